This is an optimization exercise on Yosys and OpenROAD, whose aim is small area and a short achievable clock period, not a production implementation.
Function was checked by simulation only, so behaviour that the tests miss may differ from the original.
The runs stand in the order in which they began. Some may have run side by side, so a run need not build on the results above it, and the first need not be the original design.
Not every run is shown, and edits may drop behaviour that the tests do not exercise.
Power figures rest on the tool's default switching activity, not on a simulated workload.

[design.v]
module wiz_pixel_decoder #(
    parameter N           = 64,
    parameter FRAME_BYTES = 6 * N,
    parameter [7:0] ACK_BYTE = 8'h06
) (
    input  wire                 clk,
    input  wire                 rst,
    input  wire                 rx_valid,
    input  wire [7:0]           rx_data,
    output wire                 rx_ready,
    output wire                 tx_valid,
    output wire [7:0]           tx_data,
    input  wire                 tx_ready,
    output wire                 disp_start,
    input  wire                 disp_done,
    input  wire [$clog2(N)-1:0] s1_raddr,
    input  wire [$clog2(N)-1:0] s2_raddr,
    output reg  [23:0]          s1_rdata,
    output reg  [23:0]          s2_rdata
);
    localparam CNT_W = $clog2(FRAME_BYTES + 1);
    localparam AW    = $clog2(N);
    localparam [1:0] S_ACC  = 2'd0,    
                     S_DISP = 2'd1,    
                     S_WAIT = 2'd2,    
                     S_ACK  = 2'd3;    
    reg [1:0]       state;
    reg [CNT_W-1:0] cnt;       
    reg [1:0]       pt_len;    
    reg [7:0]       pt_r;      
    reg [7:0]       pt_g;      
    reg [23:0] strip1 [0:N-1];
    reg [23:0] strip2 [0:N-1];
    wire rx_fire = rx_valid && rx_ready;
    wire [CNT_W-1:0] pix = cnt / 3;
    always @(posedge clk) begin
        if (rx_fire) begin
            case (pt_len)
                2'd0: pt_r <= rx_data;
                2'd1: pt_g <= rx_data;
                default: begin
                    if (pix < N)
                        strip1[pix[AW-1:0]] <= {pt_r, pt_g, rx_data};
                    else if (pix < 2 * N)
                        strip2[pix - N] <= {pt_r, pt_g, rx_data};
                end
            endcase
        end
    end
    always @(posedge clk) begin
        if (rst) begin
            state  <= S_ACC;
            cnt    <= {CNT_W{1'b0}};
            pt_len <= 2'd0;
        end else begin
            case (state)
                S_ACC: begin
                    if (rx_fire) begin
                        pt_len <= (pt_len == 2'd2) ? 2'd0 : pt_len + 2'd1;
                        cnt    <= cnt + 1'b1;
                        if (cnt + 1'b1 == FRAME_BYTES)
                            state <= S_DISP;
                    end
                end
                S_DISP: state <= S_WAIT;
                S_WAIT: if (disp_done) state <= S_ACK;
                S_ACK: begin
                    if (tx_ready) begin
                        cnt    <= {CNT_W{1'b0}};
                        pt_len <= 2'd0;
                        state  <= S_ACC;
                    end
                end
            endcase
        end
    end
    assign rx_ready   = (state == S_ACC);
    assign disp_start = (state == S_DISP);
    assign tx_valid   = (state == S_ACK);
    assign tx_data    = ACK_BYTE;
    always @(posedge clk) begin
        s1_rdata <= strip1[s1_raddr];
        s2_rdata <= strip2[s2_raddr];
    end
endmodule
[run.sh]
#!/bin/bash
# synth_recipe.tcl (not shown) runs the flow's synth.tcl, then flattens the netlist and writes it again
# the make line also repeats each setting of config.mk as NAME=value (left out here)
make -C /OpenROAD-flow-scripts/flow DESIGN_CONFIG=/design/flow/config.mk WORK_HOME=/design/flow/orfs CLKGATE_MAP_FILE= SYNTH_SCRIPT=/design/flow/synth_recipe.tcl finish
[config.mk]
export PLATFORM = sky130hd
export DESIGN_NAME = wiz_pixel_decoder
export DESIGN_NICKNAME = wiz_pixel_decoder
export VERILOG_FILES = /design/flow/design.v
export SDC_FILE = /design/flow/constraint.sdc
export NUM_CORES = 4
export LEC_CHECK = 0
export CAP_MARGIN = 20
export CORE_MARGIN = 2
export CORE_UTILIZATION = 40
export SLEW_MARGIN = 20
[constraint.sdc]
create_clock -name core_clock -period 6.0 [get_ports {clk}]
set_input_delay 1.2000 -clock core_clock [delete_from_list [all_inputs] [get_ports {clk}]]
set_output_delay 1.2000 -clock core_clock [all_outputs]
set_load 0.01 [all_outputs]
==> flow_summary_export.csv, run 1 <==
group,metric,value,unit
floorplanning,io_pins,84,
placed_design,port_buffers,75,
critical_path,cp_cell_sequence,"ha_1 -> nand2b_1 -> a31oi_2 -> and2_1 -> nand3_1 -> o2111ai_1 -> mux2i_1 -> ha_1 -> inv_1 -> nand2_1 -> or3b_1 -> a21oi_4 -> xnor2_1 -> a21boi_4 -> buf_12 -> nor3_2 -> buf_4",
layout,seqCellArea,94000,sq um
critical_path,crit_fanout,24,
timing,period_minus_slack,5.54,ns
global_route,antenna_found_initial,33,
timing,hold_violations,0,
floorplanning,dieArea,304000,sq um
critical_path,path_common_cell,"ha_1",
pwr,ir_drop,0.253,mV
detailed_routing,drtAntennaViolNets,0,
global_route,grt_pass1_vias,54600,
layout,final_util,0.460,
layout,multi_input_area,25700,sq um
pwr,power.density,329,nW/um^2
global_route,grt_usage,0.200,
layout,syn_to_final_growth,14.8,%
hold_path,hold_class,"reg -> reg",
yosys,syn_inst,4820,
placed_design,gp_congestion,0.847,
yosys,ys_warn_count,1,
clocking,cts_tree,"built",
timing,fin_ws,0.463,ns
clocking,clockBufferDepth,4,
critical_path,cp-end-kind,"flop",
critical_path,crit_buf_inv,3,
yosys,synthesis.area,120000,sq um
floorplanning,die_height,552,um
layout,stdcell_area,138000,sq um
yosys,synth_async_sr_flop_share,0,
layout,final_common_cell,"edfxtp_1",
floorplanning,initial_core_util,0.401,
timing,period_share,0.923,
clocking,clk_latency,0.89,ns
timing,worst_pin_slew,1.15,ns
timing,fin_skew,0.0690,ns
global_route,grt_pass1_wl,429000,um
layout,fillers,24209,
yosys,seq_area_frac_synth,0.783,
timing,whs,0.541,ns
floorplanning,core,299000,sq um
job,maxCapViolations,0,
global_route,grt_max_degree,131,
timing,fmax,181,MHz
hold_path,hold_path_depth,2,
clocking,numCtsBuffers,315,
yosys,synth_seq_cells,3149,
critical_path,critPathMaxStageDelay,0.84,ns
layout,mostFrequentLayoutCells,"edfxtp_1 (3,088), mux4_2 (1,008), clkbuf_16 (324), buf_4 (244), clkbuf_1 (75)",
placed_design,dp.cells,8849,
timing,maxSlewHeadroom,0.231,
placed_design,post-place-ws,0.572,ns
floorplanning,die_x,552,um
layout,fin_nets,5242,
detailed_routing,post_drt_wl_per_cell,32.4,um
critical_path,crit_slowest_cell,"a21boi_4",
critical_path,worstSetupStartpointType,"flop",
outcome,status,"complete, no violations",
detailed_routing,firstDrtPassIters,6,
critical_path,criticalPathCategory,"reg -> reg",
yosys,ys_types,64,
yosys,syn_area_per_cell,24.9,sq um
timing,setup_violations,0,
critical_path,cp_top_family,"compound AO/OA/AOI/OAI gates",
floorplanning,rows,201,
clocking,h-tree-depth,5,
pwr,leakagePower,42.1,nW
timing,slew_violations,0,
layout,drive_gt1_frac,0.344,
global_route,overflow,0,
critical_path,worstPathArrival,6.09,ns
placed_design,dpl.hpwl,186000,um
critical_path,worst-path-stages,17,
critical_path,worstPathRequired,6.55,ns
placed_design,dpl_cell_area,128000,sq um
detailed_routing,drc,0,
clocking,cts_root_buf,"clkbuf_16",
clocking,cts.clk_slew.worst_paths,0.06,ns
critical_path,reg2regPathDepth,17,
yosys,synth-edff-count,3088,
detailed_routing,vias,55211,
clocking,ctsResizeCount,0,
detailed_routing,routed_via_density,5.85,
clocking,cts.sinks,3149,
timing,rsz0062_at_grt,"false",
clocking,cts_setup_buffers,0,
detailed_routing,drt_wl_total,306000,um
yosys,dominantRegCellSynth,"edfxtp_1",
layout,stdcell_count,9433,
clocking,cts-hold-fix-buffers,0,
detailed_routing,dr.first_iter.drc_count,7537,
## power breakdown
| part | switching [mW] | internal (mW) | leakage (nW) |
|---|---|---|---|
| Clock | 8.08 | 10.7 | 4.77 |
| Combinational | 1.42 | 0.899 | 9.12 |
| Sequential | 0.0432 | 24.2 | 28.3 |
| Total | 9.55 | 35.8 | 42.1 |
## final cells by class
cell class / instances / share of cell area
repair buffers: 351 / 0.0240
flip-flops and latches: 3149 / 0.682
inverters: 8 / 0.000218
diodes: 28 / 0.000509
multi-input cells: 1383 / 0.187
well taps: 3958 / 0.0360
clock inverters: 152 / 0.00941
clock buffers: 404 / 0.0614
## per-layer routing
| metal | global-route usage | vias to the layer above | share of wire |
|---|---|---|---|
| li1 | - | 21880 | - |
| met1 | 0.300 | 30292 | 0.42 |
| met2 | 0.309 | 2663 | 0.47 |
| met3 | 0.0328 | 366 | 0.088 |
| met4 | 0.0440 | 10 | 0.021 |
| met5 | 0 | - | 0.00024 |
## Yosys cell counts (6+ instances only)
| cell type | number | share of area |
|---|---|---|
| a21o_1 | 6 | 0.00038 |
| a21oi_1 | 17 | 0.00071 |
| buf_1 | 85 | 0.0027 |
| buf_2 | 13 | 0.00054 |
| buf_4 | 9 | 0.00056 |
| clkbuf_1 | 176 | 0.0055 |
| dfxtp_1 | 61 | 0.010 |
| edfxtp_1 | 3088 | 0.77 |
| ha_1 | 9 | 0.00094 |
| inv_1 | 8 | 0.00025 |
| mux4_2 | 1008 | 0.19 |
| nand2_1 | 37 | 0.0012 |
| nand3_1 | 13 | 0.00054 |
| nor2_1 | 56 | 0.0018 |
| nor3_1 | 71 | 0.0030 |
| nor4_1 | 45 | 0.0023 |
| o21ai_0 | 14 | 0.00058 |
| or3_1 | 11 | 0.00057 |
## registers in the layout, summed over array words and instances, names as in the netlist
name and count:
pt_r 8, strip2 1536, s2_rdata 24, strip1 1536
state 2, s1_rdata 24, pt_len 2, pt_g 8
cnt 9
## through the flow
step | total power [mW] | TNS, ns
global route | 46.6 | 0
finish | 45.4 | 0
CTS | 45.7 | 0
global placement | 27.0 | 0
detailed placement | 27.1 | 0
floorplan | 25.9 | -661.80
## kinds of logic (layout without fill, tap and decap cells)
group,Yosys count,count (layout),share of synthesized area
other,2,36,0.0000626
AO/OA/AOI/OAI,83,83,0.00504
XOR/XNOR,2,2,0.000209
multiplexers,1014,1014,0.190
buffers and inverters,294,915,0.00980
flip-flops,3149,3149,0.783
AND/OR/NAND/NOR,265,265,0.0113
adder cells (fa/ha/maj),11,11,0.00111
## worst reg2reg max path, delay by kind of cell (launching register included)
| kind | cells | cell delay, ns |
|---|---|---|
| adder cells (fa/ha/maj) | 2 | 0.64 |
| flip-flops | 1 | 0.32 |
| AND/OR/NAND/NOR | 6 | 1.43 |
| AO/OA/AOI/OAI | 4 | 1.77 |
| multiplexers | 1 | 0.15 |
| buffers and inverters | 3 | 0.74 |
| XOR/XNOR | 1 | 0.17 |
## worst paths after layout
check,endpoint,slack (ns),from
setup reg to reg,strip2[25][10],0.46,cnt[8]
setup / recovery,strip2[25][10],0.46,cnt[8]
hold reg to reg,state[0],0.54,state[0]
hold / removal,state[0],0.54,state[0]
==> run 2, diff against run 1 <==
==> design.v (replaced) <==
module wiz_pixel_decoder #(
    parameter N           = 64,
    parameter FRAME_BYTES = 6 * N,
    parameter [7:0] ACK_BYTE = 8'h06
) (
    input  wire                 clk,
    input  wire                 rst,
    input  wire                 rx_valid,
    input  wire [7:0]           rx_data,
    output wire                 rx_ready,
    output wire                 tx_valid,
    output wire [7:0]           tx_data,
    input  wire                 tx_ready,
    output wire                 disp_start,
    input  wire                 disp_done,
    input  wire [$clog2(N)-1:0] s1_raddr,
    input  wire [$clog2(N)-1:0] s2_raddr,
    output reg  [23:0]          s1_rdata,
    output reg  [23:0]          s2_rdata
);
    localparam CNT_W = $clog2(FRAME_BYTES);
    localparam SB    = 8 * FRAME_BYTES;
    reg             rdy;
    reg             dst;
    reg             wt;
    reg             tv;
    reg [CNT_W-1:0] cnt;       
    reg             last;      
    wire rx_fire = rx_valid && rdy;
    always @(posedge clk) begin
        if (rst) begin
            rdy  <= 1'b1;
            dst  <= 1'b0;
            wt   <= 1'b0;
            tv   <= 1'b0;
            cnt  <= {CNT_W{1'b0}};
            last <= 1'b0;
        end else begin
            dst <= rx_fire && last;
            if (rx_fire) begin
                cnt  <= cnt + 1'b1;
                last <= (cnt == FRAME_BYTES - 2);
                if (last) rdy <= 1'b0;
            end
            if (dst) wt <= 1'b1;
            if (wt && disp_done) begin
                wt <= 1'b0;
                tv <= 1'b1;
            end
            if (tv && tx_ready) begin
                tv   <= 1'b0;
                rdy  <= 1'b1;
                cnt  <= {CNT_W{1'b0}};
                last <= 1'b0;
            end
        end
    end
    assign rx_ready   = rdy;
    assign disp_start = dst;
    assign tx_valid   = tv;
    assign tx_data    = ACK_BYTE;
    reg          sh_en;
    reg [7:0]    sh_d;
    reg [SB-1:0] fb;
    always @(posedge clk) begin
        sh_en <= rx_fire;
        sh_d  <= rx_data;
        if (sh_en)
            fb <= {fb[SB-9:0], sh_d};
    end
    wire [24*N-1:0] strip1 = fb[SB-1 -: 24*N];
    wire [24*N-1:0] strip2 = fb[SB-1-24*N -: 24*N];
    wire [N-1:0] sel1, sel2;
    genvar gi, gb;
    generate
        for (gi = 0; gi < N; gi = gi + 1) begin : g_dec
            assign sel1[gi] = (s1_raddr == gi);
            assign sel2[gi] = (s2_raddr == gi);
        end
    endgenerate
    wire [23:0] rd1, rd2;
    generate
        for (gb = 0; gb < 24; gb = gb + 1) begin : g_bit
            wire [N-1:0] col1, col2;
            for (gi = 0; gi < N; gi = gi + 1) begin : g_col
                assign col1[gi] = strip1[24*(N-1-gi) + gb];
                assign col2[gi] = strip2[24*(N-1-gi) + gb];
            end
            wpd_sel64 u_m1 (.sel(sel1), .d(col1), .y(rd1[gb]));
            wpd_sel64 u_m2 (.sel(sel2), .d(col2), .y(rd2[gb]));
        end
    endgenerate
    always @(posedge clk) begin
        s1_rdata <= rd1;
        s2_rdata <= rd2;
    end
endmodule
module wpd_sel64 (
    input  wire [63:0] sel,
    input  wire [63:0] d,
    output wire        y
);
    wire [21:0] n;
    genvar g;
    generate
        for (g = 0; g < 20; g = g + 1) begin : g_a3
            wpd_aoi222 u (.a1(sel[3*g]), .a2(d[3*g]), .b1(sel[3*g+1]), .b2(d[3*g+1]),
                          .c1(sel[3*g+2]), .c2(d[3*g+2]), .y(n[g]));
        end
        for (g = 0; g < 2; g = g + 1) begin : g_a2
            wpd_aoi22 u (.a1(sel[60+2*g]), .a2(d[60+2*g]), .b1(sel[61+2*g]), .b2(d[61+2*g]),
                         .y(n[20+g]));
        end
    endgenerate
    assign y = ~&n;
endmodule
module wpd_aoi222 (
    input  wire a1, a2, b1, b2, c1, c2,
    output wire y
);
    assign y = ~((a1 & a2) | (b1 & b2) | (c1 & c2));
endmodule
module wpd_aoi22 (
    input  wire a1, a2, b1, b2,
    output wire y
);
    assign y = ~((a1 & a2) | (b1 & b2));
endmodule
--- a/config.mk
+++ b/config.mk
@@ -11 +11,2 @@
 export SLEW_MARGIN = 20
+export SYNTH_HIERARCHICAL = 1
==> run 2 against run 1 <==
Net effect:
- still clean
- worst hold slack got worse by 0.12 ns
- register-to-register slack improved by 2.8 ns
- sequential share of layout area rose by 6.8 points
- via count up 4.4%
- global-route usage is 0.98 points lower
- wire length down 12%
- die area is 10% lower
- count of clock-buffer cells in the layout is 7 higher
- largest cell class unchanged
- largest power group unchanged
==> flow_summary_export.csv, run 2 <==
group,metric,value,unit
outcome,status,"complete, no violations",
clocking,numCtsBuffers,323,
floorplanning,io_pins,84,
critical_path,crit_fanout,18,
yosys,synthXorXnorAreaFrac,0.000162,
clocking,cts_setup_buffers,0,
timing,hold_violations,0,
detailed_routing,met3WireLength,27200,um
yosys,muxShareOfSynthArea,0,
global_route,grt_pass1_wl,386000,um
yosys,synth_comb_area_leader,"compound AO/OA/AOI/OAI gates",
critical_path,criticalPathCategory,"in -> reg",
hold_path,hold_class,"reg -> reg",
detailed_routing,topRoutingLayerUsed,"met5",
global_route,overflow,0,
yosys,syn_area_per_cell,22.5,sq um
yosys,synth-edff-count,3072,
yosys,synth-compound-area-share,0.101,
layout,regMostFlops,"fb",
placed_design,dpl_cell_area,115000,sq um
clocking,clk_latency,0.87,ns
timing,finalSetupTns,0,ns
yosys,synth_fa_ha_area_frac,0.000232,
yosys,dominantRegCellSynth,"edfxtp_1",
clocking,cts.clk_slew.worst_paths,0.06,ns
critical_path,cp-end-kind,"flop",
timing,period_share,0.731,
timing,rsz0062_at_grt,"false",
detailed_routing,firstDrtPassIters,13,
pwr,power.density,361,nW/um^2
floorplanning,initial_core_util,0.402,
critical_path,worstPathArrival,5.05,ns
global_route,grt_pass1_vias,54742,
clocking,cts_tree,"built",
timing,fin_skew,0.0468,ns
detailed_routing,vias,57662,
clocking,h-tree-depth,5,
critical_path,critPathMaxStageDelay,0.81,ns
global_route,grt_max_degree,212,
yosys,ys_types,31,
layout,fin_nets,5392,
floorplanning,dieArea,274000,sq um
detailed_routing,wl_met1,108000,um
layout,stdcell_count,9161,
placed_design,port_buffers,75,
critical_path,worstSetupStartpointType,"input pin",
yosys,syn_inst,4790,
global_route,antenna_found_initial,12,
job,maxCapViolations,0,
layout,stdcell_area,125000,sq um
pwr,ir_drop,0.241,mV
layout,drive_gt1_frac,0.145,
clocking,cts_root_buf,"clkbuf_16",
clocking,cts.sinks,3143,
layout,mostFrequentLayoutCells,"edfxtp_1 (3,072), a222oi_1 (960), clkbuf_16 (326), nand4_1 (244), buf_4 (174)",
yosys,synthSimpleGateAreaFrac,0.0286,
detailed_routing,drt_wl_total,270000,um
placed_design,dp.cells,8591,
timing,setup_violations,0,
critical_path,crit_slowest_cell,"nor4_1",
clocking,clockBufferDepth,4,
critical_path,cp_cell_sequence,"clkdlybuf4s50_1 -> nand2b_1 -> nor2_1 -> buf_4 -> a222oi_1 -> nand4_1 -> nor4_1 -> nand4_1",
floorplanning,rows,190,
layout,fillers,22039,
yosys,synth_seq_cells,3143,
timing,maxSlewHeadroom,0.224,
layout,seqCellArea,93700,sq um
yosys,yosysMostFrequentCell,"edfxtp_1",
critical_path,worstPathRequired,6.67,ns
critical_path,path_common_cell,"nand4_1",
floorplanning,die_height,523,um
layout,final_common_cell,"edfxtp_1",
placed_design,gp_congestion,0.895,
yosys,ys_warn_count,7,
clocking,cts-hold-fix-buffers,0,
pwr,leakagePower,32.4,nW
layout,syn_to_final_growth,15.8,%
detailed_routing,drtAntennaViolNets,0,
floorplanning,core,268000,sq um
detailed_routing,drc,0,
critical_path,cp_top_family,"simple AND/OR/NAND/NOR gates",
detailed_routing,dr.first_iter.drc_count,12614,
timing,slew_violations,0,
detailed_routing,post_drt_wl_per_cell,29.5,um
yosys,synth_async_sr_flop_share,0,
yosys,synthTopCellsByCount,"edfxtp_1 (3,072), a222oi_1 (960), nand4_1 (244), nor2_1 (138), a22oi_2 (96)",
timing,fmax,228,MHz
timing,worst_pin_slew,1.16,ns
timing,period_minus_slack,4.38,ns
layout,multi_input_area,14400,sq um
layout,largest_register_ffs,3072,
yosys,synthesis.area,108000,sq um
yosys,synthTopCellsByArea,"edfxtp_1 (86%), a222oi_1 (8.9%), nand4_1 (1.4%)",
detailed_routing,routed_via_density,6.29,
layout,final_util,0.466,
yosys,yosysTopAreaCell,"edfxtp_1",
pwr,power.total,45.1,mW
clocking,ctsResizeCount,0,
yosys,seq_area_frac_synth,0.868,
placed_design,dpl.hpwl,179000,um
global_route,grt_usage,0.190,
critical_path,crit_buf_inv,2,
yosys,synth.top_cell.area_share,0.855,
detailed_routing,dr_wl_met2,127000,um
floorplanning,die_x,523,um
run 2: cell types whose count changed in the layout (fill, tap and decap cells not counted), sizes merged, moves of 48 or more:
cell    before  now
mux4      1008    0
buf        294  192
nor2        56  138
a22oi        2   96
nor3        71    0
nand4        3  245
and4         0   48
a222oi       0  960
run 2: final cells by class:
type                       count  share of cell area
tap                         3552              0.0356
multi-input combinational   1626               0.115
timing repair buffer         267              0.0194
clock buffer                 411              0.0687
antenna                        4           0.0000802
clock inverter               154              0.0110
sequential                  3143               0.750
inverter                       4            0.000120
run 2: modules after synthesis (local to each module, per instance):
| module | cells inside | flops+latches | cell area (sq um) | copies in the design |
|---|---|---|---|---|
| wpd_sel64 | 7 | 0 | 46.3 | 48 |
| wpd_aoi22 | 1 | 0 | 12.5 | 96 |
| wiz_pixel_decoder | 3398 | 3143 | 94800 | 1 |
| wpd_aoi222 | 1 | 0 | 10.0 | 960 |
run 2: through the flow:
| step | setup WS [ns] | hold slack [ns] |
|---|---|---|
| CTS | 1.60 | 0.414 |
| global placement | 0.762 | 0.396 |
| finish | 1.62 | 0.418 |
| global route | 1.65 | 0.421 |
| floorplan | -15.87 | 0.386 |
| detailed placement | 0.695 | 0.389 |
run 2: worst paths after layout:
check | startpoint | depth (start not counted) | slack (ns) | to
worst max-delay path | s2_raddr[5] | 8 | 1.62 | s2_rdata[5]
worst min-delay path | sh_d[1] | 0 | 0.42 | fb[1]
worst max register to register | fb[1533] | 4 | 3.31 | s2_rdata[21]
worst min register to register | sh_d[1] | 0 | 0.42 | fb[1]
run 2: metal layers:
layer	GRT usage	up-vias
met3	0.0304	428
met4	0.0524	8
met2	0.300	3848
met5	0	-
li1	-	23744
met1	0.274	29634
run 2: power by group:
| group | total, mW | switching [mW] | internal [mW] |
|---|---|---|---|
| logic | 1.44 | 0.995 | 0.442 |
| registers | 24.5 | 0.201 | 24.3 |
| clock network | 19.2 | 8.25 | 10.9 |
| total | 45.1 | 9.44 | 35.6 |
run 2: kinds of logic after synthesis:
kind of cell,after synthesis
flip-flops,3143
other,2
AND/OR/NAND/NOR,539
AO/OA/AOI/OAI,1075
adder cells (fa/ha/maj),2
XOR/XNOR,2
buffers and inverters,27
==> run 3, diff against run 2 <==
--- a/design.v
+++ b/design.v
@@ -76,4 +76,4 @@
         for (gi = 0; gi < N; gi = gi + 1) begin : g_dec
-            assign sel1[gi] = (s1_raddr == gi);
-            assign sel2[gi] = (s2_raddr == gi);
+            assign sel1[gi] = (s1_raddr != gi);
+            assign sel2[gi] = (s2_raddr != gi);
         end
@@ -102,23 +102,13 @@
 );
-    wire [21:0] n;
+    wire [31:0] m;
     genvar g;
     generate
-        for (g = 0; g < 20; g = g + 1) begin : g_a3
-            wpd_aoi222 u (.a1(sel[3*g]), .a2(d[3*g]), .b1(sel[3*g+1]), .b2(d[3*g+1]),
-                          .c1(sel[3*g+2]), .c2(d[3*g+2]), .y(n[g]));
-        end
-        for (g = 0; g < 2; g = g + 1) begin : g_a2
-            wpd_aoi22 u (.a1(sel[60+2*g]), .a2(d[60+2*g]), .b1(sel[61+2*g]), .b2(d[61+2*g]),
-                         .y(n[20+g]));
+        for (g = 0; g < 32; g = g + 1) begin : g_o2
+            wpd_oai22 u (.a1(d[2*g]), .a2(sel[2*g]), .b1(d[2*g+1]), .b2(sel[2*g+1]),
+                         .y(m[g]));
         end
     endgenerate
-    assign y = ~&n;
+    assign y = ~|m;
 endmodule
-module wpd_aoi222 (
-    input  wire a1, a2, b1, b2, c1, c2,
-    output wire y
-);
-    assign y = ~((a1 & a2) | (b1 & b2) | (c1 & c2));
-endmodule
-module wpd_aoi22 (
+module wpd_oai22 (
     input  wire a1, a2, b1, b2,
@@ -126,3 +116,3 @@
 );
-    assign y = ~((a1 & a2) | (b1 & b2));
+    assign y = ~((a1 | a2) & (b1 | b2));
 endmodule
--- a/config.mk
+++ b/config.mk
@@ -9,3 +9,6 @@
 export CORE_MARGIN = 2
-export CORE_UTILIZATION = 40
+export CORE_UTILIZATION = 60
+export CTS_CLUSTER_DIAMETER = 60
+export CTS_CLUSTER_SIZE = 28
+export SETUP_SLACK_MARGIN = 3.6
 export SLEW_MARGIN = 20
==> run 3 against run 2 <==
Net effect:
- wire length rose by 2.7%
- worst setup slack improved by 1.6 ns
- first-iteration DRC count fell by 34%
- synthesized cell count rose by 14%
- cell area rose by 2.0%
- critical path depth rose by 2
- final cell count fell by 5.2%
- area after synthesis barely moved
- critical path type unchanged
- critical endpoint is now s2_rdata[20]
- largest cell class unchanged
==> flow_summary_export.csv, run 3 <==
group,metric,value,unit
outcome,status,"complete, no violations",
critical_path,r2r-end,"fb[529]",
yosys,yosysTopAreaCell,"edfxtp_1",
hold_path,hold_start,"sh_d[4]",
critical_path,cp-end-kind,"flop",
yosys,synthesis.area,108000,sq um
yosys,synth_async_sr_flop_share,0,
yosys,synth-edff-count,3072,
timing,period_share,0.461,
yosys,dominantRegCellSynth,"edfxtp_1",
clocking,clk_latency,0.86,ns
detailed_routing,drtAntennaViolNets,0,
detailed_routing,drt_wl_total,277000,um
global_route,grt_util_met1,0.423,
critical_path,worstSetupStartpointType,"input pin",
floorplanning,die_x,428,um
yosys,seq_area_frac_synth,0.868,
yosys,muxShareOfSynthArea,0,
pwr,ir_drop,0.276,mV
clocking,cts_root_buf,"clkbuf_16",
layout,regMostFlops,"fb",
critical_path,crit_start,"s2_raddr[1]",
detailed_routing,vias,60173,
global_route,antenna_found_initial,3,
floorplanning,dieArea,183000,sq um
yosys,synth_seq_cells,3143,
floorplanning,core,179000,sq um
clocking,clockBufferDepth,3,
yosys,synth_comb_area_leader,"compound AO/OA/AOI/OAI gates",
timing,slew_violations,0,
clocking,numCtsBuffers,174,
global_route,grt_usage,0.289,
layout,largest_register_ffs,3072,
layout,stdcell_count,8685,
yosys,synth_fa_ha_area_frac,0.000232,
detailed_routing,dr.first_iter.drc_count,8344,
detailed_routing,post_drt_wl_per_cell,31.9,um
clocking,h-tree-depth,4,
critical_path,reg2regPathDepth,2,
clocking,cts_tree,"built",
yosys,synth.top_cell.area_share,0.855,
placed_design,post-place-ws,0.909,ns
job,maxCapViolations,0,
yosys,ys_warn_count,7,
yosys,synthTopCellsByArea,"edfxtp_1 (85%), o22ai_1 (8.9%), nor4_1 (2.0%)",
yosys,syn_area_per_cell,19.8,sq um
critical_path,criticalPathCategory,"in -> reg",
timing,hold_violations,0,
pwr,leakagePower,32.9,nW
critical_path,critPathMaxStageDelay,0.66,ns
critical_path,worstPathArrival,3.53,ns
layout,drive_gt1_frac,0.210,
yosys,synth-compound-area-share,0.0901,
global_route,overflow,0,
placed_design,dp.cells,8073,
global_route,met3_usage,0.0428,
layout,mostFrequentLayoutCells,"edfxtp_1 (3,072), o22ai_1 (1,482), buf_4 (257), clkbuf_16 (195), nor4_1 (180)",
critical_path,r2r_slack,3.67,ns
timing,period_minus_slack,2.76,ns
timing,fmax,362,MHz
hold_path,hold_path_depth,0,
layout,syn_to_final_growth,18.0,%
critical_path,crit_slowest_cell,"nand4_1",
critical_path,path_common_cell,"buf_12",
global_route,grt_pass1_vias,56846,
hold_path,hold_class,"reg -> reg",
yosys,ys_types,31,
global_route,grt_max_degree,189,
floorplanning,io_pins,84,
timing,fin_ws,3.24,ns
layout,antenna_cells,0,
global_route,grt_use_met2,0.448,
clocking,cts-hold-fix-buffers,0,
critical_path,r2r_start,"sh_en",
yosys,syn_inst,5462,
global_route,grt.busiest_layer,"met2",
layout,final_common_cell,"edfxtp_1",
detailed_routing,routed_via_density,6.93,
placed_design,dpl.hpwl,172000,um
timing,rsz0062_at_grt,"true",
floorplanning,rows,155,
yosys,synthTopCellsByCount,"edfxtp_1 (3,072), o22ai_1 (1,536), nor4_1 (339), nand2_1 (136), nand4_1 (98)",
detailed_routing,drc,0,
critical_path,worstPathRequired,6.76,ns
clocking,cts.clk_slew.worst_paths,0.09,ns
critical_path,crit_fanout,13,
critical_path,cp_cell_sequence,"buf_12 -> nand2b_4 -> nor3_4 -> buf_4 -> nand2_4 -> buf_12 -> o22ai_1 -> nor4_4 -> nand4_1 -> nor2_1",
yosys,yosysMostFrequentCell,"edfxtp_1",
critical_path,cp_top_family,"simple AND/OR/NAND/NOR gates",
detailed_routing,firstDrtPassIters,6,
placed_design,port_buffers,75,
floorplanning,initial_core_util,0.604,
timing,setup_violations,0,
yosys,synthSimpleGateAreaFrac,0.0402,
critical_path,crit_buf_inv,3,
clocking,cts.sinks,3143,
hold_path,holdPathEnd,"fb[4]",
floorplanning,die_height,428,um
timing,finalSetupTns,0,ns
yosys,synthXorXnorAreaFrac,0.000162,
layout,fillers,10873,
timing,maxSlewHeadroom,0.245,
timing,fin_skew,0.0308,ns
global_route,grt_pass1_wl,388000,um
timing,worst_pin_slew,1.13,ns
layout,fin_nets,6203,
pwr,power.density,311,nW/um^2
placed_design,gp_congestion,0.892,
run 3: how the worst max path moves through the flow:
stage | end | cells after the start | slack (ns)
CTS | s2_rdata[10] | 1 | 3.32
finish | s2_rdata[20] | 10 | 3.24
global route | s2_rdata[20] | 10 | 3.32
detailed placement | s2_rdata[20] | 9 | 0.91
global placement | s2_rdata[21] | 8 | 0.85
floorplan | fb[0] | 0 | -15.87
run 3: Yosys stat by module (local to each module, per instance):
module,cell area [sq um],flip-flops and latches
wiz_pixel_decoder,94800,3143
wpd_oai22,6.26,0
wpd_sel64,72.6,0
run 3: worst register-to-register path, delay by kind of cell, from the launching register on:
| family | cells | cell delay (ns) |
|---|---|---|
| DFF | 1 | 0.79 |
| buffers and inverters | 2 | 0.99 |
run 3: per-stage QoR:
step                hold slack, ns  total power [mW]   util  cell area, sq um
floorplan                    0.386              26.0      -            108000
global placement             0.386              25.5  0.634            113000
detailed placement           0.389              25.5  0.634            113000
CTS                          0.410              39.7  0.700            125000
global route                 0.422              40.6  0.713            127000
finish                       0.409              39.6  0.713            127000
run 3: final cells by class:
| type | count | area [sq um] | area share |
|---|---|---|---|
| flip-flops and latches | 3143 | 93800 | 0.736 |
| multi-input cells | 2308 | 17600 | 0.138 |
| repair buffers | 545 | 6600 | 0.0518 |
| clock buffers | 194 | 4670 | 0.0367 |
| well taps | 2355 | 2950 | 0.0231 |
| clock inverters | 136 | 1760 | 0.0138 |
| inverters | 4 | 15.0 | 0.000118 |
run 3: kinds of logic after synthesis:
kind of cell / Yosys count
adders and majority gates: 2
buffers and inverters: 27
xor gates and xnor gates: 2
AOI/OAI and AO/OA: 1555
other: 2
and+or+nand+nor: 731
DFF: 3143
run 3: power breakdown:
group | leakage, nW | switching (mW) | internal (mW)
sequential | 22.5 | 0.126 | 24.2
combinational | 7.28 | 0.728 | 0.245
clock | 3.11 | 7.71 | 6.58
total | 32.9 | 8.56 | 31.0
run 3: timing repair:
| action | in CTS | in global routing |
|---|---|---|
| endpoints found under the setup margin | 1271 | 291 |
| setup buffers | 159 | 93 |
| pin swaps | 146 | 150 |
| cloned | 18 | 12 |
| gates resized for setup | 1055 | 241 |
run 3: routing by layer:
layer / vias to the layer above / share of wire
li1: 25460 / -
met1: 31203 / 0.40
met2: 3004 / 0.48
met3: 500 / 0.076
met4: 6 / 0.044
met5: - / 0.00014
==> run 4, diff against run 3 <==
--- a/config.mk
+++ b/config.mk
@@ -9,5 +9,5 @@
 export CORE_MARGIN = 2
-export CORE_UTILIZATION = 60
-export CTS_CLUSTER_DIAMETER = 60
-export CTS_CLUSTER_SIZE = 28
+export CORE_UTILIZATION = 70
+export CTS_CLUSTER_DIAMETER = 50
+export CTS_CLUSTER_SIZE = 24
 export SETUP_SLACK_MARGIN = 3.6
==> run 4 against run 3 <==
Net effect:
- still clean
- core utilization grew 16 points
- power grew 2.8%
- area after synthesis is the same
- worst hold slack gained 0.0022 ns
- sequential power is essentially flat
- critical path type unchanged
- sequential share of layout area shrank 3.4 points
- maximum frequency shrank 13%
- clock skew grew 0.021 ns
- via count grew 14%
- cell area grew 4.9%
- wire length grew 29%
==> flow_summary_export.csv, run 4 <==
group,metric,value,unit
layout,final_util,0.870,
layout,regMostFlops,"fb",
detailed_routing,drt_wl_total,358000,um
timing,period_minus_slack,3.18,ns
critical_path,critPathMaxStageDelay,1.07,ns
yosys,syn_area_per_cell,19.8,sq um
layout,mostFrequentLayoutCells,"edfxtp_1 (3,072), o22ai_1 (1,340), buf_4 (329), clkbuf_16 (212), buf_12 (188)",
detailed_routing,drc,0,
detailed_routing,drtAntennaViolNets,0,
yosys,synthesis.area,108000,sq um
timing,period_share,0.529,
detailed_routing,dr_wl_met2,159000,um
clocking,cts_tree,"built",
clocking,h-tree-depth,4,
critical_path,crit_fanout,5,
critical_path,r2r_slack,3.66,ns
floorplanning,rows,144,
timing,finalSetupTns,0,ns
pwr,power.density,304,nW/um^2
layout,final_common_cell,"edfxtp_1",
outcome,status,"complete, no violations",
floorplanning,io_pins,84,
detailed_routing,topRoutingLayerUsed,"met5",
critical_path,r2r_start,"sh_en",
yosys,yosysTopAreaCell,"edfxtp_1",
yosys,ys_warn_count,7,
timing,worst_pin_slew,1.23,ns
floorplanning,dieArea,157000,sq um
layout,syn_to_final_growth,23.8,%
floorplanning,initial_core_util,0.703,
timing,hold_violations,0,
placed_design,port_buffers,75,
detailed_routing,vias,68692,
critical_path,worstPathRequired,6.78,ns
layout,largest_register_ffs,3072,
yosys,synth-edff-count,3072,
critical_path,worstPathArrival,3.96,ns
detailed_routing,routed_via_density,7.95,
detailed_routing,post_drt_wl_per_cell,41.4,um
critical_path,r2r-end,"fb[346]",
critical_path,cp_cell_sequence,"buf_12 -> buf_12 -> nand2_8 -> nor2_4 -> buf_12 -> nand2_8 -> buf_4 -> buf_4 -> o22ai_1 -> nor4_2 -> nand4_1 -> nor2_1",
global_route,antenna_found_initial,10,
yosys,synthTopCellsByArea,"edfxtp_1 (85%), o22ai_1 (8.9%), nor4_1 (2.0%)",
floorplanning,core,154000,sq um
global_route,grt_pass1_vias,61716,
global_route,grt_max_degree,206,
hold_path,hold_class,"reg -> reg",
hold_path,hold_start,"sh_d[3]",
floorplanning,die_height,397,um
floorplanning,die_x,397,um
yosys,ys_types,31,
layout,stdcell_count,8642,
critical_path,criticalPathCategory,"in -> reg",
placed_design,gp_congestion,0.928,
layout,fin_nets,6452,
timing,setup_violations,0,
global_route,overflow,0,
detailed_routing,firstDrtPassIters,9,
yosys,yosysMostFrequentCell,"edfxtp_1",
global_route,grt_usage,0.405,
critical_path,reg2regPathDepth,2,
pwr,ir_drop,0.485,mV
yosys,dominantRegCellSynth,"edfxtp_1",
clocking,cts.clk_slew.worst_paths,0.09,ns
timing,maxSlewHeadroom,0.175,
pwr,leakagePower,35.8,nW
yosys,synth.top_cell.area_share,0.855,
placed_design,post-place-ws,1.03,ns
critical_path,cp-end-kind,"flop",
detailed_routing,met3WireLength,54500,um
yosys,seq_area_frac_synth,0.868,
detailed_routing,wl_met1,110000,um
layout,drive_gt1_frac,0.270,
clocking,cts.sinks,3143,
critical_path,path_common_cell,"buf_12",
clocking,clockBufferDepth,3,
pwr,power.total,40.7,mW
yosys,synthTopCellsByCount,"edfxtp_1 (3,072), o22ai_1 (1,536), nor4_1 (339), nand2_1 (136), nand4_1 (98)",
detailed_routing,dr.first_iter.drc_count,13279,
yosys,synth_async_sr_flop_share,0,
clocking,cts-hold-fix-buffers,0,
clocking,clk_latency,0.88,ns
yosys,syn_inst,5462,
clocking,cts_root_buf,"clkbuf_16",
hold_path,hold_path_depth,0,
timing,fmax,315,MHz
hold_path,holdPathEnd,"fb[3]",
timing,slew_violations,0,
yosys,synth_seq_cells,3143,
timing,rsz0062_at_grt,"true",
job,maxCapViolations,0,
global_route,grt_pass1_wl,447000,um
placed_design,dpl.hpwl,175000,um
critical_path,crit_slowest_cell,"nor4_2",
placed_design,dp.cells,7762,
clocking,numCtsBuffers,195,
timing,fin_skew,0.0515,ns
critical_path,worstSetupStartpointType,"input pin",
timing,fin_ws,2.82,ns
run 4: cell counts after synthesis:
No cell type changed its count.
run 4: Yosys stat by module, one instance, submodules excluded:
module	cell area (sq um)	flip-flops and latches	cells inside
wpd_oai22	6.26	0	1
wiz_pixel_decoder	94800	3143	3398
wpd_sel64	72.6	0	11
run 4: layout make-up:
type / count / area (sq um)
Antenna cell: 3 / 7.51
Clock buffer: 215 / 4990
Clock inverter: 152 / 1890
Fill cell: 5562 / 19900
Inverter: 4 / 15.0
Multi-Input combinational cell: 2309 / 19800
Sequential cell: 3143 / 93800
Tap cell: 2044 / 2560
Timing Repair Buffer: 772 / 10500
run 4: what timing repair did:
action	in CTS	in global routing
endpoints found under the setup margin	1138	98
gates resized for setup	1364	467
pin swaps	209	233
gates cloned	66	17
setup buffers	267	160
run 4: kinds of logic after synthesis:
kind of cell    after synthesis  synth area share
other cells                   2         0.0000696
compound gates             1555            0.0901
fa+ha+maj                     2          0.000232
simple gates                731            0.0402
flops                      3143             0.868
buf+inv                      27           0.00122
xor+xnor                      2          0.000162
run 4: worst max-delay path by stage:
stage / to / from / cells past startpoint
floorplan: fb[0] / sh_en / 0
global placement: s1_rdata[12] / s1_raddr[1] / 8
detailed placement: s2_rdata[3] / s2_raddr[1] / 8
CTS: s1_rdata[21] / s1_rdata[21] / 1
global route: s2_rdata[18] / s2_raddr[3] / 12
finish: s2_rdata[18] / s2_raddr[3] / 12
run 4: report_power, final:
group | leakage [nW] | switching [mW] | internal, mW
sequential | 22.5 | 0.160 | 24.2
clock | 3.32 | 8.25 | 6.97
combinational | 9.96 | 0.817 | 0.305
total | 35.8 | 9.23 | 31.4
run 4: per-layer routing:
metal  global-route usage  vias up
met1                0.551    33598
met5                    0        -
met3                0.100     1781
li1                     -    25953
met4                0.241       10
met2                0.605     7350
run 4: critical path: cells and delay by family:
kind                   cells  cell delay [ns]
AOI/OAI and AO/OA          1             0.14
buffers and inverters      5             0.78
and+or+nand+nor            6             1.81
run 4: metrics by stage:
stage / area [sq um] / hold slack, ns
2_1_floorplan: 108000 / 0.386
3_3_place_gp: 113000 / 0.386
3_5_place_dp: 113000 / 0.389
4_1_cts: 129000 / 0.409
5_1_grt: 134000 / 0.425
6_report: 134000 / 0.411
==> run 5, diff against run 4 <==
--- a/design.v
+++ b/design.v
@@ -103,2 +103,4 @@
     wire [31:0] m;
+    wire [15:0] p;
+    wire [3:0]  q;
     genvar g;
@@ -109,4 +111,10 @@
         end
+        for (g = 0; g < 16; g = g + 1) begin : g_r2
+            wpd_nor2 u (.a(m[2*g]), .b(m[2*g+1]), .y(p[g]));
+        end
+        for (g = 0; g < 4; g = g + 1) begin : g_n4
+            wpd_nand4 u (.a(p[4*g]), .b(p[4*g+1]), .c(p[4*g+2]), .d(p[4*g+3]), .y(q[g]));
+        end
     endgenerate
-    assign y = ~|m;
+    wpd_nor4 u_y (.a(q[0]), .b(q[1]), .c(q[2]), .d(q[3]), .y(y));
 endmodule
@@ -118 +126,19 @@
 endmodule
+module wpd_nor2 (
+    input  wire a, b,
+    output wire y
+);
+    assign y = ~(a | b);
+endmodule
+module wpd_nand4 (
+    input  wire a, b, c, d,
+    output wire y
+);
+    assign y = ~(a & b & c & d);
+endmodule
+module wpd_nor4 (
+    input  wire a, b, c, d,
+    output wire y
+);
+    assign y = ~(a | b | c | d);
+endmodule
--- a/config.mk
+++ b/config.mk
@@ -9,5 +9,5 @@
 export CORE_MARGIN = 2
-export CORE_UTILIZATION = 70
-export CTS_CLUSTER_DIAMETER = 50
-export CTS_CLUSTER_SIZE = 24
+export CORE_UTILIZATION = 65
+export CTS_CLUSTER_DIAMETER = 60
+export CTS_CLUSTER_SIZE = 28
 export SETUP_SLACK_MARGIN = 3.6
@@ -15 +15,2 @@
 export SYNTH_HIERARCHICAL = 1
+export TNS_END_PERCENT = 5
==> run 5 against run 4 <==
Net effect:
- non-clock buffer count shrank 421
- worst setup slack gained 0.57 ns
- die area grew 8.8%
- global-route usage shrank 9.0 points
- maximum frequency grew 22%
- final cell count grew 1.8%
- via count shrank 11%
- cell area shrank 7.1%
- largest cell class unchanged
==> flow_summary_export.csv, run 5 <==
group,metric,value,unit
yosys,syn_area_per_cell,18.4,sq um
layout,mostFrequentLayoutCells,"edfxtp_1 (3,072), o22ai_1 (1,529), nor2_1 (767), nand4_1 (194), clkbuf_16 (175)",
clocking,cts_root_buf,"clkbuf_16",
yosys,synth_seq_cells,3143,
floorplanning,rows,150,
critical_path,cp-end-kind,"output pin",
timing,rsz0062_at_grt,"true",
clocking,numCtsBuffers,168,
floorplanning,io_pins,84,
clocking,cts_tree,"built",
detailed_routing,vias,61034,
timing,period_minus_slack,2.61,ns
layout,fillers,9831,
global_route,grt.busiest_layer,"met2",
job,maxCapViolations,0,
timing,slew_violations,0,
timing,setup_violations,0,
critical_path,worstPathRequired,4.80,ns
placed_design,dp.cells,8351,
detailed_routing,routed_via_density,6.94,
timing,maxSlewHeadroom,0.254,
yosys,ys_types,31,
pwr,leakagePower,31.9,nW
layout,stdcell_count,8796,
timing,worst_pin_slew,1.12,ns
yosys,synthTopCellsByCount,"edfxtp_1 (3,072), o22ai_1 (1,536), nor2_1 (794), nand4_1 (194), nand2_1 (136)",
timing,finalSetupTns,0,ns
yosys,synth-edff-count,3072,
critical_path,crit_slowest_cell,"dfxtp_4",
layout,fin_nets,6475,
yosys,syn_inst,5942,
detailed_routing,post_drt_wl_per_cell,31.1,um
clocking,clk_latency,0.86,ns
pwr,power.density,313,nW/um^2
global_route,antenna_found_initial,2,
layout,largest_register_ffs,3072,
timing,fin_skew,0.0316,ns
critical_path,critPathMaxStageDelay,0.43,ns
global_route,grt_pass1_wl,388000,um
layout,syn_to_final_growth,13.7,%
detailed_routing,drc,0,
yosys,synthTopCellsByArea,"edfxtp_1 (85%), o22ai_1 (8.8%), nor2_1 (2.7%)",
critical_path,cp_top_family,"flip-flops",
clocking,cts.clk_slew.worst_paths,0.10,ns
clocking,clockBufferDepth,3,
floorplanning,core,167000,sq um
floorplanning,dieArea,171000,sq um
layout,final_common_cell,"edfxtp_1",
critical_path,crit_buf_inv,1,
critical_path,worstSetupStartpointType,"flop",
clocking,h-tree-depth,4,
yosys,yosysTopAreaCell,"edfxtp_1",
yosys,yosysMostFrequentCell,"edfxtp_1",
global_route,grt_util_met1,0.451,
clocking,cts.sinks,3143,
hold_path,hold_class,"reg -> reg",
critical_path,criticalPathCategory,"reg -> out",
critical_path,cp_cell_sequence,"buf_6",
yosys,synth.top_cell.area_share,0.845,
timing,fmax,383,MHz
yosys,dominantRegCellSynth,"edfxtp_1",
placed_design,dpl.hpwl,169000,um
detailed_routing,dr.first_iter.drc_count,8543,
placed_design,gp_congestion,0.868,
detailed_routing,drt_wl_total,274000,um
critical_path,worstPathArrival,1.41,ns
yosys,synth_async_sr_flop_share,0,
layout,drive_gt1_frac,0.134,
detailed_routing,firstDrtPassIters,6,
global_route,grt_use_met2,0.489,
global_route,overflow,0,
layout,regMostFlops,"fb",
outcome,status,"complete, no violations",
floorplanning,die_height,414,um
pwr,ir_drop,0.325,mV
yosys,synthesis.area,109000,sq um
global_route,grt_usage,0.315,
clocking,cts-hold-fix-buffers,0,
critical_path,crit_fanout,1,
yosys,ys_warn_count,7,
yosys,seq_area_frac_synth,0.858,
global_route,met3_usage,0.0530,
global_route,grt_max_degree,192,
placed_design,port_buffers,75,
global_route,grt_pass1_vias,57380,
detailed_routing,drtAntennaViolNets,0,
floorplanning,die_x,414,um
floorplanning,initial_core_util,0.653,
timing,period_share,0.435,
timing,hold_violations,0,
[run 5: cell count changes in the layout (fill, tap and decap cells not counted), moves of 104 or more]
cell,before,now
nor4_1,145,1
buf_4,329,144
o22ai_2,133,5
nor2_1,48,767
nor4_2,152,48
o22ai_1,1340,1529
[run 5: logic make-up (layout without fill, tap and decap cells)]
kind of cell | count (synthesis) | in the layout | synth area share
AO/OA/AOI/OAI | 1555 | 1555 | 0.0891
XOR/XNOR | 2 | 2 | 0.000161
adder cells (fa/ha/maj) | 2 | 2 | 0.000229
buffers and inverters | 27 | 667 | 0.00120
flip-flops | 3143 | 3143 | 0.858
other | 2 | 10 | 0.0000688
AND/OR/NAND/NOR | 1211 | 1213 | 0.0508
[run 5: path summary, 6_finish.rpt]
kind | cells past startpoint | slack, ns | to | startpoint
setup / recovery | 1 | 3.39 | s2_rdata[3] | s2_rdata[3]
hold / removal | 0 | 0.41 | fb[5] | sh_d[5]
setup reg to reg | 2 | 3.54 | fb[985] | sh_en
hold reg to reg | 0 | 0.41 | fb[5] | sh_d[5]
[run 5: report_power, final]
| part | leakage (nW) | switching, mW | total, mW | internal [mW] |
|---|---|---|---|---|
| logic | 6.47 | 0.655 | 0.850 | 0.195 |
| registers | 22.5 | 0.119 | 24.3 | 24.2 |
| clock network | 2.92 | 7.48 | 13.7 | 6.26 |
[run 5: what timing repair did]
item	in CTS	in global routing
setup buffers	48	48
setup endpoints to repair	1805	1012
resized for setup	819	64
pin swaps	71	36
cloned	34	1
[run 5: area by class of cell]
class                   instances  area (sq um)  share of cell area
diodes                          2          5.00           0.0000403
clock buffers                 186          4410              0.0355
clock inverters               126          1640              0.0132
inverters                       4          15.0            0.000121
multi-input cells            2780         16500               0.133
flip-flops and latches       3143         93800               0.756
well taps                    2204          2760              0.0222
repair buffers                351          4930              0.0397
[run 5: through the flow]
step	util	hold slack, ns	power [mW]	instance area, sq um	setup slack, ns
global placement	0.682	0.387	25.5	114000	1.47
finish	0.743	0.413	38.9	124000	3.39
global route	0.743	0.419	39.8	124000	3.35
floorplan	-	0.386	26.0	109000	-15.87
detailed placement	0.682	0.390	25.5	114000	1.36
CTS	0.738	0.412	39.0	123000	3.33
[run 5: layer usage]
layer | vias to the layer above | routed length (um)
met5 | - | 13
met4 | 2 | 13100
met3 | 475 | 23800
met2 | 3274 | 130000
met1 | 31306 | 107000
li1 | 25977 | -
[run 5: modules after synthesis, one instance, submodules excluded, excerpt]
module	cells inside	area, sq um
wpd_oai22	1	6.26
wiz_pixel_decoder	3398	94800
wpd_nor4	1	12.5
wpd_nand4	1	6.26
wpd_nor2	1	3.75
==> run 6, diff against run 5 <==
--- a/config.mk
+++ b/config.mk
@@ -9,3 +9,3 @@
 export CORE_MARGIN = 2
-export CORE_UTILIZATION = 65
+export CORE_UTILIZATION = 55
 export CTS_CLUSTER_DIAMETER = 60
==> run 6 against run 5 <==
Net effect:
- flip-flop and latch count is the same
- maximum frequency shrank 1.7%
- area after synthesis is the same
- worst setup slack lost 0.046 ns
- highest routed layer unchanged
- first-iteration DRC count shrank 2.1%
- clock skew grew 0.014 ns
- largest cell class unchanged
- clock power grew 3%
- non-clock buffer count grew 108
- still clean
- count of clock-buffer cells in the layout grew 5
- combinational power grew 3.2%
==> flow_summary_export.csv, run 6 <==
group,metric,value,unit
global_route,antenna_found_initial,2,
detailed_routing,vias,61434,
layout,largest_register_ffs,3072,
job,maxCapViolations,0,
pwr,comb_power_share,0.022,
critical_path,criticalPathCategory,"reg -> out",
critical_path,crit_slowest_cell,"dfxtp_4",
global_route,grt_usage,0.282,
yosys,synthXorXnorAreaFrac,0.000161,
yosys,synth.top_cell.area_share,0.845,
pwr,leakagePower,32.9,nW
critical_path,cp_top_family,"flip-flops",
pwr,netSwitchingPower,8.62,mW
timing,period_minus_slack,2.66,ns
detailed_routing,drt_wl_total,290000,um
clocking,cts.sinks,3143,
timing,hold_violations,0,
layout,regMostFlops,"fb",
hold_path,hold_class,"reg -> reg",
critical_path,crit_fanout,1,
detailed_routing,dr.first_iter.drc_count,8367,
layout,drive_gt1_frac,0.156,
clocking,cts_root_buf,"clkbuf_16",
clocking,cts_tree,"built",
layout,fin_nets,6590,
yosys,synth_async_sr_flop_share,0,
yosys,ys_warn_count,7,
timing,maxSlewHeadroom,0.224,
layout,mostFrequentLayoutCells,"edfxtp_1 (3,072), o22ai_1 (1,496), nor2_1 (749), nand4_1 (194), clkbuf_16 (176)",
yosys,muxShareOfSynthArea,0,
yosys,ys_types,31,
placed_design,port_buffers,75,
critical_path,critPathMaxStageDelay,0.46,ns
floorplanning,rows,163,
pwr,power.total,39.3,mW
clocking,cts.clk_slew.worst_paths,0.09,ns
timing,setup_violations,0,
critical_path,worstPathRequired,4.80,ns
yosys,synthSimpleGateAreaFrac,0.0508,
timing,fin_skew,0.0460,ns
yosys,yosysTopAreaCell,"edfxtp_1",
layout,stdcell_count,9357,
critical_path,worstSetupStartpointType,"flop",
pwr,power.density,310,nW/um^2
yosys,dominantRegCellSynth,"edfxtp_1",
pwr,p_sw_frac,0.220,
floorplanning,die_height,449,um
detailed_routing,routed_via_density,6.57,
timing,whs,0.411,ns
yosys,syn_inst,5942,
yosys,yosysMostFrequentCell,"edfxtp_1",
critical_path,cp-end-kind,"output pin",
detailed_routing,drtAntennaViolNets,0,
critical_path,worstPathArrival,1.46,ns
floorplanning,initial_core_util,0.553,
yosys,synthesis.area,109000,sq um
timing,slew_violations,0,
critical_path,cp_cell_sequence,"buf_6",
global_route,overflow,0,
yosys,syn_area_per_cell,18.4,sq um
yosys,synth_comb_area_leader,"compound AO/OA/AOI/OAI gates",
detailed_routing,post_drt_wl_per_cell,31.0,um
yosys,seq_area_frac_synth,0.858,
timing,finalSetupTns,0,ns
timing,period_share,0.443,
yosys,synthTopCellsByCount,"edfxtp_1 (3,072), o22ai_1 (1,536), nor2_1 (794), nand4_1 (194), nand2_1 (136)",
timing,fmax,377,MHz
floorplanning,dieArea,202000,sq um
pwr,seqPwrFrac,0.618,
floorplanning,core,197000,sq um
layout,fillers,13549,
global_route,grt_pass1_vias,58745,
timing,fin_ws,3.34,ns
yosys,synth_seq_cells,3143,
clocking,h-tree-depth,4,
outcome,status,"complete, no violations",
detailed_routing,drc,0,
detailed_routing,firstDrtPassIters,6,
clocking,clockBufferDepth,3,
pwr,ir_drop,0.340,mV
pwr,p_clk_frac,0.359,
yosys,synth-edff-count,3072,
timing,rsz0062_at_grt,"true",
yosys,synth_fa_ha_area_frac,0.000229,
global_route,grt_pass1_wl,413000,um
placed_design,dp.cells,8811,
yosys,synthTopCellsByArea,"edfxtp_1 (85%), o22ai_1 (8.8%), nor2_1 (2.7%)",
layout,syn_to_final_growth,16.2,%
floorplanning,io_pins,84,
timing,worst_pin_slew,1.16,ns
placed_design,dpl.hpwl,174000,um
critical_path,crit_buf_inv,1,
pwr,intPower,30.6,mW
placed_design,gp_congestion,0.893,
yosys,synth-compound-area-share,0.0891,
floorplanning,die_x,449,um
global_route,grt_max_degree,196,
layout,final_common_cell,"edfxtp_1",
placed_design,post-place-ws,1.33,ns
clocking,numCtsBuffers,174,
clocking,clk_latency,0.88,ns
[run 6: cell counts after synthesis]
No cell type changed its count.
[run 6: final timing paths]
| check | depth (start not counted) | startpoint | slack (ns) | endpoint |
|---|---|---|---|---|
| max | 1 | s1_rdata[2] | 3.34 | s1_rdata[2] |
| min | 0 | sh_d[5] | 0.41 | fb[5] |
| max reg2reg | 2 | sh_en | 3.68 | fb[3016] |
| min reg2reg | 0 | sh_d[5] | 0.41 | fb[5] |
[run 6: cell type report]
type	instances	area, sq um	area share
inverters	4	15.0	0.000118
well taps	2640	3300	0.0260
repair buffers	459	6660	0.0525
diodes	2	5.00	0.0000395
flip-flops and latches	3143	93800	0.740
clock buffers	191	4480	0.0353
clock inverters	137	1800	0.0142
multi-input cells	2781	16800	0.132
[run 6: what timing repair did]
item / 4_1_cts / 5_1_grt
hold buffers: 0 / 0
hold endpoints to repair: 0 / 0
resized for setup: 882 / 74
gates cloned: 64 / 0
setup endpoints to repair: 1246 / 1910
pin swaps: 177 / 0
setup buffers: 150 / 2
[run 6: modules after synthesis, one instance, submodules excluded, a selection]
module / copies in the design / flip-flops and latches
wpd_nor4: 48 / 0
wpd_oai22: 1536 / 0
wpd_nor2: 768 / 0
wiz_pixel_decoder: 1 / 3143
wpd_nand4: 192 / 0
[run 6: cell families after synthesis]
| group | count (synthesis) |
|---|---|
| DFF | 3143 |
| and+or+nand+nor | 1211 |
| buffers and inverters | 27 |
| AOI/OAI and AO/OA | 1555 |
| xor gates and xnor gates | 2 |
| adders and majority gates | 2 |
| other | 2 |
[run 6: per-layer routing]
layer	wire [um]	up-vias	GRT usage
met4	14800	2	0.129
met1	116000	31784	0.396
li1	-	26279	-
met2	138000	2930	0.445
met3	21200	439	0.0385
met5	14	-	0
[run 6: power by group through the flow]
stage / Clock, mW / Combinational (mW) / Sequential [mW]
final: 14.1 / 0.877 / 24.3
after global placement: 0 / 0.689 / 24.8
after CTS: 14.4 / 0.856 / 24.3
after floorplan: 0 / 0.123 / 25.9
after detailed placement: 0 / 0.707 / 24.8
after global routing: 15.1 / 0.925 / 24.3
[run 6: metrics by stage]
step,cell area [sq um],utilization
after floorplan,109000,-
after global placement,115000,0.581
after detailed placement,115000,0.581
after CTS,127000,0.643
after global routing,127000,0.643
final,127000,0.643
==> run 7, diff against run 6 <==
--- a/design.v
+++ b/design.v
@@ -61,10 +61,6 @@
     assign tx_data    = ACK_BYTE;
-    reg          sh_en;
-    reg [7:0]    sh_d;
     reg [SB-1:0] fb;
     always @(posedge clk) begin
-        sh_en <= rx_fire;
-        sh_d  <= rx_data;
-        if (sh_en)
-            fb <= {fb[SB-9:0], sh_d};
+        if (rx_fire)
+            fb <= {fb[SB-9:0], rx_data};
     end
--- a/config.mk
+++ b/config.mk
@@ -9,6 +9,6 @@
 export CORE_MARGIN = 2
-export CORE_UTILIZATION = 55
+export CORE_UTILIZATION = 65
 export CTS_CLUSTER_DIAMETER = 60
 export CTS_CLUSTER_SIZE = 28
-export SETUP_SLACK_MARGIN = 3.6
+export SETUP_SLACK_MARGIN = 3.45
 export SLEW_MARGIN = 20
==> run 7 against run 6 <==
Net effect:
- still clean
- power decreased by 2.0%
- maximum frequency decreased by 2.3%
- sequential power about the same
- die area decreased by 15%
- clock skew decreased by 0.013 ns
- area after synthesis decreased by 0.17%
- flip-flop and latch count decreased by 9
- first-iteration DRC count increased by 4.9%
- worst hold slack improved by 0.029 ns
- non-clock buffer count decreased by 162
- largest cell class unchanged
==> flow_summary_export.csv, run 7 <==
group,metric,value,unit
outcome,status,"complete, no violations",
timing,period_share,0.453,
floorplanning,dieArea,171000,sq um
floorplanning,io_pins,84,
layout,drive_gt1_frac,0.117,
critical_path,cp-end-kind,"flop",
yosys,synthTopCellsByArea,"edfxtp_1 (85%), o22ai_1 (8.8%), nor2_1 (2.7%)",
floorplanning,rows,150,
layout,syn_to_final_growth,11.8,%
placed_design,dpl_cell_area,114000,sq um
layout,regMostFlops,"fb",
layout,stdcell_area,122000,sq um
placed_design,dpl.hpwl,171000,um
timing,slew_violations,0,
yosys,synth_comb_area_leader,"compound AO/OA/AOI/OAI gates",
timing,worst_pin_slew,0.798,ns
pwr,netSwitchingPower,8.08,mW
layout,mostFrequentLayoutCells,"edfxtp_1 (3,072), o22ai_1 (1,536), nor2_1 (766), nand4_1 (194), clkbuf_16 (177)",
layout,stdcell_count,8733,
global_route,grt_usage,0.311,
placed_design,gp_congestion,0.945,
timing,fmax,368,MHz
critical_path,worstPathArrival,3.39,ns
yosys,synthTopCellsByCount,"edfxtp_1 (3,072), o22ai_1 (1,536), nor2_1 (794), nand4_1 (194), nand2_1 (136)",
yosys,synth-compound-area-share,0.0893,
pwr,intPower,30.4,mW
pwr,comb_power_share,0.021,
yosys,ys_warn_count,7,
yosys,synth_seq_cells,3134,
critical_path,reg2regPathDepth,7,
clocking,cts.clk_slew.worst_paths,0.10,ns
global_route,grt_max_degree,177,
global_route,overflow,0,
yosys,synth.top_cell.area_share,0.847,
timing,setup_violations,0,
yosys,syn_area_per_cell,18.4,sq um
pwr,ir_drop,0.330,mV
placed_design,dp.cells,8386,
timing,rsz0062_at_grt,"true",
global_route,antenna_found_initial,3,
hold_path,hold_class,"reg -> reg",
detailed_routing,vias,60498,
detailed_routing,routed_via_density,6.93,
clocking,cts_tree,"built",
timing,hold_violations,0,
clocking,h-tree-depth,4,
yosys,synthXorXnorAreaFrac,0.000161,
yosys,yosysMostFrequentCell,"edfxtp_1",
job,maxCapViolations,0,
layout,fin_nets,6415,
clocking,numCtsBuffers,163,
timing,period_minus_slack,2.72,ns
yosys,synth-edff-count,3072,
clocking,clk_latency,0.83,ns
global_route,grt_pass1_wl,383000,um
yosys,muxShareOfSynthArea,0,
floorplanning,die_height,413,um
global_route,grt_pass1_vias,56557,
timing,finalSetupTns,0,ns
clocking,clockBufferDepth,3,
detailed_routing,drtAntennaViolNets,0,
yosys,synth_fa_ha_area_frac,0.000230,
placed_design,post-place-ws,1.31,ns
layout,largest_register_ffs,3072,
detailed_routing,post_drt_wl_per_cell,30.7,um
critical_path,criticalPathCategory,"in -> reg",
floorplanning,die_x,413,um
yosys,syn_inst,5933,
pwr,power.density,316,nW/um^2
detailed_routing,firstDrtPassIters,6,
yosys,synthesis.area,109000,sq um
pwr,p_sw_frac,0.210,
pwr,seqPwrFrac,0.629,
timing,maxSlewHeadroom,0.467,
timing,whs,0.440,ns
clocking,cts.sinks,3134,
pwr,leakagePower,30.5,nW
detailed_routing,dr.first_iter.drc_count,8778,
pwr,p_clk_frac,0.350,
timing,fin_skew,0.0331,ns
layout,final_common_cell,"edfxtp_1",
timing,fin_ws,3.28,ns
detailed_routing,drc,0,
floorplanning,core,167000,sq um
critical_path,worstSetupStartpointType,"input pin",
yosys,synth_async_sr_flop_share,0,
hold_path,hold_path_depth,0,
clocking,cts_root_buf,"clkbuf_16",
pwr,power.total,38.5,mW
yosys,dominantRegCellSynth,"edfxtp_1",
floorplanning,initial_core_util,0.653,
yosys,yosysTopAreaCell,"edfxtp_1",
placed_design,port_buffers,75,
critical_path,crit_fanout,24,
critical_path,worstPathRequired,6.68,ns
yosys,synthSimpleGateAreaFrac,0.0509,
yosys,ys_types,31,
yosys,seq_area_frac_synth,0.858,
layout,final_util,0.730,
detailed_routing,drt_wl_total,268000,um
## run 7: changes by cell type in the layout (fill, tap and decap cells not counted), sizes merged, moves of 2 or more
cell and delta:
clkbuf +3, clkinv -5, bufinv +3, buf -140, bufbuf -37, clkinvlp +8, inv -26, nand2 +5
and2 +2, clkdlybuf4s15 +9, dfxtp -9
## run 7: per-layer routing
| metal | vias up | global-route usage | wire [um] |
|---|---|---|---|
| met3 | 488 | 0.0470 | 21600 |
| met4 | 4 | 0.141 | 13600 |
| met1 | 30999 | 0.450 | 106000 |
| met2 | 3209 | 0.477 | 126000 |
| met5 | - | 0 | 21 |
| li1 | 25798 | - | - |
## run 7: what timing repair did
item	in CTS	in global routing
setup buffers	23	0
endpoints found under the setup margin	2957	1717
hold buffers	0	0
gates cloned	16	2
pin swaps	44	3
gates resized for setup	635	14
## run 7: final cells by class
type | instances | area (sq um)
sequential | 3134 | 93600
inverter | 4 | 18.8
tap | 2204 | 2760
clock inverter | 116 | 1440
timing repair buffer | 297 | 3520
antenna | 2 | 5.00
multi-input combinational | 2787 | 16000
fill | 10095 | 45100
timing repair inverter | 1 | 5.00
clock buffer | 188 | 4440
## run 7: cell families (layout without fill, tap and decap cells)
logic type,after synthesis,after routing
DFF,3134,3134
other,2,10
and+or+nand+nor,1211,1220
buffers and inverters,27,606
xor gates and xnor gates,2,2
adders and majority gates,2,2
AOI/OAI and AO/OA,1555,1555
## run 7: worst paths after layout
kind                               endpoint  slack (ns)   startpoint
worst max-delay path            s1_rdata[5]        3.28  s1_raddr[3]
worst min-delay path               fb[2733]        0.44     fb[2725]
worst max register to register     fb[2170]        3.76          rdy
worst min register to register     fb[2733]        0.44     fb[2725]
## run 7: modules after synthesis (local to each module, per instance), excerpt
module	copies in the design	cell area [sq um]	cells inside
wiz_pixel_decoder	1	94600	3389
wpd_nor4	48	12.5	1
wpd_nand4	192	6.26	1
wpd_oai22	1536	6.26	1
wpd_nor2	768	3.75	1
## run 7: power groups by stage
stage	clock network, mW	logic (mW)	registers, mW
floorplan	0	0.411	26.5
global placement	0	0.724	24.7
detailed placement	0	0.743	24.7
CTS	13.7	0.799	24.2
global route	14.4	0.862	24.2
finish	13.5	0.814	24.2
## run 7: worst max-delay path, cell delays in order
cell and delay [ns]:
buf_4 0.16, nand2b_4 0.18, nor3_2 0.49, nand2_1 0.21, buf_12 0.21, o22ai_1 0.17, nor2_1 0.08, nand4_1 0.53
nor4_2 0.12
==> run 8, diff against run 7 <==
--- a/design.v
+++ b/design.v
@@ -61,6 +61,10 @@
     assign tx_data    = ACK_BYTE;
+    reg          sh_en;
+    reg [7:0]    sh_d;
     reg [SB-1:0] fb;
     always @(posedge clk) begin
-        if (rx_fire)
-            fb <= {fb[SB-9:0], rx_data};
+        sh_en <= rx_fire;
+        sh_d  <= rx_data;
+        if (sh_en)
+            fb <= {fb[SB-9:0], sh_d};
     end
--- a/config.mk
+++ b/config.mk
@@ -12,3 +12,3 @@
 export CTS_CLUSTER_SIZE = 28
-export SETUP_SLACK_MARGIN = 3.45
+export SETUP_SLACK_MARGIN = 3.8
 export SLEW_MARGIN = 20
==> run 8 against run 7 <==
Net effect:
- combinational power up 33%
- core utilization increased by 5.5 points
- cell area rose by 7.6%
- die area grew 0.16%
- via count rose by 7.6%
- first-iteration DRC count grew 13%
- clock power about the same
- critical endpoint is now s1_rdata[11]
==> flow_summary_export.csv, run 8 <==
group,metric,value,unit
floorplanning,initial_core_util,0.653,
pwr,leakagePower,34.8,nW
hold_path,hold_class,"reg -> reg",
critical_path,path_common_cell,"buf_12",
placed_design,dpl.hpwl,169000,um
detailed_routing,post_drt_wl_per_cell,34.3,um
layout,regMostFlops,"fb",
global_route,met3_usage,0.0677,
floorplanning,dieArea,171000,sq um
detailed_routing,routed_via_density,7.15,
placed_design,port_buffers,75,
layout,antenna_cells,0,
pwr,p_clk_frac,0.353,
yosys,syn_area_per_cell,18.4,sq um
pwr,netSwitchingPower,8.48,mW
critical_path,criticalPathCategory,"in -> reg",
global_route,antenna_found_initial,2,
global_route,grt_pass1_wl,434000,um
critical_path,worstSetupStartpointType,"input pin",
timing,fin_skew,0.0353,ns
timing,finalSetupTns,0,ns
yosys,synth_seq_cells,3143,
timing,rsz0062_at_grt,"true",
layout,largest_register_ffs,3072,
clocking,cts_tree,"built",
detailed_routing,drt_wl_total,312000,um
clocking,cts.clk_slew.worst_paths,0.09,ns
timing,period_minus_slack,2.70,ns
pwr,p_sw_frac,0.216,
yosys,synth-edff-count,3072,
yosys,seq_area_frac_synth,0.858,
yosys,synthTopCellsByCount,"edfxtp_1 (3,072), o22ai_1 (1,536), nor2_1 (794), nand4_1 (194), nand2_1 (136)",
placed_design,gp_congestion,0.868,
pwr,seqPwrFrac,0.619,
pwr,ir_drop,0.331,mV
yosys,yosysTopAreaCell,"edfxtp_1",
floorplanning,rows,150,
yosys,synth_async_sr_flop_share,0,
layout,final_common_cell,"edfxtp_1",
critical_path,cp_cell_sequence,"buf_12 -> nand2b_4 -> buf_12 -> buf_12 -> nor2_4 -> nand2_4 -> buf_12 -> o22ai_1 -> nor2_2 -> nand4_1 -> nor4_2",
critical_path,worstPathArrival,3.45,ns
critical_path,cp_top_family,"simple AND/OR/NAND/NOR gates",
timing,worst_pin_slew,1.04,ns
yosys,syn_inst,5942,
placed_design,post-place-ws,1.36,ns
yosys,synthTopCellsByArea,"edfxtp_1 (85%), o22ai_1 (8.8%), nor2_1 (2.7%)",
critical_path,crit_fanout,7,
layout,syn_to_final_growth,20.1,%
timing,hold_violations,0,
layout,fillers,8667,
clocking,clk_latency,0.88,ns
global_route,grt_use_met2,0.555,
critical_path,cp-end-kind,"flop",
job,maxCapViolations,0,
layout,drive_gt1_frac,0.201,
global_route,grt.busiest_layer,"met2",
detailed_routing,vias,65120,
outcome,status,"complete, no violations",
pwr,power.density,299,nW/um^2
layout,multi_input_area,18400,sq um
global_route,grt_usage,0.359,
detailed_routing,drc,0,
layout,seqCellArea,93800,sq um
yosys,synthesis.area,109000,sq um
timing,maxSlewHeadroom,0.306,
detailed_routing,firstDrtPassIters,8,
critical_path,critPathMaxStageDelay,0.71,ns
global_route,grt_util_met1,0.486,
clocking,cts.sinks,3143,
pwr,intPower,30.7,mW
timing,fin_ws,3.30,ns
yosys,ys_types,31,
timing,setup_violations,0,
timing,period_share,0.450,
global_route,grt_pass1_vias,61307,
critical_path,crit_slowest_cell,"nand4_1",
critical_path,worstPathRequired,6.75,ns
yosys,yosysMostFrequentCell,"edfxtp_1",
floorplanning,io_pins,84,
layout,mostFrequentLayoutCells,"edfxtp_1 (3,072), o22ai_1 (1,424), nor2_1 (718), buf_4 (232), nand4_1 (194)",
clocking,clockBufferDepth,3,
yosys,dominantRegCellSynth,"edfxtp_1",
detailed_routing,dr.first_iter.drc_count,9942,
layout,fin_nets,6791,
floorplanning,core,167000,sq um
pwr,comb_power_share,0.027,
global_route,grt_max_degree,192,
detailed_routing,drtAntennaViolNets,0,
global_route,overflow,0,
floorplanning,die_height,414,um
clocking,h-tree-depth,4,
clocking,numCtsBuffers,168,
timing,slew_violations,0,
critical_path,crit_buf_inv,4,
floorplanning,die_x,414,um
timing,fmax,370,MHz
clocking,cts_root_buf,"clkbuf_16",
yosys,ys_warn_count,7,
clocking,cts-hold-fix-buffers,0,
yosys,synth.top_cell.area_share,0.845,
timing,whs,0.410,ns
run 8: changes by cell type in the layout (fill, tap and decap cells not counted), moves of 43 or more:
cell	before	now
nor2_1	766	718
buf_6	69	112
buf_12	52	178
buf_16	2	77
nand2_8	7	63
nand2_1	95	20
o22ai_1	1536	1424
o22ai_2	0	79
buf_4	120	232
run 8: kinds of logic after synthesis:
group / synth area share
compound gates: 0.0891
xor+xnor: 0.000161
fa+ha+maj: 0.000229
buf+inv: 0.00120
flops: 0.858
other cells: 0.0000688
simple gates: 0.0508
run 8: metrics by stage:
stage / utilization / cells / total power [mW] / area (sq um)
5_1_grt: 0.785 / 9110 / 40.1 / 131000
4_1_cts: 0.779 / 9042 / 39.2 / 130000
2_1_floorplan: - / 5948 / 26.0 / 109000
6_report: 0.785 / 9110 / 39.2 / 131000
3_3_place_gp: 0.682 / 8351 / 25.5 / 114000
3_5_place_dp: 0.682 / 8351 / 25.5 / 114000
run 8: metal layers:
layer	share of wire	routed length, um	up-vias
met5	0.000080	25	-
met4	0.071	22100	4
met3	0.10	32600	904
met2	0.47	146000	4601
met1	0.36	111000	32970
li1	-	-	26641
run 8: worst reg2reg max path: cells and delay by family (launching register included):
| family | cells | cell delay, ns |
|---|---|---|
| buf+inv | 2 | 1.04 |
| flops | 1 | 0.72 |
run 8: worst paths after layout:
path	from	endpoint	slack, ns	depth (start not counted)
max	s1_raddr[0]	s1_rdata[11]	3.30	11
min	sh_d[2]	fb[2]	0.41	0
max reg2reg	sh_en	fb[2958]	3.67	2
min reg2reg	sh_d[2]	fb[2]	0.41	0
run 8: layout make-up:
| type | instances | share of cell area |
|---|---|---|
| clock buffers | 186 | 0.0336 |
| clock inverters | 126 | 0.0125 |
| inverters | 4 | 0.000115 |
| multi-input cells | 2792 | 0.141 |
| flip-flops and latches | 3143 | 0.716 |
| well taps | 2204 | 0.0210 |
| repair buffers | 655 | 0.0760 |
run 8: power groups by stage:
stage	registers [mW]	clock network [mW]	logic (mW)
floorplan	25.9	0	0.123
global placement	24.8	0	0.687
detailed placement	24.8	0	0.706
CTS	24.3	13.9	1.01
global route	24.3	14.7	1.12
finish	24.3	13.8	1.08
run 8: what timing repair did:
item,in CTS,in global routing
endpoints found under the setup margin,2591,1278
pin swaps,377,64
setup buffers,261,68
cloned,118,0
gates resized for setup,1397,51
run 8: per-module statistics from Yosys, one instance, submodules excluded, excerpt:
module | copies in the design | area [sq um]
wpd_nor4 | 48 | 12.5
wpd_nand4 | 192 | 6.26
wiz_pixel_decoder | 1 | 94800
wpd_nor2 | 768 | 3.75
wpd_oai22 | 1536 | 6.26
==> run 9, diff against run 8 <==
--- a/config.mk
+++ b/config.mk
@@ -9,6 +9,6 @@
 export CORE_MARGIN = 2
-export CORE_UTILIZATION = 65
+export CORE_UTILIZATION = 70
 export CTS_CLUSTER_DIAMETER = 60
 export CTS_CLUSTER_SIZE = 28
-export SETUP_SLACK_MARGIN = 3.8
+export SETUP_SLACK_MARGIN = 3.6
 export SLEW_MARGIN = 20
==> run 9 against run 8 <==
Net effect:
- highest routed layer unchanged
- clock power shrank 7%
- area after synthesis is the same
- sequential share of layout area grew 3.2 points
- clock skew grew 0.0034 ns
- core utilization grew 2.7 points
- maximum frequency shrank 1.5%
- sequential power is essentially flat
- power shrank 3.1%
- largest power group unchanged
==> flow_summary_export.csv, run 9 <==
group,metric,value,unit
outcome,status,"complete, no violations",
timing,finalSetupTns,0,ns
yosys,synth_fa_ha_area_frac,0.000229,
placed_design,dpl_cell_area,114000,sq um
detailed_routing,drt_wl_total,293000,um
detailed_routing,vias,64028,
yosys,dominantRegCellSynth,"edfxtp_1",
layout,multi_input_area,16900,sq um
clocking,cts.clk_slew.worst_paths,0.10,ns
layout,fin_nets,6623,
clocking,clockBufferDepth,3,
yosys,syn_area_per_cell,18.4,sq um
yosys,seq_area_frac_synth,0.858,
layout,regMostFlops,"fb",
yosys,ys_warn_count,7,
layout,syn_to_final_growth,14.8,%
critical_path,worstPathRequired,6.70,ns
yosys,synthesis.area,109000,sq um
critical_path,cp-end-kind,"flop",
yosys,synthTopCellsByArea,"edfxtp_1 (85%), o22ai_1 (8.8%), nor2_1 (2.7%)",
clocking,cts_tree,"built",
critical_path,cp_cell_sequence,"buf_12 -> nand2b_4 -> nor2_4 -> nand2_8 -> buf_12 -> buf_16 -> buf_12 -> buf_4 -> o22ai_1 -> nor2_1 -> nand4_1 -> nor4_2",
timing,fmax,364,MHz
layout,seqCellArea,93800,sq um
yosys,synthXorXnorAreaFrac,0.000161,
yosys,yosysMostFrequentCell,"edfxtp_1",
hold_path,hold_class,"reg -> reg",
layout,stdcell_count,8770,
timing,period_minus_slack,2.74,ns
critical_path,crit_fanout,6,
pwr,p_sw_frac,0.209,
yosys,muxShareOfSynthArea,0,
timing,setup_violations,0,
clocking,cts_root_buf,"clkbuf_16",
yosys,synth_async_sr_flop_share,0,
floorplanning,initial_core_util,0.707,
yosys,yosysTopAreaCell,"edfxtp_1",
placed_design,gp_congestion,0.941,
layout,fillers,7410,
critical_path,worstSetupStartpointType,"input pin",
layout,final_util,0.812,
pwr,power.total,38.0,mW
pwr,intPower,30.1,mW
yosys,synthTopCellsByCount,"edfxtp_1 (3,072), o22ai_1 (1,536), nor2_1 (794), nand4_1 (194), nand2_1 (136)",
yosys,ys_types,31,
detailed_routing,post_drt_wl_per_cell,33.4,um
critical_path,worstPathArrival,3.44,ns
floorplanning,dieArea,159000,sq um
placed_design,dp.cells,8191,
floorplanning,rows,144,
critical_path,critPathMaxStageDelay,0.51,ns
critical_path,path_common_cell,"buf_12",
placed_design,dpl.hpwl,167000,um
pwr,seqPwrFrac,0.639,
placed_design,port_buffers,75,
pwr,comb_power_share,0.024,
yosys,synth.top_cell.area_share,0.845,
critical_path,criticalPathCategory,"in -> reg",
pwr,leakagePower,32.6,nW
clocking,cts.sinks,3143,
detailed_routing,firstDrtPassIters,7,
yosys,synthSimpleGateAreaFrac,0.0508,
clocking,cts-hold-fix-buffers,0,
pwr,netSwitchingPower,7.92,mW
yosys,synth_seq_cells,3143,
detailed_routing,drtAntennaViolNets,0,
layout,final_common_cell,"edfxtp_1",
floorplanning,die_x,399,um
global_route,antenna_found_initial,8,
layout,stdcell_area,125000,sq um
timing,worst_pin_slew,1.05,ns
timing,slew_violations,0,
clocking,clk_latency,0.83,ns
clocking,h-tree-depth,4,
floorplanning,core,154000,sq um
global_route,grt_usage,0.361,
floorplanning,io_pins,84,
layout,largest_register_ffs,3072,
critical_path,cp_top_family,"simple AND/OR/NAND/NOR gates",
yosys,synth-compound-area-share,0.0891,
layout,mostFrequentLayoutCells,"edfxtp_1 (3,072), o22ai_1 (1,501), nor2_1 (757), buf_4 (221), nand4_1 (194)",
global_route,grt_pass1_wl,410000,um
timing,rsz0062_at_grt,"true",
critical_path,crit_buf_inv,5,
global_route,overflow,0,
yosys,synth_comb_area_leader,"compound AO/OA/AOI/OAI gates",
floorplanning,die_height,399,um
job,maxCapViolations,0,
layout,drive_gt1_frac,0.155,
timing,period_share,0.457,
timing,hold_violations,0,
global_route,grt_pass1_vias,60017,
pwr,ir_drop,0.324,mV
clocking,numCtsBuffers,153,
detailed_routing,routed_via_density,7.30,
yosys,synth-edff-count,3072,
detailed_routing,drc,0,
critical_path,crit_slowest_cell,"nand4_1",
timing,fin_skew,0.0387,ns
pwr,power.density,303,nW/um^2
yosys,syn_inst,5942,
detailed_routing,dr.first_iter.drc_count,10521,
timing,maxSlewHeadroom,0.302,
pwr,p_clk_frac,0.337,
global_route,grt_max_degree,182,
==> run 9: cell counts after synthesis <==
No cell type changed its count.
==> run 9: timing repair <==
| item | 4_1_cts | 5_1_grt |
|---|---|---|
| setup endpoints to repair | 1182 | 1824 |
| setup buffers | 183 | 59 |
| hold endpoints to repair | 0 | 0 |
| cloned | 50 | 2 |
| resized for setup | 893 | 69 |
| pin swaps | 175 | 81 |
==> run 9: path summary, 6_finish.rpt <==
path	startpoint	endpoint	slack, ns	cells after the start
setup / recovery	s2_raddr[3]	s2_rdata[10]	3.26	12
hold / removal	sh_d[1]	fb[1]	0.41	0
setup reg to reg	sh_en	fb[1067]	3.64	2
hold reg to reg	sh_d[1]	fb[1]	0.41	0
==> run 9: worst register-to-register path, delay by kind of cell (launching register included) <==
kind / cells / cell delay [ns]
buffers and inverters: 2 / 1.04
DFF: 1 / 0.74
==> run 9: area by class of cell <==
type	instances	area share
diodes	3	0.0000599
clock buffers	183	0.0329
clock inverters	99	0.00970
inverters	4	0.000120
multi-input cells	2779	0.135
flip-flops and latches	3143	0.748
well taps	2044	0.0204
repair buffers	515	0.0538
==> run 9: cell families after synthesis <==
logic type / count (synthesis)
flops: 3143
other cells: 2
buf+inv: 27
fa+ha+maj: 2
compound gates: 1555
xor+xnor: 2
simple gates: 1211
==> run 9: modules after synthesis, one instance, submodules excluded, excerpt <==
module             cells  times used  flip-flops and latches
wiz_pixel_decoder   3398           1                    3143
wpd_nand4              1         192                       0
wpd_nor2               1         768                       0
wpd_nor4               1          48                       0
wpd_oai22              1        1536                       0
==> run 9: stage by stage <==
| step | worst slack, ns | hold WS (ns) |
|---|---|---|
| after global placement | 1.45 | 0.386 |
| after CTS | 3.40 | 0.412 |
| final | 3.26 | 0.412 |
| after detailed placement | 1.40 | 0.389 |
| after floorplan | -15.87 | 0.386 |
| after global routing | 3.29 | 0.422 |
==> run 9: power groups by stage <==
stage                     Combinational, mW  Sequential (mW)  Clock [mW]
final                                 0.907             24.3        12.8
after global routing                  0.949             24.3        13.5
after CTS                             0.843             24.3        12.8
after detailed placement              0.689             24.8           0
after global placement                0.666             24.8           0
after floorplan                       0.123             25.9           0
==> run 9: per-layer routing <==
| metal | share of wire | wire (um) | vias up | global-route usage |
|---|---|---|---|---|
| li1 | - | - | 26230 | - |
| met1 | 0.35 | 102000 | 32007 | 0.491 |
| met2 | 0.46 | 136000 | 4873 | 0.555 |
| met3 | 0.11 | 32400 | 910 | 0.0659 |
| met4 | 0.078 | 23000 | 8 | 0.220 |
| met5 | 0.00020 | 60 | - | 0 |
==> run 10, diff against run 9 <==
--- a/config.mk
+++ b/config.mk
@@ -8,4 +8,5 @@
 export CAP_MARGIN = 20
+export CORE_ASPECT_RATIO = 0.5
 export CORE_MARGIN = 2
-export CORE_UTILIZATION = 70
+export CORE_UTILIZATION = 65
 export CTS_CLUSTER_DIAMETER = 60
==> run 10 against run 9 <==
Net effect:
- largest power group unchanged
- final cell count down 0.96%
- via count down 5.7%
- sequential share of layout area up 2.6 points
- wire length down 13%
- non-clock buffer count down 222
- area after synthesis unchanged
- die area up 7.7%
- register-to-register slack about the same
==> flow_summary_export.csv, run 10 <==
group,metric,value,unit
outcome,status,"complete, no violations",
layout,fillers,10071,
yosys,synth_seq_cells,3143,
critical_path,worstPathArrival,3.32,ns
placed_design,dpl.hpwl,157000,um
yosys,synth_async_sr_flop_share,0,
global_route,grt_max_degree,215,
clocking,numCtsBuffers,146,
timing,setup_violations,0,
timing,slew_violations,0,
global_route,grt_usage,0.295,
yosys,synthTopCellsByArea,"edfxtp_1 (85%), o22ai_1 (8.8%), nor2_1 (2.7%)",
critical_path,r2r-end,"fb[2930]",
critical_path,r2r_slack,3.65,ns
critical_path,worstPathRequired,6.70,ns
global_route,grt_pass1_vias,57441,
pwr,p_clk_frac,0.319,
yosys,ys_types,31,
global_route,overflow,0,
pwr,seqPwrFrac,0.660,
layout,fin_nets,6398,
clocking,clk_latency,0.83,ns
critical_path,reg2regPathDepth,2,
critical_path,r2r_start,"sh_en",
detailed_routing,drtAntennaViolNets,0,
clocking,cts_root_buf,"clkbuf_16",
layout,final_util,0.726,
timing,fin_skew,0.0303,ns
hold_path,hold_path_depth,0,
hold_path,hold_class,"reg -> reg",
detailed_routing,drt_wl_total,256000,um
placed_design,gp_congestion,0.898,
pwr,netSwitchingPower,7.31,mW
yosys,syn_area_per_cell,18.4,sq um
timing,worst_pin_slew,1.02,ns
critical_path,criticalPathCategory,"in -> reg",
pwr,ir_drop,0.213,mV
pwr,power.density,304,nW/um^2
floorplanning,rows,106,
floorplanning,die_x,583,um
global_route,grt_pass1_wl,373000,um
global_route,antenna_found_initial,1,
pwr,p_sw_frac,0.199,
critical_path,worstSetupStartpointType,"input pin",
detailed_routing,firstDrtPassIters,5,
hold_path,holdPathEnd,"fb[5]",
floorplanning,io_pins,84,
placed_design,post-place-ws,1.51,ns
detailed_routing,dr.first_iter.drc_count,8177,
detailed_routing,drc,0,
placed_design,port_buffers,75,
clocking,clockBufferDepth,4,
clocking,h-tree-depth,4,
floorplanning,initial_core_util,0.653,
yosys,synth.top_cell.area_share,0.845,
timing,hold_violations,0,
layout,regMostFlops,"fb",
critical_path,crit_fanout,24,
layout,multi_input_area,16400,sq um
pwr,intPower,29.5,mW
yosys,ys_warn_count,7,
detailed_routing,post_drt_wl_per_cell,29.5,um
layout,seqCellArea,93800,sq um
timing,finalSetupTns,0,ns
detailed_routing,routed_via_density,6.95,
yosys,syn_inst,5942,
floorplanning,core,167000,sq um
detailed_routing,vias,60386,
floorplanning,die_height,294,um
clocking,cts.sinks,3143,
layout,final_common_cell,"edfxtp_1",
layout,syn_to_final_growth,11.0,%
yosys,yosysTopAreaCell,"edfxtp_1",
yosys,dominantRegCellSynth,"edfxtp_1",
layout,drive_gt1_frac,0.109,
job,maxCapViolations,0,
timing,fmax,381,MHz
yosys,synth-edff-count,3072,
clocking,cts-hold-fix-buffers,0,
yosys,synthesis.area,109000,sq um
yosys,synthTopCellsByCount,"edfxtp_1 (3,072), o22ai_1 (1,536), nor2_1 (794), nand4_1 (194), nand2_1 (136)",
clocking,cts.clk_slew.worst_paths,0.10,ns
timing,maxSlewHeadroom,0.322,
layout,mostFrequentLayoutCells,"edfxtp_1 (3,072), o22ai_1 (1,536), nor2_1 (771), nand4_1 (194), clkbuf_16 (151)",
floorplanning,dieArea,171000,sq um
layout,largest_register_ffs,3072,
timing,period_minus_slack,2.62,ns
yosys,yosysMostFrequentCell,"edfxtp_1",
hold_path,hold_start,"sh_d[5]",
timing,period_share,0.437,
clocking,cts_tree,"built",
pwr,comb_power_share,0.022,
timing,fin_ws,3.38,ns
timing,rsz0062_at_grt,"true",
critical_path,cp-end-kind,"flop",
pwr,leakagePower,30.5,nW
yosys,seq_area_frac_synth,0.858,
[run 10: cell counts after synthesis]
No cell type changed its count.
[run 10: critical path: stages]
cell and delay, ns:
buf_4 0.17, nand2b_2 0.26, nor2_2 0.42, nand2_1 0.28
buf_12 0.24, o22ai_1 0.17, nor2_1 0.07, nand4_1 0.38
nor4_2 0.10
[run 10: how the worst max path moves through the flow]
stage	startpoint	endpoint	slack, ns	cells after the start
after floorplan	sh_en	fb[0]	-15.87	0
after global placement	s1_raddr[5]	s1_rdata[22]	1.57	7
after detailed placement	s1_raddr[5]	s1_rdata[14]	1.51	7
after CTS	s2_rdata[13]	s2_rdata[13]	3.41	1
after global routing	s2_raddr[0]	s2_rdata[8]	3.42	9
final	s2_raddr[1]	s2_rdata[16]	3.38	9
[run 10: final cells by class]
cell class                      instances  share of cell area
Sequential cell                      3143               0.774
Antenna cell                            5            0.000103
Tap cell                             2214              0.0229
Clock buffer                          198              0.0328
Timing Repair Buffer                  293              0.0306
Multi-Input combinational cell       2783               0.135
Inverter                                4            0.000124
Clock inverter                         46             0.00459
[run 10: power groups by stage]
stage               Combinational (mW)  Sequential (mW)  Clock (mW)
floorplan                        0.123             25.9           0
global placement                 0.655             24.8           0
detailed placement               0.693             24.8           0
CTS                              0.778             24.3        11.9
finish                           0.800             24.3        11.7
global route                     0.846             24.3        12.6
[run 10: per-stage QoR]
step | hold slack, ns | total power, mW | cell area, sq um | instances
2_1_floorplan | 0.386 | 26.0 | 109000 | 5948
3_3_place_gp | 0.392 | 25.4 | 114000 | 8342
3_5_place_dp | 0.390 | 25.5 | 114000 | 8344
4_1_cts | 0.419 | 37.0 | 121000 | 8679
5_1_grt | 0.423 | 37.8 | 121000 | 8682
6_report | 0.417 | 36.8 | 121000 | 8686
[run 10: timing repair]
action / CTS / global route
pin swaps: 50 / 4
setup buffers: 68 / 1
resized for setup: 745 / 3
cloned: 23 / 0
setup endpoints to repair: 1122 / 1472
[run 10: modules after synthesis (local to each module, per instance), a selection]
module / flops+latches / cells inside / times used / area [sq um]
wiz_pixel_decoder: 3143 / 3398 / 1 / 94800
wpd_nand4: 0 / 1 / 192 / 6.26
wpd_nor2: 0 / 1 / 768 / 3.75
wpd_nor4: 0 / 1 / 48 / 12.5
wpd_oai22: 0 / 1 / 1536 / 6.26
[run 10: cell families after synthesis]
logic type | Yosys count | synth area share
adders and majority gates | 2 | 0.000229
DFF | 3143 | 0.858
other | 2 | 0.0000688
xor gates and xnor gates | 2 | 0.000161
and+or+nand+nor | 1211 | 0.0508
buffers and inverters | 27 | 0.00120
AOI/OAI and AO/OA | 1555 | 0.0891
[run 10: metal layers]
layer	global-route usage	routed length, um
met1	0.444	105000
met2	0.457	119000
met5	0	0
met4	0.0809	7750
met3	0.0486	25500
==> run 11, diff against run 10 <==
--- a/config.mk
+++ b/config.mk
@@ -8,6 +8,5 @@
 export CAP_MARGIN = 20
-export CORE_ASPECT_RATIO = 0.5
 export CORE_MARGIN = 2
 export CORE_UTILIZATION = 65
-export CTS_CLUSTER_DIAMETER = 60
+export CTS_CLUSTER_DIAMETER = 90
 export CTS_CLUSTER_SIZE = 28
==> run 11 against run 10 <==
Net effect:
- still clean
- first-iteration DRC count grew 5.3%
- sequential power is essentially flat
- worst setup slack lost 0.025 ns
- power shrank 2.6%
- cell area grew 1.0%
- register-to-register slack lost 0.12 ns
- sequential share of layout area shrank 0.74 points
- clock skew is essentially flat
- final cell count grew 0.32%
- non-clock buffer count grew 78
- critical path depth grew 2
- critical path type unchanged
- critical endpoint is now s1_rdata[13]
- largest cell class unchanged
- highest routed layer is now met5
==> flow_summary_export.csv, run 11 <==
group,metric,value,unit
yosys,synth_async_sr_flop_share,0,
hold_path,hold_path_depth,0,
layout,largest_register_ffs,3072,
placed_design,gp_congestion,0.868,
placed_design,port_buffers,75,
yosys,syn_inst,5942,
global_route,grt_util_met1,0.457,
critical_path,reg2regPathDepth,2,
yosys,yosysTopAreaCell,"edfxtp_1",
timing,setup_violations,0,
layout,seqCellArea,93800,sq um
critical_path,r2r_start,"sh_en",
yosys,synthTopCellsByCount,"edfxtp_1 (3,072), o22ai_1 (1,536), nor2_1 (794), nand4_1 (194), nand2_1 (136)",
floorplanning,core,167000,sq um
floorplanning,rows,150,
yosys,synthesis.area,109000,sq um
yosys,dominantRegCellSynth,"edfxtp_1",
global_route,grt_usage,0.316,
timing,period_minus_slack,2.65,ns
layout,multi_input_area,16500,sq um
detailed_routing,dr.first_iter.drc_count,8608,
detailed_routing,post_drt_wl_per_cell,31.6,um
placed_design,dp.cells,8351,
clocking,clockBufferDepth,3,
layout,syn_to_final_growth,12.2,%
floorplanning,io_pins,84,
critical_path,worstPathRequired,6.72,ns
detailed_routing,drc,0,
timing,finalSetupTns,0,ns
timing,maxSlewHeadroom,0.290,
pwr,ir_drop,0.304,mV
clocking,clk_latency,0.82,ns
timing,fin_skew,0.0305,ns
yosys,ys_warn_count,7,
global_route,grt_pass1_vias,57007,
floorplanning,die_x,414,um
job,maxCapViolations,0,
global_route,grt.busiest_layer,"met2",
timing,fmax,378,MHz
critical_path,worstPathArrival,3.37,ns
hold_path,hold_class,"reg -> reg",
yosys,synth-compound-area-share,0.0891,
critical_path,crit_fanout,7,
detailed_routing,vias,60846,
global_route,grt_use_met2,0.501,
critical_path,cp-end-kind,"flop",
clocking,cts_tree,"built",
layout,regMostFlops,"fb",
clocking,cts_root_buf,"clkbuf_16",
layout,stdcell_count,8714,
global_route,grt_max_degree,192,
yosys,synth_fa_ha_area_frac,0.000229,
outcome,status,"complete, no violations",
critical_path,worstSetupStartpointType,"input pin",
yosys,synth-edff-count,3072,
layout,final_common_cell,"edfxtp_1",
clocking,cts.clk_slew.worst_paths,0.11,ns
timing,rsz0062_at_grt,"true",
floorplanning,dieArea,171000,sq um
placed_design,dpl.hpwl,169000,um
clocking,h-tree-depth,4,
hold_path,hold_start,"sh_d[5]",
yosys,synthSimpleGateAreaFrac,0.0508,
global_route,overflow,0,
yosys,synth.top_cell.area_share,0.845,
floorplanning,die_height,414,um
layout,mostFrequentLayoutCells,"edfxtp_1 (3,072), o22ai_1 (1,532), nor2_1 (767), nand4_1 (194), clkbuf_16 (140)",
layout,fin_nets,6458,
floorplanning,initial_core_util,0.653,
clocking,numCtsBuffers,131,
placed_design,post-place-ws,1.36,ns
global_route,antenna_found_initial,2,
global_route,met3_usage,0.0447,
layout,drive_gt1_frac,0.117,
detailed_routing,firstDrtPassIters,6,
critical_path,criticalPathCategory,"in -> reg",
detailed_routing,drt_wl_total,275000,um
global_route,grt_pass1_wl,389000,um
timing,period_share,0.441,
clocking,cts-hold-fix-buffers,0,
yosys,muxShareOfSynthArea,0,
timing,worst_pin_slew,1.06,ns
clocking,cts.sinks,3143,
detailed_routing,routed_via_density,6.98,
yosys,syn_area_per_cell,18.4,sq um
yosys,synthTopCellsByArea,"edfxtp_1 (85%), o22ai_1 (8.8%), nor2_1 (2.7%)",
yosys,seq_area_frac_synth,0.858,
critical_path,r2r-end,"fb[3010]",
pwr,leakagePower,31.2,nW
yosys,ys_types,31,
timing,fin_ws,3.35,ns
layout,stdcell_area,122000,sq um
timing,hold_violations,0,
pwr,power.total,35.8,mW
pwr,power.density,293,nW/um^2
layout,fillers,10009,
timing,slew_violations,0,
yosys,synth_seq_cells,3143,
placed_design,dpl_cell_area,114000,sq um
yosys,synth_comb_area_leader,"compound AO/OA/AOI/OAI gates",
critical_path,r2r_slack,3.53,ns
detailed_routing,drtAntennaViolNets,0,
yosys,yosysMostFrequentCell,"edfxtp_1",
yosys,synthXorXnorAreaFrac,0.000161,
hold_path,holdPathEnd,"fb[5]",
run 11: cell counts after synthesis:
Identical to the previous run, type by type.
run 11: kinds of logic after synthesis:
group                    Yosys count
AO/OA/AOI/OAI                   1555
XOR/XNOR                           2
adder cells (fa/ha/maj)            2
buffers and inverters             27
flip-flops                      3143
other                              2
AND/OR/NAND/NOR                 1211
run 11: what timing repair did:
| action | CTS | global route |
|---|---|---|
| resized for setup | 878 | 58 |
| setup buffers | 57 | 49 |
| endpoints found under the setup margin | 1800 | 1147 |
| cloned | 44 | 1 |
| pin swaps | 76 | 43 |
run 11: critical path, stage by stage:
cell      delay, ns
buf_12         0.12
nand2b_4       0.20
nor3_4         0.09
nand2_8        0.10
buf_4          0.13
buf_12         0.13
buf_4          0.12
o22ai_1        0.08
nor2_1         0.20
nand4_1        0.58
nor4_2         0.41
run 11: cell type report:
class                           instances  share of cell area
Sequential cell                      3143               0.767
Timing Repair Buffer                  371              0.0445
Inverter                                4            0.000123
Clock buffer                          199              0.0303
Antenna cell                            1           0.0000204
Multi-Input combinational cell       2780               0.135
Clock inverter                         12            0.000767
Tap cell                             2204              0.0225
run 11: worst max-delay path by stage:
| stage | slack (ns) | from | depth (start not counted) | end |
|---|---|---|---|---|
| after CTS | 3.36 | s2_rdata[19] | 1 | s2_rdata[19] |
| after global routing | 3.37 | s1_raddr[2] | 11 | s1_rdata[22] |
| after detailed placement | 1.36 | s1_raddr[4] | 7 | s1_rdata[19] |
| final | 3.35 | s1_raddr[0] | 11 | s1_rdata[13] |
| after floorplan | -15.87 | sh_en | 0 | fb[0] |
| after global placement | 1.47 | s1_raddr[1] | 7 | s1_rdata[19] |
run 11: per-module statistics from Yosys, one instance, submodules excluded, excerpt:
module             copies in the design  area, sq um  flops+latches  cells inside
wpd_nor2                            768         3.75              0             1
wpd_nor4                             48         12.5              0             1
wiz_pixel_decoder                     1        94800           3143          3398
wpd_nand4                           192         6.26              0             1
wpd_oai22                          1536         6.26              0             1
run 11: power by group:
part	switching (mW)	internal (mW)
logic	0.663	0.204
registers	0.118	24.2
clock network	6.34	4.36
total	7.12	28.7
run 11: layer usage:
layer / vias to the layer above / share of wire
met5: - / 0.000087
met4: 4 / 0.045
met3: 479 / 0.086
met2: 3297 / 0.48
met1: 31236 / 0.39
li1: 25830 / -
run 11: metrics by stage:
step / hold WS, ns / util
5_1_grt: 0.421 / 0.733
4_1_cts: 0.414 / 0.729
3_5_place_dp: 0.390 / 0.682
6_report: 0.413 / 0.733
2_1_floorplan: 0.386 / -
3_3_place_gp: 0.387 / 0.682
==> run 12, diff against run 11 <==
--- a/config.mk
+++ b/config.mk
@@ -8,2 +8,3 @@
 export CAP_MARGIN = 20
+export CORE_ASPECT_RATIO = 0.5
 export CORE_MARGIN = 2
==> run 12 against run 11 <==
Net effect:
- critical path type unchanged
- combinational power down 3.7%
- sequential share of layout area is 0.44 points higher
- power is 0.24% higher
- die area up 0.12%
- via count decreased by 0.70%
- worst setup slack gained 0.091 ns
- count of clock-buffer cells in the layout rose by 25
- clock skew increased by 0.0022 ns
- final cell count shrank 0.13%
- wire length decreased by 5.3%
- still clean
- non-clock buffer count down 45
- synthesized cell count stayed put
==> flow_summary_export.csv, run 12 <==
group,metric,value,unit
outcome,status,"complete, no violations",
pwr,ir_drop,0.213,mV
layout,final_common_cell,"edfxtp_1",
yosys,synthTopCellsByArea,"edfxtp_1 (85%), o22ai_1 (8.8%), nor2_1 (2.7%)",
layout,mostFrequentLayoutCells,"edfxtp_1 (3,072), o22ai_1 (1,535), nor2_1 (769), nand4_1 (194), clkbuf_16 (151)",
layout,syn_to_final_growth,11.5,%
floorplanning,io_pins,84,
detailed_routing,drc,0,
yosys,synth.top_cell.area_share,0.845,
yosys,muxShareOfSynthArea,0,
global_route,grt_max_degree,215,
hold_path,holdPathEnd,"fb[1]",
timing,finalSetupTns,0,ns
hold_path,hold_path_depth,0,
yosys,syn_area_per_cell,18.4,sq um
global_route,overflow,0,
detailed_routing,drtAntennaViolNets,0,
critical_path,r2r_slack,3.59,ns
placed_design,dpl.hpwl,157000,um
critical_path,crit_fanout,24,
floorplanning,initial_core_util,0.653,
yosys,synth_async_sr_flop_share,0,
yosys,synth-edff-count,3072,
placed_design,post-place-ws,1.51,ns
critical_path,r2r_start,"sh_en",
job,maxCapViolations,0,
critical_path,worstPathRequired,6.68,ns
hold_path,hold_start,"sh_d[1]",
clocking,numCtsBuffers,138,
clocking,cts.clk_slew.worst_paths,0.10,ns
yosys,syn_inst,5942,
clocking,clk_latency,0.82,ns
layout,largest_register_ffs,3072,
floorplanning,die_x,583,um
critical_path,worstPathArrival,3.24,ns
layout,fin_nets,6421,
critical_path,cp-end-kind,"flop",
floorplanning,core,167000,sq um
placed_design,gp_congestion,0.898,
yosys,synthSimpleGateAreaFrac,0.0508,
pwr,power.density,295,nW/um^2
placed_design,port_buffers,75,
yosys,synth_fa_ha_area_frac,0.000229,
timing,slew_violations,0,
layout,fillers,10038,
yosys,synthXorXnorAreaFrac,0.000161,
critical_path,reg2regPathDepth,2,
detailed_routing,post_drt_wl_per_cell,29.9,um
clocking,cts_tree,"built",
timing,period_share,0.426,
hold_path,hold_class,"reg -> reg",
yosys,ys_types,31,
yosys,synth_comb_area_leader,"compound AO/OA/AOI/OAI gates",
yosys,ys_warn_count,7,
floorplanning,rows,106,
detailed_routing,routed_via_density,6.94,
layout,stdcell_count,8703,
yosys,seq_area_frac_synth,0.858,
floorplanning,die_height,294,um
timing,fin_skew,0.0328,ns
yosys,dominantRegCellSynth,"edfxtp_1",
global_route,grt_pass1_vias,57434,
global_route,grt_pass1_wl,373000,um
clocking,cts-hold-fix-buffers,0,
yosys,synthTopCellsByCount,"edfxtp_1 (3,072), o22ai_1 (1,536), nor2_1 (794), nand4_1 (194), nand2_1 (136)",
layout,regMostFlops,"fb",
placed_design,dp.cells,8344,
floorplanning,dieArea,171000,sq um
yosys,synthesis.area,109000,sq um
clocking,clockBufferDepth,4,
pwr,leakagePower,30.7,nW
yosys,synth_seq_cells,3143,
clocking,h-tree-depth,4,
detailed_routing,drt_wl_total,261000,um
critical_path,criticalPathCategory,"in -> reg",
detailed_routing,firstDrtPassIters,6,
timing,setup_violations,0,
critical_path,r2r-end,"fb[250]",
clocking,cts_root_buf,"clkbuf_16",
layout,drive_gt1_frac,0.110,
global_route,grt_usage,0.295,
detailed_routing,vias,60422,
timing,worst_pin_slew,1.07,ns
timing,fin_ws,3.44,ns
timing,maxSlewHeadroom,0.288,
yosys,yosysMostFrequentCell,"edfxtp_1",
clocking,cts.sinks,3143,
timing,rsz0062_at_grt,"true",
detailed_routing,dr.first_iter.drc_count,7910,
timing,fmax,391,MHz
yosys,synth-compound-area-share,0.0891,
global_route,antenna_found_initial,3,
yosys,yosysTopAreaCell,"edfxtp_1",
timing,hold_violations,0,
critical_path,worstSetupStartpointType,"input pin",
timing,whs,0.412,ns
timing,period_minus_slack,2.56,ns
run 12: cell counts after synthesis:
Identical to the previous run, type by type.
run 12: logic make-up after synthesis:
kind of cell    count (synthesis)
xor+xnor                        2
buf+inv                        27
flops                        3143
simple gates                 1211
other cells                     2
compound gates               1555
fa+ha+maj                       2
run 12: per-layer routing:
| layer | share of wire | global-route usage |
|---|---|---|
| met1 | 0.40 | 0.439 |
| met2 | 0.46 | 0.455 |
| met3 | 0.096 | 0.0540 |
| met4 | 0.036 | 0.0912 |
| met5 | 0.00010 | 0 |
run 12: power by group:
part | total [mW] | internal (mW) | switching, mW
logic | 0.835 | 0.178 | 0.657
clock network | 10.8 | 4.46 | 6.35
registers | 24.3 | 24.2 | 0.106
run 12: timing repair:
item,in CTS,in global routing
endpoints found under the setup margin,1088,1498
gates cloned,27,11
resized for setup,810,58
setup buffers,67,18
pin swaps,54,10
run 12: worst max path at each step:
stage	startpoint	endpoint	depth (start not counted)
floorplan	sh_en	fb[0]	0
CTS	s2_rdata[13]	s2_rdata[13]	1
finish	s1_raddr[0]	s1_rdata[7]	8
global placement	s1_raddr[5]	s1_rdata[22]	7
detailed placement	s1_raddr[5]	s1_rdata[14]	7
global route	s2_rdata[13]	s2_rdata[13]	1
run 12: worst max-delay path, cell delays in order:
cell and delay [ns]:
buf_4 0.18, nor4_4 0.64, nand2_1 0.21, buf_12 0.21, o22ai_1 0.22, nor2_1 0.08
nand4_1 0.35, nor4_2 0.11
run 12: area by class of cell:
cell class                      count  area (sq um)  share of cell area
Sequential cell                  3143         93800               0.771
Multi-Input combinational cell   2781         16700               0.137
Timing Repair Buffer              326          4480              0.0368
Clock buffer                      224          3820              0.0314
Tap cell                         2214          2770              0.0228
Clock inverter                      6          81.3            0.000669
Inverter                            4          15.0            0.000123
Antenna cell                        5          12.5            0.000103
run 12: stage by stage:
step / total power, mW / cell area, sq um / utilization
6_report: 35.9 / 122000 / 0.728
5_1_grt: 36.9 / 122000 / 0.728
4_1_cts: 36.1 / 121000 / 0.724
3_5_place_dp: 25.5 / 114000 / 0.681
3_3_place_gp: 25.4 / 114000 / 0.681
2_1_floorplan: 26.0 / 109000 / -
run 12: Yosys stat by module, one instance, submodules excluded, excerpt:
| module | cell area [sq um] | cells | flip-flops and latches |
|---|---|---|---|
| wpd_oai22 | 6.26 | 1 | 0 |
| wiz_pixel_decoder | 94800 | 3398 | 3143 |
| wpd_nor4 | 12.5 | 1 | 0 |
| wpd_nand4 | 6.26 | 1 | 0 |
| wpd_nor2 | 3.75 | 1 | 0 |
==> run 13, diff against run 12 <==
--- a/config.mk
+++ b/config.mk
@@ -8,3 +8,2 @@
 export CAP_MARGIN = 20
-export CORE_ASPECT_RATIO = 0.5
 export CORE_MARGIN = 2
@@ -13,3 +12,3 @@
 export CTS_CLUSTER_SIZE = 28
-export SETUP_SLACK_MARGIN = 3.6
+export SETUP_SLACK_MARGIN = 3.5
 export SLEW_MARGIN = 20
==> run 13 against run 12 <==
Net effect:
- clock power about the same
- flip-flop and latch count stayed put
- synthesized cell count is the same
- area after synthesis stayed put
- wire length grew 2.1%
- worst setup slack lost 0.10 ns
==> flow_summary_export.csv, run 13 <==
group,metric,value,unit
global_route,grt_pass1_wl,379000,um
detailed_routing,drt_wl_total,266000,um
pwr,leakagePower,30.2,nW
global_route,met3_usage,0.0428,
yosys,synthTopCellsByArea,"edfxtp_1 (85%), o22ai_1 (8.8%), nor2_1 (2.7%)",
critical_path,worstSetupStartpointType,"input pin",
yosys,synth_seq_cells,3143,
timing,slew_violations,0,
pwr,comb_power_share,0.022,
timing,fin_skew,0.0322,ns
hold_path,holdPathEnd,"fb[2]",
pwr,netSwitchingPower,7.06,mW
yosys,syn_area_per_cell,18.4,sq um
timing,setup_violations,0,
floorplanning,dieArea,171000,sq um
layout,drive_gt1_frac,0.104,
detailed_routing,vias,60015,
yosys,synth.top_cell.area_share,0.845,
clocking,cts.sinks,3143,
critical_path,crit_start,"s1_raddr[2]",
yosys,synthesis.area,109000,sq um
floorplanning,io_pins,84,
pwr,ir_drop,0.302,mV
yosys,synth_async_sr_flop_share,0,
layout,final_util,0.722,
critical_path,r2r_slack,3.53,ns
global_route,antenna_found_initial,2,
layout,fin_nets,6386,
timing,period_share,0.444,
critical_path,r2r-end,"fb[825]",
detailed_routing,firstDrtPassIters,8,
critical_path,crit_slowest_cell,"nand4_1",
global_route,grt_use_met2,0.483,
yosys,seq_area_frac_synth,0.858,
clocking,cts.clk_slew.worst_paths,0.10,ns
layout,mostFrequentLayoutCells,"edfxtp_1 (3,072), o22ai_1 (1,536), nor2_1 (771), nand4_1 (194), clkbuf_16 (143)",
global_route,grt.busiest_layer,"met2",
clocking,cts-hold-fix-buffers,0,
layout,largest_register_ffs,3072,
pwr,seqPwrFrac,0.679,
hold_path,hold_class,"reg -> reg",
clocking,h-tree-depth,4,
critical_path,cp_cell_sequence,"buf_8 -> nand2b_4 -> nor3_1 -> buf_4 -> nand2_8 -> buf_12 -> o22ai_1 -> nor2_1 -> nand4_1 -> nor4_2",
yosys,synth-edff-count,3072,
global_route,grt_pass1_vias,56562,
job,maxCapViolations,0,
critical_path,r2r_start,"sh_en",
layout,stdcell_area,121000,sq um
yosys,synthTopCellsByCount,"edfxtp_1 (3,072), o22ai_1 (1,536), nor2_1 (794), nand4_1 (194), nand2_1 (136)",
global_route,grt_usage,0.306,
critical_path,reg2regPathDepth,2,
timing,finalSetupTns,0,ns
critical_path,criticalPathCategory,"in -> reg",
clocking,cts_tree,"built",
timing,worst_pin_slew,1.06,ns
timing,period_minus_slack,2.66,ns
pwr,p_sw_frac,0.198,
detailed_routing,post_drt_wl_per_cell,30.8,um
yosys,ys_warn_count,7,
hold_path,hold_path_depth,0,
clocking,numCtsBuffers,131,
placed_design,dpl_cell_area,114000,sq um
layout,final_common_cell,"edfxtp_1",
critical_path,crit_buf_inv,3,
layout,regMostFlops,"fb",
global_route,grt_max_degree,192,
placed_design,port_buffers,75,
layout,multi_input_area,16200,sq um
global_route,overflow,0,
outcome,status,"complete, no violations",
floorplanning,initial_core_util,0.653,
detailed_routing,dr.first_iter.drc_count,8474,
layout,syn_to_final_growth,10.6,%
yosys,yosysTopAreaCell,"edfxtp_1",
critical_path,critPathMaxStageDelay,0.70,ns
yosys,dominantRegCellSynth,"edfxtp_1",
global_route,grt_util_met1,0.447,
detailed_routing,drtAntennaViolNets,0,
clocking,clk_latency,0.81,ns
clocking,cts_root_buf,"clkbuf_16",
pwr,intPower,28.7,mW
clocking,clockBufferDepth,3,
pwr,power.density,296,nW/um^2
critical_path,worstPathArrival,3.37,ns
timing,hold_violations,0,
floorplanning,core,167000,sq um
detailed_routing,routed_via_density,6.94,
yosys,yosysMostFrequentCell,"edfxtp_1",
timing,whs,0.412,ns
critical_path,cp_top_family,"simple AND/OR/NAND/NOR gates",
critical_path,worstPathRequired,6.70,ns
pwr,power.total,35.8,mW
timing,rsz0062_at_grt,"true",
timing,fmax,376,MHz
yosys,ys_types,31,
floorplanning,die_x,414,um
timing,maxSlewHeadroom,0.296,
floorplanning,die_height,414,um
floorplanning,rows,150,
layout,seqCellArea,93800,sq um
critical_path,cp-end-kind,"flop",
yosys,syn_inst,5942,
pwr,p_clk_frac,0.298,
placed_design,gp_congestion,0.868,
hold_path,hold_start,"sh_d[2]",
placed_design,dpl.hpwl,169000,um
detailed_routing,drc,0,
critical_path,crit_fanout,7,
layout,fillers,10300,
==> run 13: cell types whose count changed in the layout (fill, tap and decap cells not counted), moves of 8 or more <==
cell,previous run,this run
nor2_4,15,3
buf_2,40,11
clkbuf_1,84,59
dfxtp_2,30,12
nor2_2,10,20
clkbuf_16,151,143
buf_6,25,53
nand2_4,58,45
nand2_8,27,11
nand2_1,37,59
dfxtp_4,18,40
buf_12,86,70
==> run 13: logic make-up after synthesis <==
| group | count (synthesis) | synth area share |
|---|---|---|
| AO/OA/AOI/OAI | 1555 | 0.0891 |
| AND/OR/NAND/NOR | 1211 | 0.0508 |
| flip-flops | 3143 | 0.858 |
| buffers and inverters | 27 | 0.00120 |
| XOR/XNOR | 2 | 0.000161 |
| adder cells (fa/ha/maj) | 2 | 0.000229 |
| other | 2 | 0.0000688 |
==> run 13: power by group through the flow <==
| stage | combinational (mW) | sequential [mW] | clock (mW) |
|---|---|---|---|
| after global placement | 0.687 | 24.8 | 0 |
| final | 0.802 | 24.3 | 10.7 |
| after floorplan | 0.123 | 25.9 | 0 |
| after global routing | 0.853 | 24.3 | 11.5 |
| after detailed placement | 0.706 | 24.8 | 0 |
| after CTS | 0.782 | 24.3 | 10.9 |
==> run 13: routing by layer <==
metal / routed length, um / share of wire / vias to the layer above
met5: 11 / 0.000041 / -
met4: 10900 / 0.041 / 2
met3: 21600 / 0.081 / 408
met2: 128000 / 0.48 / 3055
met1: 106000 / 0.40 / 30869
li1: - / - / 25681
==> run 13: through the flow <==
step           worst slack, ns  std cells
6_report                  3.34       8644
5_1_grt                   3.37       8641
2_1_floorplan           -15.87       5948
3_5_place_dp              1.36       8351
3_3_place_gp              1.47       8351
4_1_cts                   3.30       8616
==> run 13: how the worst max path moves through the flow <==
stage | endpoint | slack, ns | cells after the start
2_1_floorplan | fb[0] | -15.87 | 0
3_3_place_gp | s1_rdata[19] | 1.47 | 7
3_5_place_dp | s1_rdata[19] | 1.36 | 7
4_1_cts | s1_rdata[22] | 3.30 | 1
5_1_grt | s1_rdata[19] | 3.37 | 10
6_report | s1_rdata[19] | 3.34 | 10
==> run 13: final cells by class <==
| class | instances | area share |
|---|---|---|
| sequential | 3143 | 0.778 |
| multi-input combinational | 2778 | 0.134 |
| timing repair buffer | 301 | 0.0337 |
| clock buffer | 199 | 0.0307 |
| tap | 2204 | 0.0229 |
| clock inverter | 12 | 0.000778 |
| inverter | 4 | 0.000124 |
| antenna | 3 | 0.0000622 |
==> run 13: repair_timing <==
action                      CTS  global route
pin swaps                    49            20
setup endpoints to repair  1477           333
gates cloned                 23             4
gates resized for setup     700            80
setup buffers                31            21
==> run 13: per-module statistics from Yosys, one instance, submodules excluded, excerpt <==
| module | cell area, sq um | flip-flops and latches | cells |
|---|---|---|---|
| wpd_nor2 | 3.75 | 0 | 1 |
| wiz_pixel_decoder | 94800 | 3143 | 3398 |
| wpd_nand4 | 6.26 | 0 | 1 |
| wpd_nor4 | 12.5 | 0 | 1 |
| wpd_oai22 | 6.26 | 0 | 1 |
==> run 13: worst reg2reg max path, stage by stage, from the launching register on <==
cell	delay [ns]
dfxtp_4	0.80
buf_4	0.62
buf_12	0.51
==> run 14, diff against run 13 <==
--- a/design.v
+++ b/design.v
@@ -73,2 +73,7 @@
     wire [N-1:0] sel1, sel2;
+    wire [7:0]   lo1, hi1, lo2, hi2;
+    wpd_dec3 u_lo1 (.a(s1_raddr[2:0]), .y(lo1));
+    wpd_dec3 u_hi1 (.a(s1_raddr[5:3]), .y(hi1));
+    wpd_dec3 u_lo2 (.a(s2_raddr[2:0]), .y(lo2));
+    wpd_dec3 u_hi2 (.a(s2_raddr[5:3]), .y(hi2));
     genvar gi, gb;
@@ -76,4 +81,4 @@
         for (gi = 0; gi < N; gi = gi + 1) begin : g_dec
-            assign sel1[gi] = (s1_raddr != gi);
-            assign sel2[gi] = (s2_raddr != gi);
+            wpd_nand2 u_s1 (.a(hi1[gi/8]), .b(lo1[gi%8]), .y(sel1[gi]));
+            wpd_nand2 u_s2 (.a(hi2[gi/8]), .b(lo2[gi%8]), .y(sel2[gi]));
         end
@@ -126,2 +131,19 @@
 endmodule
+module wpd_dec3 (
+    input  wire [2:0] a,
+    output wire [7:0] y
+);
+    genvar g;
+    generate
+        for (g = 0; g < 8; g = g + 1) begin : g_y
+            assign y[g] = (a == g);
+        end
+    endgenerate
+endmodule
+module wpd_nand2 (
+    input  wire a, b,
+    output wire y
+);
+    assign y = ~(a & b);
+endmodule
 module wpd_nor2 (
--- a/config.mk
+++ b/config.mk
@@ -8,2 +8,3 @@
 export CAP_MARGIN = 20
+export CORE_ASPECT_RATIO = 0.5
 export CORE_MARGIN = 2
@@ -12,3 +13,3 @@
 export CTS_CLUSTER_SIZE = 28
-export SETUP_SLACK_MARGIN = 3.5
+export SETUP_SLACK_MARGIN = 3.6
 export SLEW_MARGIN = 20
==> run 14 against run 13 <==
Net effect:
- still clean on timing, DRC and antenna
- clock skew is 0.0012 ns higher
- register-to-register slack better by 0.15 ns
- worst setup slack better by 0.085 ns
- critical path depth is 2 lower
- clock power hardly changed
- synthesized cell count is 0.57% lower
- worst hold slack worse by 0.016 ns
- global-route usage is 0.42 points lower
==> flow_summary_export.csv, run 14 <==
group,metric,value,unit
outcome,status,"complete, no violations",
yosys,synth_async_sr_flop_share,0,
floorplanning,rows,106,
critical_path,crit_start,"s1_raddr[0]",
layout,final_util,0.731,
placed_design,post-place-ws,1.23,ns
layout,regMostFlops,"fb",
timing,worst_pin_slew,1.13,ns
global_route,grt_util_met1,0.455,
global_route,grt.busiest_layer,"met1",
layout,stdcell_count,8682,
placed_design,port_buffers,75,
critical_path,crit_fanout,24,
critical_path,worstSetupStartpointType,"input pin",
job,maxCapViolations,0,
layout,fin_nets,6415,
pwr,power.total,36.0,mW
yosys,synthSimpleGateAreaFrac,0.0509,
yosys,yosysMostFrequentCell,"edfxtp_1",
global_route,grt_pass1_wl,381000,um
floorplanning,io_pins,84,
layout,drive_gt1_frac,0.116,
clocking,numCtsBuffers,138,
critical_path,worstPathRequired,6.68,ns
global_route,met3_usage,0.0606,
pwr,ir_drop,0.201,mV
global_route,grt_usage,0.302,
yosys,muxShareOfSynthArea,0,
floorplanning,core,167000,sq um
timing,setup_violations,0,
pwr,leakagePower,30.8,nW
yosys,seq_area_frac_synth,0.859,
floorplanning,initial_core_util,0.654,
yosys,syn_inst,5908,
clocking,cts_tree,"built",
timing,maxSlewHeadroom,0.248,
layout,stdcell_area,122000,sq um
pwr,seqPwrFrac,0.674,
critical_path,reg2regPathDepth,2,
clocking,cts_root_buf,"clkbuf_16",
yosys,ys_types,31,
timing,hold_violations,0,
timing,rsz0062_at_grt,"true",
yosys,synth_seq_cells,3143,
pwr,p_sw_frac,0.198,
placed_design,gp_congestion,0.900,
placed_design,dpl.hpwl,160000,um
timing,whs,0.396,ns
global_route,grt_max_degree,217,
detailed_routing,drtAntennaViolNets,0,
pwr,power.density,295,nW/um^2
detailed_routing,firstDrtPassIters,6,
clocking,cts-hold-fix-buffers,0,
timing,fmax,388,MHz
detailed_routing,vias,61245,
timing,period_share,0.429,
hold_path,hold_start,"sh_d[6]",
timing,finalSetupTns,0,ns
timing,period_minus_slack,2.58,ns
global_route,grt_pass1_vias,57590,
yosys,synth_fa_ha_area_frac,0.000229,
yosys,synth-edff-count,3072,
hold_path,hold_class,"reg -> reg",
detailed_routing,routed_via_density,7.05,
pwr,netSwitchingPower,7.14,mW
pwr,p_clk_frac,0.301,
global_route,overflow,0,
placed_design,dp.cells,8283,
global_route,antenna_found_initial,3,
yosys,synth-compound-area-share,0.0892,
floorplanning,die_x,583,um
layout,syn_to_final_growth,11.8,%
floorplanning,dieArea,171000,sq um
critical_path,cp-end-kind,"flop",
timing,fin_skew,0.0334,ns
detailed_routing,dr.first_iter.drc_count,8921,
hold_path,holdPathEnd,"fb[6]",
yosys,synth_comb_area_leader,"compound AO/OA/AOI/OAI gates",
detailed_routing,drc,0,
pwr,comb_power_share,0.025,
layout,final_common_cell,"edfxtp_1",
critical_path,criticalPathCategory,"in -> reg",
clocking,cts.sinks,3143,
critical_path,r2r_slack,3.68,ns
timing,slew_violations,0,
yosys,yosysTopAreaCell,"edfxtp_1",
yosys,synthesis.area,109000,sq um
yosys,ys_warn_count,7,
pwr,intPower,28.9,mW
yosys,dominantRegCellSynth,"edfxtp_1",
layout,mostFrequentLayoutCells,"edfxtp_1 (3,072), o22ai_1 (1,532), nor2_1 (757), nand4_1 (194), clkbuf_16 (148)",
yosys,synthTopCellsByCount,"edfxtp_1 (3,072), o22ai_1 (1,536), nor2_1 (774), nand4_1 (194), nand2_1 (132)",
critical_path,r2r_start,"sh_en",
clocking,clk_latency,0.82,ns
clocking,clockBufferDepth,4,
detailed_routing,post_drt_wl_per_cell,30.4,um
yosys,synthTopCellsByArea,"edfxtp_1 (85%), o22ai_1 (8.8%), nor2_1 (2.7%)",
timing,fin_ws,3.42,ns
clocking,h-tree-depth,4,
floorplanning,die_height,294,um
global_route,grt_use_met2,0.455,
layout,largest_register_ffs,3072,
clocking,cts.clk_slew.worst_paths,0.10,ns
yosys,syn_area_per_cell,18.5,sq um
critical_path,r2r-end,"fb[56]",
placed_design,dpl_cell_area,114000,sq um
layout,fillers,9968,
hold_path,hold_path_depth,0,
yosys,synthXorXnorAreaFrac,0.000161,
yosys,synth.top_cell.area_share,0.846,
critical_path,worstPathArrival,3.26,ns
detailed_routing,drt_wl_total,264000,um
## run 14: cell count changes after synthesis, sizes merged
cell,previous run,this run
and2,2,0
and3,0,4
and3b,0,12
clkbuf,15,1
nand2,136,132
nand2b,8,0
nor2,794,774
nor2b,4,0
nor3,12,4
nor3b,0,12
nor4,51,49
## run 14: routing by layer
layer  share of wire  vias to the layer above  wire length [um]
met2            0.45                     3584            120000
li1                -                    25731                 -
met1            0.40                    31475            106000
met5        0.000087                        -                23
met4           0.036                        4              9570
met3            0.11                      451             28100
## run 14: worst max-delay path, cell delays in order
cell and delay, ns:
buf_4 0.18, nor3b_2 0.34, buf_6 0.34, nand2_2 0.45, o22ai_1 0.29, nor2_1 0.07, nand4_1 0.29, nor4_2 0.07
## run 14: worst max path at each step
stage / to / slack [ns] / cells after the start
6_report: s1_rdata[11] / 3.42 / 8
5_1_grt: s2_rdata[11] / 3.41 / 1
4_1_cts: s2_rdata[11] / 3.42 / 1
3_5_place_dp: s1_rdata[20] / 1.23 / 7
3_3_place_gp: s1_rdata[4] / 1.26 / 7
2_1_floorplan: fb[0] / -15.87 / 0
## run 14: cells by family (layout without fill, tap and decap cells)
family          after synthesis  in the layout
fa+ha+maj                     2              2
flops                      3143           3143
xor+xnor                      2              2
compound gates             1555           1555
simple gates               1191           1216
other cells                   2              9
buf+inv                      13            541
## run 14: per-module statistics from Yosys (local to each module, per instance), excerpt
module / cell area [sq um] / flops+latches / copies in the design / cells inside
wpd_oai22: 6.26 / 0 / 1536 / 1
wpd_nand4: 6.26 / 0 / 192 / 1
wpd_nor2: 3.75 / 0 / 768 / 1
wpd_dec3: 65.1 / 0 / 4 / 8
wpd_nand2: 3.75 / 0 / 128 / 1
wpd_nor4: 12.5 / 0 / 48 / 1
wiz_pixel_decoder: 94000 / 3143 / 1 / 3204
## run 14: timing repair
action,4_1_cts,5_1_grt
pin swaps,80,18
setup endpoints to repair,1531,954
resized for setup,817,45
gates cloned,44,4
setup buffers,99,31
## run 14: area by class of cell
type | count | area [sq um] | area share
Sequential cell | 3143 | 93800 | 0.769
Antenna cell | 1 | 2.50 | 0.0000205
Clock buffer | 216 | 3850 | 0.0316
Inverter | 4 | 15.0 | 0.000123
Clock inverter | 3 | 47.5 | 0.000390
Timing Repair Buffer | 318 | 4170 | 0.0342
Multi-Input combinational cell | 2783 | 17400 | 0.142
Tap cell | 2214 | 2770 | 0.0227
## run 14: power by group through the flow
stage / combinational [mW] / sequential (mW) / clock [mW]
6_report: 0.899 / 24.3 / 10.9
5_1_grt: 0.945 / 24.3 / 11.7
4_1_cts: 0.852 / 24.3 / 11.0
3_5_place_dp: 0.694 / 24.8 / 0
3_3_place_gp: 0.656 / 24.8 / 0
2_1_floorplan: 0.119 / 25.9 / 0
==> run 15, diff against run 14 <==
--- a/config.mk
+++ b/config.mk
@@ -11,3 +11,3 @@
 export CORE_UTILIZATION = 65
-export CTS_CLUSTER_DIAMETER = 90
+export CTS_CLUSTER_DIAMETER = 75
 export CTS_CLUSTER_SIZE = 28
==> run 15 against run 14 <==
Net effect:
- cell area did not move
- clock power barely moved
- sequential power barely moved
- worst setup slack did not move
- still clean
- power did not move
- register-to-register slack barely moved
==> flow_summary_export.csv, run 15 <==
group,metric,value,unit
layout,fin_nets,6415,
pwr,power.density,295,nW/um^2
clocking,cts_tree,"built",
pwr,leakagePower,30.8,nW
outcome,status,"complete, no violations",
layout,stdcell_area,122000,sq um
floorplanning,die_x,583,um
global_route,overflow,0,
pwr,seqPwrFrac,0.674,
critical_path,crit_start,"s1_raddr[0]",
yosys,synth.top_cell.area_share,0.846,
yosys,dominantRegCellSynth,"edfxtp_1",
pwr,netSwitchingPower,7.14,mW
timing,fin_skew,0.0334,ns
detailed_routing,post_drt_wl_per_cell,30.4,um
timing,hold_violations,0,
global_route,antenna_found_initial,3,
timing,fmax,388,MHz
yosys,synthTopCellsByCount,"edfxtp_1 (3,072), o22ai_1 (1,536), nor2_1 (774), nand4_1 (194), nand2_1 (132)",
timing,slew_violations,0,
timing,worst_pin_slew,1.13,ns
clocking,cts.sinks,3143,
detailed_routing,drt_wl_total,264000,um
timing,rsz0062_at_grt,"true",
clocking,cts.clk_slew.worst_paths,0.10,ns
critical_path,r2r-end,"fb[56]",
detailed_routing,met3WireLength,28100,um
floorplanning,dieArea,171000,sq um
yosys,syn_inst,5908,
floorplanning,initial_core_util,0.654,
detailed_routing,dr.first_iter.drc_count,8921,
critical_path,worstPathArrival,3.26,ns
global_route,grt_pass1_vias,57590,
yosys,synth_async_sr_flop_share,0,
detailed_routing,vias,61245,
pwr,intPower,28.9,mW
layout,mostFrequentLayoutCells,"edfxtp_1 (3,072), o22ai_1 (1,532), nor2_1 (757), nand4_1 (194), clkbuf_16 (148)",
clocking,cts_root_buf,"clkbuf_16",
placed_design,dpl_cell_area,114000,sq um
layout,largest_register_ffs,3072,
clocking,clk_latency,0.82,ns
detailed_routing,drc,0,
detailed_routing,topRoutingLayerUsed,"met5",
clocking,h-tree-depth,4,
pwr,comb_power_share,0.025,
timing,period_share,0.429,
yosys,ys_types,31,
placed_design,gp_congestion,0.900,
clocking,numCtsBuffers,138,
detailed_routing,wl_met1,106000,um
yosys,seq_area_frac_synth,0.859,
layout,final_common_cell,"edfxtp_1",
layout,fillers,9968,
critical_path,r2r_start,"sh_en",
layout,multi_input_area,17400,sq um
job,maxCapViolations,0,
critical_path,crit_fanout,24,
timing,maxSlewHeadroom,0.248,
yosys,synth-edff-count,3072,
yosys,synthesis.area,109000,sq um
yosys,yosysMostFrequentCell,"edfxtp_1",
yosys,syn_area_per_cell,18.5,sq um
layout,syn_to_final_growth,11.8,%
floorplanning,core,167000,sq um
global_route,grt_usage,0.302,
global_route,grt_max_degree,217,
floorplanning,rows,106,
timing,period_minus_slack,2.58,ns
yosys,synthTopCellsByArea,"edfxtp_1 (85%), o22ai_1 (8.8%), nor2_1 (2.7%)",
timing,finalSetupTns,0,ns
critical_path,r2r_slack,3.68,ns
pwr,p_clk_frac,0.301,
timing,setup_violations,0,
clocking,cts-hold-fix-buffers,0,
floorplanning,die_height,294,um
critical_path,worstSetupStartpointType,"input pin",
yosys,synth_seq_cells,3143,
critical_path,reg2regPathDepth,2,
placed_design,dpl.hpwl,160000,um
placed_design,port_buffers,75,
hold_path,hold_class,"reg -> reg",
critical_path,cp-end-kind,"flop",
yosys,ys_warn_count,7,
floorplanning,io_pins,84,
pwr,ir_drop,0.201,mV
detailed_routing,firstDrtPassIters,6,
layout,drive_gt1_frac,0.116,
critical_path,criticalPathCategory,"in -> reg",
critical_path,cp-endpoint,"s1_rdata[11]",
detailed_routing,routed_via_density,7.05,
global_route,grt_pass1_wl,381000,um
yosys,yosysTopAreaCell,"edfxtp_1",
pwr,p_sw_frac,0.198,
detailed_routing,drtAntennaViolNets,0,
critical_path,worstPathRequired,6.68,ns
layout,seqCellArea,93800,sq um
layout,regMostFlops,"fb",
detailed_routing,dr_wl_met2,120000,um
clocking,clockBufferDepth,4,
## run 15: cells by family (layout without fill, tap and decap cells)
kind of cell | Yosys count | after routing | synth area share
buffers and inverters | 13 | 541 | 0.000723
adders and majority gates | 2 | 2 | 0.000229
AOI/OAI and AO/OA | 1555 | 1555 | 0.0892
DFF | 3143 | 3143 | 0.859
other | 2 | 9 | 0.0000689
and+or+nand+nor | 1191 | 1216 | 0.0509
xor gates and xnor gates | 2 | 2 | 0.000161
## run 15: worst max-delay path, cell delays in order
cell and delay (ns):
buf_4 0.18, nor3b_2 0.34, buf_6 0.34, nand2_2 0.45
o22ai_1 0.29, nor2_1 0.07, nand4_1 0.29, nor4_2 0.07
## run 15: per-module statistics from Yosys, one instance, submodules excluded, excerpt
| module | times used | flops+latches |
|---|---|---|
| wpd_nor4 | 48 | 0 |
| wiz_pixel_decoder | 1 | 3143 |
| wpd_nand2 | 128 | 0 |
| wpd_dec3 | 4 | 0 |
| wpd_nand4 | 192 | 0 |
| wpd_oai22 | 1536 | 0 |
| wpd_nor2 | 768 | 0 |
## run 15: layout make-up
class / count / share of cell area
flip-flops and latches: 3143 / 0.769
multi-input cells: 2783 / 0.142
repair buffers: 318 / 0.0342
clock buffers: 216 / 0.0316
well taps: 2214 / 0.0227
clock inverters: 3 / 0.000390
inverters: 4 / 0.000123
diodes: 1 / 0.0000205
## run 15: worst min-delay path by stage
stage	start	endpoint	slack (ns)	cells past startpoint
floorplan	sh_d[0]	fb[0]	0.39	0
global placement	sh_d[4]	fb[4]	0.39	0
detailed placement	sh_d[0]	fb[0]	0.39	0
CTS	sh_d[6]	fb[6]	0.40	0
global route	sh_d[6]	fb[6]	0.41	0
finish	sh_d[6]	fb[6]	0.40	0
## run 15: repair_timing
item / 4_1_cts / 5_1_grt
gates cloned: 44 / 4
pin swaps: 80 / 18
setup buffers: 99 / 31
resized for setup: 817 / 45
setup endpoints to repair: 1531 / 954
## run 15: stage by stage
stage               setup slack (ns)  cells  total power, mW   util  hold WS (ns)
CTS                             3.42   8645             36.1  0.727         0.397
floorplan                     -15.87   5914             26.0      -         0.386
global placement                1.26   8278             25.4  0.680         0.389
finish                          3.42   8682             36.0  0.731         0.396
global route                    3.41   8681             37.0  0.731         0.414
detailed placement              1.23   8283             25.5  0.681         0.390
## run 15: routing by layer
layer / GRT usage / vias to the layer above
met3: 0.0606 / 451
met5: 0 / -
met2: 0.455 / 3584
li1: - / 25731
met4: 0.0944 / 4
met1: 0.455 / 31475
## run 15: power by group through the flow
stage | Sequential (mW) | Combinational (mW) | Clock [mW]
2_1_floorplan | 25.9 | 0.119 | 0
5_1_grt | 24.3 | 0.945 | 11.7
3_3_place_gp | 24.8 | 0.656 | 0
3_5_place_dp | 24.8 | 0.694 | 0
4_1_cts | 24.3 | 0.852 | 11.0
6_report | 24.3 | 0.899 | 10.9
==> run 16, diff against run 15 <==
--- a/design.v
+++ b/design.v
@@ -72,3 +72,3 @@
     wire [24*N-1:0] strip2 = fb[SB-1-24*N -: 24*N];
-    wire [N-1:0] sel1, sel2;
+    wire [N-1:0] sel1a, sel1b, sel2a, sel2b;
     wire [7:0]   lo1, hi1, lo2, hi2;
@@ -81,4 +81,6 @@
         for (gi = 0; gi < N; gi = gi + 1) begin : g_dec
-            wpd_nand2 u_s1 (.a(hi1[gi/8]), .b(lo1[gi%8]), .y(sel1[gi]));
-            wpd_nand2 u_s2 (.a(hi2[gi/8]), .b(lo2[gi%8]), .y(sel2[gi]));
+            wpd_nand2 u_s1a (.a(hi1[gi/8]), .b(lo1[gi%8]), .y(sel1a[gi]));
+            wpd_nand2 u_s1b (.a(hi1[gi/8]), .b(lo1[gi%8]), .y(sel1b[gi]));
+            wpd_nand2 u_s2a (.a(hi2[gi/8]), .b(lo2[gi%8]), .y(sel2a[gi]));
+            wpd_nand2 u_s2b (.a(hi2[gi/8]), .b(lo2[gi%8]), .y(sel2b[gi]));
         end
@@ -93,4 +95,4 @@
             end
-            wpd_sel64 u_m1 (.sel(sel1), .d(col1), .y(rd1[gb]));
-            wpd_sel64 u_m2 (.sel(sel2), .d(col2), .y(rd2[gb]));
+            wpd_sel64 u_m1 (.sel(gb < 12 ? sel1a : sel1b), .d(col1), .y(rd1[gb]));
+            wpd_sel64 u_m2 (.sel(gb < 12 ? sel2a : sel2b), .d(col2), .y(rd2[gb]));
         end
--- a/config.mk
+++ b/config.mk
@@ -11,3 +11,3 @@
 export CORE_UTILIZATION = 65
-export CTS_CLUSTER_DIAMETER = 75
+export CTS_CLUSTER_DIAMETER = 90
 export CTS_CLUSTER_SIZE = 28
==> run 16 against run 15 <==
Net effect:
- still clean
- count of clock-buffer cells in the layout unchanged
- maximum frequency down 1.8%
- sequential share of layout area down 0.34 points
- non-clock buffer count down 37
- power up 0.41%
- flip-flop and latch count unchanged
- clock skew up 0.0049 ns
- die area up 0.43%
- synthesized cell count up 2.2%
- worst setup slack worse by 0.046 ns
- critical path type unchanged
- largest cell class unchanged
- highest routed layer unchanged
==> flow_summary_export.csv, run 16 <==
group,metric,value,unit
yosys,synth_async_sr_flop_share,0,
timing,hold_violations,0,
pwr,seqPwrFrac,0.671,
hold_path,hold_class,"reg -> reg",
hold_path,holdPathEnd,"fb[0]",
timing,worst_pin_slew,1.05,ns
pwr,netSwitchingPower,7.29,mW
pwr,p_clk_frac,0.301,
clocking,cts-hold-fix-buffers,0,
floorplanning,core,167000,sq um
outcome,status,"complete, no violations",
layout,largest_register_ffs,3072,
critical_path,worstPathRequired,6.71,ns
yosys,synth.top_cell.area_share,0.842,
critical_path,crit_fanout,12,
layout,multi_input_area,18800,sq um
detailed_routing,vias,62681,
detailed_routing,drt_wl_total,284000,um
timing,period_share,0.437,
yosys,dominantRegCellSynth,"edfxtp_1",
layout,mostFrequentLayoutCells,"edfxtp_1 (3,072), o22ai_1 (1,523), nor2_1 (707), nand4_1 (194), clkbuf_16 (144)",
critical_path,criticalPathCategory,"in -> reg",
hold_path,hold_start,"sh_d[0]",
yosys,synth-edff-count,3072,
global_route,antenna_found_initial,6,
pwr,power.density,295,nW/um^2
global_route,grt_usage,0.323,
layout,fillers,9968,
critical_path,r2r_start,"sh_en",
pwr,leakagePower,30.4,nW
floorplanning,dieArea,172000,sq um
yosys,synthesis.area,110000,sq um
timing,period_minus_slack,2.62,ns
timing,finalSetupTns,0,ns
layout,final_util,0.733,
floorplanning,io_pins,84,
yosys,yosysMostFrequentCell,"edfxtp_1",
yosys,synthTopCellsByCount,"edfxtp_1 (3,072), o22ai_1 (1,536), nor2_1 (774), nand2_1 (260), nand4_1 (194)",
critical_path,cp-end-kind,"flop",
floorplanning,initial_core_util,0.655,
yosys,synth_seq_cells,3143,
floorplanning,die_height,294,um
layout,final_common_cell,"edfxtp_1",
pwr,intPower,28.9,mW
detailed_routing,drtAntennaViolNets,0,
pwr,ir_drop,0.329,mV
yosys,syn_area_per_cell,18.2,sq um
clocking,clk_latency,0.84,ns
global_route,grt_pass1_wl,400000,um
yosys,synthTopCellsByArea,"edfxtp_1 (84%), o22ai_1 (8.8%), nor2_1 (2.7%)",
critical_path,worstPathArrival,3.33,ns
clocking,h-tree-depth,4,
yosys,seq_area_frac_synth,0.855,
detailed_routing,post_drt_wl_per_cell,32.2,um
critical_path,r2r_slack,3.58,ns
critical_path,r2r-end,"fb[1543]",
floorplanning,rows,106,
timing,setup_violations,0,
detailed_routing,firstDrtPassIters,6,
detailed_routing,routed_via_density,7.11,
layout,syn_to_final_growth,11.9,%
clocking,numCtsBuffers,138,
pwr,power.total,36.2,mW
clocking,cts.clk_slew.worst_paths,0.10,ns
floorplanning,die_x,585,um
yosys,yosysTopAreaCell,"edfxtp_1",
clocking,cts.sinks,3143,
clocking,cts_tree,"built",
placed_design,dpl.hpwl,191000,um
global_route,grt_pass1_vias,58055,
job,maxCapViolations,0,
global_route,overflow,0,
clocking,cts_root_buf,"clkbuf_16",
yosys,ys_warn_count,7,
placed_design,gp_congestion,0.981,
hold_path,hold_path_depth,0,
timing,maxSlewHeadroom,0.297,
detailed_routing,dr.first_iter.drc_count,9671,
critical_path,reg2regPathDepth,2,
timing,slew_violations,0,
yosys,syn_inst,6036,
pwr,p_sw_frac,0.202,
layout,fin_nets,6493,
timing,fin_skew,0.0384,ns
detailed_routing,drc,0,
timing,rsz0062_at_grt,"true",
layout,seqCellArea,93800,sq um
layout,regMostFlops,"fb",
critical_path,worstSetupStartpointType,"input pin",
clocking,clockBufferDepth,4,
global_route,grt_max_degree,210,
yosys,ys_types,31,
placed_design,port_buffers,75,
layout,drive_gt1_frac,0.136,
pwr,comb_power_share,0.027,
timing,fmax,381,MHz
[run 16: per-stage QoR]
stage | area, sq um | hold slack [ns] | cells | setup WS, ns
2_1_floorplan | 110000 | 0.386 | 6042 | -15.87
3_3_place_gp | 114000 | 0.387 | 8428 | 1.53
3_5_place_dp | 114000 | 0.389 | 8428 | 1.39
4_1_cts | 121000 | 0.392 | 8735 | 3.35
5_1_grt | 123000 | 0.395 | 8812 | 3.37
6_report | 123000 | 0.388 | 8814 | 3.38
[run 16: final cells by class]
type | instances | share of cell area
Timing Repair Buffer | 281 | 0.0266
Antenna cell | 2 | 0.0000408
Clock buffer | 216 | 0.0314
Multi-Input combinational cell | 2898 | 0.153
Tap cell | 2268 | 0.0231
Inverter | 4 | 0.000122
Sequential cell | 3143 | 0.765
Clock inverter | 2 | 0.000316
[run 16: power groups by stage]
stage          sequential [mW]  combinational [mW]  clock (mW)
6_report                  24.3               0.992        10.9
5_1_grt                   24.3                1.04        11.7
4_1_cts                   24.3               0.894        11.1
3_5_place_dp              24.8               0.746           0
3_3_place_gp              24.8               0.708           0
2_1_floorplan             25.9               0.133           0
[run 16: Yosys stat by module (local to each module, per instance), a selection]
module | flip-flops and latches | cells | copies in the design
wiz_pixel_decoder | 3143 | 3204 | 1
wpd_dec3 | 0 | 8 | 4
wpd_nor4 | 0 | 1 | 48
wpd_nand4 | 0 | 1 | 192
wpd_oai22 | 0 | 1 | 1536
wpd_nand2 | 0 | 1 | 256
wpd_nor2 | 0 | 1 | 768
[run 16: kinds of logic (layout without fill, tap and decap cells)]
logic type                 Yosys count  after routing  synth area share
adders and majority gates            2              2          0.000228
and+or+nand+nor                   1319           1331            0.0551
DFF                               3143           3143             0.855
other                                2             10         0.0000685
buffers and inverters               13            503          0.000719
AOI/OAI and AO/OA                 1555           1555            0.0888
xor gates and xnor gates             2              2          0.000160
[run 16: worst max path at each step]
stage	slack [ns]	from	end
final	3.38	s2_raddr[2]	s2_rdata[9]
after CTS	3.35	s1_rdata[14]	s1_rdata[14]
after floorplan	-15.87	sh_en	fb[0]
after global routing	3.37	s1_rdata[6]	s1_rdata[6]
after detailed placement	1.39	s2_raddr[1]	s2_rdata[23]
after global placement	1.53	s2_raddr[1]	s2_rdata[21]
[run 16: timing repair]
item,4_1_cts,5_1_grt
pin swaps,89,44
setup endpoints to repair,1438,843
cloned,11,3
gates resized for setup,971,158
setup buffers,78,73
[run 16: routing by layer]
| layer | vias to the layer above | wire, um | GRT usage | share of wire |
|---|---|---|---|---|
| met5 | - | 63 | 0 | 0.00022 |
| met4 | 10 | 11600 | 0.117 | 0.041 |
| met3 | 488 | 34500 | 0.0685 | 0.12 |
| met2 | 4067 | 127000 | 0.476 | 0.45 |
| met1 | 32077 | 111000 | 0.487 | 0.39 |
| li1 | 26039 | - | - | - |
[run 16: worst max-delay path, cell delays in order]
cell and delay, ns:
buf_16 0.13, buf_12 0.14, and3b_4 0.30, buf_12 0.19
nand2_8 0.10, o22ai_1 0.12, nor2_2 0.24, nand4_1 0.46
nor4_2 0.42
==> run 17, diff against run 16 <==
--- a/config.mk
+++ b/config.mk
@@ -13,3 +13,3 @@
 export CTS_CLUSTER_SIZE = 28
-export SETUP_SLACK_MARGIN = 3.6
+export SETUP_SLACK_MARGIN = 3.7
 export SLEW_MARGIN = 20
==> run 17 against run 16 <==
Net effect:
- global-route usage up 0.76 points
- largest power group unchanged
- core utilization up 0.41 points
- worst hold slack better by 0.00071 ns
- count of clock-buffer cells in the layout unchanged
- clock skew up 0.0029 ns
- worst setup slack better by 0.019 ns
- clock power about the same
- highest routed layer unchanged
==> flow_summary_export.csv, run 17 <==
group,metric,value,unit
yosys,synth_comb_area_leader,"compound AO/OA/AOI/OAI gates",
yosys,ys_warn_count,7,
critical_path,criticalPathCategory,"in -> reg",
critical_path,crit_start,"s2_raddr[3]",
yosys,synth_fa_ha_area_frac,0.000228,
placed_design,dpl.hpwl,191000,um
layout,stdcell_count,8848,
floorplanning,core,167000,sq um
critical_path,worstPathRequired,6.72,ns
hold_path,hold_class,"reg -> reg",
global_route,overflow,0,
yosys,seq_area_frac_synth,0.855,
pwr,power.density,294,nW/um^2
yosys,syn_area_per_cell,18.2,sq um
placed_design,port_buffers,75,
layout,syn_to_final_growth,12.5,%
layout,fillers,9893,
critical_path,worstPathArrival,3.32,ns
timing,maxSlewHeadroom,0.286,
pwr,ir_drop,0.329,mV
yosys,synth_async_sr_flop_share,0,
global_route,grt_pass1_wl,409000,um
yosys,synthXorXnorAreaFrac,0.000160,
yosys,synth.top_cell.area_share,0.842,
timing,finalSetupTns,0,ns
job,maxCapViolations,0,
floorplanning,die_height,294,um
hold_path,hold_start,"sh_d[0]",
timing,hold_violations,0,
yosys,synth-compound-area-share,0.0888,
placed_design,dp.cells,8428,
floorplanning,initial_core_util,0.655,
placed_design,post-place-ws,1.39,ns
yosys,yosysMostFrequentCell,"edfxtp_1",
placed_design,gp_congestion,0.981,
critical_path,r2r_start,"sh_en",
floorplanning,dieArea,172000,sq um
yosys,synthesis.area,110000,sq um
layout,largest_register_ffs,3072,
detailed_routing,dr.first_iter.drc_count,9722,
timing,setup_violations,0,
global_route,grt_pass1_vias,59073,
detailed_routing,post_drt_wl_per_cell,32.4,um
pwr,power.total,36.2,mW
layout,mostFrequentLayoutCells,"edfxtp_1 (3,072), o22ai_1 (1,513), nor2_1 (678), nand4_1 (194), clkbuf_16 (144)",
pwr,leakagePower,31.0,nW
timing,fin_skew,0.0413,ns
timing,rsz0062_at_grt,"true",
critical_path,worstSetupStartpointType,"input pin",
clocking,numCtsBuffers,138,
critical_path,cp-end-kind,"flop",
layout,stdcell_area,123000,sq um
timing,slew_violations,0,
global_route,antenna_found_initial,1,
layout,regMostFlops,"fb",
detailed_routing,routed_via_density,7.12,
outcome,status,"complete, no violations",
yosys,synth_seq_cells,3143,
clocking,cts_root_buf,"clkbuf_16",
timing,period_minus_slack,2.60,ns
yosys,synthTopCellsByArea,"edfxtp_1 (84%), o22ai_1 (8.8%), nor2_1 (2.7%)",
yosys,synthTopCellsByCount,"edfxtp_1 (3,072), o22ai_1 (1,536), nor2_1 (774), nand2_1 (260), nand4_1 (194)",
yosys,synthSimpleGateAreaFrac,0.0551,
detailed_routing,drc,0,
yosys,dominantRegCellSynth,"edfxtp_1",
detailed_routing,firstDrtPassIters,6,
timing,whs,0.389,ns
timing,fin_ws,3.40,ns
floorplanning,rows,106,
detailed_routing,drtAntennaViolNets,0,
placed_design,dpl_cell_area,114000,sq um
layout,final_common_cell,"edfxtp_1",
layout,final_util,0.737,
timing,fmax,384,MHz
yosys,muxShareOfSynthArea,0,
yosys,ys_types,31,
clocking,cts.clk_slew.worst_paths,0.10,ns
timing,period_share,0.434,
clocking,cts.sinks,3143,
clocking,clk_latency,0.84,ns
floorplanning,io_pins,84,
floorplanning,die_x,585,um
global_route,grt_usage,0.331,
yosys,synth-edff-count,3072,
global_route,grt_max_degree,210,
timing,worst_pin_slew,1.07,ns
clocking,clockBufferDepth,4,
clocking,h-tree-depth,4,
layout,fin_nets,6525,
yosys,yosysTopAreaCell,"edfxtp_1",
clocking,cts_tree,"built",
yosys,syn_inst,6036,
critical_path,crit_fanout,12,
detailed_routing,vias,63009,
detailed_routing,drt_wl_total,287000,um
layout,drive_gt1_frac,0.146,
-- run 17: cell types whose count changed in the layout (fill, tap and decap cells not counted), sizes merged --
| cell | previous run | this run |
|---|---|---|
| and3b | 19 | 21 |
| diode | 2 | 4 |
| clkbuf | 219 | 218 |
| buf | 266 | 286 |
| nand2 | 262 | 273 |
-- run 17: area by class of cell --
| cell class | instances | area, sq um | share of cell area |
|---|---|---|---|
| inverters | 4 | 15.0 | 0.000122 |
| multi-input cells | 2911 | 19100 | 0.155 |
| flip-flops and latches | 3143 | 93800 | 0.761 |
| diodes | 4 | 10.0 | 0.0000812 |
| well taps | 2268 | 2840 | 0.0230 |
| clock buffers | 216 | 3850 | 0.0312 |
| clock inverters | 2 | 38.8 | 0.000315 |
| repair buffers | 300 | 3640 | 0.0295 |
-- run 17: power breakdown --
| group | switching (mW) | internal [mW] |
|---|---|---|
| registers | 0.120 | 24.2 |
| logic | 0.785 | 0.238 |
| clock network | 6.42 | 4.51 |
-- run 17: per-layer routing --
layer  vias up  share of wire  global-route usage
met5         -       0.000042                   0
met4         2          0.048               0.133
met3       536           0.12              0.0717
met2      4037           0.44               0.485
met1     32305           0.39               0.494
li1      26129              -                   -
-- run 17: worst paths after layout --
| path | endpoint | slack (ns) | cells after the start |
|---|---|---|---|
| max | s2_rdata[21] | 3.40 | 9 |
| min | fb[0] | 0.39 | 0 |
| min reg2reg | fb[0] | 0.39 | 0 |
| max reg2reg | fb[1543] | 3.57 | 2 |
-- run 17: repair_timing --
| action | 4_1_cts | 5_1_grt |
|---|---|---|
| resized for setup | 1190 | 10 |
| pin swaps | 172 | 0 |
| setup buffers | 161 | 3 |
| endpoints found under the setup margin | 1793 | 1283 |
| hold buffers | 0 | 0 |
| gates cloned | 32 | 1 |
-- run 17: critical path, cell delays in order --
cell and delay (ns):
buf_12 0.14, and3_4 0.20, buf_12 0.15, buf_4 0.17
nand2_8 0.12, o22ai_1 0.17, nor2_4 0.21, nand4_1 0.51
nor4_2 0.43
-- run 17: logic make-up (layout without fill, tap and decap cells) --
group,after synthesis,count (layout)
AO/OA/AOI/OAI,1555,1555
XOR/XNOR,2,2
adder cells (fa/ha/maj),2,2
buffers and inverters,13,522
flip-flops,3143,3143
other,2,12
AND/OR/NAND/NOR,1319,1344
-- run 17: Yosys stat by module, one instance, submodules excluded, excerpt --
module	cell area (sq um)	copies in the design
wpd_nor4	12.5	48
wpd_nand4	6.26	192
wiz_pixel_decoder	94000	1
wpd_nand2	3.75	256
wpd_oai22	6.26	1536
wpd_dec3	65.1	4
wpd_nor2	3.75	768
==> run 18, diff against run 17 <==
--- a/design.v
+++ b/design.v
@@ -72,8 +72,3 @@
     wire [24*N-1:0] strip2 = fb[SB-1-24*N -: 24*N];
-    wire [N-1:0] sel1a, sel1b, sel2a, sel2b;
-    wire [7:0]   lo1, hi1, lo2, hi2;
-    wpd_dec3 u_lo1 (.a(s1_raddr[2:0]), .y(lo1));
-    wpd_dec3 u_hi1 (.a(s1_raddr[5:3]), .y(hi1));
-    wpd_dec3 u_lo2 (.a(s2_raddr[2:0]), .y(lo2));
-    wpd_dec3 u_hi2 (.a(s2_raddr[5:3]), .y(hi2));
+    wire [N-1:0] sel1, sel2;
     genvar gi, gb;
@@ -81,6 +76,4 @@
         for (gi = 0; gi < N; gi = gi + 1) begin : g_dec
-            wpd_nand2 u_s1a (.a(hi1[gi/8]), .b(lo1[gi%8]), .y(sel1a[gi]));
-            wpd_nand2 u_s1b (.a(hi1[gi/8]), .b(lo1[gi%8]), .y(sel1b[gi]));
-            wpd_nand2 u_s2a (.a(hi2[gi/8]), .b(lo2[gi%8]), .y(sel2a[gi]));
-            wpd_nand2 u_s2b (.a(hi2[gi/8]), .b(lo2[gi%8]), .y(sel2b[gi]));
+            assign sel1[gi] = (s1_raddr != gi);
+            assign sel2[gi] = (s2_raddr != gi);
         end
@@ -95,4 +88,4 @@
             end
-            wpd_sel64 u_m1 (.sel(gb < 12 ? sel1a : sel1b), .d(col1), .y(rd1[gb]));
-            wpd_sel64 u_m2 (.sel(gb < 12 ? sel2a : sel2b), .d(col2), .y(rd2[gb]));
+            wpd_sel64 u_m1 (.sel(sel1), .d(col1), .y(rd1[gb]));
+            wpd_sel64 u_m2 (.sel(sel2), .d(col2), .y(rd2[gb]));
         end
@@ -133,19 +126,2 @@
 endmodule
-module wpd_dec3 (
-    input  wire [2:0] a,
-    output wire [7:0] y
-);
-    genvar g;
-    generate
-        for (g = 0; g < 8; g = g + 1) begin : g_y
-            assign y[g] = (a == g);
-        end
-    endgenerate
-endmodule
-module wpd_nand2 (
-    input  wire a, b,
-    output wire y
-);
-    assign y = ~(a & b);
-endmodule
 module wpd_nor2 (
--- a/config.mk
+++ b/config.mk
@@ -13,5 +13,5 @@
 export CTS_CLUSTER_SIZE = 28
-export SETUP_SLACK_MARGIN = 3.7
+export SETUP_SLACK_MARGIN = 3.6
 export SLEW_MARGIN = 20
 export SYNTH_HIERARCHICAL = 1
-export TNS_END_PERCENT = 5
+export TNS_END_PERCENT = 100
==> run 18 against run 17 <==
Net effect:
- still clean on timing, DRC and antenna
- clock power barely moved
- flip-flop and latch count stayed put
- cell area down 0.70%
- sequential power about the same
- register-to-register slack improved by 0.07 ns
- worst setup slack improved by 0.068 ns
- maximum frequency is 2.7% higher
- clock skew is 0.010 ns lower
- critical path depth shrank 8
- combinational power decreased by 15%
- area after synthesis shrank 0.40%
- wire length fell by 7.5%
==> flow_summary_export.csv, run 18 <==
group,metric,value,unit
detailed_routing,dr.first_iter.drc_count,8443,
yosys,syn_area_per_cell,18.4,sq um
timing,slew_violations,0,
floorplanning,io_pins,84,
placed_design,dpl.hpwl,157000,um
layout,syn_to_final_growth,12.2,%
yosys,synth-edff-count,3072,
critical_path,crit_slowest_cell,"dfxtp_4",
floorplanning,initial_core_util,0.653,
floorplanning,dieArea,171000,sq um
timing,rsz0062_at_grt,"true",
floorplanning,die_height,294,um
pwr,p_sw_frac,0.199,
timing,finalSetupTns,0,ns
clocking,cts.sinks,3143,
yosys,synth_seq_cells,3143,
detailed_routing,drt_wl_total,266000,um
clocking,numCtsBuffers,138,
yosys,yosysTopAreaCell,"edfxtp_1",
layout,stdcell_count,8724,
layout,mostFrequentLayoutCells,"edfxtp_1 (3,072), o22ai_1 (1,535), nor2_1 (769), nand4_1 (194), clkbuf_16 (162)",
yosys,synthTopCellsByArea,"edfxtp_1 (85%), o22ai_1 (8.8%), nor2_1 (2.7%)",
clocking,cts_tree,"built",
critical_path,crit_fanout,1,
clocking,clk_latency,0.82,ns
timing,setup_violations,0,
layout,largest_register_ffs,3072,
floorplanning,core,167000,sq um
yosys,ys_types,31,
pwr,power.density,294,nW/um^2
pwr,power.total,36.0,mW
yosys,synth_async_sr_flop_share,0,
pwr,netSwitchingPower,7.15,mW
critical_path,cp-end-kind,"output pin",
detailed_routing,firstDrtPassIters,5,
global_route,grt_usage,0.295,
timing,maxSlewHeadroom,0.295,
hold_path,hold_class,"reg -> reg",
yosys,ys_warn_count,7,
global_route,grt_max_degree,215,
yosys,seq_area_frac_synth,0.858,
placed_design,dpl_cell_area,114000,sq um
timing,worst_pin_slew,1.06,ns
critical_path,cp_top_family,"flip-flops",
detailed_routing,drtAntennaViolNets,0,
detailed_routing,routed_via_density,6.99,
critical_path,worstSetupStartpointType,"flop",
pwr,p_clk_frac,0.301,
yosys,syn_inst,5942,
critical_path,crit_buf_inv,1,
pwr,intPower,28.8,mW
clocking,cts_root_buf,"clkbuf_16",
layout,stdcell_area,122000,sq um
layout,fin_nets,6446,
yosys,synthesis.area,109000,sq um
placed_design,port_buffers,75,
pwr,comb_power_share,0.024,
pwr,ir_drop,0.213,mV
pwr,seqPwrFrac,0.675,
floorplanning,rows,106,
yosys,dominantRegCellSynth,"edfxtp_1",
critical_path,critPathMaxStageDelay,0.40,ns
timing,fin_skew,0.0310,ns
detailed_routing,post_drt_wl_per_cell,30.4,um
critical_path,cp_cell_sequence,"buf_6",
pwr,leakagePower,31.2,nW
detailed_routing,drc,0,
global_route,grt_pass1_vias,57459,
yosys,yosysMostFrequentCell,"edfxtp_1",
layout,drive_gt1_frac,0.116,
outcome,status,"complete, no violations",
critical_path,worstPathArrival,1.34,ns
timing,hold_violations,0,
timing,period_minus_slack,2.54,ns
global_route,antenna_found_initial,1,
clocking,clockBufferDepth,4,
timing,period_share,0.423,
job,maxCapViolations,0,
yosys,synthTopCellsByCount,"edfxtp_1 (3,072), o22ai_1 (1,536), nor2_1 (794), nand4_1 (194), nand2_1 (136)",
detailed_routing,vias,60958,
layout,regMostFlops,"fb",
global_route,overflow,0,
critical_path,worstPathRequired,4.80,ns
timing,fmax,394,MHz
placed_design,dp.cells,8344,
critical_path,criticalPathCategory,"reg -> out",
clocking,cts.clk_slew.worst_paths,0.11,ns
global_route,grt_pass1_wl,373000,um
clocking,h-tree-depth,4,
layout,final_common_cell,"edfxtp_1",
floorplanning,die_x,583,um
placed_design,gp_congestion,0.898,
yosys,synth.top_cell.area_share,0.845,
## run 18: changes by cell type after synthesis, moves of 8 or more
cell	change
nor3b_1	-12
nor3_1	+8
nand2_1	-124
and3b_2	-12
clkbuf_1	+14
nand2b_1	+8
nor2_1	+20
## run 18: what timing repair did
| action | in CTS | in global routing |
|---|---|---|
| gates resized for setup | 867 | 97 |
| pin swaps | 54 | 43 |
| setup buffers | 68 | 31 |
| setup endpoints to repair | 1088 | 273 |
| gates cloned | 27 | 22 |
| hold endpoints to repair | 0 | 0 |
| hold buffers | 0 | 0 |
## run 18: per-stage QoR
step                       util  hold WS, ns  setup WS [ns]
final                     0.733        0.412           3.46
after global routing      0.733        0.423           3.43
after CTS                 0.726        0.414           3.42
after detailed placement  0.681        0.390           1.51
after global placement    0.681        0.392           1.57
after floorplan               -        0.386         -15.87
## run 18: layout make-up
type / instances / area, sq um
clock buffers: 224 / 3820
diodes: 1 / 2.50
well taps: 2214 / 2770
flip-flops and latches: 3143 / 93800
multi-input cells: 2781 / 16800
repair buffers: 351 / 5180
fillers: 9912 / 44500
clock inverters: 6 / 81.3
inverters: 4 / 15.0
## run 18: cell families (layout without fill, tap and decap cells)
logic type                 after synthesis  in the layout  share of synthesized area
AOI/OAI and AO/OA                     1555           1555                     0.0891
xor gates and xnor gates                 2              2                   0.000161
adders and majority gates                2              2                   0.000229
buffers and inverters                   27            585                    0.00120
DFF                                   3143           3143                      0.858
other                                    2              9                  0.0000688
and+or+nand+nor                       1211           1214                     0.0508
## run 18: final timing paths
kind | from | endpoint | slack [ns] | cells after the start
min | sh_d[1] | fb[1] | 0.41 | 0
max | s2_rdata[13] | s2_rdata[13] | 3.46 | 1
max reg2reg | sh_en | fb[2890] | 3.64 | 2
min reg2reg | sh_d[1] | fb[1] | 0.41 | 0
## run 18: routing by layer
layer / track usage / part of all wire
met5: 0 / 0.000049
met4: 0.0908 / 0.038
met3: 0.0529 / 0.098
met2: 0.456 / 0.47
met1: 0.440 / 0.40
## run 18: modules after synthesis, one instance, submodules excluded, excerpt
module | cells inside | flip-flops and latches
wiz_pixel_decoder | 3398 | 3143
wpd_nand4 | 1 | 0
wpd_nor2 | 1 | 0
wpd_nor4 | 1 | 0
wpd_oai22 | 1 | 0
## run 18: power by group through the flow
| stage | Sequential (mW) | Combinational (mW) | Clock [mW] |
|---|---|---|---|
| 5_1_grt | 24.3 | 0.915 | 11.7 |
| 6_report | 24.3 | 0.869 | 10.8 |
| 4_1_cts | 24.3 | 0.803 | 11.0 |
| 3_3_place_gp | 24.8 | 0.655 | 0 |
| 3_5_place_dp | 24.8 | 0.693 | 0 |
| 2_1_floorplan | 25.9 | 0.123 | 0 |
==> run 19, diff against run 18 <==
--- a/design.v
+++ b/design.v
@@ -72,3 +72,8 @@
     wire [24*N-1:0] strip2 = fb[SB-1-24*N -: 24*N];
-    wire [N-1:0] sel1, sel2;
+    wire [N-1:0] sel1a, sel1b, sel2a, sel2b;
+    wire [7:0]   lo1, hi1, lo2, hi2;
+    wpd_dec3 u_lo1 (.a(s1_raddr[2:0]), .y(lo1));
+    wpd_dec3 u_hi1 (.a(s1_raddr[5:3]), .y(hi1));
+    wpd_dec3 u_lo2 (.a(s2_raddr[2:0]), .y(lo2));
+    wpd_dec3 u_hi2 (.a(s2_raddr[5:3]), .y(hi2));
     genvar gi, gb;
@@ -76,4 +81,6 @@
         for (gi = 0; gi < N; gi = gi + 1) begin : g_dec
-            assign sel1[gi] = (s1_raddr != gi);
-            assign sel2[gi] = (s2_raddr != gi);
+            wpd_nand2 u_s1a (.a(hi1[gi/8]), .b(lo1[gi%8]), .y(sel1a[gi]));
+            wpd_nand2 u_s1b (.a(hi1[gi/8]), .b(lo1[gi%8]), .y(sel1b[gi]));
+            wpd_nand2 u_s2a (.a(hi2[gi/8]), .b(lo2[gi%8]), .y(sel2a[gi]));
+            wpd_nand2 u_s2b (.a(hi2[gi/8]), .b(lo2[gi%8]), .y(sel2b[gi]));
         end
@@ -88,4 +95,4 @@
             end
-            wpd_sel64 u_m1 (.sel(sel1), .d(col1), .y(rd1[gb]));
-            wpd_sel64 u_m2 (.sel(sel2), .d(col2), .y(rd2[gb]));
+            wpd_sel64 u_m1 (.sel(gb < 12 ? sel1a : sel1b), .d(col1), .y(rd1[gb]));
+            wpd_sel64 u_m2 (.sel(gb < 12 ? sel2a : sel2b), .d(col2), .y(rd2[gb]));
         end
@@ -126,2 +133,19 @@
 endmodule
+module wpd_dec3 (
+    input  wire [2:0] a,
+    output wire [7:0] y
+);
+    genvar g;
+    generate
+        for (g = 0; g < 8; g = g + 1) begin : g_y
+            assign y[g] = (a == g);
+        end
+    endgenerate
+endmodule
+module wpd_nand2 (
+    input  wire a, b,
+    output wire y
+);
+    assign y = ~(a & b);
+endmodule
 module wpd_nor2 (
--- a/config.mk
+++ b/config.mk
@@ -10,3 +10,3 @@
 export CORE_MARGIN = 2
-export CORE_UTILIZATION = 65
+export CORE_UTILIZATION = 60
 export CTS_CLUSTER_DIAMETER = 90
@@ -16,2 +16,2 @@
 export SYNTH_HIERARCHICAL = 1
-export TNS_END_PERCENT = 100
+export TNS_END_PERCENT = 5
==> run 19 against run 18 <==
Net effect:
- cell area down 1.8%
- highest routed layer is now met4
- final cell count up 1.3%
- clock skew down 0.0027 ns
- sequential power about the same
- area after synthesis up 0.40%
- sequential share of layout area up 1.4 points
- critical path depth up 6
- global-route usage up 1.4 points
- core utilization down 6.8 points
- power up 0.28%
- clock power about the same
==> flow_summary_export.csv, run 19 <==
group,metric,value,unit
outcome,status,"complete, no violations",
global_route,antenna_found_initial,3,
timing,fin_skew,0.0283,ns
yosys,synth_async_sr_flop_share,0,
layout,mostFrequentLayoutCells,"edfxtp_1 (3,072), o22ai_1 (1,531), nor2_1 (708), nand4_1 (194), clkbuf_16 (143)",
clocking,numCtsBuffers,138,
yosys,syn_inst,6036,
placed_design,gp_congestion,1.00,
placed_design,port_buffers,75,
job,maxCapViolations,0,
clocking,clockBufferDepth,4,
yosys,ys_types,31,
global_route,grt_usage,0.309,
layout,fin_nets,6388,
yosys,yosysMostFrequentCell,"edfxtp_1",
layout,final_common_cell,"edfxtp_1",
layout,fillers,12173,
detailed_routing,drc,0,
yosys,synthTopCellsByArea,"edfxtp_1 (84%), o22ai_1 (8.8%), nor2_1 (2.7%)",
timing,slew_violations,0,
layout,regMostFlops,"fb",
yosys,synth.top_cell.area_share,0.842,
clocking,cts-hold-fix-buffers,0,
layout,syn_to_final_growth,9.71,%
floorplanning,io_pins,84,
timing,worst_pin_slew,1.20,ns
clocking,clk_latency,0.85,ns
layout,stdcell_area,120000,sq um
clocking,cts.clk_slew.worst_paths,0.11,ns
critical_path,r2r_start,"sh_en",
critical_path,criticalPathCategory,"in -> reg",
yosys,syn_area_per_cell,18.2,sq um
timing,hold_violations,0,
clocking,cts.sinks,3143,
placed_design,dpl_cell_area,114000,sq um
detailed_routing,wl_met1,121000,um
timing,fmax,379,MHz
detailed_routing,routed_via_density,6.99,
timing,finalSetupTns,0,ns
global_route,overflow,0,
floorplanning,initial_core_util,0.606,
critical_path,r2r-end,"fb[2093]",
clocking,h-tree-depth,4,
clocking,cts_tree,"built",
detailed_routing,topRoutingLayerUsed,"met4",
yosys,synthTopCellsByCount,"edfxtp_1 (3,072), o22ai_1 (1,536), nor2_1 (774), nand2_1 (260), nand4_1 (194)",
timing,setup_violations,0,
pwr,leakagePower,29.9,nW
detailed_routing,dr_wl_met2,126000,um
layout,stdcell_count,8841,
detailed_routing,met3WireLength,35300,um
yosys,dominantRegCellSynth,"edfxtp_1",
pwr,power.density,300,nW/um^2
layout,final_util,0.665,
clocking,cts_root_buf,"clkbuf_16",
yosys,ys_warn_count,7,
detailed_routing,dr.first_iter.drc_count,10646,
placed_design,dp.cells,8577,
yosys,synthesis.area,110000,sq um
floorplanning,rows,110,
pwr,ir_drop,0.238,mV
critical_path,worstPathRequired,6.74,ns
floorplanning,core,181000,sq um
timing,period_share,0.440,
detailed_routing,vias,61827,
floorplanning,die_height,306,um
detailed_routing,drt_wl_total,292000,um
layout,largest_register_ffs,3072,
global_route,grt_max_degree,208,
detailed_routing,drtAntennaViolNets,0,
critical_path,crit_fanout,12,
critical_path,worstPathArrival,3.38,ns
yosys,seq_area_frac_synth,0.855,
critical_path,reg2regPathDepth,2,
global_route,grt_pass1_vias,57718,
layout,drive_gt1_frac,0.118,
critical_path,r2r_slack,3.54,ns
critical_path,worstSetupStartpointType,"input pin",
yosys,synth-edff-count,3072,
global_route,grt_pass1_wl,413000,um
floorplanning,die_x,608,um
detailed_routing,post_drt_wl_per_cell,33.1,um
detailed_routing,firstDrtPassIters,7,
critical_path,cp-end-kind,"flop",
hold_path,hold_class,"reg -> reg",
yosys,yosysTopAreaCell,"edfxtp_1",
timing,maxSlewHeadroom,0.202,
floorplanning,dieArea,186000,sq um
yosys,synth_seq_cells,3143,
hold_path,hold_start,"sh_d[2]",
timing,rsz0062_at_grt,"true",
timing,period_minus_slack,2.64,ns
critical_path,crit_start,"s1_raddr[2]",
placed_design,dpl.hpwl,199000,um
critical_path,cp-endpoint,"s1_rdata[3]",
-- run 19: kinds of logic (layout without fill, tap and decap cells) --
family,after synthesis,in the layout,synth area share
other,2,9,0.0000685
adders and majority gates,2,2,0.000228
DFF,3143,3143,0.855
buffers and inverters,13,394,0.000719
AOI/OAI and AO/OA,1555,1555,0.0888
xor gates and xnor gates,2,2,0.000160
and+or+nand+nor,1319,1328,0.0551
-- run 19: repair_timing --
action | 4_1_cts | 5_1_grt
gates cloned | 9 | 0
setup buffers | 42 | 0
pin swaps | 70 | 0
gates resized for setup | 860 | 52
endpoints found under the setup margin | 1203 | 714
-- run 19: final cells by class --
class	instances	area [sq um]	share of cell area
Multi-Input combinational cell	2895	17600	0.147
Inverter	4	15.0	0.000125
Antenna cell	1	2.50	0.0000208
Sequential cell	3143	93800	0.780
Tap cell	2408	3010	0.0251
Clock inverter	3	47.5	0.000396
Timing Repair Buffer	179	1860	0.0155
Clock buffer	208	3820	0.0318
-- run 19: routing by layer --
metal / up-vias / GRT usage
met5: - / 0
met2: 3627 / 0.440
li1: 25781 / -
met3: 432 / 0.0720
met1: 31987 / 0.480
met4: 0 / 0.0969
-- run 19: Yosys stat by module (local to each module, per instance), a selection --
| module | cells inside | cell area (sq um) | flip-flops and latches | copies in the design |
|---|---|---|---|---|
| wpd_nand2 | 1 | 3.75 | 0 | 256 |
| wiz_pixel_decoder | 3204 | 94000 | 3143 | 1 |
| wpd_dec3 | 8 | 65.1 | 0 | 4 |
| wpd_nand4 | 1 | 6.26 | 0 | 192 |
| wpd_nor2 | 1 | 3.75 | 0 | 768 |
| wpd_nor4 | 1 | 12.5 | 0 | 48 |
| wpd_oai22 | 1 | 6.26 | 0 | 1536 |
-- run 19: worst min path at each step --
stage / endpoint / depth (start not counted)
after floorplan: fb[0] / 0
after global placement: fb[3] / 0
after detailed placement: fb[4] / 0
after CTS: fb[0] / 0
after global routing: fb[2] / 0
final: fb[2] / 0
-- run 19: where the power goes --
group	switching, mW	internal [mW]	leakage (nW)
Sequential	0.114	24.2	22.5
Combinational	0.723	0.163	5.51
Clock	6.43	4.49	1.86
-- run 19: through the flow --
stage,power [mW],hold WS (ns),setup WS (ns)
2_1_floorplan,26.0,0.386,-15.87
3_3_place_gp,25.5,0.387,1.50
3_5_place_dp,25.5,0.389,1.48
4_1_cts,36.3,0.415,3.35
5_1_grt,37.1,0.423,3.36
6_report,36.1,0.412,3.36
-- run 19: worst max-delay path, cell delays in order --
cell and delay, ns:
buf_4 0.22, and3b_2 0.42, nand2_4 0.24, o22ai_1 0.11, nor2_1 0.29, nand4_1 0.56, nor4_2 0.31
==> run 20, diff against run 19 <==
--- a/config.mk
+++ b/config.mk
@@ -10,3 +10,3 @@
 export CORE_MARGIN = 2
-export CORE_UTILIZATION = 60
+export CORE_UTILIZATION = 65
 export CTS_CLUSTER_DIAMETER = 90
@@ -16,2 +16,2 @@
 export SYNTH_HIERARCHICAL = 1
-export TNS_END_PERCENT = 5
+export TNS_END_PERCENT = 100
==> run 20 against run 19 <==
Net effect:
- via count is 3.0% higher
- synthesized cell count stayed put
- final cell count is 1.5% higher
- wire length is 0.34% lower
- first-iteration DRC count is 3.6% lower
- non-clock buffer count is 251 higher
- global-route usage is 1.5 points higher
- worst hold slack worse by 0.025 ns
- die area is 7.6% lower
- combinational power is 24% higher
- critical path depth is 3 higher
- power is 0.61% higher
==> flow_summary_export.csv, run 20 <==
group,metric,value,unit
detailed_routing,drc,0,
clocking,clk_latency,0.83,ns
hold_path,hold_start,"sh_d[0]",
global_route,grt_max_degree,210,
critical_path,worstPathArrival,3.32,ns
layout,fin_nets,6653,
yosys,dominantRegCellSynth,"edfxtp_1",
global_route,grt_pass1_vias,58084,
yosys,synthTopCellsByArea,"edfxtp_1 (84%), o22ai_1 (8.8%), nor2_1 (2.7%)",
hold_path,hold_class,"reg -> reg",
detailed_routing,drtAntennaViolNets,0,
detailed_routing,vias,63658,
layout,seqCellArea,93800,sq um
layout,fillers,9612,
timing,whs,0.387,ns
critical_path,cp-end-kind,"flop",
layout,regMostFlops,"fb",
yosys,synth.top_cell.area_share,0.842,
critical_path,reg2regPathDepth,3,
detailed_routing,firstDrtPassIters,6,
floorplanning,core,167000,sq um
critical_path,criticalPathCategory,"in -> reg",
timing,fmax,383,MHz
yosys,ys_warn_count,7,
critical_path,worstSetupStartpointType,"input pin",
pwr,power.density,290,nW/um^2
pwr,leakagePower,31.8,nW
clocking,cts.sinks,3143,
critical_path,r2r_start,"sh_en",
yosys,ys_types,31,
detailed_routing,post_drt_wl_per_cell,32.5,um
global_route,overflow,0,
layout,multi_input_area,19500,sq um
clocking,h-tree-depth,4,
timing,period_share,0.435,
critical_path,r2r-end,"fb[454]",
critical_path,r2r_slack,3.98,ns
yosys,seq_area_frac_synth,0.855,
floorplanning,initial_core_util,0.655,
timing,finalSetupTns,0,ns
critical_path,crit_fanout,8,
yosys,yosysMostFrequentCell,"edfxtp_1",
yosys,synthTopCellsByCount,"edfxtp_1 (3,072), o22ai_1 (1,536), nor2_1 (774), nand2_1 (260), nand4_1 (194)",
placed_design,gp_congestion,0.981,
placed_design,port_buffers,75,
global_route,grt_usage,0.324,
clocking,cts_tree,"built",
outcome,status,"complete, no violations",
critical_path,worstPathRequired,6.71,ns
clocking,clockBufferDepth,4,
layout,stdcell_count,8974,
floorplanning,io_pins,84,
floorplanning,dieArea,172000,sq um
yosys,synth-edff-count,3072,
layout,largest_register_ffs,3072,
placed_design,dp.cells,8428,
floorplanning,rows,106,
pwr,ir_drop,0.329,mV
yosys,synth_async_sr_flop_share,0,
clocking,cts.clk_slew.worst_paths,0.10,ns
timing,rsz0062_at_grt,"true",
floorplanning,die_height,294,um
clocking,cts-hold-fix-buffers,0,
job,maxCapViolations,0,
yosys,synthesis.area,110000,sq um
detailed_routing,dr.first_iter.drc_count,10267,
layout,final_common_cell,"edfxtp_1",
layout,mostFrequentLayoutCells,"edfxtp_1 (3,072), o22ai_1 (1,500), nor2_1 (659), buf_4 (229), nand4_1 (194)",
global_route,grt_pass1_wl,401000,um
clocking,numCtsBuffers,138,
detailed_routing,drt_wl_total,291000,um
timing,maxSlewHeadroom,0.327,
yosys,syn_area_per_cell,18.2,sq um
global_route,antenna_found_initial,3,
timing,hold_violations,0,
timing,worst_pin_slew,1.01,ns
clocking,cts_root_buf,"clkbuf_16",
timing,slew_violations,0,
yosys,synth_seq_cells,3143,
hold_path,hold_path_depth,0,
timing,period_minus_slack,2.61,ns
hold_path,holdPathEnd,"fb[0]",
yosys,yosysTopAreaCell,"edfxtp_1",
layout,syn_to_final_growth,14.1,%
timing,setup_violations,0,
layout,drive_gt1_frac,0.168,
detailed_routing,routed_via_density,7.09,
yosys,syn_inst,6036,
timing,fin_skew,0.0370,ns
placed_design,dpl.hpwl,191000,um
floorplanning,die_x,585,um
==> run 20: cells by family after synthesis <==
kind of cell	synth area share
compound gates	0.0888
buf+inv	0.000719
simple gates	0.0551
flops	0.855
xor+xnor	0.000160
fa+ha+maj	0.000228
other cells	0.0000685
==> run 20: final cells by class <==
cell class,count,share of cell area
repair buffers,430,0.0395
diodes,2,0.0000400
clock inverters,2,0.000310
clock buffers,216,0.0308
well taps,2268,0.0227
inverters,4,0.000120
multi-input cells,2909,0.156
flip-flops and latches,3143,0.751
==> run 20: what timing repair did <==
item / 4_1_cts / 5_1_grt
pin swaps: 89 / 174
cloned: 11 / 19
gates resized for setup: 1025 / 310
endpoints found under the setup margin: 1438 / 249
setup buffers: 80 / 215
==> run 20: stage by stage <==
step / total power [mW] / cell area (sq um) / utilization / setup WS [ns]
after detailed placement: 25.5 / 114000 / 0.681 / 1.39
final: 36.3 / 125000 / 0.747 / 3.39
after global placement: 25.5 / 114000 / 0.681 / 1.53
after global routing: 37.2 / 125000 / 0.747 / 3.37
after floorplan: 26.0 / 110000 / - / -15.87
after CTS: 36.3 / 121000 / 0.724 / 3.35
==> run 20: how the worst max path moves through the flow <==
stage,startpoint,endpoint,slack [ns],depth (start not counted)
after floorplan,sh_en,fb[0],-15.87,0
after global placement,s2_raddr[1],s2_rdata[21],1.53,7
after detailed placement,s2_raddr[1],s2_rdata[23],1.39,7
after CTS,s1_rdata[14],s1_rdata[14],3.35,1
after global routing,s1_rdata[6],s1_rdata[6],3.37,1
final,s1_raddr[3],s1_rdata[7],3.39,10
==> run 20: critical path, cell delays in order <==
cell,delay [ns]
buf_6,0.14
and3b_4,0.26
buf_12,0.18
buf_6,0.16
buf_4,0.15
nand2_4,0.10
o22ai_1,0.11
nor2_1,0.24
nand4_1,0.38
nor4_2,0.38
==> run 20: routing by layer <==
metal | GRT usage | vias up | wire length, um
li1 | - | 26344 | -
met1 | 0.491 | 32450 | 111000
met3 | 0.0660 | 578 | 36700
met5 | 0 | - | 14
met2 | 0.477 | 4284 | 130000
met4 | 0.116 | 2 | 13100
==> run 20: modules after synthesis (local to each module, per instance), excerpt <==
| module | cells | flops+latches | cell area [sq um] | times used |
|---|---|---|---|---|
| wiz_pixel_decoder | 3204 | 3143 | 94000 | 1 |
| wpd_dec3 | 8 | 0 | 65.1 | 4 |
| wpd_nand2 | 1 | 0 | 3.75 | 256 |
| wpd_nand4 | 1 | 0 | 6.26 | 192 |
| wpd_nor2 | 1 | 0 | 3.75 | 768 |
| wpd_nor4 | 1 | 0 | 12.5 | 48 |
| wpd_oai22 | 1 | 0 | 6.26 | 1536 |
==> run 20: power by group <==
part | leakage, nW | internal, mW | switching [mW]
registers | 22.5 | 24.2 | 0.113
logic | 7.46 | 0.285 | 0.818
clock network | 1.86 | 4.51 | 6.42
==> run 21, diff against run 20 <==
--- a/design.v
+++ b/design.v
@@ -72,8 +72,3 @@
     wire [24*N-1:0] strip2 = fb[SB-1-24*N -: 24*N];
-    wire [N-1:0] sel1a, sel1b, sel2a, sel2b;
-    wire [7:0]   lo1, hi1, lo2, hi2;
-    wpd_dec3 u_lo1 (.a(s1_raddr[2:0]), .y(lo1));
-    wpd_dec3 u_hi1 (.a(s1_raddr[5:3]), .y(hi1));
-    wpd_dec3 u_lo2 (.a(s2_raddr[2:0]), .y(lo2));
-    wpd_dec3 u_hi2 (.a(s2_raddr[5:3]), .y(hi2));
+    wire [N-1:0] sel1, sel2;
     genvar gi, gb;
@@ -81,6 +76,4 @@
         for (gi = 0; gi < N; gi = gi + 1) begin : g_dec
-            wpd_nand2 u_s1a (.a(hi1[gi/8]), .b(lo1[gi%8]), .y(sel1a[gi]));
-            wpd_nand2 u_s1b (.a(hi1[gi/8]), .b(lo1[gi%8]), .y(sel1b[gi]));
-            wpd_nand2 u_s2a (.a(hi2[gi/8]), .b(lo2[gi%8]), .y(sel2a[gi]));
-            wpd_nand2 u_s2b (.a(hi2[gi/8]), .b(lo2[gi%8]), .y(sel2b[gi]));
+            assign sel1[gi] = (s1_raddr != gi);
+            assign sel2[gi] = (s2_raddr != gi);
         end
@@ -95,4 +88,4 @@
             end
-            wpd_sel64 u_m1 (.sel(gb < 12 ? sel1a : sel1b), .d(col1), .y(rd1[gb]));
-            wpd_sel64 u_m2 (.sel(gb < 12 ? sel2a : sel2b), .d(col2), .y(rd2[gb]));
+            wpd_sel64 u_m1 (.sel(sel1), .d(col1), .y(rd1[gb]));
+            wpd_sel64 u_m2 (.sel(sel2), .d(col2), .y(rd2[gb]));
         end
@@ -133,19 +126,2 @@
 endmodule
-module wpd_dec3 (
-    input  wire [2:0] a,
-    output wire [7:0] y
-);
-    genvar g;
-    generate
-        for (g = 0; g < 8; g = g + 1) begin : g_y
-            assign y[g] = (a == g);
-        end
-    endgenerate
-endmodule
-module wpd_nand2 (
-    input  wire a, b,
-    output wire y
-);
-    assign y = ~(a & b);
-endmodule
 module wpd_nor2 (
--- a/config.mk
+++ b/config.mk
@@ -10,3 +10,3 @@
 export CORE_MARGIN = 2
-export CORE_UTILIZATION = 65
+export CORE_UTILIZATION = 60
 export CTS_CLUSTER_DIAMETER = 90
==> run 21 against run 20 <==
Net effect:
- largest power group unchanged
- count of clock-buffer cells in the layout rose by 5
- cell area down 0.94%
- area after synthesis fell by 0.40%
- final cell count increased by 0.27%
- combinational power decreased by 16%
- worst setup slack better by 0.016 ns
- largest cell class unchanged
- worst hold slack improved by 0.021 ns
- clock power hardly changed
==> flow_summary_export.csv, run 21 <==
group,metric,value,unit
outcome,status,"complete, no violations",
floorplanning,die_height,306,um
detailed_routing,drtAntennaViolNets,0,
detailed_routing,wl_met1,110000,um
timing,slew_violations,0,
layout,stdcell_count,8998,
placed_design,port_buffers,75,
layout,mostFrequentLayoutCells,"edfxtp_1 (3,072), o22ai_1 (1,522), nor2_1 (753), nand4_1 (194), buf_4 (157)",
global_route,overflow,0,
detailed_routing,dr_wl_met2,126000,um
clocking,numCtsBuffers,138,
detailed_routing,topRoutingLayerUsed,"met4",
global_route,grt_pass1_vias,57240,
detailed_routing,routed_via_density,6.75,
pwr,netSwitchingPower,7.17,mW
yosys,synth_seq_cells,3143,
timing,rsz0062_at_grt,"true",
global_route,grt_max_degree,197,
layout,syn_to_final_growth,13.5,%
pwr,leakagePower,31.4,nW
yosys,synthesis.area,109000,sq um
critical_path,worstSetupStartpointType,"flop",
detailed_routing,firstDrtPassIters,6,
critical_path,reg2regPathDepth,2,
critical_path,crit_fanout,1,
floorplanning,initial_core_util,0.605,
critical_path,crit_start,"s1_rdata[17]",
layout,final_common_cell,"edfxtp_1",
yosys,syn_inst,5942,
pwr,comb_power_share,0.026,
critical_path,r2r_slack,3.66,ns
timing,whs,0.408,ns
pwr,power.density,291,nW/um^2
detailed_routing,drc,0,
layout,regMostFlops,"fb",
critical_path,r2r-end,"fb[2930]",
timing,fin_skew,0.0337,ns
clocking,clockBufferDepth,4,
placed_design,dpl.hpwl,164000,um
critical_path,worstPathRequired,4.80,ns
yosys,yosysMostFrequentCell,"edfxtp_1",
yosys,synth.top_cell.area_share,0.845,
timing,finalSetupTns,0,ns
floorplanning,core,180000,sq um
pwr,ir_drop,0.223,mV
yosys,synth_async_sr_flop_share,0,
pwr,seqPwrFrac,0.675,
timing,fmax,385,MHz
floorplanning,dieArea,185000,sq um
critical_path,cp_cell_sequence,"buf_6",
yosys,dominantRegCellSynth,"edfxtp_1",
floorplanning,io_pins,84,
detailed_routing,drt_wl_total,268000,um
critical_path,cp_top_family,"flip-flops",
clocking,h-tree-depth,4,
critical_path,worstPathArrival,1.40,ns
critical_path,crit_buf_inv,1,
layout,fillers,11693,
critical_path,cp-end-kind,"output pin",
yosys,seq_area_frac_synth,0.858,
floorplanning,die_x,607,um
layout,fin_nets,6533,
clocking,cts.sinks,3143,
detailed_routing,dr.first_iter.drc_count,8513,
global_route,antenna_found_initial,0,
critical_path,r2r_start,"sh_en",
clocking,cts.clk_slew.worst_paths,0.11,ns
yosys,synth-edff-count,3072,
clocking,clk_latency,0.84,ns
critical_path,worst-path-stages,1,
timing,maxSlewHeadroom,0.235,
critical_path,crit_slowest_cell,"dfxtp_4",
floorplanning,rows,110,
global_route,grt_usage,0.277,
timing,hold_violations,0,
yosys,synthTopCellsByArea,"edfxtp_1 (85%), o22ai_1 (8.8%), nor2_1 (2.7%)",
detailed_routing,post_drt_wl_per_cell,29.8,um
placed_design,dp.cells,8545,
critical_path,critPathMaxStageDelay,0.43,ns
global_route,grt_pass1_wl,378000,um
critical_path,cp-endpoint,"s1_rdata[17]",
pwr,p_clk_frac,0.300,
job,maxCapViolations,0,
layout,drive_gt1_frac,0.130,
pwr,p_sw_frac,0.199,
yosys,syn_area_per_cell,18.4,sq um
placed_design,gp_congestion,0.938,
clocking,cts_root_buf,"clkbuf_16",
hold_path,hold_class,"reg -> reg",
yosys,synthTopCellsByCount,"edfxtp_1 (3,072), o22ai_1 (1,536), nor2_1 (794), nand4_1 (194), nand2_1 (136)",
timing,worst_pin_slew,1.15,ns
yosys,ys_warn_count,7,
timing,period_share,0.433,
layout,final_util,0.687,
yosys,yosysTopAreaCell,"edfxtp_1",
timing,period_minus_slack,2.60,ns
yosys,ys_types,31,
critical_path,criticalPathCategory,"reg -> out",
layout,largest_register_ffs,3072,
detailed_routing,met3WireLength,24800,um
timing,setup_violations,0,
pwr,intPower,28.8,mW
clocking,cts_tree,"built",
detailed_routing,vias,60721,
-- run 21: cell types whose count changed after synthesis, sizes merged --
cell    previous run  this run
nand2            260       136
nor2             774       794
clkbuf             1        15
and3b             12         0
nor3b             12         0
nand2b             0         8
nor3               4        12
and3               4         0
nor2b              0         4
and2               0         2
nor4              49        51
-- run 21: power groups by stage --
stage                     sequential (mW)  combinational, mW  clock, mW
after floorplan                      25.9              0.123          0
after global placement               24.8              0.671          0
after detailed placement             24.8              0.708          0
after CTS                            24.3              0.828       11.0
after global routing                 24.3              0.978       11.7
final                                24.3              0.928       10.8
-- run 21: routing by layer --
metal  vias up  track usage
met4         0       0.0633
met5         -            0
met1     31319        0.414
met3       352       0.0533
li1      25985            -
met2      3065        0.431
-- run 21: kinds of logic (layout without fill, tap and decap cells) --
group	Yosys count	in the layout	synth area share
flip-flops	3143	3143	0.858
AO/OA/AOI/OAI	1555	1555	0.0891
AND/OR/NAND/NOR	1211	1223	0.0508
buffers and inverters	27	655	0.00120
adder cells (fa/ha/maj)	2	2	0.000229
other	2	10	0.0000688
XOR/XNOR	2	2	0.000161
-- run 21: repair_timing --
action	4_1_cts	5_1_grt
endpoints found under the setup margin	1286	530
hold buffers	0	0
gates cloned	31	17
gates resized for setup	856	168
setup buffers	50	131
pin swaps	62	121
-- run 21: per-stage QoR --
stage          area (sq um)  worst slack [ns]  power (mW)
6_report             124000              3.40        36.0
3_3_place_gp         114000              1.30        25.4
3_5_place_dp         114000              1.18        25.5
5_1_grt              124000              3.35        37.0
2_1_floorplan        109000            -15.87        26.0
4_1_cts              121000              3.33        36.1
-- run 21: worst min-delay path by stage --
stage          endpoint    start  slack, ns  depth (start not counted)
3_5_place_dp      fb[4]  sh_d[4]       0.39                          0
5_1_grt           fb[4]  sh_d[4]       0.42                          0
6_report          fb[5]  sh_d[5]       0.41                          0
4_1_cts           fb[5]  sh_d[5]       0.41                          0
2_1_floorplan     fb[0]  sh_d[0]       0.39                          0
3_3_place_gp      fb[5]  sh_d[5]       0.39                          0
-- run 21: per-module statistics from Yosys, one instance, submodules excluded, a selection --
| module | area [sq um] | times used | flip-flops and latches |
|---|---|---|---|
| wiz_pixel_decoder | 94800 | 1 | 3143 |
| wpd_nand4 | 6.26 | 192 | 0 |
| wpd_nor2 | 3.75 | 768 | 0 |
| wpd_nor4 | 12.5 | 48 | 0 |
| wpd_oai22 | 6.26 | 1536 | 0 |
-- run 21: layout make-up --
class	count	area (sq um)	area share
timing repair buffer	429	5880	0.0475
inverter	4	15.0	0.000121
tap	2408	3010	0.0243
antenna	2	5.00	0.0000404
multi-input combinational	2790	17300	0.140
sequential	3143	93800	0.757
clock inverter	1	30.0	0.000243
clock buffer	221	3790	0.0306

-- separate check: timing with driven ports --
In the flow no input, the clock included, has a driving cell. The finished layouts below were timed again as built, in two steps. Step 1 assumes that a clkbuf_16 drives the clock port and a buf_2 every other input. Step 2 times the ports against the registers' clock, not the clock port: input delays grow and output delays shrink by t, the midpoint of the rising clock arrivals with the driver on. Slacks: ideal / step 1 / step 2; pairs: ideal / step 1.
run | t (ns) | setup slack, ns | pins driven straight from the clock port
run 1 | 0.950 | 0.463 / 0.463 / 0.463 | 1
run 2 | 0.929 | 1.616 / 1.679 / 0.750 | 1
run 3 | 0.931 | 3.236 / 3.221 / 2.289 | 1
run 4 | 0.943 | 2.824 / 2.857 / 1.914 | 1
run 5 | 0.933 | 3.391 / 3.304 / 2.455 | 1
run 6 | 0.952 | 3.345 / 3.252 / 2.429 | 1
run 7 | 0.905 | 3.281 / 3.271 / 2.395 | 1
run 8 | 0.942 | 3.298 / 3.286 / 2.344 | 1
run 9 | 0.897 | 3.256 / 3.214 / 2.317 | 1
run 10 | 0.911 | 3.376 / 3.364 / 2.518 | 1
run 11 | 0.891 | 3.351 / 3.337 / 2.451 | 1
run 12 | 0.908 | 3.443 / 3.355 / 2.479 | 1
run 13 | 0.885 | 3.338 / 3.335 / 2.454 | 1
run 14 | 0.893 | 3.423 / 3.370 / 2.536 | 1
run 15 | 0.893 | 3.423 / 3.370 / 2.536 | 1
run 16 | 0.907 | 3.377 / 3.322 / 2.498 | 1
run 17 | 0.907 | 3.396 / 3.322 / 2.518 | 1
run 18 | 0.903 | 3.464 / 3.368 / 2.595 | 1
run 19 | 0.927 | 3.361 / 3.306 / 2.453 | 1
run 20 | 0.909 | 3.387 / 3.314 / 2.478 | 1
run 21 | 0.911 | 3.403 / 3.307 / 2.564 | 1
After both steps setup and hold are still met in every run listed. For run 12, which loses most, drivers alone change the setup slack by -0.088 ns; drivers and shift together by -0.964 ns.
